Context: an optimization exercise on an open-source flow, tuned for small area. The choices shown serve that exercise and are no tape-out recipe. At most, simulation tests tie the RTL to the original design; equivalence was not proved. Order is by start time. A run may have started before the one above it ended, and the first run may already hold edits. The series may have gaps, and a smaller design here may also do less where the tests do not look. The RTL of runs 20 and 24 was laid out without a check of its function. Power figures rest on the tool's default switching activity, not on a simulated workload. The clock port is modelled as an ideal driver; clocking choices that lean on that would not hold on a real chip.

==> flow/design.v <==
module iccm_link (
    input  wire         clk,
    input  wire         rst,           
    input  wire         rx,
    output wire         tx,
    input  wire         cmd_valid,
    input  wire [7:0]   cmd,
    output wire         cmd_ready,
    input  wire         msg_we,
    input  wire [7:0]   msg_byte,
    output reg          resp_valid,
    output reg          resp_avail,
    output reg  [4:0]   resp_len,
    output wire [159:0] resp_data,
    output wire [15:0]  status,
    output wire [4:0]   cursor,
    output reg  [6:0]   events
);
    localparam integer N = 20;             
    localparam integer M = 16;             
    localparam integer P = 64;             
    localparam [6:0] BIT_TICKS   = P;
    localparam [6:0] FIRST_TICKS = 3 * P / 2;
    localparam [4:0] CAP         = N;
    localparam [4:0] MAXLEN      = M;
    localparam [7:0] STX  = 8'h02;
    localparam [7:0] ETX  = 8'h03;
    localparam [7:0] TERM = 8'h00;
    localparam [1:0] L_IDLE = 2'b00;
    localparam [1:0] L_RX   = 2'b01;
    localparam [1:0] L_TX   = 2'b10;
    localparam [1:0] L_DIS  = 2'b11;
    localparam [7:0] C_INIT  = 8'h01;
    localparam [7:0] C_SEND  = 8'h02;
    localparam [7:0] C_AVAIL = 8'h03;
    localparam [7:0] C_READ  = 8'h04;
    localparam [7:0] C_CLEAR = 8'h05;
    localparam [7:0] C_DIS   = 8'h06;
    localparam [7:0] C_EN    = 8'h07;
    reg  [1:0] link;
    reg        start_seen;
    reg        data_avail;
    reg        ovf;
    reg        edge_pend;
    reg        edge_ie;
    reg        init_done;
    reg  [4:0] cur;
    reg  [7:0] rbuf [0:N-1];
    reg        rx_prev;
    reg        rx_active;
    reg  [7:0] rx_acc;
    reg  [3:0] rx_bit;
    reg  [6:0] rx_timer;
    reg        tx_active;
    reg  [4:0] tx_frame;                   
    reg  [4:0] tx_nframes;                 
    reg  [3:0] tx_bit;
    reg  [6:0] tx_timer;
    reg        invalid_input;
    reg        faulted;
    reg  [7:0] msg [0:M-1];                
    reg  [4:0] msg_cnt;                    
    reg        msg_rsv;                    
    wire edge_det = edge_ie & ~rx_prev & rx;
    reg        p4_edge_pend;
    reg        n_rx_active;
    reg  [7:0] n_rx_acc;
    reg  [3:0] n_rx_bit;
    reg  [6:0] n_rx_timer;
    reg        ev_bail;
    reg        rx_done;
    always @(*) begin
        p4_edge_pend = edge_pend | edge_det;
        n_rx_active  = rx_active;
        n_rx_acc     = rx_acc;
        n_rx_bit     = rx_bit;
        n_rx_timer   = rx_timer;
        ev_bail      = 1'b0;
        rx_done      = 1'b0;
        if (faulted) begin
            p4_edge_pend = edge_pend;
        end else if (!rx_active) begin
            if (p4_edge_pend && init_done) begin
                p4_edge_pend = 1'b0;
                if (link == L_TX || link == L_DIS) begin
                    ev_bail = 1'b1;
                end else begin
                    n_rx_active = 1'b1;
                    n_rx_acc    = 8'h00;
                    n_rx_bit    = 4'd0;
                    n_rx_timer  = FIRST_TICKS;
                end
            end
        end else begin
            n_rx_timer = rx_timer - 7'd1;
            if (rx_timer == 7'd1) begin
                if (rx_bit < 4'd8) begin
                    n_rx_acc[rx_bit[2:0]] = rx;
                    n_rx_bit   = rx_bit + 4'd1;
                    n_rx_timer = BIT_TICKS;
                end else begin
                    p4_edge_pend = 1'b0;
                    n_rx_active  = 1'b0;
                    rx_done      = 1'b1;
                end
            end
        end
    end
    reg  [1:0] p4_link;
    reg        p4_start_seen;
    reg  [4:0] p4_cur;
    reg        p4_data_avail;
    reg        p4_ovf;
    reg        push;
    reg  [7:0] push_data;
    reg        ev_msg_ready;
    reg        ev_etx_lost;
    reg        ev_overflow;
    reg        ev_drop;
    always @(*) begin
        p4_link       = link;
        p4_start_seen = start_seen;
        p4_cur        = cur;
        p4_data_avail = data_avail;
        p4_ovf        = ovf;
        push          = 1'b0;
        push_data     = rx_acc;
        ev_msg_ready  = 1'b0;
        ev_etx_lost   = 1'b0;
        ev_overflow   = 1'b0;
        ev_drop       = 1'b0;
        if (rx_done) begin
            if (rx_acc == STX) begin
                p4_cur        = 5'd0;
                p4_data_avail = 1'b0;
                p4_ovf        = 1'b0;
                p4_link       = L_RX;
                p4_start_seen = 1'b1;
            end else if (rx_acc == ETX) begin
                if (start_seen) begin
                    if (cur < CAP) begin
                        push          = 1'b1;
                        push_data     = TERM;
                        p4_cur        = cur + 5'd1;
                        p4_data_avail = 1'b1;
                        ev_msg_ready  = 1'b1;
                    end else begin
                        ev_etx_lost   = 1'b1;
                    end
                    p4_start_seen = 1'b0;
                    p4_link       = L_IDLE;
                end else begin
                    ev_drop = 1'b1;
                end
            end else if (start_seen) begin
                if (cur < CAP) begin
                    push   = 1'b1;
                    p4_cur = cur + 5'd1;
                end else begin
                    p4_ovf      = 1'b1;
                    ev_overflow = 1'b1;
                end
            end else begin
                ev_drop = 1'b1;
            end
        end
    end
    assign cmd_ready = ~tx_active & ~n_rx_active;
    wire do_cmd = cmd_valid & cmd_ready;
    wire illegal = (cmd == 8'h00) || (cmd > C_EN);
    wire [4:0] rd_len = p4_data_avail ? (p4_cur - 5'd1) : p4_cur;
    reg  [1:0] p5_link;
    reg        p5_start_seen;
    reg  [4:0] p5_cur;
    reg        p5_data_avail;
    reg        p5_ovf;
    reg        p5_edge_pend;
    reg        n_edge_ie;
    reg        n_init_done;
    reg        n_faulted;
    reg        n_invalid;
    reg        send_go;
    reg        ev_tx_rej;
    reg        n_resp_valid;
    always @(*) begin
        p5_link       = p4_link;
        p5_start_seen = p4_start_seen;
        p5_cur        = p4_cur;
        p5_data_avail = p4_data_avail;
        p5_ovf        = p4_ovf;
        p5_edge_pend  = p4_edge_pend;
        n_edge_ie     = edge_ie;
        n_init_done   = init_done;
        n_faulted     = faulted;
        n_invalid     = invalid_input;
        send_go       = 1'b0;
        ev_tx_rej     = 1'b0;
        n_resp_valid  = 1'b0;
        if (do_cmd && !faulted) begin
            if (illegal) begin
                n_faulted = 1'b1;
            end else if (cmd != C_INIT && !init_done) begin
                n_faulted = 1'b1;
            end else begin
                case (cmd)
                    C_INIT: begin
                        n_init_done   = 1'b1;
                        n_edge_ie     = 1'b1;
                        p5_edge_pend  = 1'b0;
                        p5_link       = L_IDLE;
                        p5_start_seen = 1'b0;
                        p5_cur        = 5'd0;
                        p5_data_avail = 1'b0;
                        p5_ovf        = 1'b0;
                    end
                    C_SEND: begin
                        if (p4_link == L_RX || p4_link == L_TX) begin
                            ev_tx_rej = 1'b1;
                        end else begin
                            send_go = 1'b1;
                            if (msg_rsv) n_invalid = 1'b1;
                            if (p4_link == L_IDLE) p5_link = L_TX;
                        end
                    end
                    C_AVAIL: begin
                        n_resp_valid = 1'b1;
                    end
                    C_READ: begin
                        n_resp_valid  = 1'b1;
                        p5_cur        = 5'd0;
                        p5_data_avail = 1'b0;
                        p5_ovf        = 1'b0;
                    end
                    C_CLEAR: begin
                        p5_cur        = 5'd0;
                        p5_data_avail = 1'b0;
                        p5_ovf        = 1'b0;
                    end
                    C_DIS: begin
                        p5_link       = L_DIS;
                        p5_start_seen = 1'b0;
                    end
                    C_EN: begin
                        if (p4_link == L_DIS) p5_link = L_IDLE;
                    end
                    default: ;
                endcase
            end
        end
    end
    wire [4:0] tx_idx  = tx_frame - 5'd1;
    wire [7:0] tx_byte = (tx_frame == 5'd0)              ? STX :
                         (tx_frame == tx_nframes - 5'd1) ? ETX :
                                                           msg[tx_idx[3:0]];
    wire [9:0] tx_raw  = {1'b0, tx_byte, 1'b1};
    assign tx = tx_active & tx_raw[tx_bit];
    reg        n_tx_active;
    reg  [4:0] n_tx_frame;
    reg  [4:0] n_tx_nframes;
    reg  [3:0] n_tx_bit;
    reg  [6:0] n_tx_timer;
    reg  [1:0] p6_link;
    reg        ev_tx_done;
    always @(*) begin
        n_tx_active  = tx_active;
        n_tx_frame   = tx_frame;
        n_tx_nframes = tx_nframes;
        n_tx_bit     = tx_bit;
        n_tx_timer   = tx_timer;
        p6_link      = p5_link;
        ev_tx_done   = 1'b0;
        if (send_go) begin
            n_tx_active  = 1'b1;
            n_tx_frame   = 5'd0;
            n_tx_nframes = msg_cnt + 5'd2;
            n_tx_bit     = 4'd0;
            n_tx_timer   = BIT_TICKS;
        end else if (tx_active) begin
            n_tx_timer = tx_timer - 7'd1;
            if (tx_timer == 7'd1) begin
                if (tx_bit < 4'd9) begin
                    n_tx_bit   = tx_bit + 4'd1;
                    n_tx_timer = BIT_TICKS;
                end else if (tx_frame == tx_nframes - 5'd1) begin
                    n_tx_active = 1'b0;
                    if (p5_link == L_TX) p6_link = L_IDLE;
                    ev_tx_done  = 1'b1;
                end else begin
                    n_tx_frame = tx_frame + 5'd1;
                    n_tx_bit   = 4'd0;
                    n_tx_timer = BIT_TICKS;
                end
            end
        end
    end
    wire send_cmd = do_cmd && (cmd == C_SEND);
    wire stage    = msg_we && !tx_active && !send_cmd;
    always @(posedge clk) begin
        if (rst) begin
            link          <= L_IDLE;
            start_seen    <= 1'b0;
            data_avail    <= 1'b0;
            ovf           <= 1'b0;
            edge_pend     <= 1'b0;
            edge_ie       <= 1'b0;
            init_done     <= 1'b0;
            cur           <= 5'd0;
            rx_active     <= 1'b0;
            tx_active     <= 1'b0;
            invalid_input <= 1'b0;
            faulted       <= 1'b0;
            msg_cnt       <= 5'd0;
            msg_rsv       <= 1'b0;
            resp_valid    <= 1'b0;
            resp_avail    <= 1'b0;
            resp_len      <= 5'd0;
            events        <= 7'd0;
        end else begin
            link          <= p6_link;
            start_seen    <= p5_start_seen;
            data_avail    <= p5_data_avail;
            ovf           <= p5_ovf;
            edge_pend     <= p5_edge_pend;
            edge_ie       <= n_edge_ie;
            init_done     <= n_init_done;
            cur           <= p5_cur;
            rx_active     <= n_rx_active;
            tx_active     <= n_tx_active;
            invalid_input <= n_invalid;
            faulted       <= n_faulted;
            resp_valid    <= n_resp_valid;
            resp_avail    <= p4_data_avail;
            resp_len      <= rd_len;
            events        <= {ev_tx_done, ev_tx_rej, ev_bail, ev_drop,
                              ev_overflow, ev_etx_lost, ev_msg_ready};
            if (send_cmd) begin
                msg_cnt <= 5'd0;
                msg_rsv <= 1'b0;
            end else if (stage) begin
                if (msg_cnt < MAXLEN) msg_cnt <= msg_cnt + 5'd1;
                if (msg_byte == STX || msg_byte == ETX) msg_rsv <= 1'b1;
            end
        end
    end
    always @(posedge clk) begin
        if (!faulted) rx_prev <= rx;
        rx_acc     <= n_rx_acc;
        rx_bit     <= n_rx_bit;
        rx_timer   <= n_rx_timer;
        tx_frame   <= n_tx_frame;
        tx_nframes <= n_tx_nframes;
        tx_bit     <= n_tx_bit;
        tx_timer   <= n_tx_timer;
        if (push) rbuf[cur] <= push_data;
        if (stage && msg_cnt < MAXLEN) msg[msg_cnt[3:0]] <= msg_byte;
    end
    genvar g;
    generate
        for (g = 0; g < N; g = g + 1) begin : g_resp
            assign resp_data[8*g +: 8] = rbuf[g];
        end
    endgenerate
    assign status = {4'b0000, faulted, invalid_input, tx_active, rx_active,
                     init_done, edge_ie, edge_pend, ovf, data_avail,
                     start_seen, link};
    assign cursor = cur;
endmodule
==> flow/run.sh <==
#!/bin/bash
# synth_recipe.tcl (not shown) runs the flow's synth.tcl, then flattens the netlist and writes it again
# the make line also repeats each setting of config.mk as NAME=value (left out here)
make -C /OpenROAD-flow-scripts/flow DESIGN_CONFIG=/design/flow/config.mk WORK_HOME=/design/flow/orfs CLKGATE_MAP_FILE= SYNTH_SCRIPT=/design/flow/synth_recipe.tcl finish
==> flow/config.mk <==
export PLATFORM = sky130hd
export DESIGN_NAME = iccm_link
export DESIGN_NICKNAME = iccm_link
export VERILOG_FILES = /design/flow/design.v
export SDC_FILE = /design/flow/constraint.sdc
export NUM_CORES = 4
export LEC_CHECK = 0
export CAP_MARGIN = 20
export CORE_MARGIN = 2
export CORE_UTILIZATION = 40
export SLEW_MARGIN = 20
==> flow/constraint.sdc <==
create_clock -name core_clock -period 10.0 [get_ports {clk}]
set_input_delay 2.0000 -clock core_clock [delete_from_list [all_inputs] [get_ports {clk}]]
set_output_delay 2.0000 -clock core_clock [all_outputs]
set_load 0.01 [all_outputs]
==> out/results.tsv, run 1 <==
stage	metric	value	unit
route	count of TritonRoute iterations in the first routing pass	5	
floorplanning	die area	37600	µm²
timing	max-slew violation count	0	
synthesis	fraction of synthesized cell area taken by the top area cell type	65.1	%
route	post-route ant nets	0	
global_route	global routing usage summed across all routing layers	17.5	%
timing	Final Worst Setup Slack	3.10	ns
placed_design	DP HPWL	22800	µm
placed_design	post-place setup slack	3.58	ns
route	# DRC	0	
timing	setup total negative slack	0	ns
clock_network	Max Buffers Root-to-Sink	3	
pwr	power density of the placed cells	170	nW/µm²
clock_network	clock net sink count	365	
worst_setup_path	critical path data arrival time	4.90	ns
floorplanning	core area	35600	µm²
worst_setup_path	CP Class	register to output port	
clock_network	CTS Hold Bufs	0	
floorplanning	Die Height	194	µm
timing	final clock period utilization by the worst path	69.0	%
floorplanning	number of cell rows	69	
worst_setup_path	data required time at the worst endpoint	8.00	ns
synthesis	most common library cells after synthesis	sky130_fd_sc_hd__edfxtp_1 (313), sky130_fd_sc_hd__nor2_1 (96), sky130_fd_sc_hd__dfxtp_1 (52)	
synthesis	Mapped Area	14400	µm²
synthesis	sequential cell area fraction in the yosys report	72.4	%
timing	Max Freq	0.145	GHz
clock_network	clk root buf	sky130_fd_sc_hd__clkbuf_16	
floorplanning	I/O pins	218	
synthesis	average cell area after synthesis	15.7	µm²
synthesis	EDFF count, synth	313	
clock_network	CTS tree	done	
synthesis	register bit total from synthesis	365	
timing	Max-Slew Margin vs Limit	30.1	%
worst_setup_path	cell with the biggest individual delay on the critical path	sky130_fd_sc_hd__ha_1	
global_route	global-route wire length before repair	50500	µm
clock_network	clock buffer count from CTS	38	
worst_setup_path	kind of cell with the highest combined delay on the critical path	buffers and inverters	
synthesis	proportion of register bits with asynchronous set or reset after synthesis	0	%
route	number of DRC markers in iteration 0	635	
route	wire length per cell	20.3	µm
route	number of vias per cell	5.13	
worst_setup_path	Critical Path, Cell by Cell	buf_4 -> inv_1 -> ha_1 -> buf_4 -> mux4_2 -> mux2i_1 -> mux4_2 -> a2111oi_1 -> o221a_1 -> clkdlybuf4s50_1	
flow_run	number of violations of the max-capacitance limit	0	
layout	share of post-route cells with drive strength above 1	10.3	%
timing	final critical path time including I/O delays and setup	6.90	ns
clock_network	post-CTS resize count	0	
outcome	result of the run	timing/DRC/antenna clean	
worst_setup_path	maximum single-stage delay on the critical path	0.84	ns
timing	slew at the pin with the worst max-slew slack	1.04	ns
placed_design	port buffer count	213	
global_route	initial antenna violation count	0	
worst_setup_path	buffer and inverter count on the worst path	4	
route	via total after detailed routing	8325	
pwr	Leak	0.00612	µW
route	total length of routed wires	33000	µm
global_route	pin count of the biggest net entering global routing	38	
timing	Final Hold Vio Count	0	
floorplanning	chip width	194	µm
layout	Net count, final	1180	
placed_design	final estimated routing congestion in global placement	0.813	
layout	non-filler cells, final	1622	
timing	setup violators final	0	
synthesis	library cell with the highest instance count after synthesis	sky130_fd_sc_hd__edfxtp_1	
timing	clock skew after layout	0.0182	ns
clock_network	clock insertion delay at the later pin of the skew report	0.54	ns
synthesis	post-synthesis cell type count	71	
floorplanning	Initial Utilization	40.6	%
synthesis	top cell type by total area after synthesis	sky130_fd_sc_hd__edfxtp_1	
global_route	vias in the first global route	8122	
synthesis	gate count after technology mapping	921	
synthesis	cells taking the most area after synthesis	sky130_fd_sc_hd__edfxtp_1 (65%), sky130_fd_sc_hd__dfxtp_1 (7.2%), sky130_fd_sc_hd__mux4_2 (5.2%), sky130_fd_sc_hd__nor2_1 (2.5%), sky130_fd_sc_hd__ha_1 (2.4%)	
clock_network	Worst-path clk slew	0.06	ns
timing	RSZ-0062 raised after global routing	no	
placed_design	placed cell count	1552	
worst_setup_path	Worst setup SP type	register	
layout	Area growth, synth to finish	26.0	%
synthesis	prevailing post-synth register cell	sky130_fd_sc_hd__edfxtp_1	
worst_setup_path	crit-path max FO	37	
synthesis	number of warnings issued by yosys	1	
pwr	worst vdd rail ir drop	0.117	mV
hold_path	Hold WC Path Type	register to register	
clock_network	post-CTS setup-driven buffer insertion count	0	
layout	number of inserted diodes	0	
clock_network	CTS H-tree lvls	2	
layout	Fill cells	2979	
global_route	global route overflow	0	
worst_setup_path	element type at the critical path end	output port	
-- logic make-up after synthesis --
kind of cell             share of synthesized area, %
flip-flops                                       72.4
AND/OR/NAND/NOR                                  9.24
buffers and inverters                            3.01
AO/OA/AOI/OAI                                    4.02
multiplexers                                     6.85
XOR/XNOR                                         2.06
adder cells (fa/ha/maj)                          2.43
other                                          0.0260
-- cells in the final DEF, fill, tap and decap left out, types with 3 or more instances in the layout --
cell,count
sky130_fd_sc_hd__o21ai_0,17
sky130_fd_sc_hd__clkdlybuf4s50_1,213
sky130_fd_sc_hd__or3_1,6
sky130_fd_sc_hd__edfxtp_1,313
sky130_fd_sc_hd__nor3_2,4
sky130_fd_sc_hd__ha_1,28
sky130_fd_sc_hd__mux4_2,33
sky130_fd_sc_hd__and2_1,5
sky130_fd_sc_hd__a41oi_1,3
sky130_fd_sc_hd__nand4_1,10
sky130_fd_sc_hd__conb_1,4
sky130_fd_sc_hd__nor4_1,9
sky130_fd_sc_hd__xor2_1,15
sky130_fd_sc_hd__xnor2_1,17
sky130_fd_sc_hd__inv_1,34
sky130_fd_sc_hd__clkinvlp_4,3
sky130_fd_sc_hd__nor2b_1,14
sky130_fd_sc_hd__clkinv_2,7
sky130_fd_sc_hd__nor4b_1,7
sky130_fd_sc_hd__a21oi_1,27
sky130_fd_sc_hd__bufinv_16,3
sky130_fd_sc_hd__mux2i_1,17
sky130_fd_sc_hd__nor2_1,96
sky130_fd_sc_hd__nor3_1,27
sky130_fd_sc_hd__clkbuf_16,39
sky130_fd_sc_hd__and3_1,4
sky130_fd_sc_hd__clkinv_1,8
sky130_fd_sc_hd__a21o_1,3
sky130_fd_sc_hd__dfxtp_1,51
sky130_fd_sc_hd__clkbuf_1,5
sky130_fd_sc_hd__nand2_1,37
sky130_fd_sc_hd__a31oi_1,3
sky130_fd_sc_hd__o21a_1,3
sky130_fd_sc_hd__nand2b_1,6
sky130_fd_sc_hd__nand3b_1,3
sky130_fd_sc_hd__nand3_1,20
sky130_fd_sc_hd__mux2_2,3
sky130_fd_sc_hd__buf_4,9
-- power by group --
part           switching, µW  leakage (µW)  internal (µW)
clock                    577      0.000599            805
combinational           29.5       0.00227           17.9
sequential              6.59       0.00325           1650
total                    614       0.00612           2470
-- flip-flops by register name, indices dropped and copies added (netlist names), 2 cells and up --
| name | count |
|---|---|
| events | 7 |
| rx_bit | 4 |
| tx_timer | 7 |
| rx_timer | 7 |
| tx_nframes | 5 |
| tx_frame | 5 |
| rbuf | 160 |
| link | 2 |
| msg_cnt | 5 |
| msg | 128 |
| tx_bit | 4 |
| rx_acc | 8 |
| cur | 5 |
| resp_len | 5 |
-- routing by layer --
layer	up-vias	track usage, %	wire, µm
li1	3868	-	-
met1	4031	23.4	14200
met2	375	29.0	15700
met3	51	3.62	2360
met4	0	5.13	717
met5	-	0	0
-- final cells by class --
| cell class | count | area, µm² | area share [%] |
|---|---|---|---|
| clock buffer | 45 | 1010 | 5.55 |
| clock inverter | 25 | 228 | 1.25 |
| inverter | 34 | 128 | 0.702 |
| multi-input combinational | 470 | 3590 | 19.8 |
| sequential | 365 | 10400 | 57.5 |
| tap | 461 | 577 | 3.17 |
| timing repair buffer | 222 | 2200 | 12.1 |
-- worst paths after layout --
kind / start / endpoint / slack [ns] / depth (start not counted)
max: tx_frame[0]$_SDFFE_PP0P_ / tx / 3.10 / 10
min: msg_rsv$_SDFFE_PP0P_ / msg_rsv$_SDFFE_PP0P_ / 0.49 / 2
max reg2reg: rx_acc[4]$_SDFFCE_PN0P_ / rbuf[14][3]$_DFFE_PP_ / 6.20 / 6
min reg2reg: msg_rsv$_SDFFE_PP0P_ / msg_rsv$_SDFFE_PP0P_ / 0.49 / 2
-- per-stage QoR --
step | hold WS [ns] | utilization (%) | area, µm² | power, µW
final | 0.493 | 51.1 | 18200 | 3090
after global routing | 0.506 | 51.1 | 18200 | 3200
after CTS | 0.491 | 51.1 | 18200 | 3120
after detailed placement | 0.463 | 47.6 | 16900 | 1740
after global placement | 0.464 | 47.6 | 16900 | 1730
after floorplan | 0.437 | - | 14400 | 1710
-- worst reg2reg max path: stages, from the launching register on --
cell and delay (ns):
sky130_fd_sc_hd__edfxtp_1 1.00, sky130_fd_sc_hd__nor4_1 0.30, sky130_fd_sc_hd__nand3_1 0.29, sky130_fd_sc_hd__nor2_1 0.10, sky130_fd_sc_hd__nor4_1 0.61, sky130_fd_sc_hd__nand2_1 0.35
sky130_fd_sc_hd__nor2_1 0.76
==> run 2, diff against run 1 <==
==> flow/design.v (replaced) <==
module iccm_link (
    input  wire         clk,
    input  wire         rst,           
    input  wire         rx,
    output wire         tx,
    input  wire         cmd_valid,
    input  wire [7:0]   cmd,
    output wire         cmd_ready,
    input  wire         msg_we,
    input  wire [7:0]   msg_byte,
    output reg          resp_valid,
    output reg          resp_avail,
    output reg  [4:0]   resp_len,
    output wire [159:0] resp_data,
    output wire [15:0]  status,
    output wire [4:0]   cursor,
    output reg  [6:0]   events
);
    localparam integer N = 20;             
    localparam integer M = 16;             
    localparam [7:0] C_INIT  = 8'h01;
    localparam [7:0] C_SEND  = 8'h02;
    localparam [7:0] C_AVAIL = 8'h03;
    localparam [7:0] C_READ  = 8'h04;
    localparam [7:0] C_CLEAR = 8'h05;
    localparam [7:0] C_DIS   = 8'h06;
    localparam [7:0] C_EN    = 8'h07;
    reg        dis;                        
    reg        ss;                         
    reg        data_avail;
    reg        ovf;
    reg        edge_pend;
    reg        edge_ie;
    reg        init_done;
    reg  [4:0] cur;
    reg  [7:0] rbuf [0:N-1];
    reg        rx_prev;
    reg        rx_active;
    reg        tx_active;
    reg  [5:0] tmr;                        
    reg  [3:0] bcnt;                       
    reg        cb0;                        
    reg        cm;                         
    reg        tx_stx;                     
    reg        invalid_input;
    reg        faulted;
    reg  [7:0] msg [0:M-1];                
    reg  [4:0] msg_cnt;                    
    reg        msg_rsv;
    wire [1:0] link = {dis | tx_active, dis | ss};
    wire ep1      = edge_pend | (edge_ie & ~rx_prev & rx);
    wire activate = ~faulted & ~rx_active & ep1 & init_done;
    wire ev_bail  = activate & (tx_active | dis);
    wire rx_start = activate & ~(tx_active | dis);
    wire tick_end = (&tmr[4:0]) & (tmr[5] == tx_active);
    wire rx_ev    = rx_active & tick_end;
    wire samp     = rx_ev & (bcnt != 4'd0) & (bcnt != 4'd9);
    wire rx_done  = rx_ev & (bcnt == 4'd9);
    wire n_rx_active = rx_start | (rx_active & ~rx_done);
    wire is_stx = rx_done & ~cb0 & cm;
    wire is_etx = rx_done &  cb0 & cm;
    wire is_oth = rx_done & ~cm;
    wire full   = cur[4] & cur[2];         
    wire ev_msg_ready = is_etx & ss & ~full;
    wire ev_etx_lost  = is_etx & ss &  full;
    wire ev_overflow  = is_oth & ss &  full;
    wire ev_drop      = (is_etx | is_oth) & ~ss;
    wire push         = (is_etx | is_oth) & ss & ~full;
    wire [4:0] p4_cur  = is_stx ? 5'd0 : (push ? cur + 5'd1 : cur);
    wire       p4_da   = ~is_stx & (data_avail | ev_msg_ready);
    wire       p4_ovf  = ~is_stx & (ovf | ev_overflow);
    wire       p4_ss   = is_stx | (ss & ~is_etx);
    wire       p4_ep   = ~faulted & ep1 & ~activate & ~rx_done |
                         faulted & edge_pend;
    assign cmd_ready = ~tx_active & ~n_rx_active;
    wire do_cmd   = cmd_valid & cmd_ready;
    wire illegal  = (cmd == 8'h00) || (cmd > C_EN);
    wire send_cmd = do_cmd & (cmd == C_SEND);
    wire ok       = do_cmd & ~faulted & ~illegal & (init_done | cmd == C_INIT);
    wire bad      = do_cmd & ~faulted & (illegal | (~init_done & cmd != C_INIT));
    wire c_init  = ok & (cmd == C_INIT);
    wire c_send  = ok & (cmd == C_SEND);
    wire c_read  = ok & (cmd == C_READ);
    wire c_avail = ok & (cmd == C_AVAIL);
    wire c_clr   = ok & ((cmd == C_READ) | (cmd == C_CLEAR) | (cmd == C_INIT));
    wire c_dis   = ok & (cmd == C_DIS);
    wire c_en    = ok & ((cmd == C_EN) | (cmd == C_INIT));
    wire ev_tx_rej = c_send & p4_ss;
    wire admit     = c_send & ~p4_ss;
    wire tx_ev     = tx_active & tick_end;
    wire frame_end = tx_ev & (bcnt == 4'd9);
    wire msg_left  = msg_cnt != 5'd0;
    wire data_end  = frame_end & ~tx_stx & msg_left;
    wire tx_done   = frame_end & ~tx_stx & ~msg_left;
    wire pad       = tx_active & tx_stx & (bcnt == 4'd0) & (tmr[5:4] == 2'b00) &
                     ~msg_cnt[4] & (tmr[3:0] >= msg_cnt[3:0]);
    wire [7:0] tx_byte = tx_stx ? 8'h02 : (msg_left ? msg[M-1] : 8'h03);
    wire [9:0] tx_raw  = {1'b0, tx_byte, 1'b1};
    assign tx = tx_active & tx_raw[bcnt];
    wire stage     = msg_we & ~tx_active & ~send_cmd;
    wire stage_in  = stage & ~msg_cnt[4];
    wire msg_shift = stage_in | pad | data_end;
    always @(posedge clk) begin
        if (rst) begin
            edge_pend     <= 1'b0;
            edge_ie       <= 1'b0;
            init_done     <= 1'b0;
            rx_active     <= 1'b0;
            tx_active     <= 1'b0;
            invalid_input <= 1'b0;
            faulted       <= 1'b0;
            msg_cnt       <= 5'd0;
            msg_rsv       <= 1'b0;
            resp_valid    <= 1'b0;
            events        <= 7'd0;
        end else begin
            edge_pend     <= p4_ep & ~c_init;
            edge_ie       <= edge_ie | c_init;
            init_done     <= init_done | c_init;
            rx_active     <= n_rx_active;
            tx_active     <= admit | (tx_active & ~tx_done);
            invalid_input <= invalid_input | (admit & msg_rsv);
            faulted       <= faulted | bad;
            resp_valid    <= c_read | c_avail;
            events        <= {tx_done, ev_tx_rej, ev_bail, ev_drop,
                              ev_overflow, ev_etx_lost, ev_msg_ready};
            if (send_cmd) begin
                if (!admit) msg_cnt <= 5'd0;
                msg_rsv <= 1'b0;
            end else if (stage) begin
                if (stage_in) msg_cnt <= msg_cnt + 5'd1;
                if (msg_byte == 8'h02 || msg_byte == 8'h03) msg_rsv <= 1'b1;
            end else if (data_end) begin
                msg_cnt <= msg_cnt - 5'd1;
            end
        end
    end
    integer i;
    always @(posedge clk) begin
        rx_prev    <= rx;
        cur        <= c_clr ? 5'd0 : p4_cur;
        data_avail <= ~c_clr & p4_da;
        ovf        <= ~c_clr & p4_ovf;
        ss         <= p4_ss & ~c_dis & ~c_init;
        dis        <= (dis | c_dis) & ~c_en;
        resp_avail <= p4_da;
        resp_len   <= p4_cur - {4'd0, p4_da};
        if (rx_start | admit)
            tmr <= 6'd0;
        else
            tmr <= tmr + 6'd1;
        if (rx_start | admit)
            bcnt <= 4'd0;
        else if (tick_end)
            bcnt <= (bcnt == 4'd9) ? 4'd0 : bcnt + 4'd1;
        if (admit)
            tx_stx <= 1'b1;
        else if (frame_end)
            tx_stx <= 1'b0;
        if (samp) begin
            if (bcnt == 4'd1) cb0 <= rx;
            if (bcnt == 4'd2) cm <= rx;
            else if (bcnt != 4'd1) cm <= cm & ~rx;
        end
        for (i = 0; i < N; i = i + 1)
            if (samp && cur == i) rbuf[i] <= {rx, rbuf[i][7:1]};
        if (msg_shift) begin
            msg[0] <= msg_byte;
            for (i = 1; i < M; i = i + 1)
                msg[i] <= msg[i-1];
        end
    end
    genvar g;
    generate
        for (g = 0; g < N; g = g + 1) begin : g_resp
            assign resp_data[8*g +: 8] = rbuf[g];
        end
    endgenerate
    assign status = {4'b0000, faulted, invalid_input, tx_active, rx_active,
                     init_done, edge_ie, edge_pend, ovf, data_avail,
                     ss, link};
    assign cursor = cur;
endmodule
==> out/results.tsv, run 2 <==
stage	metric	value	unit	change
outcome	result of the run	timing/DRC/antenna clean		unchanged
worst_setup_path	Crit path top cell by count	sky130_fd_sc_hd__clkdlybuf4s50_1		
global_route	global routing usage summed across all routing layers	14.7	%	was 17.5%
worst_setup_path	maximum single-stage delay on the critical path	0.59	ns	was 0.84 ns
synthesis	library cell with the highest instance count after synthesis	sky130_fd_sc_hd__edfxtp_1		unchanged
timing	setup violators final	0		unchanged
floorplanning	I/O pins	218		unchanged
synthesis	gate count after technology mapping	650		was 921
floorplanning	Initial Utilization	40.7	%	was 40.6%
synthesis	top cell type by total area after synthesis	sky130_fd_sc_hd__edfxtp_1		unchanged
worst_setup_path	Critical Path, Cell by Cell	clkdlybuf4s50_1 -> buf_4 -> and3b_1 -> o211a_1 -> nor3_1 -> clkdlybuf4s50_1		was buf_4 -> inv_1 -> ha_1 -> buf_4 -> mux4_2 -> mux2i_1 -> mux4_2 -> a2111oi_1 -> o221a_1 -> clkdlybuf4s50_1
timing	Max Freq	0.168	GHz	was 0.145 GHz
synthesis	average cell area after synthesis	18.0	µm²	was 15.7 µm²
global_route	vias in the first global route	5942		was 8122
clock_network	Max Buffers Root-to-Sink	3		unchanged
floorplanning	number of cell rows	62		was 69
timing	final clock period utilization by the worst path	59.5	%	was 69.0%
placed_design	placed cell count	1223		was 1552
layout	share of post-route cells with drive strength above 1	8.19	%	was 10.3%
clock_network	post-CTS setup-driven buffer insertion count	0		unchanged
clock_network	CTS Hold Bufs	0		unchanged
timing	final critical path time including I/O delays and setup	5.95	ns	was 6.90 ns
hold_path	Hold WC Path Type	register to register		unchanged
clock_network	CTS tree	done		unchanged
clock_network	Worst-path clk slew	0.06	ns	about the same
timing	Final Hold Vio Count	0		unchanged
worst_setup_path	CP Class	primary input to output port		was register to output port
timing	Max-Slew Margin vs Limit	41.0	%	was 30.1%
layout	Util after Layout	53.4	%	was 51.1%
pwr	worst vdd rail ir drop	0.144	mV	was 0.117 mV
pwr	power density of the placed cells	196	nW/µm²	was 170 nW/µm²
route	# DRC	0		unchanged
floorplanning	die area	30600	µm²	was 37600 µm²
timing	clock skew after layout	0.0252	ns	was 0.0182 ns
clock_network	clock net sink count	338		was 365
route	count of TritonRoute iterations in the first routing pass	5		unchanged
synthesis	sequential cell area fraction in the yosys report	82.7	%	was 72.4%
synthesis	most common library cells after synthesis	sky130_fd_sc_hd__edfxtp_1 (290), sky130_fd_sc_hd__dfxtp_1 (48), sky130_fd_sc_hd__nor2_1 (47)		was sky130_fd_sc_hd__edfxtp_1 (313), sky130_fd_sc_hd__nor2_1 (96), sky130_fd_sc_hd__dfxtp_1 (52)
layout	flip-flop count of the largest register, all copies and words added	160		unchanged
route	number of vias per cell	4.81		was 5.13
layout	number of inserted diodes	0		unchanged
timing	RSZ-0062 raised after global routing	no		unchanged
route	detailed-routing wirelength on met1	10200	µm	was 14200 µm
timing	setup total negative slack	0	ns	unchanged
worst_setup_path	kind of cell with the highest combined delay on the critical path	buffers and inverters		unchanged
synthesis	proportion of register bits with asynchronous set or reset after synthesis	0	%	unchanged
pwr	Leak	0.00531	µW	was 0.00612 µW
floorplanning	chip width	175	µm	was 194 µm
synthesis	Mapped Area	11700	µm²	was 14400 µm²
synthesis	EDFF count, synth	290		was 313
synthesis	register bit total from synthesis	338		was 365
worst_setup_path	buffer and inverter count on the worst path	3		was 4
worst_setup_path	element type at the critical path end	output port		unchanged
synthesis	cells taking the most area after synthesis	sky130_fd_sc_hd__edfxtp_1 (75%), sky130_fd_sc_hd__dfxtp_1 (8.2%), sky130_fd_sc_hd__ha_1 (2.0%), sky130_fd_sc_hd__nor2_1 (1.5%), sky130_fd_sc_hd__buf_4 (0.90%)		was sky130_fd_sc_hd__edfxtp_1 (65%), sky130_fd_sc_hd__dfxtp_1 (7.2%), sky130_fd_sc_hd__mux4_2 (5.2%), sky130_fd_sc_hd__nor2_1 (2.5%), sky130_fd_sc_hd__ha_1 (2.4%)
layout	total area of multi-input combinational cells	1790	µm²	was 3590 µm²
route	total length of routed wires	22900	µm	was 33000 µm
global_route	global route overflow	0		unchanged
placed_design	final estimated routing congestion in global placement	0.748		was 0.813
worst_setup_path	crit-path max FO	25		was 37
worst_setup_path	Worst setup SP type	primary input		was register
route	post-route ant nets	0		unchanged
route	met3 WL post-DR	1510	µm	was 2360 µm
layout	top library cells by usage in the layout, fill and taps aside	sky130_fd_sc_hd__edfxtp_1 (290), sky130_fd_sc_hd__clkdlybuf4s50_1 (213), sky130_fd_sc_hd__dfxtp_1 (48), sky130_fd_sc_hd__nor2_1 (47), sky130_fd_sc_hd__clkbuf_16 (36)		was sky130_fd_sc_hd__edfxtp_1 (313), sky130_fd_sc_hd__clkdlybuf4s50_1 (213), sky130_fd_sc_hd__nor2_1 (96), sky130_fd_sc_hd__dfxtp_1 (51), sky130_fd_sc_hd__clkbuf_16 (39)
global_route	global-route wire length before repair	35000	µm	was 50500 µm
placed_design	port buffer count	213		unchanged
worst_setup_path	cell with the biggest individual delay on the critical path	sky130_fd_sc_hd__clkdlybuf4s50_1		was sky130_fd_sc_hd__ha_1
global_route	initial antenna violation count	0		unchanged
synthesis	post-synthesis cell type count	63		was 71
layout	Fill cells	2343		was 2979
layout	most common cell after layout, fill and taps aside	sky130_fd_sc_hd__edfxtp_1		unchanged
clock_network	CTS H-tree lvls	2		unchanged
worst_setup_path	data required time at the worst endpoint	8.00	ns	about the same
flow_run	number of violations of the max-capacitance limit	0		unchanged
placed_design	DP HPWL	16500	µm	was 22800 µm
floorplanning	core area	28700	µm²	was 35600 µm²
clock_network	post-CTS resize count	0		unchanged
route	number of DRC markers in iteration 0	409		was 635
synthesis	number of warnings issued by yosys	3		was 1
layout	non-filler cells, final	1287		was 1622
timing	slew at the pin with the worst max-slew slack	0.877	ns	was 1.04 ns
layout	Area growth, synth to finish	31.2	%	was 26.0%
route	wire length per cell	17.8	µm	was 20.3 µm
route	uppermost routed layer	met4		unchanged
layout	area taken by flip-flops and latches	9670	µm²	was 10400 µm²
route	detailed-routed wire length on met2	10800	µm	was 15700 µm
timing	max-slew violation count	0		unchanged
layout	most flop-heavy register	rbuf		unchanged
floorplanning	Die Height	175	µm	was 194 µm
synthesis	fraction of synthesized cell area taken by the top area cell type	74.5	%	was 65.1%
global_route	pin count of the biggest net entering global routing	92		was 38
synthesis	prevailing post-synth register cell	sky130_fd_sc_hd__edfxtp_1		unchanged
clock_network	clock buffer count from CTS	36		was 38
clock_network	clk root buf	sky130_fd_sc_hd__clkbuf_16		unchanged
route	via total after detailed routing	6188		was 8325
clock_network	clock insertion delay at the later pin of the skew report	0.51	ns	was 0.54 ns
layout	Net count, final	920		was 1180
worst_setup_path	critical path data arrival time	3.95	ns	was 4.90 ns
## run 2: cell count changes after synthesis, sizes merged, moves of 9 or more
cell | previous run | this run
xnor2 | 17 | 7
inv | 34 | 19
nand2 | 37 | 27
mux2i | 17 | 6
a21oi | 27 | 13
nor2 | 96 | 49
nand3 | 20 | 9
edfxtp | 313 | 290
mux4 | 34 | 1
clkbuf | 28 | 11
ha | 28 | 19
nor3 | 32 | 16
## run 2: final cells by class
type / count / area share, %
Sequential cell: 338 / 63.1
Timing Repair Buffer: 218 / 14.4
Multi-Input combinational cell: 266 / 11.7
Clock buffer: 44 / 6.20
Tap cell: 384 / 3.13
Clock inverter: 18 / 1.03
Inverter: 19 / 0.465
## run 2: per-stage QoR
stage / setup slack (ns) / hold slack [ns] / area (µm²) / total power [µW]
after floorplan: 2.20 / 0.400 / 11700 / 1760
after global placement: 4.06 / 0.401 / 14200 / 1780
after detailed placement: 4.07 / 0.405 / 14200 / 1780
after CTS: 4.05 / 0.395 / 15300 / 3030
after global routing: 3.97 / 0.416 / 15300 / 3110
final: 4.05 / 0.401 / 15300 / 3000
## run 2: kinds of logic (layout without fill, tap and decap cells)
group / count (synthesis) / in the layout / share of synthesized area [%]
and+or+nand+nor: 169 / 169 / 7.96
muxes: 8 / 8 / 0.835
AOI/OAI and AO/OA: 49 / 49 / 2.90
other: 1 / 4 / 0.0321
adders and majority gates: 20 / 20 / 2.21
xor gates and xnor gates: 16 / 16 / 1.20
buffers and inverters: 49 / 299 / 2.13
DFF: 338 / 338 / 82.7
## run 2: path summary, 6_finish.rpt
check / from / to / slack [ns] / cells after the start
hold reg to reg: msg[13][7]$_DFFE_PP_ / msg[14][7]$_DFFE_PP_ / 0.40 / 0
setup / recovery: rx / cmd_ready / 4.05 / 6
setup reg to reg: bcnt[0]$_SDFFE_PP0N_ / msg[12][1]$_DFFE_PP_ / 6.54 / 10
hold / removal: msg[13][7]$_DFFE_PP_ / msg[14][7]$_DFFE_PP_ / 0.40 / 0
## run 2: where the power goes
| part | internal [µW] | total [µW] | switching (µW) |
|---|---|---|---|
| Clock | 729 | 1240 | 511 |
| Sequential | 1630 | 1660 | 27.1 |
| Combinational | 40.1 | 101 | 60.8 |
| Total | 2400 | 3000 | 599 |
## run 2: metal layers
metal / track usage (%) / vias up
met5: 0 / -
met3: 3.63 / 34
met4: 4.06 / 0
met2: 23.4 / 207
li1: - / 2890
met1: 20.3 / 3057
==> run 3, diff against run 2 <==
==> flow/flow/run.sh (new file) <==
#!/bin/bash
# Standard layout with the smallest port buffers and a lighter clock tree.
set -o pipefail
export BUFFER_PORTS_ARGS="-buffer_cell sky130_fd_sc_hd__buf_1"
export CTS_ARGS="-sink_clustering_enable -repair_clock_nets -dont_use_dummy_load -buf_list sky130_fd_sc_hd__clkbuf_16 -root_buf sky130_fd_sc_hd__clkbuf_16 -sink_clustering_size 30 -sink_clustering_max_diameter 60"
bash standard.sh > standard.log 2>&1
==> flow/standard.sh (new file) <==
#!/bin/bash
# synth_recipe.tcl (not shown) runs the flow's synth.tcl, then flattens the netlist and writes it again
# the make line also repeats each setting of config.mk as NAME=value (left out here)
make -C /OpenROAD-flow-scripts/flow DESIGN_CONFIG=/design/flow/config.mk WORK_HOME=/design/flow/orfs CLKGATE_MAP_FILE= SYNTH_SCRIPT=/design/flow/synth_recipe.tcl "${@:-finish}"
--- a/flow/config.mk
+++ b/flow/config.mk
@@ -7,5 +7,5 @@
 export LEC_CHECK = 0
 export CAP_MARGIN = 20
 export CORE_MARGIN = 2
-export CORE_UTILIZATION = 40
+export CORE_UTILIZATION = 65
 export SLEW_MARGIN = 20
removed: flow/run.sh
==> out/results.tsv, run 3 <==
stage	metric	value	unit	change
outcome	result of the run	timing/DRC/antenna clean		unchanged
synthesis	library cell with the highest instance count after synthesis	sky130_fd_sc_hd__edfxtp_1		unchanged
clock_network	CTS Hold Bufs	0		unchanged
clock_network	post-CTS setup-driven buffer insertion count	0		unchanged
synthesis	register bit total from synthesis	338		unchanged
synthesis	most common library cells after synthesis	sky130_fd_sc_hd__edfxtp_1 (290), sky130_fd_sc_hd__dfxtp_1 (48), sky130_fd_sc_hd__nor2_1 (47)		unchanged
worst_setup_path	Worst setup SP type	primary input		unchanged
timing	RSZ-0062 raised after global routing	no		unchanged
route	# DRC	0		unchanged
route	via total after detailed routing	6088		was 6188
floorplanning	number of cell rows	49		was 62
clock_network	clock insertion delay at the later pin of the skew report	0.50	ns	was 0.51 ns
synthesis	number of warnings issued by yosys	3		unchanged
layout	Area growth, synth to finish	11.9	%	was 31.2%
global_route	GR Layer Usage met3	4.05	%	was 3.63%
clock_network	CTS tree	done		unchanged
synthesis	sequential cell area fraction in the yosys report	82.7	%	unchanged
route	post-route ant nets	0		unchanged
clock_network	CTS H-tree lvls	1		was 2
synthesis	share of synthesized area spent on multiplexers	0.835	%	unchanged
layout	Net count, final	900		was 920
global_route	met2 track utilization from global routing	35.4	%	was 23.4%
timing	final critical path time including I/O delays and setup	5.14	ns	was 5.95 ns
clock_network	clock net sink count	338		unchanged
placed_design	final estimated routing congestion in global placement	0.817		was 0.748
route	number of vias per cell	5.61		was 4.81
worst_setup_path	CP Class	primary input to output port		unchanged
hold_path	Hold WC Path Type	register to register		unchanged
layout	share of post-route cells with drive strength above 1	4.78	%	was 8.19%
worst_setup_path	critical register-to-register path startpoint	tmr[0]$_SDFF_PP0_		was bcnt[0]$_SDFFE_PP0N_
synthesis	fraction of the mapped netlist area in adder cells	2.21	%	unchanged
floorplanning	I/O pins	218		unchanged
floorplanning	chip width	138	µm	was 175 µm
synthesis	share of the synthesized area in compound gates (AO/OA/AOI/OAI)	2.90	%	unchanged
clock_network	clk root buf	sky130_fd_sc_hd__clkbuf_16		unchanged
synthesis	dominant combinational cell family by area after synthesis	simple AND/OR/NAND/NOR gates		unchanged
global_route	Top Usage Layer GRT	met2		unchanged
synthesis	top cell type by total area after synthesis	sky130_fd_sc_hd__edfxtp_1		unchanged
hold_path	worst hold stages	0		unchanged
synthesis	Mapped Area	11700	µm²	unchanged
worst_setup_path	internal reg-to-reg setup slack	6.13	ns	was 6.54 ns
timing	max-slew violation count	0		unchanged
hold_path	Worst Hold Path EP	msg[8][0]$_DFFE_PP_		was msg[14][7]$_DFFE_PP_
synthesis	proportion of register bits with asynchronous set or reset after synthesis	0	%	unchanged
pwr	power density of the placed cells	186	nW/µm²	was 196 nW/µm²
synthesis	prevailing post-synth register cell	sky130_fd_sc_hd__edfxtp_1		unchanged
worst_setup_path	number of cells traversed by the worst register-to-register path	12		was 10
clock_network	clock buffer count from CTS	17		was 36
timing	Max-Slew Margin vs Limit	32.9	%	was 41.0%
synthesis	cells taking the most area after synthesis	sky130_fd_sc_hd__edfxtp_1 (75%), sky130_fd_sc_hd__dfxtp_1 (8.2%), sky130_fd_sc_hd__ha_1 (2.0%), sky130_fd_sc_hd__nor2_1 (1.5%), sky130_fd_sc_hd__buf_4 (0.90%)		unchanged
synthesis	post-synthesis cell type count	63		unchanged
synthesis	simple-gate share of the synthesized area	7.96	%	unchanged
global_route	global routing usage summed across all routing layers	21.2	%	was 14.7%
worst_setup_path	crit-path max FO	25		unchanged
clock_network	post-CTS resize count	0		unchanged
timing	setup total negative slack	0	ns	unchanged
route	count of TritonRoute iterations in the first routing pass	4		was 5
pwr	Leak	0.00439	µW	was 0.00531 µW
synthesis	share of the synthesized netlist area taken by xor and xnor gates	1.20	%	unchanged
timing	setup violators final	0		unchanged
timing	final clock period utilization by the worst path	51.4	%	was 59.5%
timing	Max Freq	0.195	GHz	was 0.168 GHz
timing	clock skew after layout	0.0369	ns	was 0.0252 ns
placed_design	port buffer count	213		unchanged
timing	Final Hold Vio Count	0		unchanged
timing	Final Worst Setup Slack	4.86	ns	was 4.05 ns
worst_setup_path	element type at the critical path end	output port		unchanged
clock_network	Worst-path clk slew	0.10	ns	was 0.06 ns
placed_design	placement-stage cell area	12600	µm²	was 14200 µm²
pwr	worst vdd rail ir drop	0.155	mV	was 0.144 mV
worst_setup_path	Reg2Reg Capture Point	msg[0][0]$_DFFE_PP_		was msg[12][1]$_DFFE_PP_
global_route	global-route wire length before repair	32400	µm	was 35000 µm
layout	number of inserted diodes	0		unchanged
global_route	global routing usage on met1	29.5	%	was 20.3%
placed_design	post-place setup slack	4.56	ns	was 4.07 ns
floorplanning	Die Height	138	µm	was 175 µm
timing	slew at the pin with the worst max-slew slack	1.00	ns	was 0.877 ns
synthesis	EDFF count, synth	290		unchanged
global_route	pin count of the biggest net entering global routing	84		was 92
synthesis	average cell area after synthesis	18.0	µm²	unchanged
layout	most flop-heavy register	rbuf		unchanged
route	total length of routed wires	20600	µm	was 22900 µm
layout	top library cells by usage in the layout, fill and taps aside	sky130_fd_sc_hd__edfxtp_1 (290), sky130_fd_sc_hd__buf_1 (213), sky130_fd_sc_hd__dfxtp_1 (48), sky130_fd_sc_hd__nor2_1 (47), sky130_fd_sc_hd__nand2_1 (26)		was sky130_fd_sc_hd__edfxtp_1 (290), sky130_fd_sc_hd__clkdlybuf4s50_1 (213), sky130_fd_sc_hd__dfxtp_1 (48), sky130_fd_sc_hd__nor2_1 (47), sky130_fd_sc_hd__clkbuf_16 (36)
placed_design	DP HPWL	14900	µm	was 16500 µm
worst_setup_path	data required time at the worst endpoint	8.00	ns	about the same
worst_setup_path	critical path data arrival time	3.14	ns	was 3.95 ns
floorplanning	die area	19100	µm²	was 30600 µm²
layout	flip-flop count of the largest register, all copies and words added	160		unchanged
clock_network	Max Buffers Root-to-Sink	3		unchanged
route	number of DRC markers in iteration 0	339		was 409
synthesis	gate count after technology mapping	650		unchanged
global_route	vias in the first global route	5993		was 5942
layout	most common cell after layout, fill and taps aside	sky130_fd_sc_hd__edfxtp_1		unchanged
flow_run	number of violations of the max-capacitance limit	0		unchanged
floorplanning	Initial Utilization	65.7	%	was 40.7%
floorplanning	core area	17800	µm²	was 28700 µm²
layout	final non-filler cell area	13100	µm²	was 15300 µm²
global_route	global route overflow	0		unchanged
global_route	initial antenna violation count	0		unchanged
synthesis	fraction of synthesized cell area taken by the top area cell type	74.5	%	unchanged
hold_path	hold path startpoint	msg[7][0]$_DFFE_PP_		was msg[13][7]$_DFFE_PP_
route	wire length per cell	19.0	µm	was 17.8 µm
-- run 3: per-layer routing --
metal | up-vias | wire length (µm)
met2 | 214 | 10100
met5 | - | 0
met4 | 0 | 382
li1 | 2809 | -
met3 | 28 | 1410
met1 | 3037 | 8720
-- run 3: worst max path at each step --
stage                       from                  end  slack (ns)  cells past startpoint
after floorplan           cmd[0]  msg[0][0]$_DFFE_PP_        2.20                      9
after global placement        rx  msg[0][4]$_DFFE_PP_        4.66                     12
after detailed placement      rx  msg[1][5]$_DFFE_PP_        4.56                     12
after CTS                     rx            cmd_ready        4.86                      6
after global routing          rx            cmd_ready        4.76                      6
final                         rx            cmd_ready        4.86                      6
-- run 3: kinds of logic (layout without fill, tap and decap cells) --
group / Yosys count / count (layout)
AOI/OAI and AO/OA: 49 / 49
and+or+nand+nor: 169 / 169
xor gates and xnor gates: 16 / 16
DFF: 338 / 338
adders and majority gates: 20 / 20
muxes: 8 / 8
buffers and inverters: 49 / 253
other: 1 / 4
-- run 3: power by group --
part	internal, µW	switching [µW]
Clock	305	378
Combinational	27.6	59.9
Sequential	1630	26.9
-- run 3: cell type report --
| cell class | count | area, µm² |
|---|---|---|
| Inverter | 19 | 71.3 |
| Timing Repair Buffer | 217 | 830 |
| Tap cell | 229 | 287 |
| Sequential cell | 338 | 9670 |
| Multi-Input combinational cell | 266 | 1790 |
| Fill cell | 1106 | 4710 |
| Clock buffer | 17 | 425 |
-- run 3: critical path, stage by stage --
cell,delay [ns]
sky130_fd_sc_hd__buf_1,0.07
sky130_fd_sc_hd__buf_4,0.20
sky130_fd_sc_hd__and3b_1,0.24
sky130_fd_sc_hd__o211a_1,0.26
sky130_fd_sc_hd__nor3_1,0.16
sky130_fd_sc_hd__buf_1,0.19
-- run 3: metrics by stage --
stage	cells	hold slack [ns]	power (µW)	util, %
after global routing	1086	0.382	2520	73.5
after floorplan	653	0.400	1760	-
after CTS	1086	0.406	2450	73.5
after detailed placement	1069	0.405	1780	71.1
final	1086	0.398	2430	73.5
after global placement	1069	0.403	1770	71.1
==> run 4, diff against run 3 <==
==> flow/flow/run.sh (replaced) <==
#!/bin/bash
# Standard layout with the smallest port buffers and a lighter clock tree.
set -o pipefail
export BUFFER_PORTS_ARGS="-buffer_cell sky130_fd_sc_hd__buf_1"
export CTS_ARGS="-sink_clustering_enable -repair_clock_nets -dont_use_dummy_load -buf_list sky130_fd_sc_hd__clkbuf_8 -root_buf sky130_fd_sc_hd__clkbuf_16 -sink_clustering_size 18 -sink_clustering_max_diameter 50"
bash standard.sh > standard.log 2>&1
==> out/results.tsv, run 4 <==
stage	metric	value	unit	change
worst_setup_path	CP Class	primary input to output port		unchanged
synthesis	top cell type by total area after synthesis	sky130_fd_sc_hd__edfxtp_1		unchanged
route	number of DRC markers in iteration 0	431		was 339
worst_setup_path	Worst setup SP type	primary input		unchanged
floorplanning	die area	19100	µm²	unchanged
clock_network	CTS tree	done		unchanged
route	number of vias per cell	5.60		was 5.61
floorplanning	chip width	138	µm	unchanged
pwr	worst vdd rail ir drop	0.149	mV	was 0.155 mV
global_route	pin count of the biggest net entering global routing	84		unchanged
synthesis	EDFF count, synth	290		unchanged
clock_network	clock buffer count from CTS	29		was 17
route	wire length per cell	19.0	µm	about the same
clock_network	Max Buffers Root-to-Sink	3		unchanged
timing	slew at the pin with the worst max-slew slack	1.06	ns	was 1.00 ns
clock_network	clock net sink count	338		unchanged
floorplanning	core area	17800	µm²	unchanged
pwr	cell internal pwr	1940	µW	was 1960 µW
clock_network	clock insertion delay at the later pin of the skew report	0.50	ns	about the same
layout	share of post-route cells with drive strength above 1	6.10	%	was 4.78%
layout	non-filler cells, final	1098		was 1086
layout	most flop-heavy register	rbuf		unchanged
worst_setup_path	Critical Path, Cell by Cell	buf_1 -> buf_4 -> and3b_1 -> o211a_1 -> nor3_1 -> buf_1		unchanged
layout	Util after Layout	73.6	%	was 73.5%
worst_setup_path	kind of cell with the highest combined delay on the critical path	buffers and inverters		unchanged
timing	clock skew after layout	0.0427	ns	was 0.0369 ns
global_route	initial antenna violation count	0		unchanged
route	via total after detailed routing	6146		was 6088
synthesis	average cell area after synthesis	18.0	µm²	unchanged
layout	most common cell after layout, fill and taps aside	sky130_fd_sc_hd__edfxtp_1		unchanged
clock_network	CTS Hold Bufs	0		unchanged
timing	Final Hold Vio Count	0		unchanged
worst_setup_path	internal reg-to-reg setup slack	6.11	ns	was 6.13 ns
timing	Max-Slew Margin vs Limit	29.3	%	was 32.9%
timing	setup total negative slack	0	ns	unchanged
layout	flip-flop count of the largest register, all copies and words added	160		unchanged
pwr	switching power as a share of total power	19.8	%	was 19.2%
synthesis	fraction of synthesized cell area taken by the top area cell type	74.5	%	unchanged
worst_setup_path	cell with the biggest individual delay on the critical path	sky130_fd_sc_hd__o211a_1		unchanged
timing	post-route worst hold slack	0.389	ns	was 0.398 ns
floorplanning	Die Height	138	µm	unchanged
pwr	clock network power share	28.1	%	was 28.2%
placed_design	placement-stage cell area	12600	µm²	unchanged
worst_setup_path	Reg2Reg Capture Point	msg[0][1]$_DFFE_PP_		was msg[0][0]$_DFFE_PP_
floorplanning	Initial Utilization	65.7	%	unchanged
worst_setup_path	number of cells traversed by the worst register-to-register path	12		unchanged
route	total length of routed wires	20900	µm	was 20600 µm
pwr	power spent charging and discharging nets	480	µW	was 465 µW
layout	Area growth, synth to finish	11.9	%	about the same
hold_path	worst hold stages	0		unchanged
pwr	Reg power frac	68.3	%	was 68.2%
worst_setup_path	crit-path max FO	25		unchanged
floorplanning	I/O pins	218		unchanged
clock_network	post-CTS resize count	0		unchanged
pwr	Leak	0.00440	µW	was 0.00439 µW
synthesis	cells taking the most area after synthesis	sky130_fd_sc_hd__edfxtp_1 (75%), sky130_fd_sc_hd__dfxtp_1 (8.2%), sky130_fd_sc_hd__ha_1 (2.0%), sky130_fd_sc_hd__nor2_1 (1.5%), sky130_fd_sc_hd__buf_4 (0.90%)		unchanged
worst_setup_path	buffer and inverter count on the worst path	3		unchanged
synthesis	gate count after technology mapping	650		unchanged
route	count of TritonRoute iterations in the first routing pass	4		unchanged
synthesis	proportion of register bits with asynchronous set or reset after synthesis	0	%	unchanged
flow_run	number of violations of the max-capacitance limit	0		unchanged
global_route	global routing usage summed across all routing layers	21.4	%	was 21.2%
hold_path	Hold WC Path Type	register to register		unchanged
pwr	power density of the placed cells	185	nW/µm²	was 186 nW/µm²
route	post-route ant nets	0		unchanged
synthesis	Mapped Area	11700	µm²	unchanged
global_route	vias in the first global route	6037		was 5993
layout	top library cells by usage in the layout, fill and taps aside	sky130_fd_sc_hd__edfxtp_1 (290), sky130_fd_sc_hd__buf_1 (213), sky130_fd_sc_hd__dfxtp_1 (48), sky130_fd_sc_hd__nor2_1 (47)		was sky130_fd_sc_hd__edfxtp_1 (290), sky130_fd_sc_hd__buf_1 (213), sky130_fd_sc_hd__dfxtp_1 (48), sky130_fd_sc_hd__nor2_1 (47), sky130_fd_sc_hd__nand2_1 (26)
placed_design	port buffer count	213		unchanged
synthesis	post-synthesis cell type count	63		unchanged
outcome	result of the run	timing/DRC/antenna clean		unchanged
worst_setup_path	critical register-to-register path startpoint	tmr[0]$_SDFF_PP0_		unchanged
timing	max-slew violation count	0		unchanged
global_route	global-route wire length before repair	32700	µm	was 32400 µm
hold_path	hold path startpoint	msg[4][1]$_DFFE_PP_		was msg[7][0]$_DFFE_PP_
clock_network	post-CTS setup-driven buffer insertion count	0		unchanged
pwr	part of the power in combinational logic	3.6	%	about the same
timing	RSZ-0062 raised after global routing	no		unchanged
timing	final clock period utilization by the worst path	51.5	%	was 51.4%
synthesis	most common library cells after synthesis	sky130_fd_sc_hd__edfxtp_1 (290), sky130_fd_sc_hd__dfxtp_1 (48), sky130_fd_sc_hd__nor2_1 (47)		unchanged
synthesis	sequential cell area fraction in the yosys report	82.7	%	unchanged
hold_path	Worst Hold Path EP	msg[5][1]$_DFFE_PP_		was msg[8][0]$_DFFE_PP_
worst_setup_path	data required time at the worst endpoint	8.00	ns	about the same
synthesis	register bit total from synthesis	338		unchanged
synthesis	prevailing post-synth register cell	sky130_fd_sc_hd__edfxtp_1		unchanged
timing	setup violators final	0		unchanged
worst_setup_path	element type at the critical path end	output port		unchanged
global_route	global route overflow	0		unchanged
clock_network	clk root buf	sky130_fd_sc_hd__clkbuf_16		unchanged
timing	Max Freq	0.194	GHz	was 0.195 GHz
clock_network	Worst-path clk slew	0.09	ns	was 0.10 ns
layout	number of inserted diodes	0		unchanged
route	# DRC	0		unchanged
worst_setup_path	maximum single-stage delay on the critical path	0.26	ns	about the same
floorplanning	number of cell rows	49		unchanged
placed_design	DP HPWL	14900	µm	unchanged
synthesis	number of warnings issued by yosys	3		unchanged
placed_design	placed cell count	1069		unchanged
worst_setup_path	Crit path top cell by count	sky130_fd_sc_hd__buf_1		unchanged
worst_setup_path	critical path data arrival time	3.15	ns	was 3.14 ns
clock_network	CTS H-tree lvls	1		unchanged
timing	final critical path time including I/O delays and setup	5.15	ns	was 5.14 ns
synthesis	library cell with the highest instance count after synthesis	sky130_fd_sc_hd__edfxtp_1		unchanged
layout	Net count, final	912		was 900
layout	final non-filler cell area	13100	µm²	about the same
placed_design	final estimated routing congestion in global placement	0.817		unchanged
## run 4: layout make-up
| class | count | area [µm²] |
|---|---|---|
| repair buffers | 217 | 830 |
| clock buffers | 29 | 433 |
| inverters | 19 | 71.3 |
| flip-flops and latches | 338 | 9670 |
| fillers | 1124 | 4700 |
| well taps | 229 | 287 |
| multi-input cells | 266 | 1790 |
## run 4: metrics by stage
stage	worst slack, ns	power, µW
4_1_cts	4.85	2450
6_report	4.85	2420
2_1_floorplan	2.20	1760
5_1_grt	4.76	2510
3_5_place_dp	4.56	1780
3_3_place_gp	4.66	1770
## run 4: per-layer routing
metal	track usage (%)	vias up	wire, µm	share of wire [%]
met2	35.0	230	10100	48
li1	-	2830	-	-
met4	6.87	0	548	2.6
met1	29.7	3044	8750	42
met3	4.43	42	1520	7.3
met5	0	-	0	0
## run 4: power groups by stage
stage          Sequential, µW  Combinational (µW)  Clock [µW]
5_1_grt                  1660                98.1         751
4_1_cts                  1660                88.7         698
3_3_place_gp             1690                83.9           0
6_report                 1660                87.9         680
2_1_floorplan            1690                64.8           0
3_5_place_dp             1690                88.7           0
## run 4: how the worst max path moves through the flow
stage / endpoint / slack [ns] / depth (start not counted) / startpoint
after global routing: cmd_ready / 4.76 / 6 / rx
after CTS: cmd_ready / 4.85 / 6 / rx
after detailed placement: msg[1][5]$_DFFE_PP_ / 4.56 / 12 / rx
after floorplan: msg[0][0]$_DFFE_PP_ / 2.20 / 9 / cmd[0]
after global placement: msg[0][4]$_DFFE_PP_ / 4.66 / 12 / rx
final: cmd_ready / 4.85 / 6 / rx
## run 4: kinds of logic (layout without fill, tap and decap cells)
family                     Yosys count  count (layout)  synth area share [%]
DFF                                338             338                  82.7
and+or+nand+nor                    169             169                  7.96
AOI/OAI and AO/OA                   49              49                  2.90
buffers and inverters               49             265                  2.13
adders and majority gates           20              20                  2.21
xor gates and xnor gates            16              16                  1.20
muxes                                8               8                 0.835
other                                1               4                0.0321
==> run 5, diff against run 4 <==
--- a/flow/design.v
+++ b/flow/design.v
@@ -9,8 +9,8 @@
     input  wire         msg_we,
     input  wire [7:0]   msg_byte,
     output reg          resp_valid,
-    output reg          resp_avail,
-    output reg  [4:0]   resp_len,
+    output wire         resp_avail,
+    output wire [4:0]   resp_len,
     output wire [159:0] resp_data,
     output wire [15:0]  status,
     output wire [4:0]   cursor,
@@ -28,9 +28,9 @@
     reg        dis;                        
     reg        ss;                         
     reg        data_avail;
+    reg        pclr;                       
     reg        ovf;
     reg        edge_pend;
-    reg        edge_ie;
     reg        init_done;
     reg  [4:0] cur;
     reg  [7:0] rbuf [0:N-1];
@@ -48,11 +48,15 @@
     reg  [4:0] msg_cnt;                    
     reg        msg_rsv;
     wire [1:0] link = {dis | tx_active, dis | ss};
+    wire edge_ie  = init_done;
     wire ep1      = edge_pend | (edge_ie & ~rx_prev & rx);
     wire activate = ~faulted & ~rx_active & ep1 & init_done;
     wire ev_bail  = activate & (tx_active | dis);
     wire rx_start = activate & ~(tx_active | dis);
-    wire tick_end = (&tmr[4:0]) & (tmr[5] == tx_active);
+    localparam [5:0] T_RX = 6'd50;
+    localparam [5:0] T_TX = 6'd32;
+    wire tmr_fb   = tmr[5] ^ tmr[4] ^ (tmr[4:0] == 5'd0);
+    wire tick_end = tmr == (tx_active ? T_TX : T_RX);
     wire rx_ev    = rx_active & tick_end;
     wire samp     = rx_ev & (bcnt != 4'd0) & (bcnt != 4'd9);
     wire rx_done  = rx_ev & (bcnt == 4'd9);
@@ -82,7 +86,7 @@
     wire c_send  = ok & (cmd == C_SEND);
     wire c_read  = ok & (cmd == C_READ);
     wire c_avail = ok & (cmd == C_AVAIL);
-    wire c_clr   = ok & ((cmd == C_READ) | (cmd == C_CLEAR) | (cmd == C_INIT));
+    wire c_clr   = ok & ((cmd == C_CLEAR) | (cmd == C_INIT)) | pclr;
     wire c_dis   = ok & (cmd == C_DIS);
     wire c_en    = ok & ((cmd == C_EN) | (cmd == C_INIT));
     wire ev_tx_rej = c_send & p4_ss;
@@ -103,7 +107,6 @@
     always @(posedge clk) begin
         if (rst) begin
             edge_pend     <= 1'b0;
-            edge_ie       <= 1'b0;
             init_done     <= 1'b0;
             rx_active     <= 1'b0;
             tx_active     <= 1'b0;
@@ -115,7 +118,6 @@
             events        <= 7'd0;
         end else begin
             edge_pend     <= p4_ep & ~c_init;
-            edge_ie       <= edge_ie | c_init;
             init_done     <= init_done | c_init;
             rx_active     <= n_rx_active;
             tx_active     <= admit | (tx_active & ~tx_done);
@@ -143,12 +145,11 @@
         ovf        <= ~c_clr & p4_ovf;
         ss         <= p4_ss & ~c_dis & ~c_init;
         dis        <= (dis | c_dis) & ~c_en;
-        resp_avail <= p4_da;
-        resp_len   <= p4_cur - {4'd0, p4_da};
+        pclr       <= c_read;
         if (rx_start | admit)
             tmr <= 6'd0;
         else
-            tmr <= tmr + 6'd1;
+            tmr <= {tmr[4:0], tmr_fb};
         if (rx_start | admit)
             bcnt <= 4'd0;
         else if (tick_end)
@@ -176,8 +177,10 @@
             assign resp_data[8*g +: 8] = rbuf[g];
         end
     endgenerate
+    assign resp_avail = data_avail;
+    assign resp_len   = cur - {4'd0, data_avail};
     assign status = {4'b0000, faulted, invalid_input, tx_active, rx_active,
-                     init_done, edge_ie, edge_pend, ovf, data_avail,
-                     ss, link};
-    assign cursor = cur;
+                     init_done, edge_ie, edge_pend, ovf & ~pclr,
+                     data_avail & ~pclr, ss, link};
+    assign cursor = cur & {5{~pclr}};
 endmodule
==> flow/flow/run.sh (replaced) <==
#!/bin/bash
# Standard layout with the smallest port buffers and a lighter clock tree.
set -o pipefail
export BUFFER_PORTS_ARGS="-buffer_cell sky130_fd_sc_hd__buf_1"
export CTS_ARGS="-sink_clustering_enable -repair_clock_nets -dont_use_dummy_load -buf_list sky130_fd_sc_hd__clkbuf_8 -root_buf sky130_fd_sc_hd__clkbuf_16 -sink_clustering_size 22 -sink_clustering_max_diameter 40"
bash standard.sh > standard.log 2>&1
--- a/flow/config.mk
+++ b/flow/config.mk
@@ -7,5 +7,6 @@
 export LEC_CHECK = 0
 export CAP_MARGIN = 20
 export CORE_MARGIN = 2
-export CORE_UTILIZATION = 65
+export CORE_UTILIZATION = 75
+export PLACE_DENSITY = 0.8
 export SLEW_MARGIN = 20
==> out/results.tsv, run 5 <==
stage	metric	value	unit	change
layout	Fill cells	677		was 1124
layout	Net count, final	898		was 912
worst_setup_path	critical path data arrival time	3.45	ns	was 3.15 ns
clock_network	Worst-path clk slew	0.10	ns	was 0.09 ns
timing	RSZ-0062 raised after global routing	no		unchanged
synthesis	share of synthesized area spent on multiplexers	0.946	%	was 0.835%
route	total length of routed wires	20900	µm	about the same
worst_setup_path	Critical Path, Cell by Cell	buf_1 -> buf_4 -> nor2b_1 -> o211ai_1 -> o21a_2 -> nor2b_1 -> buf_1		was buf_1 -> buf_4 -> and3b_1 -> o211a_1 -> nor3_1 -> buf_1
pwr	part of the power in combinational logic	5.7	%	was 3.6%
clock_network	clock net sink count	332		was 338
synthesis	top cell type by total area after synthesis	sky130_fd_sc_hd__edfxtp_1		unchanged
clock_network	clk root buf	sky130_fd_sc_hd__clkbuf_16		unchanged
route	via total after detailed routing	6138		was 6146
worst_setup_path	maximum single-stage delay on the critical path	0.34	ns	was 0.26 ns
route	count of TritonRoute iterations in the first routing pass	6		was 4
pwr	Reg power frac	65.4	%	was 68.3%
floorplanning	core area	15100	µm²	was 17800 µm²
placed_design	DP HPWL	14600	µm	was 14900 µm
synthesis	simple-gate share of the synthesized area	7.97	%	was 7.96%
layout	number of inserted diodes	0		unchanged
synthesis	dominant combinational cell family by area after synthesis	simple AND/OR/NAND/NOR gates		unchanged
layout	Util after Layout	85.9	%	was 73.6%
worst_setup_path	element type at the critical path end	output port		unchanged
global_route	global-route wire length before repair	31300	µm	was 32700 µm
layout	most common cell after layout, fill and taps aside	sky130_fd_sc_hd__edfxtp_1		unchanged
synthesis	gate count after technology mapping	631		was 650
clock_network	clock buffer count from CTS	34		was 29
worst_setup_path	crit-path max FO	25		unchanged
global_route	global routing usage summed across all routing layers	25.4	%	was 21.4%
synthesis	share of the synthesized netlist area taken by xor and xnor gates	0.990	%	was 1.20%
worst_setup_path	internal reg-to-reg setup slack	6.18	ns	was 6.11 ns
pwr	power spent charging and discharging nets	523	µW	was 480 µW
timing	final clock period utilization by the worst path	54.5	%	was 51.5%
global_route	vias in the first global route	5907		was 6037
synthesis	number of warnings issued by yosys	3		unchanged
clock_network	post-CTS resize count	0		unchanged
pwr	Leak	0.00431	µW	was 0.00440 µW
floorplanning	Die Height	128	µm	was 138 µm
synthesis	EDFF count, synth	290		unchanged
hold_path	Hold WC Path Type	register to register		unchanged
route	number of vias per cell	5.87		was 5.60
synthesis	prevailing post-synth register cell	sky130_fd_sc_hd__edfxtp_1		unchanged
global_route	pin count of the biggest net entering global routing	99		was 84
route	# DRC	0		unchanged
synthesis	sequential cell area fraction in the yosys report	83.0	%	was 82.7%
layout	Area growth, synth to finish	12.7	%	was 11.9%
layout	share of post-route cells with drive strength above 1	6.88	%	was 6.10%
layout	area taken by flip-flops and latches	9550	µm²	was 9670 µm²
layout	total area of multi-input combinational cells	1760	µm²	was 1790 µm²
worst_setup_path	critical register-to-register path startpoint	tx_active$_SDFF_PP0_		was tmr[0]$_SDFF_PP0_
layout	flip-flop count of the largest register, all copies and words added	160		unchanged
floorplanning	chip width	128	µm	was 138 µm
synthesis	post-synthesis cell type count	58		was 63
timing	slew at the pin with the worst max-slew slack	1.02	ns	was 1.06 ns
pwr	cell internal pwr	2020	µW	was 1940 µW
synthesis	fraction of the mapped netlist area in adder cells	2.02	%	was 2.21%
clock_network	CTS H-tree lvls	2		was 1
worst_setup_path	cell with the biggest individual delay on the critical path	sky130_fd_sc_hd__o21a_2		was sky130_fd_sc_hd__o211a_1
timing	max-slew violation count	0		unchanged
route	wire length per cell	20.0	µm	was 19.0 µm
pwr	clock network power share	28.9	%	was 28.1%
global_route	global route overflow	0		unchanged
hold_path	hold path startpoint	msg[12][1]$_DFFE_PP_		was msg[4][1]$_DFFE_PP_
timing	clock skew after layout	0.0435	ns	was 0.0427 ns
synthesis	most common library cells after synthesis	sky130_fd_sc_hd__edfxtp_1 (290), sky130_fd_sc_hd__nor2_1 (44), sky130_fd_sc_hd__dfxtp_1 (42)		was sky130_fd_sc_hd__edfxtp_1 (290), sky130_fd_sc_hd__dfxtp_1 (48), sky130_fd_sc_hd__nor2_1 (47)
route	number of DRC markers in iteration 0	447		was 431
worst_setup_path	Worst setup SP type	primary input		unchanged
worst_setup_path	startpoint of the most critical setup path	rx		unchanged
worst_setup_path	Reg2Reg Capture Point	msg[12][1]$_DFFE_PP_		was msg[0][1]$_DFFE_PP_
timing	Final Hold Vio Count	0		unchanged
clock_network	CTS tree	done		unchanged
clock_network	clock insertion delay at the later pin of the skew report	0.48	ns	was 0.50 ns
floorplanning	number of cell rows	45		was 49
worst_setup_path	data required time at the worst endpoint	8.00	ns	about the same
timing	setup violators final	0		unchanged
flow_run	number of violations of the max-capacitance limit	0		unchanged
synthesis	average cell area after synthesis	18.2	µm²	was 18.0 µm²
clock_network	post-CTS setup-driven buffer insertion count	0		unchanged
synthesis	fraction of synthesized cell area taken by the top area cell type	75.7	%	was 74.5%
global_route	initial antenna violation count	0		unchanged
timing	Max-Slew Margin vs Limit	31.8	%	was 29.3%
layout	most flop-heavy register	rbuf		unchanged
hold_path	Worst Hold Path EP	msg[13][1]$_DFFE_PP_		was msg[5][1]$_DFFE_PP_
worst_setup_path	CP Class	primary input to output port		unchanged
floorplanning	die area	16300	µm²	was 19100 µm²
synthesis	cells taking the most area after synthesis	sky130_fd_sc_hd__edfxtp_1 (76%), sky130_fd_sc_hd__dfxtp_1 (7.3%), sky130_fd_sc_hd__ha_1 (1.8%), sky130_fd_sc_hd__nor2_1 (1.4%), sky130_fd_sc_hd__nand2_1 (0.98%)		was sky130_fd_sc_hd__edfxtp_1 (75%), sky130_fd_sc_hd__dfxtp_1 (8.2%), sky130_fd_sc_hd__ha_1 (2.0%), sky130_fd_sc_hd__nor2_1 (1.5%), sky130_fd_sc_hd__buf_4 (0.90%)
pwr	power density of the placed cells	196	nW/µm²	was 185 nW/µm²
timing	setup total negative slack	0	ns	unchanged
synthesis	share of the synthesized area in compound gates (AO/OA/AOI/OAI)	3.01	%	was 2.90%
synthesis	register bit total from synthesis	332		was 338
outcome	result of the run	timing/DRC/antenna clean		unchanged
worst_setup_path	number of cells traversed by the worst register-to-register path	10		was 12
pwr	switching power as a share of total power	20.6	%	was 19.8%
placed_design	port buffer count	213		unchanged
floorplanning	I/O pins	218		unchanged
clock_network	Max Buffers Root-to-Sink	3		unchanged
synthesis	library cell with the highest instance count after synthesis	sky130_fd_sc_hd__edfxtp_1		unchanged
clock_network	CTS Hold Bufs	0		unchanged
floorplanning	Initial Utilization	76.2	%	was 65.7%
synthesis	proportion of register bits with asynchronous set or reset after synthesis	0	%	unchanged
synthesis	Mapped Area	11500	µm²	was 11700 µm²
timing	final critical path time including I/O delays and setup	5.45	ns	was 5.15 ns
hold_path	worst hold stages	0		unchanged
route	post-route ant nets	0		unchanged
placed_design	final estimated routing congestion in global placement	0.836		was 0.817
layout	top library cells by usage in the layout, fill and taps aside	sky130_fd_sc_hd__edfxtp_1 (290), sky130_fd_sc_hd__buf_1 (213), sky130_fd_sc_hd__nor2_1 (44), sky130_fd_sc_hd__dfxtp_1 (42), sky130_fd_sc_hd__nand2_1 (30)		was sky130_fd_sc_hd__edfxtp_1 (290), sky130_fd_sc_hd__buf_1 (213), sky130_fd_sc_hd__dfxtp_1 (48), sky130_fd_sc_hd__nor2_1 (47)
pwr	worst vdd rail ir drop	0.235	mV	was 0.149 mV
timing	Max Freq	0.184	GHz	was 0.194 GHz
## run 5: cell count changes after synthesis, moves of 4 or more
cell | before | now
sky130_fd_sc_hd__and2_1 | 5 | 1
sky130_fd_sc_hd__nor2b_1 | 6 | 13
sky130_fd_sc_hd__nand2_1 | 26 | 30
sky130_fd_sc_hd__or2_2 | 5 | 1
sky130_fd_sc_hd__dfxtp_1 | 48 | 42
## run 5: cell type report
type                    instances  share of cell area [%]
clock buffers                  34                    4.04
inverters                      20                   0.579
multi-input cells             256                    13.6
flip-flops and latches        332                    73.7
well taps                     188                    1.81
repair buffers                215                    6.31
## run 5: power groups by stage
stage / clock [µW] / sequential (µW) / combinational [µW]
after floorplan: 0 / 1690 / 109
after global placement: 0 / 1690 / 131
after detailed placement: 0 / 1690 / 143
after CTS: 752 / 1660 / 144
after global routing: 799 / 1670 / 161
final: 735 / 1660 / 144
## run 5: per-layer routing
layer	up-vias	wire length [µm]	track usage [%]
met5	-	0	0
met1	2988	8360	33.8
met2	307	10400	42.6
met3	49	1580	5.55
met4	0	495	8.40
li1	2794	-	-
## run 5: critical path: cells and delay by family
family	cells	cell delay, ns
compound gates	2	0.63
buf+inv	3	0.46
simple gates	2	0.36
## run 5: metrics by stage
stage / area (µm²) / hold slack [ns] / std cells / setup WS [ns] / power (µW)
after floorplan: 11500 / 0.400 / 634 / 2.39 / 1790
after global placement: 12400 / 0.403 / 1011 / 4.62 / 1820
after detailed placement: 12400 / 0.405 / 1011 / 4.55 / 1830
after CTS: 12900 / 0.398 / 1045 / 4.57 / 2560
after global routing: 13000 / 0.399 / 1045 / 4.44 / 2630
final: 13000 / 0.407 / 1045 / 4.55 / 2540
## run 5: cell families (layout without fill, tap and decap cells)
logic type,after synthesis,after routing
flops,332,332
simple gates,164,164
compound gates,48,48
buf+inv,46,269
fa+ha+maj,18,18
xor+xnor,13,13
mux,9,9
other cells,1,4
## run 5: how the worst max path moves through the flow
stage	end	slack (ns)
after CTS	cmd_ready	4.57
after detailed placement	msg[14][2]$_DFFE_PP_	4.55
after floorplan	msg[0][0]$_DFFE_PP_	2.39
after global routing	cmd_ready	4.44
final	cmd_ready	4.55
after global placement	cmd_ready	4.62
==> run 6, diff against run 5 <==
==> flow/flow/run.sh (replaced) <==
#!/bin/bash
# Standard layout with the smallest port buffers and a lighter clock tree.
set -o pipefail
export BUFFER_PORTS_ARGS="-buffer_cell sky130_fd_sc_hd__buf_1"
export CTS_ARGS="-sink_clustering_enable -repair_clock_nets -dont_use_dummy_load -buf_list sky130_fd_sc_hd__clkbuf_8 -root_buf sky130_fd_sc_hd__clkbuf_16 -sink_clustering_size 20 -sink_clustering_max_diameter 50"
bash standard.sh > standard.log 2>&1
--- a/flow/config.mk
+++ b/flow/config.mk
@@ -8,5 +8,4 @@
 export CAP_MARGIN = 20
 export CORE_MARGIN = 2
 export CORE_UTILIZATION = 75
-export PLACE_DENSITY = 0.8
 export SLEW_MARGIN = 20
==> out/results.tsv, run 6 <==
stage	metric	value	unit	change
route	number of DRC markers in iteration 0	371		was 447
route	detailed-routing wirelength on met1	8260	µm	was 8360 µm
timing	Max-Slew Margin vs Limit	33.3	%	was 31.8%
synthesis	proportion of register bits with asynchronous set or reset after synthesis	0	%	unchanged
route	total length of routed wires	20900	µm	about the same
synthesis	number of warnings issued by yosys	3		unchanged
worst_setup_path	Worst setup SP type	primary input		unchanged
pwr	power density of the placed cells	190	nW/µm²	was 196 nW/µm²
layout	most flop-heavy register	rbuf		unchanged
worst_setup_path	buffer and inverter count on the worst path	2		was 3
layout	Area growth, synth to finish	11.5	%	was 12.7%
clock_network	CTS tree	done		unchanged
floorplanning	I/O pins	218		unchanged
layout	top library cells by usage in the layout, fill and taps aside	sky130_fd_sc_hd__edfxtp_1 (290), sky130_fd_sc_hd__buf_1 (212), sky130_fd_sc_hd__nor2_1 (44), sky130_fd_sc_hd__dfxtp_1 (42), sky130_fd_sc_hd__nand2_1 (30)		was sky130_fd_sc_hd__edfxtp_1 (290), sky130_fd_sc_hd__buf_1 (213), sky130_fd_sc_hd__nor2_1 (44), sky130_fd_sc_hd__dfxtp_1 (42), sky130_fd_sc_hd__nand2_1 (30)
placed_design	port buffer count	213		unchanged
clock_network	Max Buffers Root-to-Sink	3		unchanged
route	uppermost routed layer	met4		unchanged
placed_design	final estimated routing congestion in global placement	0.837		was 0.836
route	detailed-routed wire length on met2	10800	µm	was 10400 µm
timing	max-slew violation count	0		unchanged
timing	Max Freq	0.178	GHz	was 0.184 GHz
placed_design	placed cell count	1011		unchanged
timing	Final Hold Vio Count	0		unchanged
global_route	global-route wire length before repair	31200	µm	was 31300 µm
clock_network	CTS Hold Bufs	0		unchanged
worst_setup_path	Critical Path, Cell by Cell	clkbuf_2 -> nor2b_1 -> o211ai_1 -> o21a_2 -> nor2b_1 -> buf_1		was buf_1 -> buf_4 -> nor2b_1 -> o211ai_1 -> o21a_2 -> nor2b_1 -> buf_1
layout	non-filler cells, final	1037		was 1045
floorplanning	number of cell rows	45		unchanged
synthesis	sequential cell area fraction in the yosys report	83.0	%	unchanged
floorplanning	Die Height	128	µm	unchanged
worst_setup_path	element type at the critical path end	output port		unchanged
layout	Util after Layout	85.0	%	was 85.9%
flow_run	number of violations of the max-capacitance limit	0		unchanged
worst_setup_path	Crit path top cell by count	sky130_fd_sc_hd__nor2b_1		
synthesis	average cell area after synthesis	18.2	µm²	unchanged
timing	RSZ-0062 raised after global routing	no		unchanged
synthesis	post-synthesis cell type count	58		unchanged
route	met3 WL post-DR	1450	µm	was 1580 µm
synthesis	register bit total from synthesis	332		unchanged
timing	clock skew after layout	0.0595	ns	was 0.0435 ns
timing	final clock period utilization by the worst path	56.3	%	was 54.5%
synthesis	Mapped Area	11500	µm²	unchanged
layout	Fill cells	664		was 677
pwr	worst vdd rail ir drop	0.189	mV	was 0.235 mV
global_route	pin count of the biggest net entering global routing	83		was 99
clock_network	clock net sink count	332		unchanged
clock_network	clock buffer count from CTS	26		was 34
layout	number of inserted diodes	0		unchanged
synthesis	cells taking the most area after synthesis	sky130_fd_sc_hd__edfxtp_1 (76%), sky130_fd_sc_hd__dfxtp_1 (7.3%), sky130_fd_sc_hd__ha_1 (1.8%), sky130_fd_sc_hd__nor2_1 (1.4%), sky130_fd_sc_hd__nand2_1 (0.98%)		unchanged
timing	setup violators final	0		unchanged
synthesis	most common library cells after synthesis	sky130_fd_sc_hd__edfxtp_1 (290), sky130_fd_sc_hd__nor2_1 (44), sky130_fd_sc_hd__dfxtp_1 (42)		unchanged
layout	flip-flop count of the largest register, all copies and words added	160		unchanged
synthesis	fraction of synthesized cell area taken by the top area cell type	75.7	%	unchanged
worst_setup_path	cell with the biggest individual delay on the critical path	sky130_fd_sc_hd__clkbuf_2		was sky130_fd_sc_hd__o21a_2
floorplanning	die area	16300	µm²	unchanged
timing	slew at the pin with the worst max-slew slack	1.00	ns	was 1.02 ns
worst_setup_path	crit-path max FO	25		unchanged
route	wire length per cell	20.1	µm	was 20.0 µm
placed_design	DP HPWL	14900	µm	was 14600 µm
layout	share of post-route cells with drive strength above 1	6.12	%	was 6.88%
worst_setup_path	kind of cell with the highest combined delay on the critical path	compound AO/OA/AOI/OAI gates		unchanged
synthesis	gate count after technology mapping	631		unchanged
layout	most common cell after layout, fill and taps aside	sky130_fd_sc_hd__edfxtp_1		unchanged
pwr	Leak	0.00424	µW	was 0.00431 µW
clock_network	post-CTS setup-driven buffer insertion count	0		unchanged
worst_setup_path	data required time at the worst endpoint	8.00	ns	about the same
timing	final critical path time including I/O delays and setup	5.63	ns	was 5.45 ns
clock_network	CTS H-tree lvls	1		was 2
hold_path	Hold WC Path Type	register to register		unchanged
global_route	global route overflow	0		unchanged
outcome	result of the run	timing/DRC/antenna clean		unchanged
synthesis	top cell type by total area after synthesis	sky130_fd_sc_hd__edfxtp_1		unchanged
floorplanning	chip width	128	µm	unchanged
route	post-route ant nets	0		unchanged
global_route	vias in the first global route	5760		was 5907
global_route	initial antenna violation count	0		unchanged
timing	setup total negative slack	0	ns	unchanged
clock_network	clock insertion delay at the later pin of the skew report	0.50	ns	was 0.48 ns
route	# DRC	0		unchanged
synthesis	library cell with the highest instance count after synthesis	sky130_fd_sc_hd__edfxtp_1		unchanged
route	number of vias per cell	5.91		was 5.87
worst_setup_path	maximum single-stage delay on the critical path	0.34	ns	about the same
worst_setup_path	CP Class	primary input to output port		unchanged
route	count of TritonRoute iterations in the first routing pass	5		was 6
worst_setup_path	critical path data arrival time	3.63	ns	was 3.45 ns
global_route	global routing usage summed across all routing layers	24.9	%	was 25.4%
clock_network	clk root buf	sky130_fd_sc_hd__clkbuf_16		unchanged
synthesis	EDFF count, synth	290		unchanged
synthesis	prevailing post-synth register cell	sky130_fd_sc_hd__edfxtp_1		unchanged
floorplanning	core area	15100	µm²	unchanged
floorplanning	Initial Utilization	76.2	%	unchanged
layout	Net count, final	890		was 898
clock_network	post-CTS resize count	0		unchanged
route	via total after detailed routing	6127		was 6138
clock_network	Worst-path clk slew	0.10	ns	about the same
[run 6: cell counts after synthesis]
No cell type changed its count.
[run 6: logic make-up after synthesis]
kind of cell / count (synthesis) / share of synthesized area, %
compound gates: 48 / 3.01
xor+xnor: 13 / 0.990
fa+ha+maj: 18 / 2.02
buf+inv: 46 / 1.99
flops: 332 / 83.0
mux: 9 / 0.946
other cells: 1 / 0.0326
simple gates: 164 / 7.97
[run 6: power by group]
group | total [µW] | internal, µW | switching [µW]
logic | 145 | 53.4 | 92.0
clock network | 629 | 261 | 368
registers | 1660 | 1620 | 47.3
[run 6: final timing paths]
check / startpoint / endpoint / slack (ns) / cells past startpoint
min: msg[14][0]$_DFFE_PP_ / msg[15][0]$_DFFE_PP_ / 0.36 / 0
max reg2reg: tx_active$_SDFF_PP0_ / msg[2][1]$_DFFE_PP_ / 6.09 / 11
min reg2reg: msg[14][0]$_DFFE_PP_ / msg[15][0]$_DFFE_PP_ / 0.36 / 0
max: rx / cmd_ready / 4.37 / 6
[run 6: cell type report]
cell class / count / area (µm²) / area share [%]
repair buffers: 215 / 816 / 6.36
inverters: 20 / 75.1 / 0.585
clock buffers: 26 / 392 / 3.05
well taps: 188 / 235 / 1.83
flip-flops and latches: 332 / 9550 / 74.4
multi-input cells: 256 / 1760 / 13.7
[run 6: routing by layer]
metal | GRT usage, % | up-vias
met4 | 6.33 | 0
met1 | 33.0 | 3039
met3 | 4.63 | 34
met2 | 43.4 | 279
met5 | 0 | -
li1 | - | 2775
[run 6: stage by stage]
step | setup WS (ns) | hold slack, ns | instance area [µm²] | power (µW)
global placement | 4.24 | 0.403 | 12400 | 1820
detailed placement | 3.95 | 0.405 | 12400 | 1840
floorplan | 2.39 | 0.400 | 11500 | 1790
CTS | 4.13 | 0.367 | 12800 | 2460
global route | 4.24 | 0.370 | 12800 | 2520
finish | 4.37 | 0.361 | 12800 | 2440
==> run 7, diff against run 6 <==
==> flow/flow/run.sh (replaced) <==
#!/bin/bash
# Standard layout with the smallest port buffers and a lighter clock tree.
set -o pipefail
export BUFFER_PORTS_ARGS="-buffer_cell sky130_fd_sc_hd__buf_1"
export CTS_ARGS="-sink_clustering_enable -repair_clock_nets -dont_use_dummy_load -buf_list sky130_fd_sc_hd__clkbuf_16 -root_buf sky130_fd_sc_hd__clkbuf_16 -sink_clustering_size 36 -sink_clustering_max_diameter 100"
bash standard.sh > standard.log 2>&1
==> out/results.tsv, run 7 <==
stage	metric	value	unit	change
outcome	result of the run	timing/DRC/antenna clean		unchanged
route	count of TritonRoute iterations in the first routing pass	5		unchanged
synthesis	EDFF count, synth	290		unchanged
pwr	Leak	0.00420	µW	was 0.00424 µW
layout	most flop-heavy register	rbuf		unchanged
layout	Area growth, synth to finish	11.0	%	was 11.5%
worst_setup_path	buffer and inverter count on the worst path	2		unchanged
global_route	vias in the first global route	5687		was 5760
floorplanning	number of cell rows	45		unchanged
layout	area taken by flip-flops and latches	9550	µm²	unchanged
timing	clock skew after layout	0.0612	ns	was 0.0595 ns
layout	final non-filler cell area	12800	µm²	about the same
placed_design	port buffer count	213		unchanged
clock_network	Worst-path clk slew	0.11	ns	was 0.10 ns
floorplanning	die area	16300	µm²	unchanged
layout	total area of multi-input combinational cells	1760	µm²	unchanged
clock_network	CTS Hold Bufs	0		unchanged
synthesis	fraction of synthesized cell area taken by the top area cell type	75.7	%	unchanged
synthesis	average cell area after synthesis	18.2	µm²	unchanged
synthesis	sequential cell area fraction in the yosys report	83.0	%	unchanged
timing	setup violators final	0		unchanged
pwr	part of the power in combinational logic	6.3	%	was 6.0%
timing	setup total negative slack	0	ns	unchanged
timing	Final Hold Vio Count	0		unchanged
clock_network	clock insertion delay at the later pin of the skew report	0.49	ns	was 0.50 ns
placed_design	DP HPWL	14900	µm	unchanged
global_route	pin count of the biggest net entering global routing	83		unchanged
route	wire length per cell	20.8	µm	was 20.1 µm
hold_path	worst hold stages	0		unchanged
synthesis	post-synthesis cell type count	58		unchanged
hold_path	Hold WC Path Type	register to register		unchanged
synthesis	most common library cells after synthesis	sky130_fd_sc_hd__edfxtp_1 (290), sky130_fd_sc_hd__nor2_1 (44), sky130_fd_sc_hd__dfxtp_1 (42)		unchanged
worst_setup_path	number of cells traversed by the worst register-to-register path	11		unchanged
worst_setup_path	critical path data arrival time	3.60	ns	was 3.63 ns
synthesis	top cell type by total area after synthesis	sky130_fd_sc_hd__edfxtp_1		unchanged
worst_setup_path	data required time at the worst endpoint	8.00	ns	about the same
worst_setup_path	maximum single-stage delay on the critical path	0.34	ns	about the same
clock_network	clock buffer count from CTS	13		was 26
synthesis	register bit total from synthesis	332		unchanged
clock_network	post-CTS setup-driven buffer insertion count	0		unchanged
timing	RSZ-0062 raised after global routing	no		unchanged
floorplanning	I/O pins	218		unchanged
layout	top library cells by usage in the layout, fill and taps aside	sky130_fd_sc_hd__edfxtp_1 (290), sky130_fd_sc_hd__buf_1 (212), sky130_fd_sc_hd__nor2_1 (44), sky130_fd_sc_hd__dfxtp_1 (42), sky130_fd_sc_hd__nand2_1 (30)		unchanged
pwr	clock network power share	24.6	%	was 25.8%
pwr	Reg power frac	69.1	%	was 68.2%
timing	Max Freq	0.179	GHz	was 0.178 GHz
floorplanning	Initial Utilization	76.2	%	unchanged
route	number of vias per cell	5.95		was 5.91
worst_setup_path	crit-path max FO	25		unchanged
clock_network	CTS tree	done		unchanged
placed_design	final estimated routing congestion in global placement	0.837		unchanged
global_route	global route overflow	0		unchanged
synthesis	prevailing post-synth register cell	sky130_fd_sc_hd__edfxtp_1		unchanged
timing	final clock period utilization by the worst path	56.0	%	was 56.3%
worst_setup_path	CP Class	primary input to output port		unchanged
clock_network	Max Buffers Root-to-Sink	3		unchanged
route	number of DRC markers in iteration 0	614		was 371
timing	final critical path time including I/O delays and setup	5.60	ns	was 5.63 ns
worst_setup_path	element type at the critical path end	output port		unchanged
clock_network	CTS H-tree lvls	1		unchanged
synthesis	Mapped Area	11500	µm²	unchanged
floorplanning	chip width	128	µm	unchanged
synthesis	library cell with the highest instance count after synthesis	sky130_fd_sc_hd__edfxtp_1		unchanged
layout	number of inserted diodes	0		unchanged
floorplanning	core area	15100	µm²	unchanged
pwr	power density of the placed cells	189	nW/µm²	was 190 nW/µm²
synthesis	gate count after technology mapping	631		unchanged
pwr	Tot Pwr	2410	µW	was 2440 µW
layout	Fill cells	675		was 664
worst_setup_path	internal reg-to-reg setup slack	6.00	ns	was 6.09 ns
synthesis	cells taking the most area after synthesis	sky130_fd_sc_hd__edfxtp_1 (76%), sky130_fd_sc_hd__dfxtp_1 (7.3%), sky130_fd_sc_hd__ha_1 (1.8%), sky130_fd_sc_hd__nor2_1 (1.4%), sky130_fd_sc_hd__nand2_1 (0.98%)		unchanged
floorplanning	Die Height	128	µm	unchanged
layout	most common cell after layout, fill and taps aside	sky130_fd_sc_hd__edfxtp_1		unchanged
global_route	global routing usage summed across all routing layers	25.3	%	was 24.9%
global_route	global-route wire length before repair	31700	µm	was 31200 µm
route	total length of routed wires	21300	µm	was 20900 µm
worst_setup_path	Worst setup SP type	primary input		unchanged
worst_setup_path	cell with the biggest individual delay on the critical path	sky130_fd_sc_hd__o21a_2		was sky130_fd_sc_hd__clkbuf_2
layout	share of post-route cells with drive strength above 1	4.67	%	was 6.12%
worst_setup_path	Critical Path, Cell by Cell	clkbuf_2 -> nor2b_1 -> o211ai_1 -> o21a_2 -> nor2b_1 -> buf_1		unchanged
route	# DRC	0		unchanged
synthesis	proportion of register bits with asynchronous set or reset after synthesis	0	%	unchanged
synthesis	number of warnings issued by yosys	3		unchanged
pwr	power spent charging and discharging nets	500	µW	was 508 µW
layout	flip-flop count of the largest register, all copies and words added	160		unchanged
timing	slew at the pin with the worst max-slew slack	1.03	ns	was 1.00 ns
timing	Max-Slew Margin vs Limit	31.3	%	was 33.3%
clock_network	clk root buf	sky130_fd_sc_hd__clkbuf_16		unchanged
global_route	initial antenna violation count	0		unchanged
worst_setup_path	kind of cell with the highest combined delay on the critical path	compound AO/OA/AOI/OAI gates		unchanged
pwr	worst vdd rail ir drop	0.167	mV	was 0.189 mV
clock_network	post-CTS resize count	0		unchanged
timing	max-slew violation count	0		unchanged
pwr	cell internal pwr	1910	µW	was 1930 µW
clock_network	clock net sink count	332		unchanged
flow_run	number of violations of the max-capacitance limit	0		unchanged
pwr	switching power as a share of total power	20.8	%	about the same
worst_setup_path	number of logic stages on the critical path including buffering	6		unchanged
route	post-route ant nets	0		unchanged
worst_setup_path	Crit path top cell by count	sky130_fd_sc_hd__nor2b_1		unchanged
placed_design	placement-stage cell area	12400	µm²	unchanged
route	via total after detailed routing	6088		was 6127
layout	Net count, final	877		was 890
layout	Util after Layout	84.6	%	was 85.0%
## run 7: cell counts after synthesis
No cell type changed its count.
## run 7: path summary, 6_finish.rpt
check / end / from
max: cmd_ready / rx
min: msg[4][7]$_DFFE_PP_ / msg[3][7]$_DFFE_PP_
max reg2reg: msg[2][6]$_DFFE_PP_ / tx_active$_SDFF_PP0_
min reg2reg: msg[4][7]$_DFFE_PP_ / msg[3][7]$_DFFE_PP_
## run 7: layer usage
metal  vias up  track usage [%]  wire [µm]
met5         -                0          0
met4         0             6.08        473
met3        34             4.26       1550
met2       302             45.0      11100
met1      2997             33.4       8210
li1       2755                -          -
## run 7: layout make-up
type / instances / share of cell area (%)
repair buffers: 215 / 6.39
flip-flops and latches: 332 / 74.8
clock buffers: 13 / 2.55
well taps: 188 / 1.84
inverters: 20 / 0.588
multi-input cells: 256 / 13.8
## run 7: cells by family (layout without fill, tap and decap cells)
group	count (synthesis)	in the layout	synth area share, %
buf+inv	46	248	1.99
fa+ha+maj	18	18	2.02
xor+xnor	13	13	0.990
simple gates	164	164	7.97
mux	9	9	0.946
flops	332	332	83.0
other cells	1	4	0.0326
compound gates	48	48	3.01
## run 7: stage by stage
stage / worst slack, ns / hold WS [ns] / std cells
global route: 4.24 / 0.349 / 1024
detailed placement: 3.95 / 0.405 / 1011
global placement: 4.24 / 0.403 / 1011
CTS: 4.11 / 0.357 / 1024
finish: 4.40 / 0.360 / 1024
floorplan: 2.39 / 0.400 / 634
## run 7: power by group through the flow
stage	sequential [µW]	combinational, µW	clock (µW)
after floorplan	1690	109	0
after global routing	1670	167	640
after detailed placement	1690	144	0
after CTS	1670	150	604
final	1660	150	592
after global placement	1690	133	0
==> run 8, diff against run 7 <==
--- a/flow/design.v
+++ b/flow/design.v
@@ -70,7 +70,8 @@
     wire ev_overflow  = is_oth & ss &  full;
     wire ev_drop      = (is_etx | is_oth) & ~ss;
     wire push         = (is_etx | is_oth) & ss & ~full;
-    wire [4:0] p4_cur  = is_stx ? 5'd0 : (push ? cur + 5'd1 : cur);
+    wire [4:0] cur_up  = {&cur[3:0], &cur[2:0], &cur[1:0], cur[0], 1'b1};
+    wire [4:0] p4_cur  = is_stx ? 5'd0 : cur ^ ({5{push}} & cur_up);
     wire       p4_da   = ~is_stx & (data_avail | ev_msg_ready);
     wire       p4_ovf  = ~is_stx & (ovf | ev_overflow);
     wire       p4_ss   = is_stx | (ss & ~is_etx);
@@ -112,7 +113,6 @@
             tx_active     <= 1'b0;
             invalid_input <= 1'b0;
             faulted       <= 1'b0;
-            msg_cnt       <= 5'd0;
             msg_rsv       <= 1'b0;
             resp_valid    <= 1'b0;
             events        <= 7'd0;
@@ -126,16 +126,22 @@
             resp_valid    <= c_read | c_avail;
             events        <= {tx_done, ev_tx_rej, ev_bail, ev_drop,
                               ev_overflow, ev_etx_lost, ev_msg_ready};
-            if (send_cmd) begin
-                if (!admit) msg_cnt <= 5'd0;
+            if (send_cmd)
                 msg_rsv <= 1'b0;
-            end else if (stage) begin
-                if (stage_in) msg_cnt <= msg_cnt + 5'd1;
-                if (msg_byte == 8'h02 || msg_byte == 8'h03) msg_rsv <= 1'b1;
-            end else if (data_end) begin
-                msg_cnt <= msg_cnt - 5'd1;
-            end
+            else if (stage && (msg_byte == 8'h02 || msg_byte == 8'h03))
+                msg_rsv <= 1'b1;
         end
+    end
+    wire [4:0] cnt_up = {&msg_cnt[3:0], &msg_cnt[2:0], &msg_cnt[1:0],
+                         msg_cnt[0], 1'b1};
+    wire [4:0] cnt_dn = {~|msg_cnt[3:0], ~|msg_cnt[2:0], ~|msg_cnt[1:0],
+                         ~msg_cnt[0], 1'b1};
+    wire [4:0] cnt_tg = ({5{stage_in}} & cnt_up) | ({5{data_end}} & cnt_dn);
+    always @(posedge clk) begin
+        if (rst || (send_cmd && !admit))
+            msg_cnt <= 5'd0;
+        else
+            msg_cnt <= msg_cnt ^ cnt_tg;
     end
     integer i;
     always @(posedge clk) begin
==> flow/flow/run.sh (replaced) <==
#!/bin/bash
# Standard layout with the smallest port buffers and a lighter clock tree.
set -o pipefail
export BUFFER_PORTS_ARGS="-buffer_cell sky130_fd_sc_hd__buf_1"
export CTS_ARGS="-sink_clustering_enable -repair_clock_nets -dont_use_dummy_load -buf_list sky130_fd_sc_hd__clkbuf_8 -root_buf sky130_fd_sc_hd__clkbuf_16 -sink_clustering_size 20 -sink_clustering_max_diameter 50"
bash standard.sh > standard.log 2>&1
==> out/results.tsv, run 8 <==
stage	metric	value	unit	change
outcome	result of the run	timing/DRC/antenna clean		unchanged
worst_setup_path	data required time at the worst endpoint	8.00	ns	about the same
floorplanning	Die Height	126	µm	was 128 µm
hold_path	worst hold stages	0		unchanged
clock_network	CTS tree	done		unchanged
timing	final critical path time including I/O delays and setup	5.35	ns	was 5.60 ns
worst_setup_path	CP Class	primary input to output port		unchanged
route	detailed-routed wire length on met2	11200	µm	was 11100 µm
synthesis	most common library cells after synthesis	sky130_fd_sc_hd__edfxtp_1 (290), sky130_fd_sc_hd__nor2_1 (50), sky130_fd_sc_hd__dfxtp_1 (42)		was sky130_fd_sc_hd__edfxtp_1 (290), sky130_fd_sc_hd__nor2_1 (44), sky130_fd_sc_hd__dfxtp_1 (42)
pwr	power density of the placed cells	178	nW/µm²	was 189 nW/µm²
timing	slew at the pin with the worst max-slew slack	1.08	ns	was 1.03 ns
clock_network	Worst-path clk slew	0.11	ns	about the same
floorplanning	die area	16000	µm²	was 16300 µm²
pwr	Leak	0.00406	µW	was 0.00420 µW
synthesis	gate count after technology mapping	615		was 631
route	uppermost routed layer	met4		unchanged
synthesis	top cell type by total area after synthesis	sky130_fd_sc_hd__edfxtp_1		unchanged
hold_path	Worst Hold Path EP	msg[5][3]$_DFFE_PP_		was msg[4][7]$_DFFE_PP_
global_route	initial antenna violation count	0		unchanged
clock_network	clock insertion delay at the later pin of the skew report	0.50	ns	was 0.49 ns
pwr	worst vdd rail ir drop	0.202	mV	was 0.167 mV
route	total length of routed wires	21700	µm	was 21300 µm
placed_design	DP HPWL	15200	µm	was 14900 µm
placed_design	final estimated routing congestion in global placement	0.852		was 0.837
floorplanning	core area	14600	µm²	was 15100 µm²
timing	Max Freq	0.187	GHz	was 0.179 GHz
placed_design	placement-stage cell area	12200	µm²	was 12400 µm²
global_route	global routing usage summed across all routing layers	26.7	%	was 25.3%
synthesis	sequential cell area fraction in the yosys report	85.0	%	was 83.0%
worst_setup_path	internal reg-to-reg setup slack	6.31	ns	was 6.00 ns
clock_network	clk root buf	sky130_fd_sc_hd__clkbuf_16		unchanged
floorplanning	number of cell rows	44		was 45
timing	Final Worst Setup Slack	4.65	ns	was 4.40 ns
synthesis	register bit total from synthesis	332		unchanged
synthesis	prevailing post-synth register cell	sky130_fd_sc_hd__edfxtp_1		unchanged
clock_network	post-CTS resize count	0		unchanged
placed_design	post-place setup slack	4.67	ns	was 3.95 ns
route	count of TritonRoute iterations in the first routing pass	5		unchanged
synthesis	Mapped Area	11200	µm²	was 11500 µm²
timing	RSZ-0062 raised after global routing	no		unchanged
route	post-route ant nets	0		unchanged
global_route	global route overflow	0		unchanged
timing	final clock period utilization by the worst path	53.5	%	was 56.0%
route	# DRC	0		unchanged
global_route	pin count of the biggest net entering global routing	88		was 83
layout	share of post-route cells with drive strength above 1	5.29	%	was 4.67%
route	number of DRC markers in iteration 0	503		was 614
floorplanning	Initial Utilization	77.0	%	was 76.2%
global_route	global-route wire length before repair	32500	µm	was 31700 µm
placed_design	port buffer count	213		unchanged
timing	Max-Slew Margin vs Limit	27.6	%	was 31.3%
synthesis	fraction of synthesized cell area taken by the top area cell type	77.5	%	was 75.7%
worst_setup_path	Reg2Reg Capture Point	msg[1][4]$_DFFE_PP_		was msg[2][6]$_DFFE_PP_
route	detailed-routing wirelength on met1	8110	µm	was 8210 µm
worst_setup_path	Worst setup SP type	primary input		unchanged
clock_network	Max Buffers Root-to-Sink	3		unchanged
hold_path	hold path startpoint	msg[4][3]$_DFFE_PP_		was msg[3][7]$_DFFE_PP_
global_route	vias in the first global route	5813		was 5687
worst_setup_path	critical register-to-register path startpoint	bcnt[0]$_SDFFE_PP0N_		was tx_active$_SDFF_PP0_
route	met3 WL post-DR	1840	µm	was 1550 µm
flow_run	number of violations of the max-capacitance limit	0		unchanged
route	wire length per cell	21.4	µm	was 20.8 µm
route	number of vias per cell	5.97		was 5.95
synthesis	library cell with the highest instance count after synthesis	sky130_fd_sc_hd__edfxtp_1		unchanged
timing	clock skew after layout	0.0431	ns	was 0.0612 ns
clock_network	clock net sink count	332		unchanged
placed_design	placed cell count	994		was 1011
worst_setup_path	critical path data arrival time	3.35	ns	was 3.60 ns
clock_network	CTS H-tree lvls	1		unchanged
floorplanning	I/O pins	218		unchanged
layout	final non-filler cell area	12600	µm²	was 12800 µm²
layout	flip-flop count of the largest register, all copies and words added	160		unchanged
synthesis	number of warnings issued by yosys	3		unchanged
worst_setup_path	number of cells traversed by the worst register-to-register path	6		was 11
synthesis	EDFF count, synth	290		unchanged
clock_network	post-CTS setup-driven buffer insertion count	0		unchanged
hold_path	Hold WC Path Type	register to register		unchanged
layout	number of inserted diodes	0		unchanged
layout	most common cell after layout, fill and taps aside	sky130_fd_sc_hd__edfxtp_1		unchanged
layout	non-filler cells, final	1015		was 1024
synthesis	proportion of register bits with asynchronous set or reset after synthesis	0	%	unchanged
synthesis	average cell area after synthesis	18.3	µm²	was 18.2 µm²
synthesis	cells taking the most area after synthesis	sky130_fd_sc_hd__edfxtp_1 (77%), sky130_fd_sc_hd__dfxtp_1 (7.5%), sky130_fd_sc_hd__nor2_1 (1.7%), sky130_fd_sc_hd__nor3_1 (0.98%), sky130_fd_sc_hd__ha_1 (0.89%)		was sky130_fd_sc_hd__edfxtp_1 (76%), sky130_fd_sc_hd__dfxtp_1 (7.3%), sky130_fd_sc_hd__ha_1 (1.8%), sky130_fd_sc_hd__nor2_1 (1.4%), sky130_fd_sc_hd__nand2_1 (0.98%)
layout	Area growth, synth to finish	11.7	%	was 11.0%
worst_setup_path	element type at the critical path end	output port		unchanged
layout	most flop-heavy register	rbuf		unchanged
synthesis	post-synthesis cell type count	54		was 58
clock_network	clock buffer count from CTS	21		was 13
clock_network	CTS Hold Bufs	0		unchanged
layout	Net count, final	862		was 877
route	via total after detailed routing	6056		was 6088
timing	setup violators final	0		unchanged
layout	top library cells by usage in the layout, fill and taps aside	sky130_fd_sc_hd__edfxtp_1 (290), sky130_fd_sc_hd__buf_1 (213), sky130_fd_sc_hd__nor2_1 (50), sky130_fd_sc_hd__dfxtp_1 (42), sky130_fd_sc_hd__inv_1 (20)		was sky130_fd_sc_hd__edfxtp_1 (290), sky130_fd_sc_hd__buf_1 (212), sky130_fd_sc_hd__nor2_1 (44), sky130_fd_sc_hd__dfxtp_1 (42), sky130_fd_sc_hd__nand2_1 (30)
timing	setup total negative slack	0	ns	unchanged
timing	Final Hold Vio Count	0		unchanged
timing	max-slew violation count	0		unchanged
floorplanning	chip width	126	µm	was 128 µm
worst_setup_path	crit-path max FO	25		unchanged
[run 8: cell count changes in the layout (fill, tap and decap cells not counted), sizes merged, moves of 5 or more]
cell	delta
nand2	-10
o21ai	+5
ha	-9
clkbuf	+7
and3	-11
nor2	+6
nand3	+6
nor3	+9
[run 8: final cells by class]
type | count | area, µm²
Sequential cell | 332 | 9550
Fill cell | 618 | 2040
Multi-Input combinational cell | 242 | 1530
Timing Repair Buffer | 216 | 842
Clock buffer | 21 | 323
Tap cell | 184 | 230
Inverter | 20 | 75.1
[run 8: report_power, final]
group	leakage, µW	total, µW	internal (µW)	switching [µW]
Sequential	0.00305	1570	1540	25.2
Clock	0.000166	582	218	364
Combinational	0.000841	86.9	35.0	51.9
[run 8: worst max-delay path: stages]
cell and delay [ns]:
sky130_fd_sc_hd__buf_1 0.07, sky130_fd_sc_hd__buf_4 0.21, sky130_fd_sc_hd__nor2b_1 0.18, sky130_fd_sc_hd__o211a_1 0.25, sky130_fd_sc_hd__a21oi_1 0.28, sky130_fd_sc_hd__and2_1 0.19
sky130_fd_sc_hd__buf_1 0.15
[run 8: metrics by stage]
step	total power (µW)	util [%]	hold slack [ns]
4_1_cts	2240	85.8	0.411
2_1_floorplan	1650	-	0.400
3_3_place_gp	1670	83.4	0.402
3_5_place_dp	1680	83.6	0.405
6_report	2230	86.0	0.413
5_1_grt	2300	86.0	0.422
[run 8: kinds of logic after synthesis]
kind of cell / synth area share (%)
DFF: 85.0
and+or+nand+nor: 7.46
AOI/OAI and AO/OA: 3.25
buffers and inverters: 1.89
xor gates and xnor gates: 0.935
adders and majority gates: 0.891
muxes: 0.590
other: 0.0334
[run 8: worst max-delay path by stage]
stage	cells after the start	from	endpoint
after floorplan	7	cmd[2]	msg[0][0]$_DFFE_PP_
after global placement	7	rx	cmd_ready
after detailed placement	7	rx	cmd_ready
after CTS	7	rx	cmd_ready
after global routing	7	rx	cmd_ready
final	7	rx	cmd_ready
[run 8: per-layer routing]
| metal | track usage, % | vias up |
|---|---|---|
| met3 | 4.77 | 42 |
| met5 | 0 | - |
| met2 | 46.1 | 352 |
| li1 | - | 2715 |
| met1 | 36.4 | 2947 |
| met4 | 6.66 | 0 |
==> run 9, diff against run 8 <==
==> flow/flow/run.sh (replaced) <==
#!/bin/bash
# Standard layout with the smallest port buffers and a lighter clock tree.
set -o pipefail
export BUFFER_PORTS_ARGS="-buffer_cell sky130_fd_sc_hd__buf_1"
export CTS_ARGS="-sink_clustering_enable -repair_clock_nets -dont_use_dummy_load -buf_list sky130_fd_sc_hd__clkbuf_16 -root_buf sky130_fd_sc_hd__clkbuf_16 -sink_clustering_size 36 -sink_clustering_max_diameter 100"
bash standard.sh > standard.log 2>&1
--- a/flow/config.mk
+++ b/flow/config.mk
@@ -7,5 +7,5 @@
 export LEC_CHECK = 0
 export CAP_MARGIN = 20
 export CORE_MARGIN = 2
-export CORE_UTILIZATION = 75
+export CORE_UTILIZATION = 85
 export SLEW_MARGIN = 20
==> out/results.tsv, run 9 <==
stage	metric	value	unit	change
outcome	result of the run	did not finish		was timing/DRC/antenna clean
outcome	halt point of the flow	detailed placement (3_5_place_dp)		
outcome	First Error	[ERROR DPL-0033] detailed placement checks failed during check placement.		
synthesis	top cell type by total area after synthesis	sky130_fd_sc_hd__edfxtp_1		unchanged
synthesis	average cell area after synthesis	18.3	µm²	unchanged
placed_design	final estimated routing congestion in global placement	0.854		was 0.852
synthesis	proportion of register bits with asynchronous set or reset after synthesis	0	%	unchanged
synthesis	register bit total from synthesis	332		unchanged
synthesis	EDFF count, synth	290		unchanged
synthesis	fraction of synthesized cell area taken by the top area cell type	77.5	%	unchanged
placed_design	DP HPWL	21800	µm	was 15200 µm
synthesis	Mapped Area	11200	µm²	unchanged
synthesis	post-synthesis cell type count	54		unchanged
floorplanning	I/O pins	218		unchanged
synthesis	sequential cell area fraction in the yosys report	85.0	%	unchanged
floorplanning	Initial Utilization	85.9	%	was 77.0%
placed_design	port buffer count	213		unchanged
synthesis	most common library cells after synthesis	sky130_fd_sc_hd__edfxtp_1 (290), sky130_fd_sc_hd__nor2_1 (50), sky130_fd_sc_hd__dfxtp_1 (42)		unchanged
synthesis	prevailing post-synth register cell	sky130_fd_sc_hd__edfxtp_1		unchanged
synthesis	gate count after technology mapping	615		unchanged
synthesis	cells taking the most area after synthesis	sky130_fd_sc_hd__edfxtp_1 (77%), sky130_fd_sc_hd__dfxtp_1 (7.5%), sky130_fd_sc_hd__nor2_1 (1.7%), sky130_fd_sc_hd__nor3_1 (0.98%), sky130_fd_sc_hd__ha_1 (0.89%)		unchanged
floorplanning	number of cell rows	42		was 44
synthesis	library cell with the highest instance count after synthesis	sky130_fd_sc_hd__edfxtp_1		unchanged
floorplanning	chip width	119	µm	was 126 µm
synthesis	number of warnings issued by yosys	3		unchanged
floorplanning	Die Height	119	µm	was 126 µm
[run 9: how the worst min path moves through the flow]
stage                      startpoint              endpoint  slack (ns)
floorplan         msg[9][0]$_DFFE_PP_  msg[10][0]$_DFFE_PP_        0.40
global placement  msg[3][5]$_DFFE_PP_   msg[4][5]$_DFFE_PP_        0.40
[run 9: kinds of logic after synthesis]
kind of cell,share of synthesized area [%]
compound gates,3.25
xor+xnor,0.935
fa+ha+maj,0.891
buf+inv,1.89
flops,85.0
mux,0.590
other cells,0.0334
simple gates,7.46
[run 9: through the flow]
| step | hold slack, ns | std cells | power, µW | setup slack, ns | cell area [µm²] |
|---|---|---|---|---|---|
| 2_1_floorplan | 0.400 | 618 | 1650 | 2.56 | 11300 |
| 3_3_place_gp | 0.400 | 986 | 1670 | 4.82 | 12200 |
[run 9: power groups by stage]
stage             combinational [µW]  sequential (µW)  clock, µW
global placement                76.8             1590          0
floorplan                       63.8             1590          0
==> run 10, diff against run 9 <==
==> flow/flow/run.sh (replaced) <==
#!/bin/bash
# Standard layout with the smallest port buffers, a lighter clock tree and
# gate downsizing where timing allows.
set -o pipefail
export BUFFER_PORTS_ARGS="-buffer_cell sky130_fd_sc_hd__buf_1"
export CTS_ARGS="-sink_clustering_enable -repair_clock_nets -dont_use_dummy_load -buf_list sky130_fd_sc_hd__clkbuf_8 -root_buf sky130_fd_sc_hd__clkbuf_16 -sink_clustering_size 20 -sink_clustering_max_diameter 50"
export REMOVE_ABC_BUFFERS=1
export RECOVER_POWER=100
bash standard.sh > standard.log 2>&1
--- a/flow/config.mk
+++ b/flow/config.mk
@@ -7,5 +7,5 @@
 export LEC_CHECK = 0
 export CAP_MARGIN = 20
 export CORE_MARGIN = 2
-export CORE_UTILIZATION = 85
+export CORE_UTILIZATION = 75
 export SLEW_MARGIN = 20
==> out/results.tsv, run 10 <==
stage	metric	value	unit	change
placed_design	placed cell count	994		
global_route	global routing usage summed across all routing layers	25.3	%	
timing	final critical path time including I/O delays and setup	6.82	ns	
timing	Max-Slew Margin vs Limit	-66.1	%	
global_route	global-route wire length before repair	31200	µm	
floorplanning	I/O pins	218		unchanged
synthesis	sequential cell area fraction in the yosys report	85.0	%	unchanged
layout	non-filler cells, final	1017		
clock_network	clock net sink count	332		
pwr	Leak	0.00402	µW	
worst_setup_path	critical path data arrival time	6.88	ns	
layout	Net count, final	864		
global_route	pin count of the biggest net entering global routing	87		
global_route	Top Usage Layer GRT	met2		
floorplanning	number of cell rows	44		was 42
synthesis	gate count after technology mapping	615		unchanged
worst_setup_path	element type at the critical path end	register		
layout	flip-flop count of the largest register, all copies and words added	160		
global_route	vias in the first global route	5869		
hold_path	worst hold stages	0		
floorplanning	Die Height	126	µm	was 119 µm
layout	top library cells by usage in the layout, fill and taps aside	sky130_fd_sc_hd__edfxtp_1 (290), sky130_fd_sc_hd__buf_1 (212), sky130_fd_sc_hd__nor2_1 (50), sky130_fd_sc_hd__dfxtp_1 (42), sky130_fd_sc_hd__nor3_1 (22)		
layout	Util after Layout	85.7	%	
clock_network	post-CTS resize count	0		
worst_setup_path	data required time at the worst endpoint	10.06	ns	
route	total length of routed wires	20800	µm	
worst_setup_path	number of cells traversed by the worst register-to-register path	6		
route	count of TritonRoute iterations in the first routing pass	5		
clock_network	Max Buffers Root-to-Sink	3		
synthesis	register bit total from synthesis	332		unchanged
global_route	global route overflow	0		
layout	most common cell after layout, fill and taps aside	sky130_fd_sc_hd__edfxtp_1		
outcome	layout check failures	max-capacitance violations, max-slew violations		
clock_network	CTS H-tree lvls	1		
timing	Final Hold Vio Count	0		
layout	number of inserted diodes	0		
synthesis	library cell with the highest instance count after synthesis	sky130_fd_sc_hd__edfxtp_1		unchanged
route	number of DRC markers in iteration 0	435		
timing	slew at the pin with the worst max-slew slack	2.47	ns	
synthesis	proportion of register bits with asynchronous set or reset after synthesis	0	%	unchanged
timing	max-slew violation count	20		
synthesis	Mapped Area	11200	µm²	unchanged
timing	RSZ-0062 raised after global routing	no		
floorplanning	chip width	126	µm	was 119 µm
route	wire length per cell	20.5	µm	
route	number of vias per cell	5.92		
clock_network	Worst-path clk slew	0.10	ns	
clock_network	post-CTS setup-driven buffer insertion count	0		
timing	setup violators final	0		
placed_design	final estimated routing congestion in global placement	0.829		was 0.854
route	# DRC	0		
layout	most flop-heavy register	rbuf		
placed_design	DP HPWL	14800	µm	was 21800 µm
worst_setup_path	CP Class	primary input to register		
synthesis	fraction of synthesized cell area taken by the top area cell type	77.5	%	unchanged
layout	share of post-route cells with drive strength above 1	4.20	%	
floorplanning	Initial Utilization	77.0	%	was 85.9%
clock_network	clk root buf	sky130_fd_sc_hd__clkbuf_16		
timing	clock skew after layout	0.0555	ns	
global_route	met2 track utilization from global routing	42.9	%	
worst_setup_path	crit-path max FO	86		
clock_network	CTS Hold Bufs	0		
worst_setup_path	critical register-to-register path startpoint	tx_active$_SDFF_PP0_		
synthesis	cells taking the most area after synthesis	sky130_fd_sc_hd__edfxtp_1 (77%), sky130_fd_sc_hd__dfxtp_1 (7.5%), sky130_fd_sc_hd__nor2_1 (1.7%), sky130_fd_sc_hd__nor3_1 (0.98%), sky130_fd_sc_hd__ha_1 (0.89%)		unchanged
worst_setup_path	maximum single-stage delay on the critical path	1.01	ns	
synthesis	most common library cells after synthesis	sky130_fd_sc_hd__edfxtp_1 (290), sky130_fd_sc_hd__nor2_1 (50), sky130_fd_sc_hd__dfxtp_1 (42)		unchanged
pwr	worst vdd rail ir drop	0.156	mV	
worst_setup_path	Worst setup SP type	primary input		
layout	Area growth, synth to finish	11.2	%	
floorplanning	core area	14600	µm²	
placed_design	post-place setup slack	4.56	ns	
clock_network	CTS tree	done		
global_route	initial antenna violation count	0		
route	post-route ant nets	0		
global_route	GR Layer Usage met3	4.56	%	
synthesis	top cell type by total area after synthesis	sky130_fd_sc_hd__edfxtp_1		unchanged
global_route	global routing usage on met1	34.2	%	
route	via total after detailed routing	6016		
worst_setup_path	internal reg-to-reg setup slack	4.50	ns	
worst_setup_path	Crit path top cell by count	sky130_fd_sc_hd__clkbuf_1		
pwr	Tot Pwr	2250	µW	
worst_setup_path	cell with the biggest individual delay on the critical path	sky130_fd_sc_hd__clkbuf_1		
clock_network	clock buffer count from CTS	23		
hold_path	hold path startpoint	msg[5][1]$_DFFE_PP_		
hold_path	Hold WC Path Type	register to register		
placed_design	port buffer count	213		unchanged
clock_network	clock insertion delay at the later pin of the skew report	0.50	ns	
hold_path	Worst Hold Path EP	msg[6][1]$_DFFE_PP_		
synthesis	average cell area after synthesis	18.3	µm²	unchanged
timing	final clock period utilization by the worst path	68.2	%	
synthesis	EDFF count, synth	290		unchanged
flow_run	number of violations of the max-capacitance limit	1		
timing	Final Worst Setup Slack	3.18	ns	
synthesis	prevailing post-synth register cell	sky130_fd_sc_hd__edfxtp_1		unchanged
pwr	power density of the placed cells	180	nW/µm²	
synthesis	post-synthesis cell type count	54		unchanged
timing	Max Freq	0.147	GHz	
floorplanning	die area	16000	µm²	
outcome	result of the run	complete, but fails checks		was did not finish
worst_setup_path	Critical Path, Cell by Cell	buf_1 -> clkbuf_1 -> nor2b_1 -> o211a_1 -> a211oi_1 -> o21a_1 -> o21ai_0 -> clkbuf_1 -> buf_4		
worst_setup_path	Reg2Reg Capture Point	msg[1][1]$_DFFE_PP_		
synthesis	number of warnings issued by yosys	3		unchanged
run 10: cell counts after synthesis:
No cell type changed its count.
run 10: per-stage QoR:
stage | hold WS (ns) | TNS, ns | area (µm²)
6_report | 0.372 | 0 | 12500
4_1_cts | 0.379 | 0 | 12500
5_1_grt | 0.376 | 0 | 12500
3_5_place_dp | 0.405 | 0 | 12200
3_3_place_gp | 0.400 | 0 | 12200
2_1_floorplan | 0.400 | -90.47 | 11100
run 10: metal layers:
| layer | wire (µm) | part of all wire (%) |
|---|---|---|
| met1 | 7910 | 38 |
| met4 | 641 | 3.1 |
| met3 | 1790 | 8.6 |
| met5 | 0 | 0 |
| met2 | 10500 | 50 |
run 10: area by class of cell:
cell class	count	area (µm²)
Clock buffer	23	350
Timing Repair Buffer	216	815
Fill cell	643	2080
Sequential cell	332	9550
Inverter	20	75.1
Multi-Input combinational cell	242	1490
Tap cell	184	230
run 10: worst max path at each step:
stage | start | end | slack [ns] | cells after the start
floorplan | tmr[0]$_SDFF_PP0_ | msg[0][0]$_DFFE_PP_ | -0.71 | 7
global placement | rx | cmd_ready | 4.71 | 7
detailed placement | cmd[1] | msg[4][0]$_DFFE_PP_ | 4.56 | 8
CTS | rx | cmd_ready | 4.62 | 7
global route | rx | msg[0][7]$_DFFE_PP_ | 2.74 | 9
finish | rx | msg[1][1]$_DFFE_PP_ | 3.18 | 9
run 10: cells by family (layout without fill, tap and decap cells):
group	Yosys count	in the layout	synth area share, %
flip-flops	332	332	85.0
buffers and inverters	44	259	1.89
adder cells (fa/ha/maj)	8	8	0.891
multiplexers	4	4	0.590
XOR/XNOR	12	12	0.935
AO/OA/AOI/OAI	56	56	3.25
AND/OR/NAND/NOR	158	158	7.46
other	1	4	0.0334
run 10: where the power goes:
part           internal (µW)  switching, µW
clock network            235            365
registers               1540           25.8
logic                   33.2           50.9
run 10: worst max-delay path: cells and delay by family:
kind	cells	cell delay [ns]
simple gates	1	0.33
compound gates	4	1.68
buf+inv	4	2.80
==> run 11, diff against run 10 <==
==> flow/flow/run.sh (replaced) <==
#!/bin/bash
# Standard layout with the smallest port buffers, a lighter clock tree and
# combinational cells downsized before the placement repair.
set -o pipefail
export BUFFER_PORTS_ARGS="-buffer_cell sky130_fd_sc_hd__buf_1"
export CTS_ARGS="-sink_clustering_enable -repair_clock_nets -dont_use_dummy_load -buf_list sky130_fd_sc_hd__clkbuf_8 -root_buf sky130_fd_sc_hd__clkbuf_16 -sink_clustering_size 20 -sink_clustering_max_diameter 50"
export PRE_RESIZE_TCL="$PWD/flow/downsize.tcl"
bash standard.sh > standard.log 2>&1
==> flow/flow/downsize.tcl (new file) <==
# PRE_RESIZE hook: set every combinational cell to its smallest drive
# strength; the repair_design that follows sizes up or buffers the nets that
# need it. Registers, taps, ties and the port buffers are left alone.
set db [ord::get_db]
set block [[$db getChip] getBlock]
set dont_use [split $::env(DONT_USE_CELLS)]
proc is_dont_use { name } {
  foreach pat $::dont_use {
    if { $pat ne "" && [string match $pat $name] } { return 1 }
  }
  return 0
}
set n 0
set saved 0.0
foreach inst [$block getInsts] {
  set m [$inst getMaster]
  set name [$m getName]
  if { ![regexp {^(sky130_fd_sc_hd__[a-z0-9]+)_([0-9]+)$} $name -> base drive] } { continue }
  if { [regexp {__(df|edf|sdf|dl|tap|fill|decap|conb|diode|clk)} $base] } { continue }
  set best $m
  set best_area [expr { [$m getWidth] * [$m getHeight] }]
  foreach d {0 1 2} {
    set cand [$db findMaster ${base}_$d]
    if { $cand eq "NULL" || [is_dont_use ${base}_$d] } { continue }
    set a [expr { [$cand getWidth] * [$cand getHeight] }]
    if { $a < $best_area } {
      set best $cand
      set best_area $a
    }
  }
  if { $best ne $m } {
    set saved [expr { $saved + ([$m getWidth] * [$m getHeight] - $best_area) / 1e6 }]
    replace_cell [$inst getName] [$best getName]
    incr n
  }
}
puts "downsize: $n cells made smaller, [format %.1f $saved] um2 saved"
==> out/results.tsv, run 11 <==
stage	metric	value	unit	change
synthesis	fraction of synthesized cell area taken by the top area cell type	77.5	%	unchanged
synthesis	number of warnings issued by yosys	3		unchanged
synthesis	sequential cell area fraction in the yosys report	85.0	%	unchanged
placed_design	final estimated routing congestion in global placement	0.852		was 0.829
placed_design	port buffer count	213		unchanged
synthesis	proportion of register bits with asynchronous set or reset after synthesis	0	%	unchanged
synthesis	EDFF count, synth	290		unchanged
floorplanning	I/O pins	218		unchanged
outcome	result of the run	did not finish		was complete, but fails checks
synthesis	cells taking the most area after synthesis	sky130_fd_sc_hd__edfxtp_1 (77%), sky130_fd_sc_hd__dfxtp_1 (7.5%), sky130_fd_sc_hd__nor2_1 (1.7%), sky130_fd_sc_hd__nor3_1 (0.98%), sky130_fd_sc_hd__ha_1 (0.89%)		unchanged
floorplanning	number of cell rows	44		unchanged
outcome	halt point of the flow	placement repair (3_4_place_resized)		
floorplanning	Initial Utilization	77.0	%	unchanged
synthesis	gate count after technology mapping	615		unchanged
synthesis	prevailing post-synth register cell	sky130_fd_sc_hd__edfxtp_1		unchanged
synthesis	library cell with the highest instance count after synthesis	sky130_fd_sc_hd__edfxtp_1		unchanged
synthesis	Mapped Area	11200	µm²	unchanged
synthesis	top cell type by total area after synthesis	sky130_fd_sc_hd__edfxtp_1		unchanged
synthesis	most common library cells after synthesis	sky130_fd_sc_hd__edfxtp_1 (290), sky130_fd_sc_hd__nor2_1 (50), sky130_fd_sc_hd__dfxtp_1 (42)		unchanged
synthesis	post-synthesis cell type count	54		unchanged
floorplanning	chip width	126	µm	unchanged
synthesis	average cell area after synthesis	18.3	µm²	unchanged
outcome	First Error	"Error: resize.tcl, 5 can't read ""::dont_use"": no such variable"		
synthesis	register bit total from synthesis	332		unchanged
floorplanning	Die Height	126	µm	unchanged
-- run 11: per-stage QoR --
stage                   power [µW]  hold WS (ns)  area (µm²)  cells
after global placement        1670         0.402       12200    993
after floorplan               1650         0.400       11300    618
-- run 11: power groups by stage --
stage	logic, µW	clock network [µW]	registers [µW]
after global placement	79.3	0	1590
after floorplan	63.8	0	1590
-- run 11: cells by family after synthesis --
kind of cell               synth area share (%)
buffers and inverters                      1.89
and+or+nand+nor                            7.46
other                                    0.0334
AOI/OAI and AO/OA                          3.25
xor gates and xnor gates                  0.935
adders and majority gates                 0.891
DFF                                        85.0
muxes                                     0.590
-- run 11: worst min path at each step --
stage / from / slack [ns] / endpoint / cells past startpoint
after floorplan: msg[9][0]$_DFFE_PP_ / 0.40 / msg[10][0]$_DFFE_PP_ / 0
after global placement: msg[8][6]$_DFFE_PP_ / 0.40 / msg[9][6]$_DFFE_PP_ / 0
==> run 12, diff against run 11 <==
--- a/flow/flow/downsize.tcl
+++ b/flow/flow/downsize.tcl
@@ -3,9 +3,9 @@
 # need it. Registers, taps, ties and the port buffers are left alone.
 set db [ord::get_db]
 set block [[$db getChip] getBlock]
-set dont_use [split $::env(DONT_USE_CELLS)]
+set ::ds_dont_use [split $::env(DONT_USE_CELLS)]
 proc is_dont_use { name } {
-  foreach pat $::dont_use {
+  foreach pat $::ds_dont_use {
     if { $pat ne "" && [string match $pat $name] } { return 1 }
   }
   return 0
==> out/results.tsv, run 12 <==
stage	metric	value	unit	change
synthesis	prevailing post-synth register cell	sky130_fd_sc_hd__edfxtp_1		unchanged
worst_setup_path	element type at the critical path end	output port		
route	total length of routed wires	21400	µm	
timing	final clock period utilization by the worst path	55.8	%	
layout	Util after Layout	86.1	%	
pwr	clock network power share	26.2	%	
global_route	global-route wire length before repair	31900	µm	
worst_setup_path	buffer and inverter count on the worst path	3		
synthesis	cells taking the most area after synthesis	sky130_fd_sc_hd__edfxtp_1 (77%), sky130_fd_sc_hd__dfxtp_1 (7.5%), sky130_fd_sc_hd__nor2_1 (1.7%), sky130_fd_sc_hd__nor3_1 (0.98%), sky130_fd_sc_hd__ha_1 (0.89%)		unchanged
pwr	cell internal pwr	1800	µW	
worst_setup_path	crit-path max FO	25		
layout	total area of multi-input combinational cells	1490	µm²	
worst_setup_path	Crit path top cell by count	sky130_fd_sc_hd__buf_1		
global_route	pin count of the biggest net entering global routing	38		
pwr	part of the power in combinational logic	3.8	%	
global_route	vias in the first global route	5856		
route	wire length per cell	21.0	µm	
outcome	result of the run	timing/DRC/antenna clean		was did not finish
synthesis	proportion of register bits with asynchronous set or reset after synthesis	0	%	unchanged
pwr	power density of the placed cells	178	nW/µm²	
layout	area taken by flip-flops and latches	9550	µm²	
worst_setup_path	cell with the biggest individual delay on the critical path	sky130_fd_sc_hd__clkbuf_2		
synthesis	gate count after technology mapping	615		unchanged
synthesis	post-synthesis cell type count	54		unchanged
clock_network	post-CTS setup-driven buffer insertion count	0		
timing	Final Hold Vio Count	0		
clock_network	post-CTS resize count	0		
floorplanning	number of cell rows	44		unchanged
pwr	power spent charging and discharging nets	435	µW	
route	count of TritonRoute iterations in the first routing pass	5		
route	post-route ant nets	0		
pwr	Tot Pwr	2240	µW	
worst_setup_path	CP Class	primary input to output port		
timing	final critical path time including I/O delays and setup	5.58	ns	
layout	Area growth, synth to finish	11.8	%	
worst_setup_path	startpoint of the most critical setup path	rx		
synthesis	most common library cells after synthesis	sky130_fd_sc_hd__edfxtp_1 (290), sky130_fd_sc_hd__nor2_1 (50), sky130_fd_sc_hd__dfxtp_1 (42)		unchanged
pwr	Reg power frac	70.0	%	
worst_setup_path	critical path data arrival time	3.58	ns	
synthesis	number of warnings issued by yosys	3		unchanged
timing	setup total negative slack	0	ns	
route	# DRC	0		
flow_run	number of violations of the max-capacitance limit	0		
floorplanning	die area	16000	µm²	
clock_network	Max Buffers Root-to-Sink	3		
floorplanning	Die Height	126	µm	unchanged
placed_design	DP HPWL	15500	µm	
hold_path	hold path startpoint	msg[8][6]$_DFFE_PP_		
global_route	initial antenna violation count	0		
clock_network	Worst-path clk slew	0.11	ns	
clock_network	clock insertion delay at the later pin of the skew report	0.50	ns	
placed_design	port buffer count	213		unchanged
floorplanning	chip width	126	µm	unchanged
timing	slew at the pin with the worst max-slew slack	1.10	ns	
pwr	worst vdd rail ir drop	0.155	mV	
timing	RSZ-0062 raised after global routing	no		
route	via total after detailed routing	6063		
worst_setup_path	critical register-to-register path startpoint	bcnt[0]$_SDFFE_PP0N_		
route	number of vias per cell	5.95		
synthesis	average cell area after synthesis	18.3	µm²	unchanged
timing	clock skew after layout	0.0566	ns	
synthesis	EDFF count, synth	290		unchanged
hold_path	Hold WC Path Type	register to register		
synthesis	top cell type by total area after synthesis	sky130_fd_sc_hd__edfxtp_1		unchanged
synthesis	fraction of synthesized cell area taken by the top area cell type	77.5	%	unchanged
worst_setup_path	Critical Path, Cell by Cell	buf_1 -> clkbuf_2 -> nor2b_1 -> o211a_1 -> a21oi_1 -> and2_1 -> buf_1		
floorplanning	Initial Utilization	77.0	%	unchanged
timing	max-slew violation count	0		
layout	share of post-route cells with drive strength above 1	5.15	%	
timing	Max Freq	0.179	GHz	
clock_network	clk root buf	sky130_fd_sc_hd__clkbuf_16		
clock_network	clock buffer count from CTS	22		
layout	most flop-heavy register	rbuf		
global_route	global routing usage summed across all routing layers	26.1	%	
timing	post-route worst hold slack	0.395	ns	
clock_network	CTS tree	done		
route	number of DRC markers in iteration 0	471		
worst_setup_path	maximum single-stage delay on the critical path	0.33	ns	
layout	number of inserted diodes	0		
synthesis	Mapped Area	11200	µm²	unchanged
pwr	switching power as a share of total power	19.4	%	
clock_network	clock net sink count	332		
global_route	global route overflow	0		
layout	Net count, final	866		
floorplanning	core area	14600	µm²	
layout	flip-flop count of the largest register, all copies and words added	160		
worst_setup_path	kind of cell with the highest combined delay on the critical path	buffers and inverters		
layout	Fill cells	625		
clock_network	CTS Hold Bufs	0		
synthesis	register bit total from synthesis	332		unchanged
clock_network	CTS H-tree lvls	1		
floorplanning	I/O pins	218		unchanged
worst_setup_path	Worst setup SP type	primary input		
layout	most common cell after layout, fill and taps aside	sky130_fd_sc_hd__edfxtp_1		
synthesis	sequential cell area fraction in the yosys report	85.0	%	unchanged
timing	Max-Slew Margin vs Limit	25.8	%	
pwr	Leak	0.00408	µW	
worst_setup_path	data required time at the worst endpoint	8.00	ns	
timing	setup violators final	0		
placed_design	final estimated routing congestion in global placement	0.852		unchanged
layout	top library cells by usage in the layout, fill and taps aside	sky130_fd_sc_hd__edfxtp_1 (290), sky130_fd_sc_hd__buf_1 (213), sky130_fd_sc_hd__nor2_1 (50), sky130_fd_sc_hd__dfxtp_1 (42)		
synthesis	library cell with the highest instance count after synthesis	sky130_fd_sc_hd__edfxtp_1		unchanged
-- run 12: cell counts after synthesis --
No cell type changed its count.
-- run 12: logic make-up (layout without fill, tap and decap cells) --
kind of cell    count (synthesis)  after routing  synth area share, %
mux                             4              4                0.590
xor+xnor                       12             12                0.935
other cells                     1              4               0.0334
simple gates                  158            158                 7.46
buf+inv                        44            261                 1.89
fa+ha+maj                       8              8                0.891
compound gates                 56             56                 3.25
flops                         332            332                 85.0
-- run 12: power groups by stage --
stage	Combinational [µW]	Sequential, µW	Clock, µW
finish	86.0	1560	585
global route	95.6	1570	638
CTS	85.7	1560	596
detailed placement	85.1	1600	0
global placement	79.3	1590	0
floorplan	63.8	1590	0
-- run 12: final cells by class --
class                      instances  share of cell area (%)
sequential                       332                    76.0
tap                              184                    1.83
multi-input combinational        242                    11.9
clock buffer                      22                    2.68
timing repair buffer             219                    7.02
inverter                          20                   0.598
-- run 12: final timing paths --
kind | end | slack [ns] | cells past startpoint
hold / removal | msg[9][6]$_DFFE_PP_ | 0.39 | 0
hold reg to reg | msg[9][6]$_DFFE_PP_ | 0.39 | 0
setup / recovery | cmd_ready | 4.42 | 7
setup reg to reg | msg[9][0]$_DFFE_PP_ | 6.37 | 8
-- run 12: routing by layer --
layer	GRT usage [%]	vias up	routed length (µm)
met3	4.22	37	1670
met1	34.8	2999	8150
met2	45.2	310	11000
met4	7.89	0	561
li1	-	2717	-
met5	0	-	0
-- run 12: through the flow --
| step | cells | worst slack, ns | cell area, µm² |
|---|---|---|---|
| 2_1_floorplan | 618 | 2.56 | 11300 |
| 3_3_place_gp | 993 | 4.69 | 12200 |
| 3_5_place_dp | 996 | 4.20 | 12200 |
| 4_1_cts | 1018 | 4.16 | 12500 |
| 5_1_grt | 1019 | 4.29 | 12600 |
| 6_report | 1019 | 4.42 | 12600 |
==> run 13, diff against run 12 <==
--- a/flow/design.v
+++ b/flow/design.v
@@ -38,7 +38,7 @@
     reg        rx_active;
     reg        tx_active;
     reg  [5:0] tmr;                        
-    reg  [3:0] bcnt;                       
+    reg  [4:0] bcnt;                       
     reg        cb0;                        
     reg        cm;                         
     reg        tx_stx;                     
@@ -58,8 +58,19 @@
     wire tmr_fb   = tmr[5] ^ tmr[4] ^ (tmr[4:0] == 5'd0);
     wire tick_end = tmr == (tx_active ? T_TX : T_RX);
     wire rx_ev    = rx_active & tick_end;
-    wire samp     = rx_ev & (bcnt != 4'd0) & (bcnt != 4'd9);
-    wire rx_done  = rx_ev & (bcnt == 4'd9);
+    wire [9:0] bs;
+    assign bs[0] = ~bcnt[4] & ~bcnt[0];
+    assign bs[1] =  bcnt[0] & ~bcnt[1];
+    assign bs[2] =  bcnt[1] & ~bcnt[2];
+    assign bs[3] =  bcnt[2] & ~bcnt[3];
+    assign bs[4] =  bcnt[3] & ~bcnt[4];
+    assign bs[5] =  bcnt[4] &  bcnt[0];
+    assign bs[6] =  bcnt[1] & ~bcnt[0];
+    assign bs[7] =  bcnt[2] & ~bcnt[1];
+    assign bs[8] =  bcnt[3] & ~bcnt[2];
+    assign bs[9] =  bcnt[4] & ~bcnt[3];
+    wire samp     = rx_ev & ~bs[0] & ~bs[9];
+    wire rx_done  = rx_ev & bs[9];
     wire n_rx_active = rx_start | (rx_active & ~rx_done);
     wire is_stx = rx_done & ~cb0 & cm;
     wire is_etx = rx_done &  cb0 & cm;
@@ -93,15 +104,15 @@
     wire ev_tx_rej = c_send & p4_ss;
     wire admit     = c_send & ~p4_ss;
     wire tx_ev     = tx_active & tick_end;
-    wire frame_end = tx_ev & (bcnt == 4'd9);
+    wire frame_end = tx_ev & bs[9];
     wire msg_left  = msg_cnt != 5'd0;
     wire data_end  = frame_end & ~tx_stx & msg_left;
     wire tx_done   = frame_end & ~tx_stx & ~msg_left;
-    wire pad       = tx_active & tx_stx & (bcnt == 4'd0) & (tmr[5:4] == 2'b00) &
+    wire pad       = tx_active & tx_stx & bs[0] & (tmr[5:4] == 2'b00) &
                      ~msg_cnt[4] & (tmr[3:0] >= msg_cnt[3:0]);
     wire [7:0] tx_byte = tx_stx ? 8'h02 : (msg_left ? msg[M-1] : 8'h03);
     wire [9:0] tx_raw  = {1'b0, tx_byte, 1'b1};
-    assign tx = tx_active & tx_raw[bcnt];
+    assign tx = tx_active & |(tx_raw & bs);
     wire stage     = msg_we & ~tx_active & ~send_cmd;
     wire stage_in  = stage & ~msg_cnt[4];
     wire msg_shift = stage_in | pad | data_end;
@@ -157,17 +168,17 @@
         else
             tmr <= {tmr[4:0], tmr_fb};
         if (rx_start | admit)
-            bcnt <= 4'd0;
+            bcnt <= 5'd0;
         else if (tick_end)
-            bcnt <= (bcnt == 4'd9) ? 4'd0 : bcnt + 4'd1;
+            bcnt <= {bcnt[3:0], ~bcnt[4]};
         if (admit)
             tx_stx <= 1'b1;
         else if (frame_end)
             tx_stx <= 1'b0;
         if (samp) begin
-            if (bcnt == 4'd1) cb0 <= rx;
-            if (bcnt == 4'd2) cm <= rx;
-            else if (bcnt != 4'd1) cm <= cm & ~rx;
+            if (bs[1]) cb0 <= rx;
+            if (bs[2]) cm <= rx;
+            else if (!bs[1]) cm <= cm & ~rx;
         end
         for (i = 0; i < N; i = i + 1)
             if (samp && cur == i) rbuf[i] <= {rx, rbuf[i][7:1]};
==> flow/flow/run.sh (replaced) <==
#!/bin/bash
# Standard layout with the smallest port buffers and a lighter clock tree.
set -o pipefail
export BUFFER_PORTS_ARGS="-buffer_cell sky130_fd_sc_hd__buf_1"
export CTS_ARGS="-sink_clustering_enable -repair_clock_nets -dont_use_dummy_load -buf_list sky130_fd_sc_hd__clkbuf_8 -root_buf sky130_fd_sc_hd__clkbuf_8 -tree_buf sky130_fd_sc_hd__clkbuf_4 -sink_clustering_size 20 -sink_clustering_max_diameter 50"
bash standard.sh > standard.log 2>&1
removed: flow/flow/downsize.tcl
==> out/results.tsv, run 13 <==
stage	metric	value	unit	change
global_route	global route overflow	0		unchanged
synthesis	EDFF count, synth	290		unchanged
synthesis	number of warnings issued by yosys	3		unchanged
clock_network	clock net sink count	333		was 332
global_route	pin count of the biggest net entering global routing	66		was 38
pwr	switching power as a share of total power	20.5	%	was 19.4%
synthesis	post-synthesis cell type count	67		was 54
synthesis	proportion of register bits with asynchronous set or reset after synthesis	0	%	unchanged
placed_design	DP HPWL	15500	µm	about the same
clock_network	clk root buf	sky130_fd_sc_hd__clkbuf_8		was sky130_fd_sc_hd__clkbuf_16
timing	Final Worst Setup Slack	4.55	ns	was 4.42 ns
hold_path	hold path startpoint	msg[2][6]$_DFFE_PP_		was msg[8][6]$_DFFE_PP_
route	number of vias per cell	6.04		was 5.95
synthesis	library cell with the highest instance count after synthesis	sky130_fd_sc_hd__edfxtp_1		unchanged
worst_setup_path	startpoint of the most critical setup path	rx		unchanged
outcome	result of the run	timing/DRC/antenna clean		unchanged
pwr	power density of the placed cells	181	nW/µm²	was 178 nW/µm²
pwr	part of the power in combinational logic	4.6	%	was 3.8%
synthesis	top cell type by total area after synthesis	sky130_fd_sc_hd__edfxtp_1		unchanged
floorplanning	Initial Utilization	76.0	%	was 77.0%
clock_network	Worst-path clk slew	0.09	ns	was 0.11 ns
clock_network	clock insertion delay at the later pin of the skew report	0.56	ns	was 0.50 ns
timing	setup total negative slack	0	ns	unchanged
clock_network	CTS Hold Bufs	0		unchanged
pwr	cell internal pwr	1830	µW	was 1800 µW
timing	final clock period utilization by the worst path	54.5	%	was 55.8%
synthesis	cells taking the most area after synthesis	sky130_fd_sc_hd__edfxtp_1 (76%), sky130_fd_sc_hd__dfxtp_1 (7.5%), sky130_fd_sc_hd__nor2_1 (1.3%), sky130_fd_sc_hd__ha_1 (0.88%), sky130_fd_sc_hd__nor3_1 (0.88%)		was sky130_fd_sc_hd__edfxtp_1 (77%), sky130_fd_sc_hd__dfxtp_1 (7.5%), sky130_fd_sc_hd__nor2_1 (1.7%), sky130_fd_sc_hd__nor3_1 (0.98%), sky130_fd_sc_hd__ha_1 (0.89%)
synthesis	fraction of synthesized cell area taken by the top area cell type	76.2	%	was 77.5%
layout	most common cell after layout, fill and taps aside	sky130_fd_sc_hd__edfxtp_1		unchanged
pwr	Reg power frac	69.2	%	was 70.0%
layout	non-filler cells, final	1031		was 1019
worst_setup_path	data required time at the worst endpoint	8.00	ns	about the same
pwr	Tot Pwr	2300	µW	was 2240 µW
timing	RSZ-0062 raised after global routing	no		unchanged
layout	share of post-route cells with drive strength above 1	6.05	%	was 5.15%
layout	flip-flop count of the largest register, all copies and words added	160		unchanged
floorplanning	core area	15000	µm²	was 14600 µm²
placed_design	port buffer count	213		unchanged
pwr	power spent charging and discharging nets	473	µW	was 435 µW
layout	Fill cells	730		was 625
timing	Max-Slew Margin vs Limit	29.3	%	was 25.8%
synthesis	average cell area after synthesis	18.3	µm²	about the same
synthesis	prevailing post-synth register cell	sky130_fd_sc_hd__edfxtp_1		unchanged
worst_setup_path	Crit path top cell by count	sky130_fd_sc_hd__buf_1		unchanged
placed_design	post-place setup slack	4.59	ns	was 4.20 ns
pwr	Leak	0.00414	µW	was 0.00408 µW
layout	number of inserted diodes	0		unchanged
clock_network	CTS H-tree lvls	1		unchanged
route	number of DRC markers in iteration 0	539		was 471
global_route	global routing usage summed across all routing layers	26.3	%	was 26.1%
route	post-route ant nets	0		unchanged
synthesis	gate count after technology mapping	625		was 615
worst_setup_path	maximum single-stage delay on the critical path	0.43	ns	was 0.33 ns
synthesis	most common library cells after synthesis	sky130_fd_sc_hd__edfxtp_1 (290), sky130_fd_sc_hd__dfxtp_1 (43), sky130_fd_sc_hd__nor2_1 (41)		was sky130_fd_sc_hd__edfxtp_1 (290), sky130_fd_sc_hd__nor2_1 (50), sky130_fd_sc_hd__dfxtp_1 (42)
timing	max-slew violation count	0		unchanged
pwr	clock network power share	26.2	%	about the same
floorplanning	number of cell rows	45		was 44
worst_setup_path	critical register-to-register path startpoint	tx_active$_SDFF_PP0_		was bcnt[0]$_SDFFE_PP0N_
clock_network	CTS tree	done		unchanged
clock_network	post-CTS resize count	0		unchanged
worst_setup_path	CP Class	primary input to output port		unchanged
route	via total after detailed routing	6228		was 6063
floorplanning	die area	16200	µm²	was 16000 µm²
worst_setup_path	internal reg-to-reg setup slack	6.17	ns	was 6.37 ns
timing	slew at the pin with the worst max-slew slack	1.05	ns	was 1.10 ns
worst_setup_path	Critical Path, Cell by Cell	buf_1 -> buf_4 -> nand2b_1 -> a211oi_2 -> a21oi_1 -> and2_1 -> buf_1		was buf_1 -> clkbuf_2 -> nor2b_1 -> o211a_1 -> a21oi_1 -> and2_1 -> buf_1
layout	Net count, final	874		was 866
route	# DRC	0		unchanged
floorplanning	Die Height	127	µm	was 126 µm
layout	top library cells by usage in the layout, fill and taps aside	sky130_fd_sc_hd__edfxtp_1 (290), sky130_fd_sc_hd__buf_1 (213), sky130_fd_sc_hd__dfxtp_1 (43), sky130_fd_sc_hd__nor2_1 (41), sky130_fd_sc_hd__clkbuf_8 (26)		was sky130_fd_sc_hd__edfxtp_1 (290), sky130_fd_sc_hd__buf_1 (213), sky130_fd_sc_hd__nor2_1 (50), sky130_fd_sc_hd__dfxtp_1 (42)
placed_design	final estimated routing congestion in global placement	0.883		was 0.852
synthesis	register bit total from synthesis	333		was 332
hold_path	Hold WC Path Type	register to register		unchanged
clock_network	post-CTS setup-driven buffer insertion count	0		unchanged
floorplanning	I/O pins	218		unchanged
global_route	vias in the first global route	5995		was 5856
route	total length of routed wires	22100	µm	was 21400 µm
worst_setup_path	Worst setup SP type	primary input		unchanged
synthesis	sequential cell area fraction in the yosys report	83.8	%	was 85.0%
timing	Final Hold Vio Count	0		unchanged
worst_setup_path	element type at the critical path end	output port		unchanged
clock_network	Max Buffers Root-to-Sink	3		unchanged
timing	clock skew after layout	0.0476	ns	was 0.0566 ns
timing	setup violators final	0		unchanged
placed_design	placed cell count	1005		was 996
worst_setup_path	crit-path max FO	24		was 25
timing	final critical path time including I/O delays and setup	5.45	ns	was 5.58 ns
global_route	initial antenna violation count	0		unchanged
route	count of TritonRoute iterations in the first routing pass	7		was 5
floorplanning	chip width	127	µm	was 126 µm
synthesis	Mapped Area	11400	µm²	was 11200 µm²
worst_setup_path	cell with the biggest individual delay on the critical path	sky130_fd_sc_hd__a211oi_2		was sky130_fd_sc_hd__clkbuf_2
clock_network	clock buffer count from CTS	26		was 22
route	wire length per cell	21.4	µm	was 21.0 µm
timing	Max Freq	0.184	GHz	was 0.179 GHz
layout	most flop-heavy register	rbuf		unchanged
layout	Area growth, synth to finish	11.4	%	was 11.8%
global_route	global-route wire length before repair	32500	µm	was 31900 µm
worst_setup_path	critical path data arrival time	3.45	ns	was 3.58 ns
pwr	worst vdd rail ir drop	0.147	mV	was 0.155 mV
flow_run	number of violations of the max-capacitance limit	0		unchanged
==> run 13: cell types whose count changed after synthesis, moves of 4 or more <==
| cell | previous run | this run |
|---|---|---|
| sky130_fd_sc_hd__a21oi_1 | 17 | 13 |
| sky130_fd_sc_hd__xnor2_1 | 9 | 5 |
| sky130_fd_sc_hd__mux2i_1 | 1 | 5 |
| sky130_fd_sc_hd__a31oi_1 | 9 | 4 |
| sky130_fd_sc_hd__nor4_1 | 2 | 6 |
| sky130_fd_sc_hd__inv_1 | 20 | 25 |
| sky130_fd_sc_hd__and2_1 | 5 | 9 |
| sky130_fd_sc_hd__nand2_1 | 19 | 11 |
| sky130_fd_sc_hd__nor2_1 | 50 | 41 |
==> run 13: final cells by class <==
type,count,area (µm²),share of cell area (%)
repair buffers,216,822,6.46
flip-flops and latches,333,9570,75.2
multi-input cells,243,1650,12.9
inverters,25,93.8,0.737
clock buffers,26,358,2.81
well taps,188,235,1.85
==> run 13: per-layer routing <==
| metal | vias to the layer above | global-route usage (%) | part of all wire, % |
|---|---|---|---|
| met1 | 3054 | 33.8 | 38 |
| met4 | 0 | 10.8 | 3.3 |
| li1 | 2785 | - | - |
| met5 | - | 0 | 0 |
| met2 | 322 | 44.6 | 51 |
| met3 | 67 | 5.57 | 8.2 |
==> run 13: power groups by stage <==
stage          Combinational [µW]  Clock [µW]  Sequential (µW)
6_report                      107         604             1590
5_1_grt                       119         659             1600
4_1_cts                       106         618             1590
3_5_place_dp                  107           0             1620
3_3_place_gp                 97.4           0             1620
2_1_floorplan                91.4           0             1610
==> run 13: kinds of logic (layout without fill, tap and decap cells) <==
group           after synthesis  after routing  share of synthesized area, %
xor+xnor                      8              8                         0.613
mux                           5              5                         0.438
simple gates                149            149                          7.32
other cells                   1              4                        0.0328
flops                       333            333                          83.8
compound gates               69             69                          4.58
fa+ha+maj                     8              8                         0.876
buf+inv                      52            267                          2.37
==> run 13: worst paths after layout <==
kind,to,depth (start not counted)
max,cmd_ready,7
min,msg[3][6]$_DFFE_PP_,0
max reg2reg,msg[3][4]$_DFFE_PP_,7
min reg2reg,msg[3][6]$_DFFE_PP_,0
==> run 13: through the flow <==
step | instance area (µm²) | utilization, % | hold slack (ns)
2_1_floorplan | 11400 | - | 0.400
3_3_place_gp | 12300 | 82.0 | 0.403
3_5_place_dp | 12300 | 82.0 | 0.405
4_1_cts | 12700 | 84.4 | 0.397
5_1_grt | 12700 | 84.7 | 0.398
6_report | 12700 | 84.7 | 0.394
==> run 13: worst max-delay path, delay by kind of cell <==
kind / cells / cell delay [ns]
buf+inv: 3 / 0.46
compound gates: 2 / 0.58
simple gates: 2 / 0.41
==> run 14, diff against run 13 <==
--- a/flow/config.mk
+++ b/flow/config.mk
@@ -5,6 +5,7 @@
 export SDC_FILE = /design/flow/constraint.sdc
 export NUM_CORES = 4
 export LEC_CHECK = 0
+export ABC_AREA = 1
 export CAP_MARGIN = 20
 export CORE_MARGIN = 2
 export CORE_UTILIZATION = 75
==> out/results.tsv, run 14 <==
stage	metric	value	unit	change
worst_setup_path	internal reg-to-reg setup slack	6.57	ns	was 6.17 ns
flow_run	number of violations of the max-capacitance limit	0		unchanged
route	total length of routed wires	21100	µm	was 22100 µm
global_route	vias in the first global route	5980		was 5995
synthesis	simple-gate share of the synthesized area	8.32	%	was 7.32%
pwr	Tot Pwr	2280	µW	was 2300 µW
clock_network	Max Buffers Root-to-Sink	3		unchanged
floorplanning	core area	14600	µm²	was 15000 µm²
worst_setup_path	crit-path max FO	25		was 24
floorplanning	Die Height	127	µm	about the same
hold_path	worst hold stages	0		unchanged
clock_network	clock net sink count	333		unchanged
layout	top library cells by usage in the layout, fill and taps aside	sky130_fd_sc_hd__edfxtp_1 (290), sky130_fd_sc_hd__buf_1 (213), sky130_fd_sc_hd__nor2_1 (73), sky130_fd_sc_hd__inv_1 (65), sky130_fd_sc_hd__nand2_1 (53)		was sky130_fd_sc_hd__edfxtp_1 (290), sky130_fd_sc_hd__buf_1 (213), sky130_fd_sc_hd__dfxtp_1 (43), sky130_fd_sc_hd__nor2_1 (41), sky130_fd_sc_hd__clkbuf_8 (26)
synthesis	cells taking the most area after synthesis	sky130_fd_sc_hd__edfxtp_1 (77%), sky130_fd_sc_hd__dfxtp_1 (7.6%), sky130_fd_sc_hd__nor2_1 (2.4%), sky130_fd_sc_hd__inv_1 (2.2%), sky130_fd_sc_hd__nand2_1 (1.8%)		was sky130_fd_sc_hd__edfxtp_1 (76%), sky130_fd_sc_hd__dfxtp_1 (7.5%), sky130_fd_sc_hd__nor2_1 (1.3%), sky130_fd_sc_hd__ha_1 (0.88%), sky130_fd_sc_hd__nor3_1 (0.88%)
route	# DRC	0		unchanged
synthesis	sequential cell area fraction in the yosys report	85.0	%	was 83.8%
clock_network	clk root buf	sky130_fd_sc_hd__clkbuf_8		unchanged
synthesis	share of synthesized area spent on multiplexers	0	%	was 0.438%
route	post-route ant nets	0		unchanged
synthesis	dominant combinational cell family by area after synthesis	simple AND/OR/NAND/NOR gates		unchanged
layout	Fill cells	643		was 730
route	count of TritonRoute iterations in the first routing pass	5		was 7
synthesis	register bit total from synthesis	333		unchanged
route	wire length per cell	19.6	µm	was 21.4 µm
synthesis	fraction of synthesized cell area taken by the top area cell type	77.3	%	was 76.2%
floorplanning	I/O pins	218		unchanged
timing	max-slew violation count	0		unchanged
placed_design	DP HPWL	15400	µm	was 15500 µm
synthesis	share of the synthesized netlist area taken by xor and xnor gates	0.311	%	was 0.613%
synthesis	EDFF count, synth	290		unchanged
pwr	Leak	0.00439	µW	was 0.00414 µW
global_route	initial antenna violation count	0		unchanged
synthesis	Mapped Area	11300	µm²	was 11400 µm²
pwr	worst vdd rail ir drop	0.152	mV	was 0.147 mV
synthesis	library cell with the highest instance count after synthesis	sky130_fd_sc_hd__edfxtp_1		unchanged
global_route	global-route wire length before repair	31500	µm	was 32500 µm
floorplanning	Initial Utilization	77.2	%	was 76.0%
timing	setup total negative slack	0	ns	unchanged
clock_network	Worst-path clk slew	0.11	ns	was 0.09 ns
clock_network	clock buffer count from CTS	23		was 26
synthesis	share of the synthesized area in compound gates (AO/OA/AOI/OAI)	2.19	%	was 4.58%
timing	Max-Slew Margin vs Limit	33.0	%	was 29.3%
layout	most common cell after layout, fill and taps aside	sky130_fd_sc_hd__edfxtp_1		unchanged
floorplanning	chip width	127	µm	about the same
synthesis	most common library cells after synthesis	sky130_fd_sc_hd__edfxtp_1 (290), sky130_fd_sc_hd__nor2_1 (73), sky130_fd_sc_hd__inv_1 (65)		was sky130_fd_sc_hd__edfxtp_1 (290), sky130_fd_sc_hd__dfxtp_1 (43), sky130_fd_sc_hd__nor2_1 (41)
hold_path	Worst Hold Path EP	rbuf[11][5]$_DFFE_PP_		was msg[3][6]$_DFFE_PP_
timing	Max Freq	0.193	GHz	was 0.184 GHz
timing	RSZ-0062 raised after global routing	no		unchanged
timing	setup violators final	0		unchanged
worst_setup_path	element type at the critical path end	output port		unchanged
placed_design	port buffer count	213		unchanged
worst_setup_path	Reg2Reg Capture Point	msg[4][7]$_DFFE_PP_		was msg[3][4]$_DFFE_PP_
layout	Net count, final	925		was 874
worst_setup_path	critical path data arrival time	3.18	ns	was 3.45 ns
hold_path	Hold WC Path Type	register to register		unchanged
worst_setup_path	data required time at the worst endpoint	8.00	ns	about the same
synthesis	post-synthesis cell type count	42		was 67
clock_network	post-CTS resize count	0		unchanged
clock_network	CTS Hold Bufs	0		unchanged
synthesis	number of warnings issued by yosys	3		unchanged
worst_setup_path	number of cells traversed by the worst register-to-register path	12		was 7
worst_setup_path	critical register-to-register path startpoint	tx_active$_SDFF_PP0_		unchanged
layout	Area growth, synth to finish	11.3	%	was 11.4%
outcome	result of the run	timing/DRC/antenna clean		unchanged
layout	area taken by flip-flops and latches	9570	µm²	unchanged
clock_network	CTS H-tree lvls	1		unchanged
hold_path	hold path startpoint	rbuf[11][6]$_DFFE_PP_		was msg[2][6]$_DFFE_PP_
global_route	global route overflow	0		unchanged
timing	final clock period utilization by the worst path	51.8	%	was 54.5%
clock_network	CTS tree	done		unchanged
pwr	power density of the placed cells	182	nW/µm²	was 181 nW/µm²
layout	most flop-heavy register	rbuf		unchanged
timing	final critical path time including I/O delays and setup	5.18	ns	was 5.45 ns
clock_network	post-CTS setup-driven buffer insertion count	0		unchanged
layout	total area of multi-input combinational cells	1350	µm²	was 1650 µm²
global_route	global routing usage summed across all routing layers	25.4	%	was 26.3%
worst_setup_path	Worst setup SP type	primary input		unchanged
timing	Final Hold Vio Count	0		unchanged
placed_design	final estimated routing congestion in global placement	0.940		was 0.883
timing	clock skew after layout	0.0483	ns	was 0.0476 ns
route	number of vias per cell	5.76		was 6.04
layout	flip-flop count of the largest register, all copies and words added	160		unchanged
synthesis	gate count after technology mapping	670		was 625
clock_network	clock insertion delay at the later pin of the skew report	0.54	ns	was 0.56 ns
layout	share of post-route cells with drive strength above 1	6.60	%	was 6.05%
synthesis	prevailing post-synth register cell	sky130_fd_sc_hd__edfxtp_1		unchanged
route	number of DRC markers in iteration 0	505		was 539
global_route	pin count of the biggest net entering global routing	89		was 66
synthesis	top cell type by total area after synthesis	sky130_fd_sc_hd__edfxtp_1		unchanged
timing	slew at the pin with the worst max-slew slack	1.00	ns	was 1.05 ns
synthesis	fraction of the mapped netlist area in adder cells	0.889	%	was 0.876%
floorplanning	die area	16000	µm²	was 16200 µm²
synthesis	average cell area after synthesis	16.8	µm²	was 18.3 µm²
layout	number of inserted diodes	0		unchanged
floorplanning	number of cell rows	44		was 45
synthesis	proportion of register bits with asynchronous set or reset after synthesis	0	%	unchanged
worst_setup_path	CP Class	primary input to output port		unchanged
route	via total after detailed routing	6210		was 6228
==> run 14: cell count changes after synthesis, sizes merged, moves of 9 or more <==
cell,delta
nand2,+47
nand4,+10
nor2,+44
nor3,-9
nor2b,-14
inv,+42
==> run 14: how the worst max path moves through the flow <==
stage / from / cells after the start / endpoint
floorplan: rx / 10 / msg[0][0]$_DFFE_PP_
global placement: rx / 8 / cmd_ready
detailed placement: rx / 13 / msg[0][6]$_DFFE_PP_
CTS: rx / 8 / cmd_ready
global route: rx / 8 / cmd_ready
finish: rx / 8 / cmd_ready
==> run 14: per-stage QoR <==
step	instance area, µm²	cells	setup WS [ns]	hold WS [ns]	utilization [%]
floorplan	11300	673	3.95	0.400	-
global placement	12200	1055	4.95	0.403	83.7
detailed placement	12200	1055	4.82	0.405	83.7
CTS	12500	1078	4.86	0.417	85.9
global route	12500	1078	4.75	0.414	86.0
finish	12500	1078	4.82	0.418	86.0
==> run 14: layout make-up <==
type,count,share of cell area (%)
Sequential cell,333,76.3
Tap cell,184,1.84
Inverter,67,2.01
Multi-Input combinational cell,255,10.8
Timing Repair Buffer,216,6.55
Clock buffer,23,2.52
==> run 14: cell families after synthesis <==
family / Yosys count
AOI/OAI and AO/OA: 40
buffers and inverters: 85
DFF: 333
xor gates and xnor gates: 4
and+or+nand+nor: 199
other: 1
adders and majority gates: 8
==> run 14: metal layers <==
metal  routed length [µm]  track usage, %  up-vias  part of all wire, %
met5                    0               0        -                    0
met4                  486            6.98        0                  2.3
met3                 1730            3.25       41                  8.2
met2                10700            43.8      332                   51
met1                 8220            35.2     3033                   39
li1                     -               -     2804                    -
==> run 14: report_power, final <==
group | internal, µW | switching, µW | total [µW] | leakage (µW)
combinational | 47.1 | 82.5 | 130 | 0.00117
clock | 208 | 360 | 568 | 0.000165
sequential | 1560 | 31.3 | 1590 | 0.00306
total | 1810 | 474 | 2280 | 0.00439
==> run 14: critical path, cell delays in order <==
cell                      delay (ns)
sky130_fd_sc_hd__buf_1          0.08
sky130_fd_sc_hd__buf_4          0.27
sky130_fd_sc_hd__nand2_1        0.10
sky130_fd_sc_hd__nand2_1        0.11
sky130_fd_sc_hd__nand4_1        0.21
sky130_fd_sc_hd__nand3_1        0.20
sky130_fd_sc_hd__inv_1          0.07
sky130_fd_sc_hd__buf_1          0.13
==> run 15, diff against run 14 <==
==> flow/design.v: back to that of run 8 <==
--- a/flow/config.mk
+++ b/flow/config.mk
@@ -5,7 +5,6 @@
 export SDC_FILE = /design/flow/constraint.sdc
 export NUM_CORES = 4
 export LEC_CHECK = 0
-export ABC_AREA = 1
 export CAP_MARGIN = 20
 export CORE_MARGIN = 2
 export CORE_UTILIZATION = 75
==> out/results.tsv, run 15 <==
stage	metric	value	unit	change
route	wire length per cell	21.5	µm	was 19.6 µm
global_route	pin count of the biggest net entering global routing	88		was 89
timing	Max Freq	0.187	GHz	was 0.193 GHz
floorplanning	core area	14600	µm²	unchanged
worst_setup_path	Reg2Reg Capture Point	msg[1][5]$_DFFE_PP_		was msg[4][7]$_DFFE_PP_
floorplanning	I/O pins	218		unchanged
clock_network	post-CTS setup-driven buffer insertion count	0		unchanged
timing	final critical path time including I/O delays and setup	5.36	ns	was 5.18 ns
worst_setup_path	data required time at the worst endpoint	8.00	ns	about the same
layout	most common cell after layout, fill and taps aside	sky130_fd_sc_hd__edfxtp_1		unchanged
timing	final clock period utilization by the worst path	53.6	%	was 51.8%
clock_network	CTS Hold Bufs	0		unchanged
global_route	initial antenna violation count	0		unchanged
synthesis	number of warnings issued by yosys	3		unchanged
layout	flip-flop count of the largest register, all copies and words added	160		unchanged
floorplanning	die area	16000	µm²	about the same
route	number of DRC markers in iteration 0	624		was 505
clock_network	clk root buf	sky130_fd_sc_hd__clkbuf_8		unchanged
layout	Area growth, synth to finish	11.4	%	was 11.3%
worst_setup_path	element type at the critical path end	output port		unchanged
outcome	result of the run	timing/DRC/antenna clean		unchanged
timing	slew at the pin with the worst max-slew slack	1.09	ns	was 1.00 ns
timing	Final Hold Vio Count	0		unchanged
floorplanning	chip width	126	µm	was 127 µm
pwr	Leak	0.00404	µW	was 0.00439 µW
pwr	power density of the placed cells	176	nW/µm²	was 182 nW/µm²
layout	total area of multi-input combinational cells	1530	µm²	was 1350 µm²
synthesis	most common library cells after synthesis	sky130_fd_sc_hd__edfxtp_1 (290), sky130_fd_sc_hd__nor2_1 (50), sky130_fd_sc_hd__dfxtp_1 (42)		was sky130_fd_sc_hd__edfxtp_1 (290), sky130_fd_sc_hd__nor2_1 (73), sky130_fd_sc_hd__inv_1 (65)
timing	setup total negative slack	0	ns	unchanged
timing	Max-Slew Margin vs Limit	26.5	%	was 33.0%
synthesis	gate count after technology mapping	615		was 670
clock_network	CTS H-tree lvls	1		unchanged
floorplanning	number of cell rows	44		unchanged
synthesis	register bit total from synthesis	332		was 333
timing	max-slew violation count	0		unchanged
placed_design	DP HPWL	15200	µm	was 15400 µm
placed_design	final estimated routing congestion in global placement	0.852		was 0.940
synthesis	post-synthesis cell type count	54		was 42
worst_setup_path	crit-path max FO	25		unchanged
synthesis	top cell type by total area after synthesis	sky130_fd_sc_hd__edfxtp_1		unchanged
worst_setup_path	Worst setup SP type	primary input		unchanged
route	number of vias per cell	6.02		was 5.76
synthesis	cells taking the most area after synthesis	sky130_fd_sc_hd__edfxtp_1 (77%), sky130_fd_sc_hd__dfxtp_1 (7.5%), sky130_fd_sc_hd__nor2_1 (1.7%), sky130_fd_sc_hd__nor3_1 (0.98%), sky130_fd_sc_hd__ha_1 (0.89%)		was sky130_fd_sc_hd__edfxtp_1 (77%), sky130_fd_sc_hd__dfxtp_1 (7.6%), sky130_fd_sc_hd__nor2_1 (2.4%), sky130_fd_sc_hd__inv_1 (2.2%), sky130_fd_sc_hd__nand2_1 (1.8%)
clock_network	CTS tree	done		unchanged
clock_network	Worst-path clk slew	0.11	ns	about the same
worst_setup_path	CP Class	primary input to output port		unchanged
layout	Fill cells	625		was 643
clock_network	clock buffer count from CTS	21		was 23
layout	top library cells by usage in the layout, fill and taps aside	sky130_fd_sc_hd__edfxtp_1 (290), sky130_fd_sc_hd__buf_1 (213), sky130_fd_sc_hd__nor2_1 (50), sky130_fd_sc_hd__dfxtp_1 (42), sky130_fd_sc_hd__clkbuf_8 (21)		was sky130_fd_sc_hd__edfxtp_1 (290), sky130_fd_sc_hd__buf_1 (213), sky130_fd_sc_hd__nor2_1 (73), sky130_fd_sc_hd__inv_1 (65), sky130_fd_sc_hd__nand2_1 (53)
floorplanning	Die Height	126	µm	was 127 µm
layout	share of post-route cells with drive strength above 1	5.29	%	was 6.60%
global_route	global routing usage summed across all routing layers	26.7	%	was 25.4%
worst_setup_path	critical path data arrival time	3.36	ns	was 3.18 ns
global_route	vias in the first global route	5824		was 5980
hold_path	Worst Hold Path EP	msg[5][3]$_DFFE_PP_		was rbuf[11][5]$_DFFE_PP_
timing	setup violators final	0		unchanged
hold_path	hold path startpoint	msg[4][3]$_DFFE_PP_		was rbuf[11][6]$_DFFE_PP_
global_route	global route overflow	0		unchanged
synthesis	proportion of register bits with asynchronous set or reset after synthesis	0	%	unchanged
synthesis	prevailing post-synth register cell	sky130_fd_sc_hd__edfxtp_1		unchanged
hold_path	Hold WC Path Type	register to register		unchanged
synthesis	Mapped Area	11200	µm²	was 11300 µm²
layout	most flop-heavy register	rbuf		unchanged
global_route	global-route wire length before repair	32500	µm	was 31500 µm
worst_setup_path	critical register-to-register path startpoint	bcnt[0]$_SDFFE_PP0N_		was tx_active$_SDFF_PP0_
synthesis	library cell with the highest instance count after synthesis	sky130_fd_sc_hd__edfxtp_1		unchanged
worst_setup_path	startpoint of the most critical setup path	rx		unchanged
worst_setup_path	number of cells traversed by the worst register-to-register path	6		was 12
synthesis	fraction of synthesized cell area taken by the top area cell type	77.5	%	was 77.3%
pwr	worst vdd rail ir drop	0.201	mV	was 0.152 mV
route	# DRC	0		unchanged
flow_run	number of violations of the max-capacitance limit	0		unchanged
clock_network	Max Buffers Root-to-Sink	3		unchanged
timing	RSZ-0062 raised after global routing	no		unchanged
synthesis	sequential cell area fraction in the yosys report	85.0	%	about the same
floorplanning	Initial Utilization	77.0	%	was 77.2%
worst_setup_path	internal reg-to-reg setup slack	6.32	ns	was 6.57 ns
layout	Net count, final	863		was 925
layout	Util after Layout	85.8	%	was 86.0%
route	count of TritonRoute iterations in the first routing pass	7		was 5
timing	clock skew after layout	0.0415	ns	was 0.0483 ns
route	post-route ant nets	0		unchanged
placed_design	port buffer count	213		unchanged
hold_path	worst hold stages	0		unchanged
layout	area taken by flip-flops and latches	9550	µm²	was 9570 µm²
clock_network	post-CTS resize count	0		unchanged
route	total length of routed wires	21800	µm	was 21100 µm
synthesis	average cell area after synthesis	18.3	µm²	was 16.8 µm²
clock_network	clock net sink count	332		was 333
synthesis	EDFF count, synth	290		unchanged
layout	number of inserted diodes	0		unchanged
clock_network	clock insertion delay at the later pin of the skew report	0.54	ns	about the same
route	via total after detailed routing	6114		was 6210
-- run 15: cells by family (layout without fill, tap and decap cells) --
family,after synthesis,after routing,share of synthesized area (%)
XOR/XNOR,12,12,0.935
adder cells (fa/ha/maj),8,8,0.891
buffers and inverters,44,258,1.89
AO/OA/AOI/OAI,56,56,3.25
other,1,4,0.0334
AND/OR/NAND/NOR,158,158,7.46
multiplexers,4,4,0.590
flip-flops,332,332,85.0
-- run 15: area by class of cell --
| class | instances | share of cell area (%) |
|---|---|---|
| flip-flops and latches | 332 | 76.3 |
| multi-input cells | 242 | 12.2 |
| clock buffers | 21 | 2.31 |
| inverters | 20 | 0.600 |
| well taps | 184 | 1.84 |
| repair buffers | 217 | 6.77 |
-- run 15: worst max-delay path by stage --
stage                          endpoint  slack, ns  cells after the start
global route                  cmd_ready       4.53                      7
global placement              cmd_ready       4.69                      7
finish                        cmd_ready       4.64                      7
floorplan           msg[0][0]$_DFFE_PP_       2.56                      7
CTS                           cmd_ready       4.65                      7
detailed placement            cmd_ready       4.67                      7
-- run 15: power by group --
| part | internal (µW) | total (µW) | switching (µW) |
|---|---|---|---|
| registers | 1540 | 1570 | 25.0 |
| logic | 35.0 | 86.9 | 51.9 |
| clock network | 190 | 551 | 361 |
-- run 15: routing by layer --
metal	GRT usage [%]	wire length, µm	up-vias
met5	0	0	-
met4	7.50	632	0
met3	4.47	1830	49
met2	45.9	11200	348
met1	36.4	8160	3006
li1	-	-	2711
-- run 15: critical path, stage by stage --
cell	delay (ns)
sky130_fd_sc_hd__buf_1	0.07
sky130_fd_sc_hd__buf_4	0.21
sky130_fd_sc_hd__nor2b_1	0.18
sky130_fd_sc_hd__o211a_1	0.25
sky130_fd_sc_hd__a21oi_1	0.29
sky130_fd_sc_hd__and2_1	0.20
sky130_fd_sc_hd__buf_1	0.16
-- run 15: through the flow --
step	worst slack, ns	hold slack, ns	cell area (µm²)	cells	total power [µW]
2_1_floorplan	2.56	0.400	11300	618	1650
3_3_place_gp	4.69	0.402	12200	993	1670
3_5_place_dp	4.67	0.405	12200	994	1680
4_1_cts	4.65	0.411	12500	1015	2210
5_1_grt	4.53	0.423	12500	1016	2270
6_report	4.64	0.414	12500	1016	2200
==> run 16, diff against run 15 <==
--- a/flow/config.mk
+++ b/flow/config.mk
@@ -7,5 +7,5 @@
 export LEC_CHECK = 0
 export CAP_MARGIN = 20
 export CORE_MARGIN = 2
-export CORE_UTILIZATION = 75
+export CORE_UTILIZATION = 70
 export SLEW_MARGIN = 20
==> out/results.tsv, run 16 <==
stage	metric	value	unit	change
outcome	result of the run	timing/DRC/antenna clean		unchanged
pwr	Tot Pwr	2230	µW	was 2200 µW
layout	number of inserted diodes	0		unchanged
synthesis	prevailing post-synth register cell	sky130_fd_sc_hd__edfxtp_1		unchanged
placed_design	final estimated routing congestion in global placement	0.836		was 0.852
layout	share of post-route cells with drive strength above 1	5.86	%	was 5.29%
worst_setup_path	Crit path top cell by count	sky130_fd_sc_hd__buf_1		unchanged
worst_setup_path	critical register-to-register path startpoint	bcnt[0]$_SDFFE_PP0N_		unchanged
pwr	cell internal pwr	1790	µW	was 1770 µW
clock_network	clk root buf	sky130_fd_sc_hd__clkbuf_8		unchanged
layout	Fill cells	849		was 625
synthesis	most common library cells after synthesis	sky130_fd_sc_hd__edfxtp_1 (290), sky130_fd_sc_hd__nor2_1 (50), sky130_fd_sc_hd__dfxtp_1 (42)		unchanged
clock_network	clock buffer count from CTS	24		was 21
global_route	global-route wire length before repair	29000	µm	was 32500 µm
synthesis	number of warnings issued by yosys	3		unchanged
global_route	global route overflow	0		unchanged
timing	Final Hold Vio Count	0		unchanged
pwr	worst vdd rail ir drop	0.147	mV	was 0.201 mV
layout	most common cell after layout, fill and taps aside	sky130_fd_sc_hd__edfxtp_1		unchanged
timing	clock skew after layout	0.0340	ns	was 0.0415 ns
worst_setup_path	cell with the biggest individual delay on the critical path	sky130_fd_sc_hd__a21oi_1		unchanged
placed_design	DP HPWL	14500	µm	was 15200 µm
timing	final critical path time including I/O delays and setup	5.41	ns	was 5.36 ns
route	post-route ant nets	0		unchanged
timing	slew at the pin with the worst max-slew slack	0.817	ns	was 1.09 ns
synthesis	library cell with the highest instance count after synthesis	sky130_fd_sc_hd__edfxtp_1		unchanged
synthesis	gate count after technology mapping	615		unchanged
timing	setup total negative slack	0	ns	unchanged
pwr	power density of the placed cells	177	nW/µm²	was 176 nW/µm²
clock_network	Max Buffers Root-to-Sink	3		unchanged
floorplanning	die area	17100	µm²	was 16000 µm²
placed_design	port buffer count	213		unchanged
route	number of DRC markers in iteration 0	396		was 624
timing	Max-Slew Margin vs Limit	45.3	%	was 26.5%
timing	Max Freq	0.185	GHz	was 0.187 GHz
timing	Final Worst Setup Slack	4.59	ns	was 4.64 ns
route	count of TritonRoute iterations in the first routing pass	5		was 7
synthesis	post-synthesis cell type count	54		unchanged
synthesis	proportion of register bits with asynchronous set or reset after synthesis	0	%	unchanged
worst_setup_path	data required time at the worst endpoint	8.00	ns	about the same
route	total length of routed wires	20300	µm	was 21800 µm
layout	flip-flop count of the largest register, all copies and words added	160		unchanged
synthesis	cells taking the most area after synthesis	sky130_fd_sc_hd__edfxtp_1 (77%), sky130_fd_sc_hd__dfxtp_1 (7.5%), sky130_fd_sc_hd__nor2_1 (1.7%), sky130_fd_sc_hd__nor3_1 (0.98%), sky130_fd_sc_hd__ha_1 (0.89%)		unchanged
clock_network	CTS Hold Bufs	0		unchanged
layout	Net count, final	867		was 863
synthesis	fraction of synthesized cell area taken by the top area cell type	77.5	%	unchanged
pwr	part of the power in combinational logic	3.8	%	was 3.9%
clock_network	post-CTS setup-driven buffer insertion count	0		unchanged
route	number of vias per cell	5.67		was 6.02
global_route	vias in the first global route	5615		was 5824
worst_setup_path	CP Class	primary input to output port		unchanged
floorplanning	core area	15800	µm²	was 14600 µm²
layout	top library cells by usage in the layout, fill and taps aside	sky130_fd_sc_hd__edfxtp_1 (290), sky130_fd_sc_hd__buf_1 (213), sky130_fd_sc_hd__nor2_1 (50), sky130_fd_sc_hd__dfxtp_1 (42), sky130_fd_sc_hd__clkbuf_8 (24)		was sky130_fd_sc_hd__edfxtp_1 (290), sky130_fd_sc_hd__buf_1 (213), sky130_fd_sc_hd__nor2_1 (50), sky130_fd_sc_hd__dfxtp_1 (42), sky130_fd_sc_hd__clkbuf_8 (21)
global_route	pin count of the biggest net entering global routing	72		was 88
pwr	Reg power frac	70.2	%	was 71.1%
clock_network	clock insertion delay at the later pin of the skew report	0.54	ns	about the same
timing	RSZ-0062 raised after global routing	no		unchanged
floorplanning	Initial Utilization	71.3	%	was 77.0%
flow_run	number of violations of the max-capacitance limit	0		unchanged
layout	most flop-heavy register	rbuf		unchanged
synthesis	register bit total from synthesis	332		unchanged
pwr	Leak	0.00406	µW	was 0.00404 µW
route	# DRC	0		unchanged
global_route	global routing usage summed across all routing layers	22.4	%	was 26.7%
placed_design	post-place setup slack	4.61	ns	was 4.67 ns
floorplanning	I/O pins	218		unchanged
floorplanning	number of cell rows	46		was 44
worst_setup_path	crit-path max FO	25		unchanged
route	via total after detailed routing	5967		was 6114
layout	Area growth, synth to finish	12.0	%	was 11.4%
pwr	clock network power share	25.9	%	was 25.0%
clock_network	clock net sink count	332		unchanged
hold_path	hold path startpoint	msg[0][6]$_DFFE_PP_		was msg[4][3]$_DFFE_PP_
synthesis	average cell area after synthesis	18.3	µm²	unchanged
timing	setup violators final	0		unchanged
synthesis	EDFF count, synth	290		unchanged
timing	post-route worst hold slack	0.395	ns	was 0.414 ns
timing	max-slew violation count	0		unchanged
synthesis	Mapped Area	11200	µm²	unchanged
synthesis	sequential cell area fraction in the yosys report	85.0	%	unchanged
worst_setup_path	maximum single-stage delay on the critical path	0.33	ns	was 0.29 ns
clock_network	Worst-path clk slew	0.10	ns	was 0.11 ns
pwr	switching power as a share of total power	19.6	%	was 19.9%
pwr	power spent charging and discharging nets	437	µW	was 438 µW
timing	final clock period utilization by the worst path	54.1	%	was 53.6%
worst_setup_path	startpoint of the most critical setup path	rx		unchanged
clock_network	CTS H-tree lvls	1		unchanged
hold_path	Hold WC Path Type	register to register		unchanged
floorplanning	chip width	131	µm	was 126 µm
worst_setup_path	critical path data arrival time	3.41	ns	was 3.36 ns
synthesis	top cell type by total area after synthesis	sky130_fd_sc_hd__edfxtp_1		unchanged
worst_setup_path	Worst setup SP type	primary input		unchanged
floorplanning	Die Height	131	µm	was 126 µm
clock_network	CTS tree	done		unchanged
clock_network	post-CTS resize count	0		unchanged
worst_setup_path	Critical Path, Cell by Cell	buf_1 -> buf_4 -> nor2b_1 -> o211a_1 -> a21oi_1 -> and2_1 -> buf_1		unchanged
global_route	initial antenna violation count	0		unchanged
worst_setup_path	element type at the critical path end	output port		unchanged
route	wire length per cell	19.3	µm	was 21.5 µm
run 16: cell counts after synthesis:
Identical to the previous run, type by type.
run 16: layer usage:
| metal | track usage [%] | vias up | share of wire, % |
|---|---|---|---|
| met3 | 4.85 | 45 | 7.2 |
| met2 | 37.6 | 245 | 49 |
| met4 | 7.07 | 0 | 2.4 |
| li1 | - | 2720 | - |
| met5 | 0 | - | 0 |
| met1 | 30.2 | 2957 | 42 |
run 16: through the flow:
| stage | area (µm²) | utilization [%] | instances |
|---|---|---|---|
| after floorplan | 11300 | - | 618 |
| after global placement | 12200 | 77.5 | 1027 |
| after detailed placement | 12200 | 77.5 | 1027 |
| after CTS | 12600 | 79.6 | 1051 |
| after global routing | 12600 | 79.8 | 1052 |
| final | 12600 | 79.8 | 1052 |
run 16: path summary, 6_finish.rpt:
kind	slack, ns	endpoint	depth (start not counted)
worst max-delay path	4.59	cmd_ready	7
worst min-delay path	0.40	msg[1][6]$_DFFE_PP_	0
worst max register to register	6.16	msg[2][7]$_DFFE_PP_	7
worst min register to register	0.40	msg[1][6]$_DFFE_PP_	0
run 16: critical path: cells and delay by family:
family	cells	cell delay, ns
simple gates	2	0.37
buf+inv	3	0.44
compound gates	2	0.59
run 16: power by group through the flow:
stage	Sequential (µW)	Clock (µW)	Combinational (µW)
2_1_floorplan	1590	0	63.8
3_3_place_gp	1590	0	78.9
3_5_place_dp	1600	0	85.1
4_1_cts	1560	596	85.2
5_1_grt	1570	638	92.9
6_report	1560	577	85.3
run 16: cell families after synthesis:
group	Yosys count	synth area share, %
xor+xnor	12	0.935
mux	4	0.590
compound gates	56	3.25
other cells	1	0.0334
buf+inv	44	1.89
flops	332	85.0
simple gates	158	7.46
fa+ha+maj	8	0.891
run 16: final cells by class:
cell class / instances / area [µm²] / area share, %
Multi-Input combinational cell: 242 / 1530 / 12.2
Sequential cell: 332 / 9550 / 75.8
Tap cell: 216 / 270 / 2.15
Inverter: 20 / 75.1 / 0.596
Timing Repair Buffer: 218 / 835 / 6.63
Clock buffer: 24 / 330 / 2.62
==> run 17, diff against run 16 <==
==> flow/flow/run.sh (replaced) <==
#!/bin/bash
# Standard layout with the smallest port buffers and a lighter clock tree.
set -o pipefail
export BUFFER_PORTS_ARGS="-buffer_cell sky130_fd_sc_hd__buf_1"
export CTS_ARGS="-sink_clustering_enable -repair_clock_nets -dont_use_dummy_load -buf_list {sky130_fd_sc_hd__clkbuf_4 sky130_fd_sc_hd__clkbuf_8} -root_buf sky130_fd_sc_hd__clkbuf_8 -sink_clustering_size 20 -sink_clustering_max_diameter 50"
bash standard.sh > standard.log 2>&1
--- a/flow/config.mk
+++ b/flow/config.mk
@@ -7,5 +7,5 @@
 export LEC_CHECK = 0
 export CAP_MARGIN = 20
 export CORE_MARGIN = 2
-export CORE_UTILIZATION = 70
+export CORE_UTILIZATION = 75
 export SLEW_MARGIN = 20
==> out/results.tsv, run 17 <==
stage	metric	value	unit	change
synthesis	prevailing post-synth register cell	sky130_fd_sc_hd__edfxtp_1		unchanged
clock_network	post-CTS resize count	0		unchanged
timing	clock skew after layout	0.0415	ns	was 0.0340 ns
worst_setup_path	Reg2Reg Capture Point	msg[1][5]$_DFFE_PP_		was msg[2][7]$_DFFE_PP_
synthesis	proportion of register bits with asynchronous set or reset after synthesis	0	%	unchanged
layout	number of inserted diodes	0		unchanged
layout	top library cells by usage in the layout, fill and taps aside	sky130_fd_sc_hd__edfxtp_1 (290), sky130_fd_sc_hd__buf_1 (213), sky130_fd_sc_hd__nor2_1 (50), sky130_fd_sc_hd__dfxtp_1 (42), sky130_fd_sc_hd__clkbuf_8 (21)		was sky130_fd_sc_hd__edfxtp_1 (290), sky130_fd_sc_hd__buf_1 (213), sky130_fd_sc_hd__nor2_1 (50), sky130_fd_sc_hd__dfxtp_1 (42), sky130_fd_sc_hd__clkbuf_8 (24)
pwr	power density of the placed cells	176	nW/µm²	was 177 nW/µm²
synthesis	Mapped Area	11200	µm²	unchanged
placed_design	port buffer count	213		unchanged
global_route	vias in the first global route	5824		was 5615
synthesis	gate count after technology mapping	615		unchanged
timing	Max-Slew Margin vs Limit	26.5	%	was 45.3%
synthesis	most common library cells after synthesis	sky130_fd_sc_hd__edfxtp_1 (290), sky130_fd_sc_hd__nor2_1 (50), sky130_fd_sc_hd__dfxtp_1 (42)		unchanged
pwr	switching power as a share of total power	19.9	%	was 19.6%
clock_network	clk root buf	sky130_fd_sc_hd__clkbuf_8		unchanged
worst_setup_path	internal reg-to-reg setup slack	6.32	ns	was 6.16 ns
clock_network	CTS tree	done		unchanged
pwr	Leak	0.00404	µW	was 0.00406 µW
layout	flip-flop count of the largest register, all copies and words added	160		unchanged
timing	Max Freq	0.187	GHz	was 0.185 GHz
hold_path	Worst Hold Path EP	msg[5][3]$_DFFE_PP_		was msg[1][6]$_DFFE_PP_
pwr	clock network power share	25.0	%	was 25.9%
pwr	worst vdd rail ir drop	0.201	mV	was 0.147 mV
worst_setup_path	number of cells traversed by the worst register-to-register path	6		was 7
placed_design	final estimated routing congestion in global placement	0.852		was 0.836
global_route	initial antenna violation count	0		unchanged
layout	non-filler cells, final	1016		was 1052
route	count of TritonRoute iterations in the first routing pass	7		was 5
route	# DRC	0		unchanged
timing	slew at the pin with the worst max-slew slack	1.09	ns	was 0.817 ns
layout	most common cell after layout, fill and taps aside	sky130_fd_sc_hd__edfxtp_1		unchanged
layout	most flop-heavy register	rbuf		unchanged
worst_setup_path	data required time at the worst endpoint	8.00	ns	about the same
timing	setup total negative slack	0	ns	unchanged
global_route	global routing usage summed across all routing layers	26.7	%	was 22.4%
worst_setup_path	CP Class	primary input to output port		unchanged
clock_network	CTS H-tree lvls	1		unchanged
hold_path	worst hold stages	0		unchanged
pwr	power spent charging and discharging nets	438	µW	was 437 µW
clock_network	post-CTS setup-driven buffer insertion count	0		unchanged
floorplanning	core area	14600	µm²	was 15800 µm²
pwr	Reg power frac	71.1	%	was 70.2%
hold_path	hold path startpoint	msg[4][3]$_DFFE_PP_		was msg[0][6]$_DFFE_PP_
route	met3 WL post-DR	1830	µm	was 1470 µm
route	via total after detailed routing	6114		was 5967
route	detailed-routing wirelength on met1	8160	µm	was 8440 µm
timing	RSZ-0062 raised after global routing	no		unchanged
timing	final critical path time including I/O delays and setup	5.36	ns	was 5.41 ns
placed_design	placed cell count	994		was 1027
global_route	global-route wire length before repair	32500	µm	was 29000 µm
synthesis	register bit total from synthesis	332		unchanged
synthesis	EDFF count, synth	290		unchanged
worst_setup_path	critical path data arrival time	3.36	ns	was 3.41 ns
synthesis	top cell type by total area after synthesis	sky130_fd_sc_hd__edfxtp_1		unchanged
layout	Net count, final	863		was 867
layout	share of post-route cells with drive strength above 1	5.29	%	was 5.86%
synthesis	library cell with the highest instance count after synthesis	sky130_fd_sc_hd__edfxtp_1		unchanged
floorplanning	chip width	126	µm	was 131 µm
placed_design	DP HPWL	15200	µm	was 14500 µm
worst_setup_path	crit-path max FO	25		unchanged
route	uppermost routed layer	met4		unchanged
clock_network	Max Buffers Root-to-Sink	3		unchanged
timing	setup violators final	0		unchanged
synthesis	number of warnings issued by yosys	3		unchanged
synthesis	average cell area after synthesis	18.3	µm²	unchanged
route	post-route ant nets	0		unchanged
clock_network	CTS Hold Bufs	0		unchanged
synthesis	sequential cell area fraction in the yosys report	85.0	%	unchanged
clock_network	Worst-path clk slew	0.11	ns	was 0.10 ns
layout	final non-filler cell area	12500	µm²	was 12600 µm²
worst_setup_path	Worst setup SP type	primary input		unchanged
route	detailed-routed wire length on met2	11200	µm	was 9890 µm
floorplanning	I/O pins	218		unchanged
synthesis	fraction of synthesized cell area taken by the top area cell type	77.5	%	unchanged
timing	final clock period utilization by the worst path	53.6	%	was 54.1%
clock_network	clock buffer count from CTS	21		was 24
floorplanning	number of cell rows	44		was 46
pwr	cell internal pwr	1770	µW	was 1790 µW
floorplanning	Die Height	126	µm	was 131 µm
route	wire length per cell	21.5	µm	was 19.3 µm
worst_setup_path	critical register-to-register path startpoint	bcnt[0]$_SDFFE_PP0N_		unchanged
route	number of vias per cell	6.02		was 5.67
clock_network	clock net sink count	332		unchanged
floorplanning	Initial Utilization	77.0	%	was 71.3%
floorplanning	die area	16000	µm²	was 17100 µm²
flow_run	number of violations of the max-capacitance limit	0		unchanged
pwr	part of the power in combinational logic	3.9	%	was 3.8%
global_route	pin count of the biggest net entering global routing	88		was 72
synthesis	post-synthesis cell type count	54		unchanged
hold_path	Hold WC Path Type	register to register		unchanged
timing	max-slew violation count	0		unchanged
global_route	global route overflow	0		unchanged
synthesis	cells taking the most area after synthesis	sky130_fd_sc_hd__edfxtp_1 (77%), sky130_fd_sc_hd__dfxtp_1 (7.5%), sky130_fd_sc_hd__nor2_1 (1.7%), sky130_fd_sc_hd__nor3_1 (0.98%), sky130_fd_sc_hd__ha_1 (0.89%)		unchanged
route	total length of routed wires	21800	µm	was 20300 µm
outcome	result of the run	timing/DRC/antenna clean		unchanged
layout	Area growth, synth to finish	11.4	%	was 12.0%
worst_setup_path	element type at the critical path end	output port		unchanged
route	number of DRC markers in iteration 0	624		was 396
timing	Final Hold Vio Count	0		unchanged
placed_design	placement-stage cell area	12200	µm²	about the same
clock_network	clock insertion delay at the later pin of the skew report	0.54	ns	about the same
-- run 17: cell counts after synthesis --
Identical to the previous run, type by type.
-- run 17: worst max-delay path by stage --
stage                 from             endpoint  slack, ns  cells after the start
floorplan           cmd[2]  msg[0][0]$_DFFE_PP_       2.56                      7
global placement        rx            cmd_ready       4.69                      7
detailed placement      rx            cmd_ready       4.67                      7
CTS                     rx            cmd_ready       4.65                      7
global route            rx            cmd_ready       4.53                      7
finish                  rx            cmd_ready       4.64                      7
-- run 17: cell families after synthesis --
group           after synthesis  synth area share, %
mux                           4                0.590
buf+inv                      44                 1.89
fa+ha+maj                     8                0.891
simple gates                158                 7.46
compound gates               56                 3.25
xor+xnor                     12                0.935
flops                       332                 85.0
other cells                   1               0.0334
-- run 17: power by group through the flow --
stage / Clock, µW / Combinational [µW] / Sequential (µW)
after global placement: 0 / 79.3 / 1590
after detailed placement: 0 / 86.5 / 1600
after CTS: 559 / 86.9 / 1570
after global routing: 601 / 98.5 / 1570
after floorplan: 0 / 63.8 / 1590
final: 551 / 86.9 / 1570
-- run 17: critical path, stage by stage --
cell and delay, ns:
sky130_fd_sc_hd__buf_1 0.07, sky130_fd_sc_hd__buf_4 0.21, sky130_fd_sc_hd__nor2b_1 0.18, sky130_fd_sc_hd__o211a_1 0.25
sky130_fd_sc_hd__a21oi_1 0.29, sky130_fd_sc_hd__and2_1 0.20, sky130_fd_sc_hd__buf_1 0.16
-- run 17: metrics by stage --
| step | utilization [%] | hold slack, ns | setup slack [ns] | total power (µW) |
|---|---|---|---|---|
| after floorplan | - | 0.400 | 2.56 | 1650 |
| after global placement | 83.4 | 0.402 | 4.69 | 1670 |
| after detailed placement | 83.6 | 0.405 | 4.67 | 1680 |
| after CTS | 85.6 | 0.411 | 4.65 | 2210 |
| after global routing | 85.8 | 0.423 | 4.53 | 2270 |
| final | 85.8 | 0.414 | 4.64 | 2200 |
-- run 17: cell type report --
cell class              count  area (µm²)
fillers                   625        2070
repair buffers            217         847
well taps                 184         230
clock buffers              21         289
inverters                  20        75.1
flip-flops and latches    332        9550
multi-input cells         242        1530
-- run 17: layer usage --
layer	GRT usage, %	vias to the layer above
met3	4.47	49
met2	45.9	348
li1	-	2711
met1	36.4	3006
met4	7.50	0
met5	0	-
==> run 18, diff against run 17 <==
==> flow/flow/run.sh (replaced) <==
#!/bin/bash
# Standard layout with the smallest port buffers and a lighter clock tree.
set -o pipefail
export BUFFER_PORTS_ARGS="-buffer_cell sky130_fd_sc_hd__buf_1"
export CTS_ARGS="-sink_clustering_enable -repair_clock_nets -dont_use_dummy_load -buf_list sky130_fd_sc_hd__clkbuf_8 -root_buf sky130_fd_sc_hd__clkbuf_8 -tree_buf sky130_fd_sc_hd__clkbuf_4 -sink_clustering_size 20 -sink_clustering_max_diameter 50"
bash standard.sh > standard.log 2>&1
--- a/flow/config.mk
+++ b/flow/config.mk
@@ -8,4 +8,5 @@
 export CAP_MARGIN = 20
 export CORE_MARGIN = 2
 export CORE_UTILIZATION = 75
+export PLACE_DENSITY = 0.85
 export SLEW_MARGIN = 20
==> out/results.tsv, run 18 <==
stage	metric	value	unit	change
clock_network	post-CTS setup-driven buffer insertion count	0		unchanged
route	post-route ant nets	0		unchanged
global_route	global routing usage summed across all routing layers	27.6	%	was 26.7%
global_route	initial antenna violation count	0		unchanged
worst_setup_path	critical path data arrival time	3.37	ns	was 3.36 ns
synthesis	post-synthesis cell type count	54		unchanged
layout	most flop-heavy register	rbuf		unchanged
timing	final clock period utilization by the worst path	53.7	%	was 53.6%
synthesis	library cell with the highest instance count after synthesis	sky130_fd_sc_hd__edfxtp_1		unchanged
floorplanning	I/O pins	218		unchanged
timing	Max-Slew Margin vs Limit	32.5	%	was 26.5%
global_route	global-route wire length before repair	33700	µm	was 32500 µm
clock_network	CTS tree	done		unchanged
clock_network	Worst-path clk slew	0.08	ns	was 0.11 ns
layout	most common cell after layout, fill and taps aside	sky130_fd_sc_hd__edfxtp_1		unchanged
clock_network	clock buffer count from CTS	23		was 21
layout	Net count, final	864		was 863
route	count of TritonRoute iterations in the first routing pass	7		unchanged
global_route	pin count of the biggest net entering global routing	86		was 88
layout	number of inserted diodes	0		unchanged
synthesis	sequential cell area fraction in the yosys report	85.0	%	unchanged
clock_network	clock net sink count	332		unchanged
synthesis	most common library cells after synthesis	sky130_fd_sc_hd__edfxtp_1 (290), sky130_fd_sc_hd__nor2_1 (50), sky130_fd_sc_hd__dfxtp_1 (42)		unchanged
synthesis	EDFF count, synth	290		unchanged
floorplanning	number of cell rows	44		unchanged
timing	final critical path time including I/O delays and setup	5.37	ns	was 5.36 ns
layout	top library cells by usage in the layout, fill and taps aside	sky130_fd_sc_hd__edfxtp_1 (290), sky130_fd_sc_hd__buf_1 (213), sky130_fd_sc_hd__nor2_1 (50), sky130_fd_sc_hd__dfxtp_1 (42), sky130_fd_sc_hd__clkbuf_8 (23)		was sky130_fd_sc_hd__edfxtp_1 (290), sky130_fd_sc_hd__buf_1 (213), sky130_fd_sc_hd__nor2_1 (50), sky130_fd_sc_hd__dfxtp_1 (42), sky130_fd_sc_hd__clkbuf_8 (21)
synthesis	top cell type by total area after synthesis	sky130_fd_sc_hd__edfxtp_1		unchanged
placed_design	DP HPWL	15700	µm	was 15200 µm
global_route	global route overflow	0		unchanged
synthesis	prevailing post-synth register cell	sky130_fd_sc_hd__edfxtp_1		unchanged
synthesis	proportion of register bits with asynchronous set or reset after synthesis	0	%	unchanged
placed_design	final estimated routing congestion in global placement	0.894		was 0.852
timing	Final Hold Vio Count	0		unchanged
timing	RSZ-0062 raised after global routing	no		unchanged
clock_network	post-CTS resize count	0		unchanged
clock_network	clk root buf	sky130_fd_sc_hd__clkbuf_8		unchanged
floorplanning	die area	16000	µm²	unchanged
synthesis	register bit total from synthesis	332		unchanged
pwr	Leak	0.00405	µW	was 0.00404 µW
clock_network	Max Buffers Root-to-Sink	3		unchanged
pwr	worst vdd rail ir drop	0.161	mV	was 0.201 mV
floorplanning	core area	14600	µm²	unchanged
layout	Area growth, synth to finish	11.5	%	was 11.4%
global_route	vias in the first global route	6191		was 5824
route	# DRC	0		unchanged
timing	setup violators final	0		unchanged
synthesis	Mapped Area	11200	µm²	unchanged
clock_network	CTS H-tree lvls	1		unchanged
route	number of DRC markers in iteration 0	547		was 624
placed_design	port buffer count	213		unchanged
pwr	power density of the placed cells	179	nW/µm²	was 176 nW/µm²
clock_network	CTS Hold Bufs	0		unchanged
clock_network	clock insertion delay at the later pin of the skew report	0.55	ns	was 0.54 ns
floorplanning	chip width	126	µm	unchanged
timing	clock skew after layout	0.0671	ns	was 0.0415 ns
worst_setup_path	CP Class	primary input to output port		unchanged
synthesis	average cell area after synthesis	18.3	µm²	unchanged
timing	max-slew violation count	0		unchanged
worst_setup_path	data required time at the worst endpoint	8.00	ns	about the same
route	number of vias per cell	6.13		was 6.02
timing	Final Worst Setup Slack	4.63	ns	was 4.64 ns
timing	post-route worst hold slack	0.373	ns	was 0.414 ns
synthesis	number of warnings issued by yosys	3		unchanged
worst_setup_path	Worst setup SP type	primary input		unchanged
worst_setup_path	element type at the critical path end	output port		unchanged
layout	flip-flop count of the largest register, all copies and words added	160		unchanged
timing	slew at the pin with the worst max-slew slack	1.01	ns	was 1.09 ns
timing	Max Freq	0.186	GHz	was 0.187 GHz
layout	share of post-route cells with drive strength above 1	5.64	%	was 5.29%
outcome	result of the run	timing/DRC/antenna clean		unchanged
worst_setup_path	crit-path max FO	25		unchanged
synthesis	fraction of synthesized cell area taken by the top area cell type	77.5	%	unchanged
floorplanning	Initial Utilization	77.0	%	unchanged
flow_run	number of violations of the max-capacitance limit	0		unchanged
floorplanning	Die Height	126	µm	unchanged
route	via total after detailed routing	6239		was 6114
hold_path	Hold WC Path Type	register to register		unchanged
synthesis	gate count after technology mapping	615		unchanged
synthesis	cells taking the most area after synthesis	sky130_fd_sc_hd__edfxtp_1 (77%), sky130_fd_sc_hd__dfxtp_1 (7.5%), sky130_fd_sc_hd__nor2_1 (1.7%), sky130_fd_sc_hd__nor3_1 (0.98%), sky130_fd_sc_hd__ha_1 (0.89%)		unchanged
layout	final non-filler cell area	12500	µm²	about the same
placed_design	post-place setup slack	4.64	ns	was 4.67 ns
timing	setup total negative slack	0	ns	unchanged
route	wire length per cell	22.1	µm	was 21.5 µm
route	total length of routed wires	22500	µm	was 21800 µm
placed_design	placement-stage cell area	12200	µm²	about the same
[run 18: logic make-up after synthesis]
kind of cell,Yosys count,share of synthesized area (%)
multiplexers,4,0.590
buffers and inverters,44,1.89
AO/OA/AOI/OAI,56,3.25
AND/OR/NAND/NOR,158,7.46
XOR/XNOR,12,0.935
flip-flops,332,85.0
other,1,0.0334
adder cells (fa/ha/maj),8,0.891
[run 18: final cells by class]
type	count	area [µm²]
sequential	332	9550
fill	618	2060
multi-input combinational	242	1540
timing repair buffer	216	822
clock buffer	23	317
tap	184	230
inverter	20	75.1
[run 18: routing by layer]
layer	track usage [%]	share of wire, %	vias to the layer above
met2	49.4	52	409
met3	4.77	8.6	59
met1	35.2	36	3062
li1	-	-	2709
met5	0	0	-
met4	8.60	3.1	0
[run 18: worst paths after layout]
kind	endpoint	cells after the start	slack [ns]	startpoint
min reg2reg	msg[2][5]$_DFFE_PP_	0	0.37	msg[1][5]$_DFFE_PP_
min	msg[2][5]$_DFFE_PP_	0	0.37	msg[1][5]$_DFFE_PP_
max	cmd_ready	7	4.63	rx
max reg2reg	msg[1][4]$_DFFE_PP_	7	5.87	bcnt[0]$_SDFFE_PP0N_
[run 18: report_power, final]
part,internal [µW],switching (µW)
clock network,207,368
registers,1540,27.7
logic,34.9,58.6
total,1780,454
[run 18: critical path, cell delays in order]
cell                      delay (ns)
sky130_fd_sc_hd__buf_1          0.07
sky130_fd_sc_hd__buf_4          0.21
sky130_fd_sc_hd__nor2b_1        0.19
sky130_fd_sc_hd__o211a_1        0.27
sky130_fd_sc_hd__a21oi_1        0.30
sky130_fd_sc_hd__and2_1         0.18
sky130_fd_sc_hd__buf_1          0.15
[run 18: stage by stage]
step	total power (µW)	util, %	instances
floorplan	1650	-	618
global placement	1670	83.5	994
detailed placement	1690	83.5	994
CTS	2240	85.6	1017
global route	2300	85.9	1017
finish	2240	85.9	1017
==> run 19, diff against run 18 <==
--- a/flow/flow/run.sh
+++ b/flow/flow/run.sh
@@ -3,4 +3,5 @@
 set -o pipefail
 export BUFFER_PORTS_ARGS="-buffer_cell sky130_fd_sc_hd__buf_1"
 export CTS_ARGS="-sink_clustering_enable -repair_clock_nets -dont_use_dummy_load -buf_list sky130_fd_sc_hd__clkbuf_8 -root_buf sky130_fd_sc_hd__clkbuf_8 -tree_buf sky130_fd_sc_hd__clkbuf_4 -sink_clustering_size 20 -sink_clustering_max_diameter 50"
+export SKIP_REPAIR_TIE_FANOUT=1
 bash standard.sh > standard.log 2>&1
--- a/flow/config.mk
+++ b/flow/config.mk
@@ -8,5 +8,4 @@
 export CAP_MARGIN = 20
 export CORE_MARGIN = 2
 export CORE_UTILIZATION = 75
-export PLACE_DENSITY = 0.85
 export SLEW_MARGIN = 20
==> out/results.tsv, run 19 <==
stage	metric	value	unit	change
layout	total area of multi-input combinational cells	1510	µm²	was 1540 µm²
pwr	cell internal pwr	1780	µW	about the same
placed_design	port buffer count	213		unchanged
synthesis	share of synthesized area spent on multiplexers	0.590	%	unchanged
route	number of DRC markers in iteration 0	407		was 547
route	count of TritonRoute iterations in the first routing pass	5		was 7
flow_run	number of violations of the max-capacitance limit	0		unchanged
worst_setup_path	internal reg-to-reg setup slack	6.41	ns	was 5.87 ns
clock_network	clock buffer count from CTS	23		unchanged
synthesis	prevailing post-synth register cell	sky130_fd_sc_hd__edfxtp_1		unchanged
timing	final critical path time including I/O delays and setup	5.36	ns	was 5.37 ns
pwr	worst vdd rail ir drop	0.155	mV	was 0.161 mV
layout	flip-flop count of the largest register, all copies and words added	160		unchanged
route	wire length per cell	20.6	µm	was 22.1 µm
timing	setup violators final	0		unchanged
synthesis	library cell with the highest instance count after synthesis	sky130_fd_sc_hd__edfxtp_1		unchanged
timing	clock skew after layout	0.0637	ns	was 0.0671 ns
clock_network	clock net sink count	332		unchanged
route	via total after detailed routing	6063		was 6239
worst_setup_path	Crit path top cell by count	sky130_fd_sc_hd__buf_1		unchanged
synthesis	dominant combinational cell family by area after synthesis	simple AND/OR/NAND/NOR gates		unchanged
floorplanning	Initial Utilization	77.0	%	unchanged
global_route	initial antenna violation count	1		was 0
timing	Max-Slew Margin vs Limit	30.1	%	was 32.5%
floorplanning	I/O pins	218		unchanged
floorplanning	number of cell rows	44		unchanged
placed_design	final estimated routing congestion in global placement	0.890		was 0.894
timing	max-slew violation count	0		unchanged
worst_setup_path	Critical Path, Cell by Cell	buf_1 -> buf_4 -> nor2b_1 -> o211a_1 -> a21oi_1 -> and2_1 -> buf_1		unchanged
synthesis	simple-gate share of the synthesized area	7.46	%	unchanged
global_route	pin count of the biggest net entering global routing	105		was 86
synthesis	cells taking the most area after synthesis	sky130_fd_sc_hd__edfxtp_1 (77%), sky130_fd_sc_hd__dfxtp_1 (7.5%), sky130_fd_sc_hd__nor2_1 (1.7%), sky130_fd_sc_hd__nor3_1 (0.98%), sky130_fd_sc_hd__ha_1 (0.89%)		unchanged
synthesis	most common library cells after synthesis	sky130_fd_sc_hd__edfxtp_1 (290), sky130_fd_sc_hd__nor2_1 (50), sky130_fd_sc_hd__dfxtp_1 (42)		unchanged
timing	slew at the pin with the worst max-slew slack	1.04	ns	was 1.01 ns
worst_setup_path	Reg2Reg Capture Point	rbuf[3][4]$_DFFE_PP_		was msg[1][4]$_DFFE_PP_
synthesis	gate count after technology mapping	615		unchanged
worst_setup_path	buffer and inverter count on the worst path	3		unchanged
pwr	Reg power frac	70.5	%	was 70.1%
layout	top library cells by usage in the layout, fill and taps aside	sky130_fd_sc_hd__edfxtp_1 (290), sky130_fd_sc_hd__buf_1 (213), sky130_fd_sc_hd__nor2_1 (50), sky130_fd_sc_hd__dfxtp_1 (42), sky130_fd_sc_hd__clkbuf_8 (23)		unchanged
worst_setup_path	startpoint of the most critical setup path	rx		unchanged
synthesis	Mapped Area	11200	µm²	unchanged
timing	final clock period utilization by the worst path	53.6	%	was 53.7%
clock_network	clk root buf	sky130_fd_sc_hd__clkbuf_8		unchanged
pwr	Leak	0.00404	µW	was 0.00405 µW
worst_setup_path	data required time at the worst endpoint	8.00	ns	about the same
floorplanning	chip width	126	µm	unchanged
pwr	power spent charging and discharging nets	441	µW	was 454 µW
clock_network	CTS Hold Bufs	0		unchanged
layout	number of inserted diodes	0		unchanged
timing	setup total negative slack	0	ns	unchanged
worst_setup_path	CP Class	primary input to output port		unchanged
clock_network	Max Buffers Root-to-Sink	3		unchanged
pwr	Tot Pwr	2220	µW	was 2240 µW
clock_network	post-CTS resize count	0		unchanged
worst_setup_path	element type at the critical path end	output port		unchanged
timing	post-route worst hold slack	0.409	ns	was 0.373 ns
pwr	power density of the placed cells	178	nW/µm²	was 179 nW/µm²
synthesis	fraction of synthesized cell area taken by the top area cell type	77.5	%	unchanged
layout	area taken by flip-flops and latches	9550	µm²	unchanged
hold_path	Hold WC Path Type	register to register		unchanged
synthesis	register bit total from synthesis	332		unchanged
synthesis	post-synthesis cell type count	54		unchanged
worst_setup_path	endpoint of the worst setup timing path	cmd_ready		unchanged
worst_setup_path	critical path data arrival time	3.36	ns	was 3.37 ns
worst_setup_path	critical register-to-register path startpoint	tx_active$_SDFF_PP0_		was bcnt[0]$_SDFFE_PP0N_
pwr	part of the power in combinational logic	3.9	%	was 4.2%
worst_setup_path	crit-path max FO	25		unchanged
hold_path	worst hold stages	0		unchanged
global_route	global route overflow	0		unchanged
layout	most common cell after layout, fill and taps aside	sky130_fd_sc_hd__edfxtp_1		unchanged
clock_network	clock insertion delay at the later pin of the skew report	0.56	ns	was 0.55 ns
synthesis	average cell area after synthesis	18.3	µm²	unchanged
synthesis	number of warnings issued by yosys	3		unchanged
clock_network	CTS H-tree lvls	1		unchanged
synthesis	top cell type by total area after synthesis	sky130_fd_sc_hd__edfxtp_1		unchanged
placed_design	placed cell count	992		was 994
pwr	switching power as a share of total power	19.8	%	was 20.3%
route	total length of routed wires	21000	µm	was 22500 µm
timing	Final Hold Vio Count	0		unchanged
synthesis	fraction of the mapped netlist area in adder cells	0.890	%	unchanged
floorplanning	core area	14600	µm²	unchanged
synthesis	share of the synthesized area in compound gates (AO/OA/AOI/OAI)	3.25	%	unchanged
layout	Net count, final	863		was 864
route	number of vias per cell	5.97		was 6.13
global_route	vias in the first global route	5790		was 6191
worst_setup_path	number of logic stages on the critical path including buffering	7		unchanged
global_route	global-route wire length before repair	31500	µm	was 33700 µm
synthesis	sequential cell area fraction in the yosys report	85.0	%	unchanged
pwr	clock network power share	25.6	%	was 25.7%
synthesis	proportion of register bits with asynchronous set or reset after synthesis	0	%	unchanged
route	post-route ant nets	0		unchanged
clock_network	CTS tree	done		unchanged
timing	Max Freq	0.187	GHz	was 0.186 GHz
layout	most flop-heavy register	rbuf		unchanged
floorplanning	Die Height	126	µm	unchanged
layout	non-filler cells, final	1016		was 1017
synthesis	EDFF count, synth	290		unchanged
floorplanning	die area	16000	µm²	unchanged
layout	Fill cells	635		was 618
worst_setup_path	maximum single-stage delay on the critical path	0.29	ns	was 0.30 ns
worst_setup_path	cell with the biggest individual delay on the critical path	sky130_fd_sc_hd__a21oi_1		unchanged
global_route	global routing usage summed across all routing layers	25.7	%	was 27.6%
worst_setup_path	kind of cell with the highest combined delay on the critical path	compound AO/OA/AOI/OAI gates		unchanged
worst_setup_path	Worst setup SP type	primary input		unchanged
layout	Area growth, synth to finish	11.3	%	was 11.5%
layout	share of post-route cells with drive strength above 1	5.41	%	was 5.64%
outcome	result of the run	timing/DRC/antenna clean		unchanged
clock_network	post-CTS setup-driven buffer insertion count	0		unchanged
synthesis	share of the synthesized netlist area taken by xor and xnor gates	0.935	%	unchanged
clock_network	Worst-path clk slew	0.08	ns	about the same
worst_setup_path	number of cells traversed by the worst register-to-register path	6		was 7
route	# DRC	0		unchanged
timing	RSZ-0062 raised after global routing	no		unchanged
placed_design	DP HPWL	15200	µm	was 15700 µm
==> run 19: cell families after synthesis <==
logic type / count (synthesis)
buf+inv: 44
fa+ha+maj: 8
flops: 332
simple gates: 158
xor+xnor: 12
mux: 4
compound gates: 56
other cells: 1
==> run 19: area by class of cell <==
cell class | instances | area share [%]
sequential | 332 | 76.3
tap | 184 | 1.84
multi-input combinational | 239 | 12.0
timing repair buffer | 218 | 6.70
inverter | 20 | 0.600
clock buffer | 23 | 2.53
==> run 19: worst min path at each step <==
stage                                     from                   end  slack [ns]
final                     msg[11][7]$_DFFE_PP_  msg[12][7]$_DFFE_PP_        0.41
after global routing       msg[8][7]$_DFFE_PP_   msg[9][7]$_DFFE_PP_        0.41
after CTS                  msg[8][0]$_DFFE_PP_   msg[9][0]$_DFFE_PP_        0.41
after detailed placement   msg[1][4]$_DFFE_PP_   msg[2][4]$_DFFE_PP_        0.40
after global placement     msg[4][0]$_DFFE_PP_   msg[5][0]$_DFFE_PP_        0.40
after floorplan            msg[9][0]$_DFFE_PP_  msg[10][0]$_DFFE_PP_        0.40
==> run 19: per-layer routing <==
| layer | part of all wire, % | global-route usage [%] |
|---|---|---|
| met2 | 51 | 43.9 |
| met3 | 7.8 | 4.51 |
| met4 | 3.2 | 7.76 |
| met5 | 0 | 0 |
| met1 | 38 | 34.8 |
==> run 19: through the flow <==
stage	instance area (µm²)	setup slack, ns	util, %
5_1_grt	12500	4.55	85.8
3_3_place_gp	12200	4.69	83.4
6_report	12500	4.64	85.8
2_1_floorplan	11200	2.56	-
4_1_cts	12500	4.64	85.6
3_5_place_dp	12200	4.65	83.4
==> run 19: power groups by stage <==
stage	registers, µW	logic (µW)	clock network [µW]
3_3_place_gp	1590	78.1	0
2_1_floorplan	1590	63.8	0
4_1_cts	1570	86.6	578
3_5_place_dp	1600	86.2	0
5_1_grt	1570	95.5	617
6_report	1570	86.7	570
==> run 20, diff against run 19 <==
--- a/flow/design.v
+++ b/flow/design.v
@@ -138,7 +138,7 @@
                          ~msg_cnt[0], 1'b1};
     wire [4:0] cnt_tg = ({5{stage_in}} & cnt_up) | ({5{data_end}} & cnt_dn);
     always @(posedge clk) begin
-        if (rst || (send_cmd && !admit))
+        if (rst || (send_cmd && p4_ss))
             msg_cnt <= 5'd0;
         else
             msg_cnt <= msg_cnt ^ cnt_tg;
==> flow/flow/run.sh (replaced) <==
#!/bin/bash
# Standard layout with the smallest port buffers and a lighter clock tree.
set -o pipefail
export BUFFER_PORTS_ARGS="-buffer_cell sky130_fd_sc_hd__buf_1"
export CTS_ARGS="-sink_clustering_enable -repair_clock_nets -dont_use_dummy_load -buf_list sky130_fd_sc_hd__clkbuf_8 -root_buf sky130_fd_sc_hd__clkbuf_8 -tree_buf sky130_fd_sc_hd__clkbuf_4 -sink_clustering_size 20 -sink_clustering_max_diameter 50"
bash standard.sh > standard.log 2>&1
==> out/results.tsv, run 20 <==
stage	metric	value	unit	change
synthesis	proportion of register bits with asynchronous set or reset after synthesis	0	%	unchanged
timing	slew at the pin with the worst max-slew slack	0.928	ns	was 1.04 ns
global_route	vias in the first global route	6093		was 5790
floorplanning	Die Height	127	µm	was 126 µm
synthesis	Mapped Area	11300	µm²	was 11200 µm²
pwr	power spent charging and discharging nets	486	µW	was 441 µW
floorplanning	chip width	127	µm	was 126 µm
clock_network	clock insertion delay at the later pin of the skew report	0.56	ns	about the same
synthesis	simple-gate share of the synthesized area	8.02	%	was 7.46%
layout	Net count, final	872		was 863
synthesis	share of the synthesized netlist area taken by xor and xnor gates	1.00	%	was 0.935%
clock_network	clock net sink count	332		unchanged
synthesis	fraction of the mapped netlist area in adder cells	0.883	%	was 0.890%
pwr	Leak	0.00411	µW	was 0.00404 µW
worst_setup_path	buffer and inverter count on the worst path	2		was 3
clock_network	Worst-path clk slew	0.11	ns	was 0.08 ns
route	wire length per cell	21.2	µm	was 20.6 µm
global_route	global routing usage summed across all routing layers	26.5	%	was 25.7%
clock_network	CTS Hold Bufs	0		unchanged
flow_run	number of violations of the max-capacitance limit	0		unchanged
route	via total after detailed routing	6199		was 6063
global_route	initial antenna violation count	0		was 1
worst_setup_path	startpoint of the most critical setup path	rx		unchanged
floorplanning	Initial Utilization	77.4	%	was 77.0%
synthesis	register bit total from synthesis	332		unchanged
worst_setup_path	crit-path max FO	6		was 25
synthesis	fraction of synthesized cell area taken by the top area cell type	76.8	%	was 77.5%
route	number of DRC markers in iteration 0	479		was 407
worst_setup_path	critical path data arrival time	3.16	ns	was 3.36 ns
pwr	switching power as a share of total power	21.2	%	was 19.8%
clock_network	post-CTS setup-driven buffer insertion count	0		unchanged
placed_design	final estimated routing congestion in global placement	0.867		was 0.890
layout	top library cells by usage in the layout, fill and taps aside	sky130_fd_sc_hd__edfxtp_1 (290), sky130_fd_sc_hd__buf_1 (213), sky130_fd_sc_hd__nor2_1 (42), sky130_fd_sc_hd__dfxtp_1 (42), sky130_fd_sc_hd__nand2_1 (29)		was sky130_fd_sc_hd__edfxtp_1 (290), sky130_fd_sc_hd__buf_1 (213), sky130_fd_sc_hd__nor2_1 (50), sky130_fd_sc_hd__dfxtp_1 (42), sky130_fd_sc_hd__clkbuf_8 (23)
synthesis	prevailing post-synth register cell	sky130_fd_sc_hd__edfxtp_1		unchanged
outcome	result of the run	timing/DRC/antenna clean		unchanged
timing	Final Hold Vio Count	0		unchanged
synthesis	EDFF count, synth	290		unchanged
clock_network	clock buffer count from CTS	23		unchanged
global_route	pin count of the biggest net entering global routing	79		was 105
worst_setup_path	critical register-to-register path startpoint	tx_active$_SDFF_PP0_		unchanged
layout	Area growth, synth to finish	11.3	%	about the same
timing	max-slew violation count	0		unchanged
timing	setup total negative slack	0	ns	unchanged
worst_setup_path	data required time at the worst endpoint	8.00	ns	about the same
synthesis	post-synthesis cell type count	60		was 54
synthesis	gate count after technology mapping	624		was 615
layout	share of post-route cells with drive strength above 1	6.54	%	was 5.41%
clock_network	clk root buf	sky130_fd_sc_hd__clkbuf_8		unchanged
clock_network	CTS tree	done		unchanged
hold_path	hold path startpoint	msg[14][6]$_DFFE_PP_		was msg[11][7]$_DFFE_PP_
placed_design	port buffer count	213		unchanged
clock_network	CTS H-tree lvls	1		unchanged
worst_setup_path	Critical Path, Cell by Cell	buf_1 -> nor2b_1 -> o211a_1 -> a211oi_2 -> buf_1		was buf_1 -> buf_4 -> nor2b_1 -> o211a_1 -> a21oi_1 -> and2_1 -> buf_1
floorplanning	core area	14600	µm²	about the same
worst_setup_path	kind of cell with the highest combined delay on the critical path	compound AO/OA/AOI/OAI gates		unchanged
timing	clock skew after layout	0.0860	ns	was 0.0637 ns
pwr	Reg power frac	69.7	%	was 70.5%
synthesis	sequential cell area fraction in the yosys report	84.2	%	was 85.0%
layout	Util after Layout	86.2	%	was 85.8%
global_route	global-route wire length before repair	32600	µm	was 31500 µm
synthesis	share of synthesized area spent on multiplexers	0.419	%	was 0.590%
timing	RSZ-0062 raised after global routing	no		unchanged
timing	Max-Slew Margin vs Limit	38.2	%	was 30.1%
worst_setup_path	maximum single-stage delay on the critical path	0.34	ns	was 0.29 ns
worst_setup_path	Crit path top cell by count	sky130_fd_sc_hd__buf_1		unchanged
layout	most flop-heavy register	rbuf		unchanged
worst_setup_path	internal reg-to-reg setup slack	6.18	ns	was 6.41 ns
route	# DRC	0		unchanged
pwr	worst vdd rail ir drop	0.223	mV	was 0.155 mV
floorplanning	die area	16100	µm²	was 16000 µm²
pwr	part of the power in combinational logic	5.6	%	was 3.9%
layout	most common cell after layout, fill and taps aside	sky130_fd_sc_hd__edfxtp_1		unchanged
floorplanning	number of cell rows	44		unchanged
synthesis	average cell area after synthesis	18.2	µm²	was 18.3 µm²
pwr	power density of the placed cells	182	nW/µm²	was 178 nW/µm²
timing	Max Freq	0.194	GHz	was 0.187 GHz
route	number of vias per cell	6.05		was 5.97
floorplanning	I/O pins	218		unchanged
synthesis	top cell type by total area after synthesis	sky130_fd_sc_hd__edfxtp_1		unchanged
hold_path	Hold WC Path Type	register to register		unchanged
synthesis	most common library cells after synthesis	sky130_fd_sc_hd__edfxtp_1 (290), sky130_fd_sc_hd__dfxtp_1 (42), sky130_fd_sc_hd__nor2_1 (42)		was sky130_fd_sc_hd__edfxtp_1 (290), sky130_fd_sc_hd__nor2_1 (50), sky130_fd_sc_hd__dfxtp_1 (42)
timing	final clock period utilization by the worst path	51.6	%	was 53.6%
worst_setup_path	element type at the critical path end	output port		unchanged
route	post-route ant nets	0		unchanged
timing	final critical path time including I/O delays and setup	5.16	ns	was 5.36 ns
global_route	global route overflow	0		unchanged
route	total length of routed wires	21700	µm	was 21000 µm
pwr	clock network power share	24.8	%	was 25.6%
synthesis	cells taking the most area after synthesis	sky130_fd_sc_hd__edfxtp_1 (77%), sky130_fd_sc_hd__dfxtp_1 (7.4%), sky130_fd_sc_hd__nor2_1 (1.4%), sky130_fd_sc_hd__nor3_1 (0.97%), sky130_fd_sc_hd__nand2_1 (0.96%)		was sky130_fd_sc_hd__edfxtp_1 (77%), sky130_fd_sc_hd__dfxtp_1 (7.5%), sky130_fd_sc_hd__nor2_1 (1.7%), sky130_fd_sc_hd__nor3_1 (0.98%), sky130_fd_sc_hd__ha_1 (0.89%)
clock_network	post-CTS resize count	0		unchanged
synthesis	number of warnings issued by yosys	3		unchanged
placed_design	DP HPWL	15300	µm	was 15200 µm
clock_network	Max Buffers Root-to-Sink	3		unchanged
worst_setup_path	cell with the biggest individual delay on the critical path	sky130_fd_sc_hd__o211a_1		was sky130_fd_sc_hd__a21oi_1
synthesis	dominant combinational cell family by area after synthesis	simple AND/OR/NAND/NOR gates		unchanged
synthesis	share of the synthesized area in compound gates (AO/OA/AOI/OAI)	3.52	%	was 3.25%
timing	setup violators final	0		unchanged
layout	flip-flop count of the largest register, all copies and words added	160		unchanged
synthesis	library cell with the highest instance count after synthesis	sky130_fd_sc_hd__edfxtp_1		unchanged
worst_setup_path	CP Class	primary input to output port		unchanged
route	count of TritonRoute iterations in the first routing pass	7		was 5
layout	number of inserted diodes	0		unchanged
worst_setup_path	Worst setup SP type	primary input		unchanged
pwr	cell internal pwr	1810	µW	was 1780 µW
[run 20: cell count changes in the layout (fill, tap and decap cells not counted), sizes merged, moves of 3 or more]
cell,change
a2111oi,+3
a21boi,+3
a21oi,-4
a31oi,-6
a41oi,+3
and3,+4
conb,+3
nand2,+10
nand3,+4
o21ai,-3
or3,-4
or4,-4
[run 20: cell type report]
cell class | instances | area, µm²
clock buffer | 23 | 317
fill | 660 | 2020
inverter | 19 | 71.3
multi-input combinational | 251 | 1630
sequential | 332 | 9550
tap | 184 | 230
timing repair buffer | 216 | 822
[run 20: routing by layer]
layer | global-route usage (%) | wire length [µm]
met1 | 35.7 | 8310
met2 | 45.4 | 10900
met3 | 4.85 | 1860
met4 | 8.08 | 699
met5 | 0 | 0
[run 20: cells by family (layout without fill, tap and decap cells)]
kind of cell / count (synthesis) / in the layout
buf+inv: 44 / 258
fa+ha+maj: 8 / 8
simple gates: 172 / 172
flops: 332 / 332
other cells: 1 / 4
xor+xnor: 13 / 13
compound gates: 51 / 51
mux: 3 / 3
[run 20: worst paths after layout]
check | cells past startpoint | endpoint
worst min-delay path | 0 | msg[15][6]$_DFFE_PP_
worst max register to register | 6 | msg[5][6]$_DFFE_PP_
worst min register to register | 0 | msg[15][6]$_DFFE_PP_
worst max-delay path | 5 | cmd_ready
[run 20: per-stage QoR]
step | instance area [µm²] | setup slack (ns) | total power, µW | cells | hold WS [ns]
floorplan | 11300 | 5.05 | 1710 | 627 | 0.400
global placement | 12300 | 4.92 | 1740 | 1002 | 0.401
detailed placement | 12300 | 4.84 | 1760 | 1002 | 0.405
CTS | 12600 | 4.86 | 2310 | 1025 | 0.393
global route | 12600 | 4.79 | 2370 | 1025 | 0.395
finish | 12600 | 4.84 | 2300 | 1025 | 0.379
[run 20: worst register-to-register path, delay by kind of cell, from the launching register on]
family                 cells  cell delay, ns
AOI/OAI and AO/OA          1            0.15
and+or+nand+nor            4            1.72
DFF                        1            0.66
buffers and inverters      1            0.83
[run 20: power by group through the flow]
stage	registers, µW	logic (µW)	clock network [µW]
floorplan	1600	108	0
global placement	1620	113	0
detailed placement	1630	125	0
CTS	1600	127	582
global route	1610	141	618
finish	1600	128	569
==> run 21, diff against run 20 <==
--- a/flow/design.v
+++ b/flow/design.v
@@ -138,7 +138,7 @@
                          ~msg_cnt[0], 1'b1};
     wire [4:0] cnt_tg = ({5{stage_in}} & cnt_up) | ({5{data_end}} & cnt_dn);
     always @(posedge clk) begin
-        if (rst || (send_cmd && p4_ss))
+        if (rst || (send_cmd && !admit))
             msg_cnt <= 5'd0;
         else
             msg_cnt <= msg_cnt ^ cnt_tg;
==> flow/flow/run.sh (replaced) <==
#!/bin/bash
# Standard layout with the smallest port buffers and a lighter clock tree.
set -o pipefail
export BUFFER_PORTS_ARGS="-buffer_cell sky130_fd_sc_hd__buf_1"
export CTS_ARGS="-sink_clustering_enable -repair_clock_nets -dont_use_dummy_load -buf_list sky130_fd_sc_hd__clkbuf_8 -root_buf sky130_fd_sc_hd__clkbuf_8 -tree_buf sky130_fd_sc_hd__clkbuf_4 -sink_clustering_size 22 -sink_clustering_max_diameter 50"
bash standard.sh > standard.log 2>&1
==> out/results.tsv, run 21 <==
stage	metric	value	unit	change
flow_run	number of violations of the max-capacitance limit	0		unchanged
global_route	vias in the first global route	5712		was 6093
clock_network	clk root buf	sky130_fd_sc_hd__clkbuf_8		unchanged
layout	most common cell after layout, fill and taps aside	sky130_fd_sc_hd__edfxtp_1		unchanged
floorplanning	Initial Utilization	77.0	%	was 77.4%
pwr	power density of the placed cells	176	nW/µm²	was 182 nW/µm²
route	number of DRC markers in iteration 0	431		was 479
clock_network	Worst-path clk slew	0.10	ns	was 0.11 ns
route	count of TritonRoute iterations in the first routing pass	5		was 7
pwr	cell internal pwr	1770	µW	was 1810 µW
global_route	pin count of the biggest net entering global routing	88		was 79
clock_network	clock buffer count from CTS	21		was 23
floorplanning	Die Height	126	µm	was 127 µm
route	post-route ant nets	0		unchanged
timing	max-slew violation count	0		unchanged
placed_design	final estimated routing congestion in global placement	0.852		was 0.867
pwr	Reg power frac	71.2	%	was 69.7%
layout	most flop-heavy register	rbuf		unchanged
timing	Max Freq	0.187	GHz	was 0.194 GHz
worst_setup_path	data required time at the worst endpoint	8.00	ns	about the same
timing	final clock period utilization by the worst path	53.6	%	was 51.6%
synthesis	gate count after technology mapping	615		was 624
pwr	power spent charging and discharging nets	435	µW	was 486 µW
layout	Fill cells	635		was 660
synthesis	most common library cells after synthesis	sky130_fd_sc_hd__edfxtp_1 (290), sky130_fd_sc_hd__nor2_1 (50), sky130_fd_sc_hd__dfxtp_1 (42)		was sky130_fd_sc_hd__edfxtp_1 (290), sky130_fd_sc_hd__dfxtp_1 (42), sky130_fd_sc_hd__nor2_1 (42)
timing	Final Hold Vio Count	0		unchanged
synthesis	fraction of synthesized cell area taken by the top area cell type	77.5	%	was 76.8%
synthesis	share of the synthesized area in compound gates (AO/OA/AOI/OAI)	3.25	%	was 3.52%
timing	final critical path time including I/O delays and setup	5.36	ns	was 5.16 ns
synthesis	share of synthesized area spent on multiplexers	0.590	%	was 0.419%
route	wire length per cell	21.2	µm	about the same
clock_network	CTS H-tree lvls	1		unchanged
timing	Max-Slew Margin vs Limit	29.4	%	was 38.2%
synthesis	top cell type by total area after synthesis	sky130_fd_sc_hd__edfxtp_1		unchanged
synthesis	simple-gate share of the synthesized area	7.46	%	was 8.02%
synthesis	EDFF count, synth	290		unchanged
pwr	worst vdd rail ir drop	0.167	mV	was 0.223 mV
timing	setup violators final	0		unchanged
layout	Net count, final	864		was 872
clock_network	clock insertion delay at the later pin of the skew report	0.54	ns	was 0.56 ns
synthesis	dominant combinational cell family by area after synthesis	simple AND/OR/NAND/NOR gates		unchanged
clock_network	CTS tree	done		unchanged
worst_setup_path	crit-path max FO	25		was 6
hold_path	Hold WC Path Type	register to register		unchanged
synthesis	proportion of register bits with asynchronous set or reset after synthesis	0	%	unchanged
synthesis	Mapped Area	11200	µm²	was 11300 µm²
placed_design	DP HPWL	15200	µm	was 15300 µm
timing	Final Worst Setup Slack	4.64	ns	was 4.84 ns
floorplanning	number of cell rows	44		unchanged
layout	number of inserted diodes	0		unchanged
global_route	global routing usage summed across all routing layers	26.3	%	was 26.5%
route	number of vias per cell	5.95		was 6.05
timing	clock skew after layout	0.0755	ns	was 0.0860 ns
route	via total after detailed routing	6052		was 6199
pwr	part of the power in combinational logic	4.0	%	was 5.6%
pwr	Leak	0.00404	µW	was 0.00411 µW
floorplanning	chip width	126	µm	was 127 µm
layout	Area growth, synth to finish	11.4	%	was 11.3%
hold_path	worst hold stages	0		unchanged
clock_network	post-CTS resize count	0		unchanged
layout	share of post-route cells with drive strength above 1	5.28	%	was 6.54%
route	total length of routed wires	21500	µm	was 21700 µm
global_route	global route overflow	0		unchanged
floorplanning	core area	14600	µm²	about the same
layout	top library cells by usage in the layout, fill and taps aside	sky130_fd_sc_hd__edfxtp_1 (290), sky130_fd_sc_hd__buf_1 (213), sky130_fd_sc_hd__nor2_1 (50), sky130_fd_sc_hd__dfxtp_1 (42), sky130_fd_sc_hd__clkbuf_8 (21)		was sky130_fd_sc_hd__edfxtp_1 (290), sky130_fd_sc_hd__buf_1 (213), sky130_fd_sc_hd__nor2_1 (42), sky130_fd_sc_hd__dfxtp_1 (42), sky130_fd_sc_hd__nand2_1 (29)
worst_setup_path	Worst setup SP type	primary input		unchanged
synthesis	sequential cell area fraction in the yosys report	85.0	%	was 84.2%
synthesis	cells taking the most area after synthesis	sky130_fd_sc_hd__edfxtp_1 (77%), sky130_fd_sc_hd__dfxtp_1 (7.5%), sky130_fd_sc_hd__nor2_1 (1.7%), sky130_fd_sc_hd__nor3_1 (0.98%), sky130_fd_sc_hd__ha_1 (0.89%)		was sky130_fd_sc_hd__edfxtp_1 (77%), sky130_fd_sc_hd__dfxtp_1 (7.4%), sky130_fd_sc_hd__nor2_1 (1.4%), sky130_fd_sc_hd__nor3_1 (0.97%), sky130_fd_sc_hd__nand2_1 (0.96%)
synthesis	average cell area after synthesis	18.3	µm²	was 18.2 µm²
clock_network	post-CTS setup-driven buffer insertion count	0		unchanged
placed_design	post-place setup slack	4.67	ns	was 4.84 ns
pwr	switching power as a share of total power	19.8	%	was 21.2%
worst_setup_path	element type at the critical path end	output port		unchanged
timing	setup total negative slack	0	ns	unchanged
clock_network	CTS Hold Bufs	0		unchanged
synthesis	share of the synthesized netlist area taken by xor and xnor gates	0.935	%	was 1.00%
worst_setup_path	number of cells traversed by the worst register-to-register path	6		unchanged
synthesis	post-synthesis cell type count	54		was 60
global_route	initial antenna violation count	0		unchanged
synthesis	prevailing post-synth register cell	sky130_fd_sc_hd__edfxtp_1		unchanged
global_route	global-route wire length before repair	32100	µm	was 32600 µm
worst_setup_path	critical path data arrival time	3.36	ns	was 3.16 ns
pwr	clock network power share	24.8	%	about the same
timing	RSZ-0062 raised after global routing	no		unchanged
outcome	result of the run	timing/DRC/antenna clean		unchanged
floorplanning	die area	16000	µm²	was 16100 µm²
clock_network	Max Buffers Root-to-Sink	3		unchanged
worst_setup_path	CP Class	primary input to output port		unchanged
placed_design	port buffer count	213		unchanged
synthesis	fraction of the mapped netlist area in adder cells	0.890	%	was 0.883%
timing	slew at the pin with the worst max-slew slack	1.05	ns	was 0.928 ns
synthesis	number of warnings issued by yosys	3		unchanged
synthesis	library cell with the highest instance count after synthesis	sky130_fd_sc_hd__edfxtp_1		unchanged
layout	total area of multi-input combinational cells	1520	µm²	was 1630 µm²
layout	area taken by flip-flops and latches	9550	µm²	unchanged
route	# DRC	0		unchanged
floorplanning	I/O pins	218		unchanged
clock_network	clock net sink count	332		unchanged
synthesis	register bit total from synthesis	332		unchanged
layout	flip-flop count of the largest register, all copies and words added	160		unchanged
-- run 21: cell types whose count changed after synthesis, sizes merged, moves of 3 or more --
cell     before  now
or3           1    5
a21oi        13   17
a31oi         3    9
and3          5    1
o21ai        10   13
a21boi        4    1
or4           0    4
nand3        16   12
a41oi         4    1
nand2        30   20
a2111oi       4    1
-- run 21: logic make-up (layout without fill, tap and decap cells) --
family                   after synthesis  count (layout)
AND/OR/NAND/NOR                      158             158
adder cells (fa/ha/maj)                8               8
buffers and inverters                 44             259
flip-flops                           332             332
XOR/XNOR                              12              12
other                                  1               4
AO/OA/AOI/OAI                         56              56
multiplexers                           4               4
-- run 21: metal layers --
layer | track usage [%] | vias to the layer above | wire [µm] | share of wire (%)
met5 | 0 | - | 0 | 0
met4 | 6.72 | 0 | 471 | 2.2
met3 | 4.34 | 40 | 1800 | 8.3
met2 | 45.9 | 331 | 11200 | 52
met1 | 35.5 | 2966 | 8060 | 37
li1 | - | 2715 | - | -
-- run 21: final timing paths --
path	startpoint	end	slack, ns
min	msg[11][0]$_DFFE_PP_	msg[12][0]$_DFFE_PP_	0.39
min reg2reg	msg[11][0]$_DFFE_PP_	msg[12][0]$_DFFE_PP_	0.39
max reg2reg	bcnt[0]$_SDFFE_PP0N_	msg[11][0]$_DFFE_PP_	6.29
max	rx	cmd_ready	4.64
-- run 21: worst max-delay path, stage by stage --
cell                      delay [ns]
sky130_fd_sc_hd__buf_1          0.07
sky130_fd_sc_hd__buf_4          0.21
sky130_fd_sc_hd__nor2b_1        0.18
sky130_fd_sc_hd__o211a_1        0.26
sky130_fd_sc_hd__a21oi_1        0.29
sky130_fd_sc_hd__and2_1         0.20
sky130_fd_sc_hd__buf_1          0.16
-- run 21: layout make-up --
cell class,instances,share of cell area [%]
sequential,332,76.3
clock buffer,21,2.31
tap,184,1.84
multi-input combinational,242,12.2
timing repair buffer,218,6.81
inverter,20,0.600
-- run 21: through the flow --
step           util [%]  hold slack (ns)  power [µW]  cells  instance area, µm²
6_report           85.8            0.391        2200   1017               12500
3_3_place_gp       83.4            0.402        1670    993               12200
4_1_cts            85.6            0.385        2210   1015               12500
2_1_floorplan         -            0.400        1650    618               11300
5_1_grt            85.8            0.399        2270   1017               12500
3_5_place_dp       83.6            0.405        1680    994               12200
-- run 21: power by group through the flow --
stage | logic (µW) | registers [µW] | clock network [µW]
2_1_floorplan | 63.8 | 1590 | 0
5_1_grt | 99.4 | 1570 | 601
3_3_place_gp | 79.3 | 1590 | 0
6_report | 88.1 | 1570 | 546
3_5_place_dp | 86.5 | 1600 | 0
4_1_cts | 87.1 | 1570 | 557
==> run 22, diff against run 21 <==
==> flow/flow/run.sh (replaced) <==
#!/bin/bash
# Standard layout with the smallest port buffers and a lighter clock tree.
set -o pipefail
export BUFFER_PORTS_ARGS="-buffer_cell sky130_fd_sc_hd__buf_1"
export CTS_ARGS="-sink_clustering_enable -repair_clock_nets -dont_use_dummy_load -buf_list sky130_fd_sc_hd__clkbuf_8 -root_buf sky130_fd_sc_hd__clkbuf_8 -tree_buf sky130_fd_sc_hd__clkbuf_4 -sink_clustering_size 20 -sink_clustering_max_diameter 70"
bash standard.sh > standard.log 2>&1
==> out/results.tsv, run 22 <==
stage	metric	value	unit	change
global_route	initial antenna violation count	0		unchanged
layout	flip-flop count of the largest register, all copies and words added	160		unchanged
outcome	result of the run	timing/DRC/antenna clean		unchanged
timing	setup violators final	0		unchanged
clock_network	clock buffer count from CTS	20		was 21
global_route	global route overflow	0		unchanged
timing	RSZ-0062 raised after global routing	no		unchanged
synthesis	post-synthesis cell type count	54		unchanged
route	uppermost routed layer	met4		unchanged
clock_network	post-CTS resize count	0		unchanged
pwr	clock network power share	24.5	%	was 24.8%
route	count of TritonRoute iterations in the first routing pass	5		unchanged
placed_design	port buffer count	213		unchanged
synthesis	sequential cell area fraction in the yosys report	85.0	%	unchanged
layout	Fill cells	649		was 635
route	detailed-routing wirelength on met1	8070	µm	was 8060 µm
pwr	cell internal pwr	1760	µW	was 1770 µW
synthesis	EDFF count, synth	290		unchanged
synthesis	library cell with the highest instance count after synthesis	sky130_fd_sc_hd__edfxtp_1		unchanged
synthesis	Mapped Area	11200	µm²	unchanged
floorplanning	I/O pins	218		unchanged
hold_path	Hold WC Path Type	register to register		unchanged
floorplanning	core area	14600	µm²	unchanged
route	# DRC	0		unchanged
timing	Final Hold Vio Count	0		unchanged
floorplanning	die area	16000	µm²	unchanged
layout	share of post-route cells with drive strength above 1	5.06	%	was 5.28%
clock_network	CTS H-tree lvls	1		unchanged
synthesis	prevailing post-synth register cell	sky130_fd_sc_hd__edfxtp_1		unchanged
route	number of vias per cell	5.99		was 5.95
clock_network	post-CTS setup-driven buffer insertion count	0		unchanged
clock_network	Worst-path clk slew	0.10	ns	about the same
global_route	vias in the first global route	5772		was 5712
timing	final clock period utilization by the worst path	53.6	%	about the same
floorplanning	chip width	126	µm	unchanged
worst_setup_path	Worst setup SP type	primary input		unchanged
pwr	Reg power frac	71.5	%	was 71.2%
floorplanning	Die Height	126	µm	unchanged
clock_network	CTS tree	done		unchanged
layout	top library cells by usage in the layout, fill and taps aside	sky130_fd_sc_hd__edfxtp_1 (290), sky130_fd_sc_hd__buf_1 (213), sky130_fd_sc_hd__nor2_1 (50), sky130_fd_sc_hd__dfxtp_1 (42)		was sky130_fd_sc_hd__edfxtp_1 (290), sky130_fd_sc_hd__buf_1 (213), sky130_fd_sc_hd__nor2_1 (50), sky130_fd_sc_hd__dfxtp_1 (42), sky130_fd_sc_hd__clkbuf_8 (21)
synthesis	most common library cells after synthesis	sky130_fd_sc_hd__edfxtp_1 (290), sky130_fd_sc_hd__nor2_1 (50), sky130_fd_sc_hd__dfxtp_1 (42)		unchanged
route	post-route ant nets	0		unchanged
layout	most flop-heavy register	rbuf		unchanged
timing	final critical path time including I/O delays and setup	5.36	ns	about the same
synthesis	gate count after technology mapping	615		unchanged
synthesis	top cell type by total area after synthesis	sky130_fd_sc_hd__edfxtp_1		unchanged
worst_setup_path	crit-path max FO	25		unchanged
worst_setup_path	CP Class	primary input to output port		unchanged
clock_network	clock net sink count	332		unchanged
synthesis	register bit total from synthesis	332		unchanged
timing	Max-Slew Margin vs Limit	27.8	%	was 29.4%
worst_setup_path	critical path data arrival time	3.36	ns	about the same
route	met3 WL post-DR	1750	µm	was 1800 µm
route	via total after detailed routing	6069		was 6052
pwr	part of the power in combinational logic	4.0	%	about the same
clock_network	CTS Hold Bufs	0		unchanged
worst_setup_path	data required time at the worst endpoint	8.00	ns	about the same
route	wire length per cell	21.6	µm	was 21.2 µm
layout	Net count, final	861		was 864
synthesis	average cell area after synthesis	18.3	µm²	unchanged
synthesis	number of warnings issued by yosys	3		unchanged
worst_setup_path	element type at the critical path end	output port		unchanged
global_route	pin count of the biggest net entering global routing	88		unchanged
layout	most common cell after layout, fill and taps aside	sky130_fd_sc_hd__edfxtp_1		unchanged
global_route	global-route wire length before repair	32400	µm	was 32100 µm
route	total length of routed wires	21900	µm	was 21500 µm
clock_network	clk root buf	sky130_fd_sc_hd__clkbuf_8		unchanged
placed_design	final estimated routing congestion in global placement	0.852		unchanged
timing	clock skew after layout	0.0392	ns	was 0.0755 ns
timing	setup total negative slack	0	ns	unchanged
flow_run	number of violations of the max-capacitance limit	0		unchanged
floorplanning	number of cell rows	44		unchanged
timing	slew at the pin with the worst max-slew slack	1.07	ns	was 1.05 ns
timing	Max Freq	0.187	GHz	about the same
layout	number of inserted diodes	0		unchanged
timing	post-route worst hold slack	0.393	ns	was 0.391 ns
pwr	power spent charging and discharging nets	434	µW	was 435 µW
clock_network	Max Buffers Root-to-Sink	3		unchanged
synthesis	cells taking the most area after synthesis	sky130_fd_sc_hd__edfxtp_1 (77%), sky130_fd_sc_hd__dfxtp_1 (7.5%), sky130_fd_sc_hd__nor2_1 (1.7%), sky130_fd_sc_hd__nor3_1 (0.98%), sky130_fd_sc_hd__ha_1 (0.89%)		unchanged
route	detailed-routed wire length on met2	11400	µm	was 11200 µm
timing	max-slew violation count	0		unchanged
synthesis	proportion of register bits with asynchronous set or reset after synthesis	0	%	unchanged
pwr	Leak	0.00402	µW	was 0.00404 µW
global_route	global routing usage summed across all routing layers	26.8	%	was 26.3%
route	number of DRC markers in iteration 0	536		was 431
pwr	switching power as a share of total power	19.8	%	about the same
pwr	power density of the placed cells	175	nW/µm²	was 176 nW/µm²
clock_network	clock insertion delay at the later pin of the skew report	0.53	ns	was 0.54 ns
placed_design	DP HPWL	15200	µm	unchanged
pwr	worst vdd rail ir drop	0.192	mV	was 0.167 mV
layout	Area growth, synth to finish	11.2	%	was 11.4%
floorplanning	Initial Utilization	77.0	%	unchanged
synthesis	fraction of synthesized cell area taken by the top area cell type	77.5	%	unchanged
-- run 22: power by group through the flow --
| stage | registers (µW) | logic, µW | clock network [µW] |
|---|---|---|---|
| after floorplan | 1590 | 63.8 | 0 |
| after global placement | 1590 | 79.3 | 0 |
| after detailed placement | 1600 | 86.5 | 0 |
| after CTS | 1570 | 87.6 | 545 |
| after global routing | 1570 | 99.3 | 589 |
| final | 1570 | 88.4 | 537 |
-- run 22: path summary, 6_finish.rpt --
| path | start | end | slack (ns) | cells past startpoint |
|---|---|---|---|---|
| min | msg[1][7]$_DFFE_PP_ | msg[2][7]$_DFFE_PP_ | 0.39 | 0 |
| max reg2reg | bcnt[0]$_SDFFE_PP0N_ | msg[1][5]$_DFFE_PP_ | 6.27 | 6 |
| min reg2reg | msg[1][7]$_DFFE_PP_ | msg[2][7]$_DFFE_PP_ | 0.39 | 0 |
| max | rx | cmd_ready | 4.64 | 7 |
-- run 22: area by class of cell --
class / count / area (µm²) / share of cell area (%)
inverter: 20 / 75.1 / 0.601
timing repair buffer: 216 / 842 / 6.74
clock buffer: 20 / 275 / 2.20
multi-input combinational: 242 / 1530 / 12.2
sequential: 332 / 9550 / 76.4
tap: 184 / 230 / 1.84
-- run 22: per-layer routing --
| metal | GRT usage [%] | vias up |
|---|---|---|
| li1 | - | 2710 |
| met1 | 35.1 | 2984 |
| met2 | 47.3 | 328 |
| met3 | 4.39 | 47 |
| met4 | 8.08 | 0 |
| met5 | 0 | - |
-- run 22: cells by family (layout without fill, tap and decap cells) --
logic type	after synthesis	in the layout	share of synthesized area (%)
xor gates and xnor gates	12	12	0.935
adders and majority gates	8	8	0.891
buffers and inverters	44	256	1.89
muxes	4	4	0.590
and+or+nand+nor	158	158	7.46
other	1	4	0.0334
DFF	332	332	85.0
AOI/OAI and AO/OA	56	56	3.25
-- run 22: critical path, stage by stage --
cell and delay (ns):
sky130_fd_sc_hd__buf_1 0.07, sky130_fd_sc_hd__buf_4 0.21, sky130_fd_sc_hd__nor2b_1 0.18, sky130_fd_sc_hd__o211a_1 0.26
sky130_fd_sc_hd__a21oi_1 0.29, sky130_fd_sc_hd__and2_1 0.20, sky130_fd_sc_hd__buf_1 0.16
-- run 22: through the flow --
| step | utilization (%) | worst slack, ns | power, µW | cell area [µm²] | cells |
|---|---|---|---|---|---|
| after detailed placement | 83.6 | 4.67 | 1680 | 12200 | 994 |
| final | 85.7 | 4.64 | 2190 | 12500 | 1014 |
| after global routing | 85.7 | 4.54 | 2260 | 12500 | 1014 |
| after floorplan | - | 2.56 | 1650 | 11300 | 618 |
| after CTS | 85.5 | 4.65 | 2200 | 12500 | 1014 |
| after global placement | 83.4 | 4.69 | 1670 | 12200 | 993 |
==> run 23, diff against run 22 <==
==> flow/flow/run.sh (replaced) <==
#!/bin/bash
# Standard layout with the smallest port buffers and a lighter clock tree.
set -o pipefail
export BUFFER_PORTS_ARGS="-buffer_cell sky130_fd_sc_hd__buf_1"
export CTS_ARGS="-sink_clustering_enable -repair_clock_nets -dont_use_dummy_load -buf_list sky130_fd_sc_hd__clkbuf_8 -root_buf sky130_fd_sc_hd__clkbuf_8 -tree_buf sky130_fd_sc_hd__clkbuf_4 -sink_clustering_size 20 -sink_clustering_max_diameter 50"
bash standard.sh > standard.log 2>&1
--- a/flow/config.mk
+++ b/flow/config.mk
@@ -5,6 +5,7 @@
 export SDC_FILE = /design/flow/constraint.sdc
 export NUM_CORES = 4
 export LEC_CHECK = 0
+export ABC_AREA = 1
 export CAP_MARGIN = 20
 export CORE_MARGIN = 2
 export CORE_UTILIZATION = 75
==> out/results.tsv, run 23 <==
stage	metric	value	unit	change
worst_setup_path	critical register-to-register path startpoint	init_done$_SDFF_PP0_		was bcnt[0]$_SDFFE_PP0N_
global_route	pin count of the biggest net entering global routing	81		was 88
clock_network	Max Buffers Root-to-Sink	3		unchanged
synthesis	share of the synthesized area in compound gates (AO/OA/AOI/OAI)	2.16	%	was 3.25%
floorplanning	number of cell rows	44		unchanged
route	number of vias per cell	5.89		was 5.99
worst_setup_path	cell with the biggest individual delay on the critical path	sky130_fd_sc_hd__buf_4		was sky130_fd_sc_hd__a21oi_1
synthesis	library cell with the highest instance count after synthesis	sky130_fd_sc_hd__edfxtp_1		unchanged
floorplanning	Die Height	127	µm	was 126 µm
synthesis	fraction of the mapped netlist area in adder cells	0.884	%	was 0.890%
floorplanning	die area	16100	µm²	was 16000 µm²
synthesis	cells taking the most area after synthesis	sky130_fd_sc_hd__edfxtp_1 (77%), sky130_fd_sc_hd__dfxtp_1 (7.4%), sky130_fd_sc_hd__nand2_1 (2.0%), sky130_fd_sc_hd__nor2_1 (2.0%), sky130_fd_sc_hd__inv_1 (1.9%)		was sky130_fd_sc_hd__edfxtp_1 (77%), sky130_fd_sc_hd__dfxtp_1 (7.5%), sky130_fd_sc_hd__nor2_1 (1.7%), sky130_fd_sc_hd__nor3_1 (0.98%), sky130_fd_sc_hd__ha_1 (0.89%)
timing	setup total negative slack	0	ns	unchanged
synthesis	sequential cell area fraction in the yosys report	84.4	%	was 85.0%
worst_setup_path	CP Class	primary input to output port		unchanged
layout	Net count, final	926		was 861
worst_setup_path	Critical Path, Cell by Cell	buf_1 -> buf_4 -> nand3_1 -> nand2_1 -> nand4_1 -> nand3_2 -> inv_1 -> buf_1		was buf_1 -> buf_4 -> nor2b_1 -> o211a_1 -> a21oi_1 -> and2_1 -> buf_1
global_route	global routing usage summed across all routing layers	26.4	%	was 26.8%
route	count of TritonRoute iterations in the first routing pass	5		unchanged
timing	max-slew violation count	0		unchanged
worst_setup_path	Reg2Reg Capture Point	msg[4][3]$_DFFE_PP_		was msg[1][5]$_DFFE_PP_
layout	flip-flop count of the largest register, all copies and words added	160		unchanged
synthesis	prevailing post-synth register cell	sky130_fd_sc_hd__edfxtp_1		unchanged
timing	Max-Slew Margin vs Limit	37.4	%	was 27.8%
floorplanning	core area	14600	µm²	about the same
worst_setup_path	maximum single-stage delay on the critical path	0.28	ns	was 0.29 ns
route	post-route ant nets	0		unchanged
synthesis	fraction of synthesized cell area taken by the top area cell type	76.9	%	was 77.5%
pwr	power density of the placed cells	170	nW/µm²	was 175 nW/µm²
pwr	Leak	0.00435	µW	was 0.00402 µW
route	wire length per cell	20.1	µm	was 21.6 µm
synthesis	share of the synthesized netlist area taken by xor and xnor gates	0.387	%	was 0.935%
global_route	global-route wire length before repair	32700	µm	was 32400 µm
floorplanning	Initial Utilization	77.3	%	was 77.0%
layout	top library cells by usage in the layout, fill and taps aside	sky130_fd_sc_hd__edfxtp_1 (290), sky130_fd_sc_hd__buf_1 (213), sky130_fd_sc_hd__nor2_1 (60), sky130_fd_sc_hd__nand2_1 (60), sky130_fd_sc_hd__inv_1 (56)		was sky130_fd_sc_hd__edfxtp_1 (290), sky130_fd_sc_hd__buf_1 (213), sky130_fd_sc_hd__nor2_1 (50), sky130_fd_sc_hd__dfxtp_1 (42)
timing	RSZ-0062 raised after global routing	no		unchanged
layout	number of inserted diodes	0		unchanged
placed_design	placed cell count	1055		was 994
timing	setup violators final	0		unchanged
worst_setup_path	Crit path top cell by count	sky130_fd_sc_hd__buf_1		unchanged
pwr	clock network power share	27.0	%	was 24.5%
clock_network	post-CTS resize count	0		unchanged
route	via total after detailed routing	6360		was 6069
clock_network	post-CTS setup-driven buffer insertion count	0		unchanged
timing	slew at the pin with the worst max-slew slack	0.939	ns	was 1.07 ns
route	total length of routed wires	21700	µm	was 21900 µm
synthesis	share of synthesized area spent on multiplexers	0	%	was 0.590%
timing	Final Hold Vio Count	0		unchanged
synthesis	gate count after technology mapping	666		was 615
layout	most common cell after layout, fill and taps aside	sky130_fd_sc_hd__edfxtp_1		unchanged
timing	final critical path time including I/O delays and setup	5.22	ns	was 5.36 ns
layout	most flop-heavy register	rbuf		unchanged
floorplanning	I/O pins	218		unchanged
synthesis	most common library cells after synthesis	sky130_fd_sc_hd__edfxtp_1 (290), sky130_fd_sc_hd__nand2_1 (60), sky130_fd_sc_hd__nor2_1 (60)		was sky130_fd_sc_hd__edfxtp_1 (290), sky130_fd_sc_hd__nor2_1 (50), sky130_fd_sc_hd__dfxtp_1 (42)
synthesis	simple-gate share of the synthesized area	9.31	%	was 7.46%
pwr	worst vdd rail ir drop	0.155	mV	was 0.192 mV
timing	clock skew after layout	0.0612	ns	was 0.0392 ns
synthesis	number of warnings issued by yosys	3		unchanged
layout	non-filler cells, final	1079		was 1014
worst_setup_path	internal reg-to-reg setup slack	7.14	ns	was 6.27 ns
clock_network	clk root buf	sky130_fd_sc_hd__clkbuf_8		unchanged
synthesis	Mapped Area	11300	µm²	was 11200 µm²
worst_setup_path	number of cells traversed by the worst register-to-register path	11		was 6
worst_setup_path	data required time at the worst endpoint	8.00	ns	about the same
synthesis	proportion of register bits with asynchronous set or reset after synthesis	0	%	unchanged
placed_design	DP HPWL	15800	µm	was 15200 µm
synthesis	average cell area after synthesis	17.0	µm²	was 18.3 µm²
synthesis	dominant combinational cell family by area after synthesis	simple AND/OR/NAND/NOR gates		unchanged
global_route	initial antenna violation count	0		unchanged
clock_network	CTS H-tree lvls	1		unchanged
synthesis	top cell type by total area after synthesis	sky130_fd_sc_hd__edfxtp_1		unchanged
placed_design	port buffer count	213		unchanged
synthesis	post-synthesis cell type count	40		was 54
clock_network	clock buffer count from CTS	24		was 20
route	number of DRC markers in iteration 0	496		was 536
floorplanning	chip width	127	µm	was 126 µm
pwr	switching power as a share of total power	18.6	%	was 19.8%
synthesis	EDFF count, synth	290		unchanged
clock_network	CTS tree	done		unchanged
clock_network	clock insertion delay at the later pin of the skew report	0.55	ns	was 0.53 ns
hold_path	Hold WC Path Type	register to register		unchanged
global_route	global route overflow	0		unchanged
placed_design	final estimated routing congestion in global placement	0.947		was 0.852
clock_network	CTS Hold Bufs	0		unchanged
pwr	cell internal pwr	1750	µW	was 1760 µW
layout	Area growth, synth to finish	11.7	%	was 11.2%
clock_network	clock net sink count	332		unchanged
worst_setup_path	critical path data arrival time	3.22	ns	was 3.36 ns
hold_path	Worst Hold Path EP	msg[8][3]$_DFFE_PP_		was msg[2][7]$_DFFE_PP_
layout	share of post-route cells with drive strength above 1	8.16	%	was 5.06%
timing	Max Freq	0.191	GHz	was 0.187 GHz
flow_run	number of violations of the max-capacitance limit	0		unchanged
worst_setup_path	element type at the critical path end	output port		unchanged
pwr	Reg power frac	71.5	%	about the same
route	# DRC	0		unchanged
pwr	power spent charging and discharging nets	402	µW	was 434 µW
global_route	vias in the first global route	6158		was 5772
hold_path	worst hold stages	0		unchanged
timing	final clock period utilization by the worst path	52.2	%	was 53.6%
layout	Fill cells	667		was 649
worst_setup_path	crit-path max FO	25		unchanged
clock_network	Worst-path clk slew	0.11	ns	was 0.10 ns
outcome	result of the run	timing/DRC/antenna clean		unchanged
worst_setup_path	Worst setup SP type	primary input		unchanged
synthesis	register bit total from synthesis	332		unchanged
pwr	part of the power in combinational logic	1.5	%	was 4.0%
hold_path	hold path startpoint	msg[7][3]$_DFFE_PP_		was msg[1][7]$_DFFE_PP_
-- run 23: changes by cell type in the layout (fill, tap and decap cells not counted), moves of 6 or more --
cell / change
sky130_fd_sc_hd__nand4_1: +14
sky130_fd_sc_hd__xnor2_1: -8
sky130_fd_sc_hd__nor2_1: +10
sky130_fd_sc_hd__a31oi_1: -9
sky130_fd_sc_hd__nor2_2: +6
sky130_fd_sc_hd__inv_1: +36
sky130_fd_sc_hd__nand2_2: +6
sky130_fd_sc_hd__nor2b_1: -11
sky130_fd_sc_hd__nand2b_1: -6
sky130_fd_sc_hd__nor3_1: -6
sky130_fd_sc_hd__nand2_1: +41
-- run 23: through the flow --
stage / instance area (µm²) / setup slack [ns] / hold slack, ns / utilization (%) / power, µW
finish: 12600 / 4.78 / 0.395 / 86.3 / 2150
global route: 12600 / 4.70 / 0.398 / 86.3 / 2210
CTS: 12600 / 4.80 / 0.400 / 86.2 / 2160
detailed placement: 12300 / 4.80 / 0.405 / 84.0 / 1600
global placement: 12300 / 4.86 / 0.406 / 84.0 / 1600
floorplan: 11300 / 2.62 / 0.400 / - / 1590
-- run 23: metal layers --
| metal | vias to the layer above | routed length (µm) | global-route usage [%] | share of wire (%) |
|---|---|---|---|---|
| li1 | 2827 | - | - | - |
| met3 | 60 | 1790 | 4.56 | 8.2 |
| met4 | 0 | 646 | 7.89 | 3.0 |
| met1 | 3087 | 8080 | 34.4 | 37 |
| met2 | 386 | 11200 | 46.6 | 52 |
| met5 | - | 0 | 0 | 0 |
-- run 23: cell type report --
| class | count | area [µm²] | area share, % |
|---|---|---|---|
| inverter | 61 | 229 | 1.81 |
| sequential | 332 | 9550 | 75.5 |
| multi-input combinational | 262 | 1480 | 11.7 |
| clock buffer | 24 | 330 | 2.61 |
| tap | 184 | 230 | 1.82 |
| timing repair buffer | 216 | 822 | 6.50 |
-- run 23: critical path, delay by kind of cell --
kind,cells,cell delay (ns)
and+or+nand+nor,4,0.70
buffers and inverters,4,0.52
-- run 23: cell families (layout without fill, tap and decap cells) --
kind of cell    Yosys count  count (layout)
flops                   332             332
xor+xnor                  5               5
simple gates            204             204
buf+inv                  75             301
fa+ha+maj                 8               8
compound gates           41              41
other cells               1               4
-- run 23: worst max-delay path by stage --
stage / start / to / slack, ns
floorplan: rx / msg[0][0]$_DFFE_PP_ / 2.62
global placement: rx / cmd_ready / 4.86
detailed placement: rx / cmd_ready / 4.80
CTS: rx / cmd_ready / 4.80
global route: rx / cmd_ready / 4.70
finish: rx / cmd_ready / 4.78
-- run 23: power by group through the flow --
stage | clock network [µW] | logic (µW) | registers (µW)
final | 581 | 33.1 | 1540
after global routing | 634 | 36.4 | 1540
after CTS | 590 | 32.5 | 1540
after detailed placement | 0 | 32.7 | 1570
after global placement | 0 | 30.1 | 1570
after floorplan | 0 | 21.4 | 1570
==> run 24, diff against run 23 <==
--- a/flow/design.v
+++ b/flow/design.v
@@ -50,14 +50,14 @@
     wire [1:0] link = {dis | tx_active, dis | ss};
     wire edge_ie  = init_done;
     wire ep1      = edge_pend | (edge_ie & ~rx_prev & rx);
-    wire activate = ~faulted & ~rx_active & ep1 & init_done;
+    wire activate = ~rst & ~faulted & ~rx_active & ep1 & init_done;
     wire ev_bail  = activate & (tx_active | dis);
     wire rx_start = activate & ~(tx_active | dis);
     localparam [5:0] T_RX = 6'd50;
     localparam [5:0] T_TX = 6'd32;
     wire tmr_fb   = tmr[5] ^ tmr[4] ^ (tmr[4:0] == 5'd0);
     wire tick_end = tmr == (tx_active ? T_TX : T_RX);
-    wire rx_ev    = rx_active & tick_end;
+    wire rx_ev    = ~rst & rx_active & tick_end;
     wire samp     = rx_ev & (bcnt != 4'd0) & (bcnt != 4'd9);
     wire rx_done  = rx_ev & (bcnt == 4'd9);
     wire n_rx_active = rx_start | (rx_active & ~rx_done);
@@ -90,9 +90,9 @@
     wire c_clr   = ok & ((cmd == C_CLEAR) | (cmd == C_INIT)) | pclr;
     wire c_dis   = ok & (cmd == C_DIS);
     wire c_en    = ok & ((cmd == C_EN) | (cmd == C_INIT));
-    wire ev_tx_rej = c_send & p4_ss;
+    wire ev_tx_rej = ~rst & c_send & p4_ss;
     wire admit     = c_send & ~p4_ss;
-    wire tx_ev     = tx_active & tick_end;
+    wire tx_ev     = ~rst & tx_active & tick_end;
     wire frame_end = tx_ev & (bcnt == 4'd9);
     wire msg_left  = msg_cnt != 5'd0;
     wire data_end  = frame_end & ~tx_stx & msg_left;
@@ -115,7 +115,6 @@
             faulted       <= 1'b0;
             msg_rsv       <= 1'b0;
             resp_valid    <= 1'b0;
-            events        <= 7'd0;
         end else begin
             edge_pend     <= p4_ep & ~c_init;
             init_done     <= init_done | c_init;
@@ -124,8 +123,6 @@
             invalid_input <= invalid_input | (admit & msg_rsv);
             faulted       <= faulted | bad;
             resp_valid    <= c_read | c_avail;
-            events        <= {tx_done, ev_tx_rej, ev_bail, ev_drop,
-                              ev_overflow, ev_etx_lost, ev_msg_ready};
             if (send_cmd)
                 msg_rsv <= 1'b0;
             else if (stage && (msg_byte == 8'h02 || msg_byte == 8'h03))
@@ -145,6 +142,8 @@
     end
     integer i;
     always @(posedge clk) begin
+        events     <= {tx_done, ev_tx_rej, ev_bail, ev_drop,
+                       ev_overflow, ev_etx_lost, ev_msg_ready};
         rx_prev    <= rx;
         cur        <= c_clr ? 5'd0 : p4_cur;
         data_avail <= ~c_clr & p4_da;
--- a/flow/config.mk
+++ b/flow/config.mk
@@ -5,7 +5,6 @@
 export SDC_FILE = /design/flow/constraint.sdc
 export NUM_CORES = 4
 export LEC_CHECK = 0
-export ABC_AREA = 1
 export CAP_MARGIN = 20
 export CORE_MARGIN = 2
 export CORE_UTILIZATION = 75
==> out/results.tsv, run 24 <==
stage	metric	value	unit	change
worst_setup_path	buffer and inverter count on the worst path	2		was 4
floorplanning	core area	14600	µm²	about the same
clock_network	Max Buffers Root-to-Sink	3		unchanged
global_route	global routing usage on met1	35.5	%	was 34.4%
timing	max-slew violation count	0		unchanged
route	number of DRC markers in iteration 0	491		was 496
floorplanning	number of cell rows	44		unchanged
synthesis	register bit total from synthesis	332		unchanged
placed_design	placement-stage cell area	12200	µm²	was 12300 µm²
worst_setup_path	number of cells traversed by the worst register-to-register path	7		was 11
flow_run	number of violations of the max-capacitance limit	0		unchanged
timing	Final Hold Vio Count	0		unchanged
timing	RSZ-0062 raised after global routing	no		unchanged
global_route	global route overflow	0		unchanged
layout	final non-filler cell area	12500	µm²	was 12600 µm²
global_route	met2 track utilization from global routing	44.0	%	was 46.6%
worst_setup_path	data required time at the worst endpoint	8.00	ns	about the same
placed_design	DP HPWL	15400	µm	was 15800 µm
clock_network	CTS Hold Bufs	0		unchanged
synthesis	most common library cells after synthesis	sky130_fd_sc_hd__edfxtp_1 (290), sky130_fd_sc_hd__dfxtp_1 (42), sky130_fd_sc_hd__nor2_1 (41)		was sky130_fd_sc_hd__edfxtp_1 (290), sky130_fd_sc_hd__nand2_1 (60), sky130_fd_sc_hd__nor2_1 (60)
synthesis	EDFF count, synth	290		unchanged
synthesis	top cell type by total area after synthesis	sky130_fd_sc_hd__edfxtp_1		unchanged
placed_design	port buffer count	213		unchanged
route	post-route ant nets	0		unchanged
synthesis	library cell with the highest instance count after synthesis	sky130_fd_sc_hd__edfxtp_1		unchanged
outcome	result of the run	timing/DRC/antenna clean		unchanged
clock_network	clk root buf	sky130_fd_sc_hd__clkbuf_8		unchanged
global_route	global routing usage summed across all routing layers	25.8	%	was 26.4%
worst_setup_path	CP Class	primary input to output port		unchanged
timing	clock skew after layout	0.0386	ns	was 0.0612 ns
floorplanning	die area	16000	µm²	was 16100 µm²
layout	share of post-route cells with drive strength above 1	5.68	%	was 8.16%
clock_network	Worst-path clk slew	0.11	ns	about the same
worst_setup_path	critical path data arrival time	3.82	ns	was 3.22 ns
worst_setup_path	Worst setup SP type	primary input		unchanged
timing	final critical path time including I/O delays and setup	5.82	ns	was 5.22 ns
worst_setup_path	maximum single-stage delay on the critical path	0.55	ns	was 0.28 ns
floorplanning	I/O pins	218		unchanged
clock_network	post-CTS setup-driven buffer insertion count	0		unchanged
global_route	pin count of the biggest net entering global routing	75		was 81
synthesis	number of warnings issued by yosys	3		unchanged
global_route	global-route wire length before repair	31700	µm	was 32700 µm
pwr	Leak	0.00409	µW	was 0.00435 µW
layout	number of inserted diodes	0		unchanged
timing	Max-Slew Margin vs Limit	33.1	%	was 37.4%
clock_network	CTS tree	done		unchanged
worst_setup_path	crit-path max FO	19		was 25
timing	setup total negative slack	0	ns	unchanged
worst_setup_path	number of logic stages on the critical path including buffering	7		was 8
clock_network	clock net sink count	332		unchanged
synthesis	prevailing post-synth register cell	sky130_fd_sc_hd__edfxtp_1		unchanged
synthesis	Mapped Area	11300	µm²	about the same
placed_design	placed cell count	990		was 1055
synthesis	sequential cell area fraction in the yosys report	84.7	%	was 84.4%
global_route	initial antenna violation count	0		unchanged
layout	top library cells by usage in the layout, fill and taps aside	sky130_fd_sc_hd__edfxtp_1 (290), sky130_fd_sc_hd__buf_1 (213), sky130_fd_sc_hd__dfxtp_1 (42), sky130_fd_sc_hd__nor2_1 (41)		was sky130_fd_sc_hd__edfxtp_1 (290), sky130_fd_sc_hd__buf_1 (213), sky130_fd_sc_hd__nor2_1 (60), sky130_fd_sc_hd__nand2_1 (60), sky130_fd_sc_hd__inv_1 (56)
layout	Net count, final	859		was 926
hold_path	Hold WC Path Type	register to register		unchanged
route	via total after detailed routing	5976		was 6360
layout	most flop-heavy register	rbuf		unchanged
synthesis	gate count after technology mapping	613		was 666
timing	final clock period utilization by the worst path	58.2	%	was 52.2%
global_route	Top Usage Layer GRT	met2		unchanged
route	number of vias per cell	5.91		was 5.89
worst_setup_path	Critical Path, Cell by Cell	buf_1 -> nor4b_1 -> o21ai_0 -> or2_2 -> nand2_1 -> nor2_1 -> buf_1		was buf_1 -> buf_4 -> nand3_1 -> nand2_1 -> nand4_1 -> nand3_2 -> inv_1 -> buf_1
layout	flip-flop count of the largest register, all copies and words added	160		unchanged
route	wire length per cell	20.6	µm	was 20.1 µm
floorplanning	chip width	127	µm	about the same
synthesis	average cell area after synthesis	18.4	µm²	was 17.0 µm²
synthesis	fraction of synthesized cell area taken by the top area cell type	77.3	%	was 76.9%
pwr	power density of the placed cells	178	nW/µm²	was 170 nW/µm²
layout	non-filler cells, final	1012		was 1079
worst_setup_path	Crit path top cell by count	sky130_fd_sc_hd__buf_1		unchanged
clock_network	post-CTS resize count	0		unchanged
global_route	vias in the first global route	5825		was 6158
route	# DRC	0		unchanged
pwr	worst vdd rail ir drop	0.142	mV	was 0.155 mV
pwr	Tot Pwr	2230	µW	was 2150 µW
floorplanning	Initial Utilization	77.2	%	was 77.3%
layout	most common cell after layout, fill and taps aside	sky130_fd_sc_hd__edfxtp_1		unchanged
route	total length of routed wires	20900	µm	was 21700 µm
worst_setup_path	element type at the critical path end	output port		unchanged
clock_network	clock insertion delay at the later pin of the skew report	0.53	ns	was 0.55 ns
timing	setup violators final	0		unchanged
synthesis	post-synthesis cell type count	59		was 40
synthesis	proportion of register bits with asynchronous set or reset after synthesis	0	%	unchanged
worst_setup_path	cell with the biggest individual delay on the critical path	sky130_fd_sc_hd__nor4b_1		was sky130_fd_sc_hd__buf_4
clock_network	clock buffer count from CTS	22		was 24
placed_design	final estimated routing congestion in global placement	0.901		was 0.947
layout	Util after Layout	85.8	%	was 86.3%
route	count of TritonRoute iterations in the first routing pass	5		unchanged
clock_network	CTS H-tree lvls	1		unchanged
timing	Max Freq	0.172	GHz	was 0.191 GHz
hold_path	worst hold stages	0		unchanged
worst_setup_path	kind of cell with the highest combined delay on the critical path	simple AND/OR/NAND/NOR gates		unchanged
timing	slew at the pin with the worst max-slew slack	0.995	ns	was 0.939 ns
synthesis	cells taking the most area after synthesis	sky130_fd_sc_hd__edfxtp_1 (77%), sky130_fd_sc_hd__dfxtp_1 (7.5%), sky130_fd_sc_hd__nor2_1 (1.4%), sky130_fd_sc_hd__nor3_1 (1.0%), sky130_fd_sc_hd__ha_1 (0.89%)		was sky130_fd_sc_hd__edfxtp_1 (77%), sky130_fd_sc_hd__dfxtp_1 (7.4%), sky130_fd_sc_hd__nand2_1 (2.0%), sky130_fd_sc_hd__nor2_1 (2.0%), sky130_fd_sc_hd__inv_1 (1.9%)
floorplanning	Die Height	127	µm	about the same
global_route	GR Layer Usage met3	4.39	%	was 4.56%
layout	Area growth, synth to finish	11.1	%	was 11.7%
## run 24: worst paths after layout
path,start,endpoint,slack (ns)
setup / recovery,rst,cmd_ready,4.18
hold / removal,msg[11][1]$_DFFE_PP_,msg[12][1]$_DFFE_PP_,0.39
setup reg to reg,bcnt[0]$_SDFFE_PP0N_,msg[4][1]$_DFFE_PP_,6.13
hold reg to reg,msg[11][1]$_DFFE_PP_,msg[12][1]$_DFFE_PP_,0.39
## run 24: worst reg2reg max path: cells and delay by family, from the launching register on
family	cells	cell delay (ns)
compound gates	2	0.21
simple gates	3	1.31
flops	1	0.63
buf+inv	2	1.33
## run 24: through the flow
stage	setup slack, ns	hold slack, ns
3_3_place_gp	4.41	0.400
2_1_floorplan	2.36	0.400
6_report	4.18	0.392
5_1_grt	4.10	0.402
3_5_place_dp	4.23	0.405
4_1_cts	4.23	0.389
## run 24: where the power goes
part           internal [µW]  total (µW)  switching [µW]  leakage (µW)
clock network            199         553             354      0.000158
logic                   42.2        96.7            54.4      0.000878
registers               1540        1580            34.6       0.00305
## run 24: cell families after synthesis
logic type      after synthesis  share of synthesized area (%)
buf+inv                      44                           2.01
other cells                   1                         0.0333
mux                           2                          0.300
compound gates               48                           3.08
simple gates                165                           7.95
xor+xnor                     13                           1.01
fa+ha+maj                     8                          0.888
flops                       332                           84.7
## run 24: final cells by class
type	count	area (µm²)
fillers	660	2070
well taps	184	230
inverters	18	67.6
multi-input cells	240	1550
clock buffers	22	303
flip-flops and latches	332	9550
repair buffers	216	822
## run 24: per-layer routing
metal	part of all wire (%)	routed length, µm	vias up
li1	-	-	2712
met1	40	8260	2952
met2	51	10700	265
met3	6.9	1440	47
met4	2.4	498	0
met5	0	0	-

## port drivers added, routing unchanged
How much do the figures lean on ideal ports? The routed layouts below were timed once more, with nothing changed but the port constraints. Step 1: set_driving_cell puts a clkbuf_16 on clk and a buf_2 on each other input, an assumption about the parent block. Step 2, shift: input delay + t, output delay - t, t = (earliest + latest rising clock arrival at the registers) / 2. This alone moves slack from input paths to output paths. a / b / c = ideal / step 1 / step 2; a / b = the first two.
| run | t (ns) | setup WS [ns] | clock arrival spread, ns | worst slew at a driven data input, ns |
|---|---|---|---|---|
| run 1 | 0.575 | 3.103 / 3.056 / 3.630 | 0.018 / 0.019 | 0.06 |
| run 2 | 0.551 | 4.047 / 4.015 / 4.015 | 0.025 / 0.025 | 0.05 |
| run 3 | 0.532 | 4.863 / 4.843 / 4.594 | 0.037 / 0.037 | 0.04 |
| run 4 | 0.526 | 4.846 / 4.825 / 4.548 | 0.044 / 0.044 | 0.03 |
| run 5 | 0.502 | 4.554 / 4.531 / 4.531 | 0.044 / 0.043 | 0.05 |
| run 6 | 0.510 | 4.368 / 4.345 / 4.344 | 0.060 / 0.060 | 0.04 |
| run 7 | 0.503 | 4.401 / 4.379 / 4.357 | 0.062 / 0.062 | 0.04 |
| run 8 | 0.519 | 4.647 / 4.623 / 4.623 | 0.043 / 0.044 | 0.03 |
| run 10 | 0.512 | 3.185 / 3.200 / 2.688 | 0.058 / 0.058 | 0.04 |
| run 12 | 0.518 | 4.423 / 4.400 / 4.400 | 0.059 / 0.059 | 0.03 |
| run 13 | 0.573 | 4.551 / 4.526 / 4.526 | 0.048 / 0.048 | 0.04 |
| run 14 | 0.550 | 4.822 / 4.795 / 4.794 | 0.048 / 0.048 | 0.04 |
| run 15 | 0.561 | 4.641 / 4.617 / 4.617 | 0.041 / 0.041 | 0.03 |
| run 16 | 0.565 | 4.589 / 4.562 / 4.562 | 0.036 / 0.036 | 0.05 |
| run 17 | 0.561 | 4.641 / 4.617 / 4.617 | 0.041 / 0.041 | 0.03 |
| run 18 | 0.558 | 4.631 / 4.600 / 4.540 | 0.067 / 0.067 | 0.05 |
| run 19 | 0.564 | 4.641 / 4.621 / 4.621 | 0.064 / 0.064 | 0.03 |
| run 20 | 0.549 | 4.836 / 4.805 / 4.765 | 0.086 / 0.086 | 0.04 |
| run 21 | 0.547 | 4.643 / 4.619 / 4.619 | 0.083 / 0.083 | 0.04 |
| run 22 | 0.545 | 4.640 / 4.618 / 4.618 | 0.040 / 0.040 | 0.04 |
| run 23 | 0.553 | 4.778 / 4.755 / 4.755 | 0.063 / 0.062 | 0.06 |
| run 24 | 0.551 | 4.184 / 4.163 / 4.163 | 0.040 / 0.041 | 0.03 |
For run 10, which loses most, drivers alone change the setup slack by +0.015 ns; drivers and shift together by -0.497 ns.
